This is an optimization exercise on Yosys and OpenROAD, whose aim is a short achievable clock period and few clock cycles, not a production implementation. Where RTL was checked, it was by simulation tests only, not by an equivalence proof against the original. Order is by start time. A run may have started before the one above it ended, and the first run may already hold edits. The series may have gaps, and a smaller design here may also do less where the tests do not look. For runs 2 to 5, 7, 11 to 14 and 22, only the layout was checked, not whether the RTL still works. In runs 8, 9 and 11 to 22 the design's own scripts or RTL, not TritonCTS, make the clock network. The clock input has no modelled driver; a real chip could not lean on it and would need a root buffer or a full tree. Power and IR drop assume default switching activity.

### flow/config.mk
export PLATFORM = sky130hd
export DESIGN_NAME = segcodec
export DESIGN_NICKNAME = segcodec
export VERILOG_FILES = /design/flow/design.v
export SDC_FILE = /design/flow/constraint.sdc
export NUM_CORES = 4
export LEC_CHECK = 0
export CAP_MARGIN = 20
export CORE_MARGIN = 2
export CORE_UTILIZATION = 40
export SLEW_MARGIN = 20
### flow/constraint.sdc
create_clock -name core_clock -period 6.0 [get_ports {clk}]
set_input_delay 1.2000 -clock core_clock [delete_from_list [all_inputs] [get_ports {clk}]]
set_output_delay 1.2000 -clock core_clock [all_outputs]
set_load 0.01 [all_outputs]
### flow/design.v
module segcodec (
    input             clk,
    input             rst,
    input             h_req,
    input             h_we,
    input      [1:0]  h_size,     
    input      [12:0] h_addr,
    input      [31:0] h_wdata,
    output            h_done,
    output reg        h_err,
    output reg [31:0] h_rdata,
    output reg        mem_en,
    output reg        mem_we,
    output reg [3:0]  mem_be,
    output reg [8:0]  mem_addr,
    output reg [31:0] mem_wdata,
    input      [31:0] mem_rdata
);
    localparam [10:0] FRAME_LEN   = 11'd1446;
    localparam [10:0] MAX_PAYLOAD = 11'd1440;
    localparam [8:0]  LAST_WORD   = 9'd361;
    localparam [3:0] OP_NOP = 4'd0, OP_ENCODE = 4'd1, OP_DECODE = 4'd2, OP_CSUM = 4'd3;
    localparam [3:0] C_NONE = 4'd0, C_BAD_SIZE = 4'd1, C_BAD_CSUM = 4'd2,
                     C_BAD_VERSION = 4'd3, C_LEN_RANGE = 4'd4, C_ILLEGAL = 4'd5;
    localparam [3:0] S_IDLE   = 4'd0,
                     S_DONE   = 4'd1,
                     S_FRD    = 4'd2,    
                     S_FRDW   = 4'd3,    
                     S_FWR    = 4'd4,    
                     S_ENC_WR = 4'd5,    
                     S_SUM_RD = 4'd6,    
                     S_SUM_AC = 4'd7,    
                     S_FIN    = 4'd8,    
                     S_ENC_CS = 4'd9;    
    reg [3:0] state;
    reg [2:0]  tx_flags;    
    reg [10:0] tx_len;
    reg [5:0]  tx_seq;
    reg [5:0]  tx_ackn;
    reg        st_err;
    reg        st_valid;
    reg [3:0]  st_cause;
    reg [3:0]  st_lastop;
    reg [31:0] rx_hdr;
    reg [15:0] csum_r;
    reg [15:0] rx_size;
    reg [15:0] cs_len;
    reg [10:0] plen;
    wire [31:0] tx_hdr = {2'b01, tx_flags, tx_len, 2'b00, tx_seq, 2'b00, tx_ackn};
    wire [31:0] status = {20'd0, st_lastop, st_cause, 2'b00, st_valid, st_err};
    reg [3:0]  op;
    reg [8:0]  widx;        
    reg [15:0] rem;         
    reg [31:0] sum;         
    reg [31:0] hdr_cap;     
    wire        is_reg   = (h_addr < 13'h0020) && (h_size == 2'd2) && (h_addr[1:0] == 2'b00);
    wire        is_frame = (h_addr >= 13'h1000) && (h_addr < 13'h1000 + {2'b00, FRAME_LEN}) &&
                           (h_size == 2'd0);
    wire [12:0] fofs_full = h_addr - 13'h1000;
    wire [10:0] fofs      = fofs_full[10:0];
    reg [31:0] reg_rdata;
    always @(*) begin
        case (h_addr[4:2])
            3'd0: reg_rdata = 32'd0;
            3'd1: reg_rdata = status;
            3'd2: reg_rdata = tx_hdr;
            3'd3: reg_rdata = rx_hdr;
            3'd4: reg_rdata = {16'd0, csum_r};
            3'd5: reg_rdata = {16'd0, rx_size};
            3'd6: reg_rdata = {16'd0, cs_len};
            default: reg_rdata = {21'd0, plen};
        endcase
    end
    wire [31:0] sum_mask = {(rem > 16'd0) ? 8'hFF : 8'h00,
                            (rem > 16'd1) ? 8'hFF : 8'h00,
                            (rem > 16'd2) ? 8'hFF : 8'h00,
                            (rem > 16'd3) ? 8'hFF : 8'h00};
    wire [31:0] word_m   = mem_rdata & sum_mask;
    wire [31:0] sum_next = sum + {16'd0, word_m[31:16]} + {16'd0, word_m[15:0]};
    wire [16:0] fold1  = {1'b0, sum[15:0]} + {1'b0, sum[31:16]};
    wire [16:0] fold2  = {1'b0, fold1[15:0]} + {16'd0, fold1[16]};
    wire [15:0] csum_v = ~fold2[15:0];
    wire [12:0] wbase   = {2'b00, widx, 2'b00};
    wire [12:0] pad_lo  = 13'd6 + {2'b00, tx_len};
    reg  [3:0]  enc_be;
    integer k;
    always @(*) begin
        for (k = 0; k < 4; k = k + 1) begin
            enc_be[3-k] = ((wbase + k) == 13'd4) || ((wbase + k) == 13'd5) ||
                          (((wbase + k) >= pad_lo) && ((wbase + k) < {2'b00, FRAME_LEN}));
        end
        if (widx == 9'd0) enc_be = 4'b1111;
    end
    always @(*) begin
        mem_en    = 1'b0;
        mem_we    = 1'b0;
        mem_be    = 4'b0000;
        mem_addr  = widx;
        mem_wdata = 32'd0;
        case (state)
            S_FRD: begin
                mem_en   = 1'b1;
                mem_addr = fofs[10:2];
            end
            S_FWR: begin
                mem_en    = 1'b1;
                mem_we    = 1'b1;
                mem_addr  = fofs[10:2];
                mem_be    = 4'b1000 >> fofs[1:0];
                mem_wdata = {4{h_wdata[7:0]}};
            end
            S_ENC_WR: begin
                mem_en    = 1'b1;
                mem_we    = 1'b1;
                mem_be    = enc_be;
                mem_wdata = (widx == 9'd0) ? tx_hdr : 32'd0;
            end
            S_SUM_RD: begin
                mem_en = 1'b1;
            end
            S_ENC_CS: begin
                mem_en    = 1'b1;
                mem_we    = 1'b1;
                mem_addr  = 9'd1;
                mem_be    = 4'b1100;
                mem_wdata = {csum_r, 16'd0};
            end
            default: ;
        endcase
    end
    assign h_done = (state == S_DONE);
    always @(posedge clk) begin
        if (rst) begin
            state     <= S_IDLE;
            h_err     <= 1'b0;
            h_rdata   <= 32'd0;
            tx_flags  <= 3'd0;
            tx_len    <= 11'd0;
            tx_seq    <= 6'd0;
            tx_ackn   <= 6'd0;
            st_err    <= 1'b0;
            st_valid  <= 1'b0;
            st_cause  <= C_NONE;
            st_lastop <= 4'd0;
            rx_hdr    <= 32'd0;
            csum_r    <= 16'd0;
            rx_size   <= 16'd0;
            cs_len    <= 16'd0;
            plen      <= 11'd0;
            op        <= OP_NOP;
            widx      <= 9'd0;
            rem       <= 16'd0;
            sum       <= 32'd0;
            hdr_cap   <= 32'd0;
        end else begin
            case (state)
                S_IDLE: if (h_req) begin
                    h_err <= 1'b0;
                    if (is_reg) begin
                        if (!h_we) begin
                            h_rdata <= reg_rdata;
                            state   <= S_DONE;
                        end else begin
                            state <= S_DONE;
                            case (h_addr[4:2])
                                3'd0: begin
                                    op   <= h_wdata[3:0];
                                    widx <= 9'd0;
                                    sum  <= 32'd0;
                                    case (h_wdata[3:0])
                                        OP_NOP: ;
                                        OP_ENCODE: begin
                                            if (tx_len > MAX_PAYLOAD) begin
                                                st_err    <= 1'b1;
                                                st_valid  <= 1'b0;
                                                st_cause  <= C_LEN_RANGE;
                                                st_lastop <= OP_ENCODE;
                                            end else begin
                                                state <= S_ENC_WR;
                                            end
                                        end
                                        OP_DECODE: begin
                                            if (rx_size != {5'd0, FRAME_LEN}) begin
                                                st_err    <= 1'b1;
                                                st_valid  <= 1'b0;
                                                st_cause  <= C_BAD_SIZE;
                                                st_lastop <= OP_DECODE;
                                                rx_hdr    <= 32'd0;
                                                plen      <= 11'd0;
                                            end else begin
                                                rem   <= {5'd0, FRAME_LEN};
                                                state <= S_SUM_RD;
                                            end
                                        end
                                        OP_CSUM: begin
                                            if (cs_len > {5'd0, FRAME_LEN}) begin
                                                st_err    <= 1'b1;
                                                st_valid  <= 1'b0;
                                                st_cause  <= C_LEN_RANGE;
                                                st_lastop <= OP_CSUM;
                                            end else begin
                                                rem   <= cs_len;
                                                state <= (cs_len == 16'd0) ? S_FIN : S_SUM_RD;
                                            end
                                        end
                                        default: begin
                                            st_err    <= 1'b1;
                                            st_valid  <= 1'b0;
                                            st_cause  <= C_ILLEGAL;
                                            st_lastop <= h_wdata[3:0];
                                        end
                                    endcase
                                end
                                3'd2: begin
                                    tx_flags <= h_wdata[29:27];
                                    tx_len   <= h_wdata[26:16];
                                    tx_seq   <= h_wdata[13:8];
                                    tx_ackn  <= h_wdata[5:0];
                                end
                                3'd5: rx_size <= h_wdata[15:0];
                                3'd6: cs_len  <= h_wdata[15:0];
                                default: ;   
                            endcase
                        end
                    end else if (is_frame) begin
                        state <= h_we ? S_FWR : S_FRD;
                    end else begin
                        h_err   <= 1'b1;
                        h_rdata <= 32'd0;
                        state   <= S_DONE;
                    end
                end
                S_DONE: state <= S_IDLE;
                S_FRD: state <= S_FRDW;
                S_FRDW: begin
                    case (fofs[1:0])
                        2'd0: h_rdata <= {24'd0, mem_rdata[31:24]};
                        2'd1: h_rdata <= {24'd0, mem_rdata[23:16]};
                        2'd2: h_rdata <= {24'd0, mem_rdata[15:8]};
                        default: h_rdata <= {24'd0, mem_rdata[7:0]};
                    endcase
                    state <= S_DONE;
                end
                S_FWR: state <= S_DONE;
                S_ENC_WR: begin
                    if (widx == LAST_WORD) begin
                        widx  <= 9'd0;
                        rem   <= {5'd0, FRAME_LEN};
                        sum   <= 32'd0;
                        state <= S_SUM_RD;
                    end else begin
                        widx <= widx + 9'd1;
                    end
                end
                S_SUM_RD: state <= S_SUM_AC;
                S_SUM_AC: begin
                    sum <= sum_next;
                    if (widx == 9'd0) hdr_cap <= mem_rdata;
                    if (rem <= 16'd4) begin
                        rem   <= 16'd0;
                        state <= S_FIN;
                    end else begin
                        rem   <= rem - 16'd4;
                        widx  <= widx + 9'd1;
                        state <= S_SUM_RD;
                    end
                end
                S_FIN: begin
                    csum_r    <= csum_v;
                    st_lastop <= op;
                    st_err    <= 1'b0;
                    st_valid  <= 1'b0;
                    st_cause  <= C_NONE;
                    state     <= S_DONE;
                    case (op)
                        OP_ENCODE: state <= S_ENC_CS;
                        OP_DECODE: begin
                            if (csum_v != 16'd0) begin
                                st_err   <= 1'b1;
                                st_cause <= C_BAD_CSUM;
                                rx_hdr   <= 32'd0;
                                plen     <= 11'd0;
                            end else if (hdr_cap[31:30] != 2'b01) begin
                                st_err   <= 1'b1;
                                st_cause <= C_BAD_VERSION;
                                rx_hdr   <= 32'd0;
                                plen     <= 11'd0;
                            end else begin
                                st_valid <= 1'b1;
                                rx_hdr   <= hdr_cap;
                                plen     <= (hdr_cap[26:16] > MAX_PAYLOAD) ? MAX_PAYLOAD
                                                                           : hdr_cap[26:16];
                            end
                        end
                        default: ;   
                    endcase
                end
                S_ENC_CS: state <= S_DONE;
                default: state <= S_IDLE;
            endcase
        end
    end
endmodule
### flow/run.sh
#!/bin/bash
# synth_recipe.tcl (not shown) runs the flow's synth.tcl, then flattens the netlist and writes it again
# the make line also repeats each setting of config.mk as NAME=value (left out here)
make -C /OpenROAD-flow-scripts/flow DESIGN_CONFIG=/design/flow/config.mk WORK_HOME=/design/flow/orfs CLKGATE_MAP_FILE= SYNTH_SCRIPT=/design/flow/synth_recipe.tcl finish
==> results.json, run 1 <==
{
  "synth_top_area_share": 0.340,
  "rsz0062_at_grt": "no",
  "htreeDepth": 1,
  "cts_buffers": 29,
  "power.total_mw": 3.69,
  "netSwitchingPower_mw": 0.865,
  "p_sw_frac": 0.235,
  "synth_cells": 1917,
  "cpMaxStageDelayCell": "clkdlybuf4s50_1",
  "start_util": 0.403,
  "synth.area.mux_share": 0.0686,
  "grt_pass1_wl_um": 79700,
  "ir_drop_mv": 0.219,
  "synth.area.top_cells": "dfxtp_1 34%, nand2_1 8.0%, a21oi_1 6.0%, nor2_1 5.4%, mux2i_1 4.2%",
  "arrival_ns": 4.31,
  "p_clk_frac": 0.479,
  "pwr-share-comb": 0.059,
  "synth_ff_type": "dfxtp_1",
  "numPortBuffers": 161,
  "status": "complete, no violations",
  "ant_nets": 0,
  "synthAdderAreaFrac": 0.0662,
  "grt_max_degree": 114,
  "clock_latency_ns": 0.57,
  "slew-limit-headroom": 0.382,
  "slowest_delay_ns": 0.62,
  "period_needed_ns": 5.51,
  "cts_buffer_depth": 3,
  "die_w_um": 198,
  "synth_compound_area_frac": 0.206,
  "startpoint_type": "flip-flop",
  "synth_comb_area_leader": "simple AND/OR/NAND/NOR gates",
  "track_usage": 0.261,
  "avgSynthCellArea_um2": 7.87,
  "yosys_register_bits": 256,
  "ioPinCount": 164,
  "crit_top_cell": "ha_1",
  "final_max_slew_viol_count": 0,
  "drt-total-wl_um": 52300,
  "wl_per_cell_um": 20.5,
  "drt-initial-drc-count": 1190,
  "synthSimpleGateAreaFrac": 0.253,
  "core_um2": 37400,
  "crit_chain": "inv_1, ha_1, nor4b_1, xnor2_1, ha_1, nand3_1, or3_1, nor2_1, a21oi_1, a221o_1, a31oi_1, o21bai_1, o311ai_0, clkdlybuf4s50_1",
  "ctsResizeCount": 0,
  "synth_warnings": 1,
  "dieArea_um2": 39300,
  "gr-total-overflow": 0,
  "routed_via_density": 5.79,
  "hold_viol": 0,
  "crit_type": "reg -> out",
  "ys_types": 85,
  "synth_seq_area_share": 0.340,
  "syn_nets": 2069,
  "internal_power_mw": 2.82,
  "power.leakage_nw": 6.67,
  "clock_skew_ns": 0.0179,
  "async_reset_ff_frac": 0,
  "setup_tns_ns": 0,
  "cts_hold_buf": 0,
  "synth_edf_count": 0,
  "yosysTopAreaCell": "dfxtp_1",
  "place_hpwl_um": 39100,
  "grt_pass1_vias": 13700,
  "seqPwrFrac": 0.462,
  "drtPass1Iterations": 6,
  "fmax_ghz": 0.181,
  "grt_antenna_before_repair": 1,
  "maxCapViolations": 0,
  "finalSetupViolations": 0,
  "post_cts_buffers": 0,
  "area_delta_synth_final_pct": 19.9,
  "timing.hold.ws_ns": 0.444,
  "crit_path_max_fanout": 6,
  "vias": 14800,
  "hp-class": "reg -> reg",
  "drive_gt1_frac": 0.0647,
  "cts_tree": "built",
  "synth_commonest_cells": "320 x nand2_1, 256 x dfxtp_1, 217 x nor2_1",
  "cts_root_buf": "clkbuf_16",
  "fillers": 3715,
  "die_h_um": 198,
  "tightest_slew_ns": 0.927,
  "synth_xor_area_frac": 0.0296,
  "clk_pin_slew_ns": 0.06,
  "place.gp.congestion": 0.940,
  "cp-end-kind": "primary output",
  "nets": 2173,
  "yosysMostFrequentCell": "nand2_1",
  "required_ns": 4.80,
  "diodes": 0,
  "remaining_drc_errors": 0,
  "cts.sinks": 256,
  "syn_area_um2": 15100,
  "min_period_over_period": 0.919,
  "rows": 71,
  "powerDensity_nw_per_um2": 204
}
==> power by group through the flow <==
stage | combinational (mW) | clock (mW) | sequential [mW]
2_1_floorplan | 0.0989 | 0 | 1.74
3_3_place_gp | 0.215 | 0 | 1.74
3_5_place_dp | 0.215 | 0 | 1.74
4_1_cts | 0.215 | 1.80 | 1.70
5_1_grt | 0.229 | 1.87 | 1.70
6_report | 0.218 | 1.76 | 1.70
==> cells in the final DEF (no fill, tap or decap), drive strengths merged, types with 25 or more instances in the layout <==
cell and count:
a21o 34, a21oi 182, a22oi 30, buf 34
clkbuf 41, clkdlybuf4s50 159, dfxtp 256, ha 51
inv 25, mux2i 64, nand2 320, nand3 39
nor2 217, nor2b 30, nor3 57, o21ai 93
xnor2 32
==> layout make-up <==
| class | instances | area, µm² | area share |
|---|---|---|---|
| Clock buffer | 41 | 821 | 0.0454 |
| Tap cell | 511 | 639 | 0.0354 |
| Timing Repair Buffer | 193 | 1850 | 0.102 |
| Inverter | 24 | 90.1 | 0.00498 |
| Clock inverter | 8 | 111 | 0.00616 |
| Multi-Input combinational cell | 1517 | 9450 | 0.522 |
| Sequential cell | 256 | 5120 | 0.283 |
==> final timing paths <==
kind                                              start                     end  slack [ns]  cells past startpoint
worst max-delay path             tx_len[2]$_SDFFE_PP0P_               mem_be[3]        0.49                     14
worst min-delay path            hdr_cap[6]$_SDFFE_PP0P_  rx_hdr[6]$_SDFFE_PP0P_        0.44                      2
worst max register to register      rem[8]$_SDFFE_PP0P_    sum[31]$_SDFFE_PP0P_        0.63                     17
worst min register to register  hdr_cap[6]$_SDFFE_PP0P_  rx_hdr[6]$_SDFFE_PP0P_        0.44                      2
==> metrics by stage <==
stage | cell area [µm²] | setup slack [ns] | instances | util
after detailed placement | 17100 | 0.588 | 2501 | 0.458
after global routing | 18100 | 0.236 | 2550 | 0.483
final | 18100 | 0.488 | 2550 | 0.483
after CTS | 18100 | 0.508 | 2550 | 0.483
after global placement | 17100 | 0.679 | 2500 | 0.458
after floorplan | 15100 | 1.16 | 1917 | -
==> layer usage <==
layer	share of wire	track usage	vias up
li1	-	-	7067
met1	0.46	0.372	7004
met2	0.43	0.404	595
met3	0.083	0.0395	90
met4	0.032	0.0827	2
met5	0.00025	0	-
==> cell families after synthesis <==
kind of cell | Yosys count
AOI/OAI and AO/OA | 487
xor gates and xnor gates | 51
adders and majority gates | 69
buffers and inverters | 144
DFF | 256
muxes | 87
and+or+nand+nor | 823
==> worst max-delay path, delay by kind of cell (launching register included) <==
family,cells,cell delay (ns)
xor gates and xnor gates,1,0.13
buffers and inverters,2,0.73
AOI/OAI and AO/OA,5,0.68
DFF,1,0.53
adders and majority gates,2,0.59
and+or+nand+nor,4,1.08
Testbench counts, summed over its fixed seeds: cycles 303,115.
==> inputs of run 2 (changes only) <==
==> flow/design.v (replaced) <==
module segcodec (
    input             clk,
    input             rst,
    input             h_req,
    input             h_we,
    input      [1:0]  h_size,     
    input      [12:0] h_addr,
    input      [31:0] h_wdata,
    output            h_done,
    output reg        h_err,
    output reg [31:0] h_rdata,
    output reg        mem_en,
    output reg        mem_we,
    output reg [3:0]  mem_be,
    output reg [8:0]  mem_addr,
    output reg [31:0] mem_wdata,
    input      [31:0] mem_rdata
);
    localparam [10:0] FRAME_LEN   = 11'd1446;
    localparam [10:0] MAX_PAYLOAD = 11'd1440;
    localparam [8:0]  LAST_WORD   = 9'd361;
    localparam [3:0] OP_NOP = 4'd0, OP_ENCODE = 4'd1, OP_DECODE = 4'd2, OP_CSUM = 4'd3;
    localparam [3:0] C_NONE = 4'd0, C_BAD_SIZE = 4'd1, C_BAD_CSUM = 4'd2,
                     C_BAD_VERSION = 4'd3, C_LEN_RANGE = 4'd4, C_ILLEGAL = 4'd5;
    localparam [1:0] P_RD = 2'd0, P_HDR = 2'd1, P_PAD = 2'd2, P_WAIT = 2'd3;
    reg [2:0]  tx_flags;    
    reg [10:0] tx_len;
    reg [5:0]  tx_seq;
    reg [5:0]  tx_ackn;
    reg        st_err;
    reg        st_valid;
    reg [3:0]  st_cause;
    reg [3:0]  st_lastop;
    reg [31:0] rx_hdr;
    reg [15:0] csum_r;
    reg [15:0] rx_size;
    reg [15:0] cs_len;
    reg [10:0] plen;
    wire [31:0] tx_hdr = {2'b01, tx_flags, tx_len, 2'b00, tx_seq, 2'b00, tx_ackn};
    wire [31:0] status = {20'd0, st_lastop, st_cause, 2'b00, st_valid, st_err};
    reg        s_idle;      
    reg        s_done;      
    reg        s_frd1;      
    reg        s_frd2;      
    reg        s_busy;      
    reg [1:0]  fsel;        
    assign h_done = s_done;
    function [3:0] lmask;    
        input [1:0] r;
        case (r)
            2'd0: lmask = 4'b1111;
            2'd1: lmask = 4'b1000;
            2'd2: lmask = 4'b1100;
            default: lmask = 4'b1110;
        endcase
    endfunction
    function [3:0] hmask;    
        input [1:0] r;
        hmask = 4'b1111 >> r;
    endfunction
    function [35:0] enc_params;
        input [10:0] len;
        reg [10:0] n, e;
        reg [8:0]  nw, ra_end, ps;
        reg [3:0]  lm, m1, pbe, csbe;
        reg        bad, has_rd;
        begin
            bad    = len > MAX_PAYLOAD;
            n      = len + 11'd6;
            e      = len + 11'd5;
            nw     = n[10:2];
            has_rd = len != 11'd0;
            ra_end = e[10:2];
            lm     = lmask(n[1:0]);
            m1     = 4'b0011 & ((ra_end == 9'd1) ? lm : 4'b1111);
            ps     = (nw >= 9'd2) ? nw : 9'd2;
            pbe    = (nw >= 9'd2) ? hmask(n[1:0]) : 4'b1111;
            csbe   = 4'b1100 | ((nw == 9'd1) ? (hmask(n[1:0]) & 4'b0011) : 4'b0000);
            enc_params = {bad, has_rd, ra_end, lm, m1, ps, pbe, csbe};
        end
    endfunction
    function [14:0] cs_params;
        input [15:0] len;
        reg [15:0] e;
        reg [8:0]  ra_end;
        reg [3:0]  lm;
        begin
            e      = len - 16'd1;
            ra_end = e[10:2];
            lm     = lmask(len[1:0]);
            cs_params = {len > {5'd0, FRAME_LEN}, len != 16'd0, ra_end,
                         (ra_end == 9'd0) ? lm : 4'b1111};
        end
    endfunction
    reg        enc_bad, enc_has_rd;
    reg [8:0]  enc_ra_end, enc_ps;
    reg [3:0]  enc_lm, enc_m1, enc_pbe, enc_csbe;
    reg        cs_bad, cs_has_rd;
    reg [8:0]  cs_ra_end;
    reg [3:0]  cs_lm, cs_m0;
    reg        rx_ok;
    always @(posedge clk) begin
        if (rst) begin
            {enc_bad, enc_has_rd, enc_ra_end, enc_lm, enc_m1, enc_ps, enc_pbe, enc_csbe}
                <= enc_params(11'd0);
            {cs_bad, cs_has_rd, cs_ra_end, cs_m0} <= cs_params(16'd0);
            cs_lm <= lmask(2'd0);
            rx_ok <= 1'b0;
        end else begin
            {enc_bad, enc_has_rd, enc_ra_end, enc_lm, enc_m1, enc_ps, enc_pbe, enc_csbe}
                <= enc_params(tx_len);
            {cs_bad, cs_has_rd, cs_ra_end, cs_m0} <= cs_params(cs_len);
            cs_lm <= lmask(cs_len[1:0]);
            rx_ok <= rx_size == {5'd0, FRAME_LEN};
        end
    end
    wire is_reg   = (h_addr[12:5] == 8'd0) && (h_size == 2'd2) && (h_addr[1:0] == 2'b00);
    wire is_frame = h_addr[12] && (h_addr[11:0] < {1'b0, FRAME_LEN}) && (h_size == 2'd0);
    reg [31:0] reg_rdata;
    always @(*) begin
        case (h_addr[4:2])
            3'd0: reg_rdata = 32'd0;
            3'd1: reg_rdata = status;
            3'd2: reg_rdata = tx_hdr;
            3'd3: reg_rdata = rx_hdr;
            3'd4: reg_rdata = {16'd0, csum_r};
            3'd5: reg_rdata = {16'd0, rx_size};
            3'd6: reg_rdata = {16'd0, cs_len};
            default: reg_rdata = {21'd0, plen};
        endcase
    end
    wire [3:0] wop = h_wdata[3:0];
    reg [1:0]  ph;
    reg        e_enc, e_dec;
    reg [8:0]  na;           
    reg [8:0]  ra_end;       
    reg [3:0]  lm;           
    reg [8:0]  ps;           
    reg [3:0]  pbe;          
    reg [3:0]  csbe;         
    reg        dec_fin;      
    reg [3:0]  m_a, m_d;
    reg        h_a, h_d;     
    reg        r1, r2;       
    reg [31:0] d_q;
    reg [15:0] acc;
    reg [1:0]  acc_c;
    reg [31:0] hdr_cap;
    wire       r0 = |m_a;
    wire [31:0] m_d_bits = {{8{m_d[3]}}, {8{m_d[2]}}, {8{m_d[1]}}, {8{m_d[0]}}};
    wire [17:0] acc_next = {2'd0, acc} + {2'd0, d_q[31:16]} + {2'd0, d_q[15:0]} + {16'd0, acc_c};
    wire [16:0] f1 = {1'b0, acc} + {15'd0, acc_c};
    wire [15:0] f2 = f1[16] ? {14'd0, f1[0], ~f1[0]} : f1[15:0];
    wire [15:0] csum_v = ~f2;
    wire [3:0] rd_mask  = (na == ra_end) ? lm : 4'b1111;
    wire [3:0] pad_be   = ((na == ps) ? pbe : 4'b1111) & ((na == LAST_WORD) ? 4'b1100 : 4'b1111);
    wire       fin_ok   = (ph == P_WAIT) && !r0 && !r1 && !r2;
    always @(posedge clk) begin
        if (rst) begin
            s_idle    <= 1'b1;
            s_done    <= 1'b0;
            s_frd1    <= 1'b0;
            s_frd2    <= 1'b0;
            s_busy    <= 1'b0;
            fsel      <= 2'd0;
            h_err     <= 1'b0;
            h_rdata   <= 32'd0;
            mem_en    <= 1'b0;
            mem_we    <= 1'b0;
            mem_be    <= 4'd0;
            mem_addr  <= 9'd0;
            mem_wdata <= 32'd0;
            tx_flags  <= 3'd0;
            tx_len    <= 11'd0;
            tx_seq    <= 6'd0;
            tx_ackn   <= 6'd0;
            st_err    <= 1'b0;
            st_valid  <= 1'b0;
            st_cause  <= C_NONE;
            st_lastop <= 4'd0;
            rx_hdr    <= 32'd0;
            csum_r    <= 16'd0;
            rx_size   <= 16'd0;
            cs_len    <= 16'd0;
            plen      <= 11'd0;
            ph        <= P_WAIT;
            e_enc     <= 1'b0;
            e_dec     <= 1'b0;
            na        <= 9'd0;
            ra_end    <= 9'd0;
            lm        <= 4'd0;
            ps        <= 9'd0;
            pbe       <= 4'd0;
            csbe      <= 4'd0;
            dec_fin   <= 1'b0;
            m_a       <= 4'd0;
            m_d       <= 4'd0;
            h_a       <= 1'b0;
            h_d       <= 1'b0;
            r1        <= 1'b0;
            r2        <= 1'b0;
            d_q       <= 32'd0;
            acc       <= 16'd0;
            acc_c     <= 2'd0;
            hdr_cap   <= 32'd0;
        end else begin
            mem_en  <= 1'b0;
            m_a     <= 4'd0;
            h_a     <= 1'b0;
            dec_fin <= 1'b0;
            s_done  <= 1'b0;
            m_d   <= m_a;
            h_d   <= h_a;
            r1    <= r0;
            r2    <= r1;
            d_q   <= mem_rdata & m_d_bits;
            {acc_c, acc} <= acc_next;
            if (h_d) hdr_cap <= mem_rdata;
            if (dec_fin) begin
                st_lastop <= OP_DECODE;
                st_valid  <= 1'b0;
                st_err    <= 1'b1;
                rx_hdr    <= 32'd0;
                plen      <= 11'd0;
                if (csum_r != 16'd0) begin
                    st_cause <= C_BAD_CSUM;
                end else if (hdr_cap[31:30] != 2'b01) begin
                    st_cause <= C_BAD_VERSION;
                end else begin
                    st_cause <= C_NONE;
                    st_err   <= 1'b0;
                    st_valid <= 1'b1;
                    rx_hdr   <= hdr_cap;
                    plen     <= (hdr_cap[26:16] > MAX_PAYLOAD) ? MAX_PAYLOAD : hdr_cap[26:16];
                end
            end
            if (s_idle && h_req) begin
                h_err <= 1'b0;
                if (is_reg) begin
                    h_rdata <= reg_rdata;
                    s_idle  <= 1'b0;
                    s_done  <= 1'b1;
                    if (h_we) begin
                        case (h_addr[4:2])
                            3'd0: begin
                                e_enc <= wop == OP_ENCODE;
                                e_dec <= wop == OP_DECODE;
                                acc   <= 16'd0;
                                acc_c <= 2'd0;
                                d_q   <= (wop == OP_ENCODE) ? tx_hdr : 32'd0;
                                r1    <= 1'b0;
                                r2    <= 1'b0;
                                case (wop)
                                    OP_NOP: ;
                                    OP_ENCODE: begin
                                        if (enc_bad) begin
                                            st_err    <= 1'b1;
                                            st_valid  <= 1'b0;
                                            st_cause  <= C_LEN_RANGE;
                                            st_lastop <= OP_ENCODE;
                                        end else begin
                                            s_done <= 1'b0;
                                            s_busy <= 1'b1;
                                            ra_end <= enc_ra_end;
                                            lm     <= enc_lm;
                                            ps     <= enc_ps;
                                            pbe    <= enc_pbe;
                                            csbe   <= enc_csbe;
                                            mem_en <= 1'b1;
                                            if (enc_has_rd) begin
                                                mem_we   <= 1'b0;
                                                mem_addr <= 9'd1;
                                                m_a      <= enc_m1;
                                                na       <= 9'd2;
                                                ph       <= (enc_ra_end == 9'd1) ? P_HDR : P_RD;
                                            end else begin
                                                mem_we    <= 1'b1;
                                                mem_addr  <= 9'd0;
                                                mem_be    <= 4'b1111;
                                                mem_wdata <= tx_hdr;
                                                na        <= enc_ps;
                                                ph        <= P_PAD;
                                            end
                                        end
                                    end
                                    OP_DECODE: begin
                                        if (!rx_ok) begin
                                            st_err    <= 1'b1;
                                            st_valid  <= 1'b0;
                                            st_cause  <= C_BAD_SIZE;
                                            st_lastop <= OP_DECODE;
                                            rx_hdr    <= 32'd0;
                                            plen      <= 11'd0;
                                        end else begin
                                            s_done   <= 1'b0;
                                            s_busy   <= 1'b1;
                                            ra_end   <= LAST_WORD;
                                            lm       <= 4'b1100;
                                            mem_en   <= 1'b1;
                                            mem_we   <= 1'b0;
                                            mem_addr <= 9'd0;
                                            m_a      <= 4'b1111;
                                            h_a      <= 1'b1;
                                            na       <= 9'd1;
                                            ph       <= P_RD;
                                        end
                                    end
                                    OP_CSUM: begin
                                        if (cs_bad) begin
                                            st_err    <= 1'b1;
                                            st_valid  <= 1'b0;
                                            st_cause  <= C_LEN_RANGE;
                                            st_lastop <= OP_CSUM;
                                        end else begin
                                            s_done <= 1'b0;
                                            s_busy <= 1'b1;
                                            ra_end <= cs_ra_end;
                                            lm     <= cs_lm;
                                            na     <= 9'd1;
                                            ph     <= P_WAIT;
                                            if (cs_has_rd) begin
                                                mem_en   <= 1'b1;
                                                mem_we   <= 1'b0;
                                                mem_addr <= 9'd0;
                                                m_a      <= cs_m0;
                                                if (cs_ra_end != 9'd0) ph <= P_RD;
                                            end
                                        end
                                    end
                                    default: begin
                                        st_err    <= 1'b1;
                                        st_valid  <= 1'b0;
                                        st_cause  <= C_ILLEGAL;
                                        st_lastop <= wop;
                                    end
                                endcase
                            end
                            3'd2: begin
                                tx_flags <= h_wdata[29:27];
                                tx_len   <= h_wdata[26:16];
                                tx_seq   <= h_wdata[13:8];
                                tx_ackn  <= h_wdata[5:0];
                            end
                            3'd5: rx_size <= h_wdata[15:0];
                            3'd6: cs_len  <= h_wdata[15:0];
                            default: ;   
                        endcase
                    end
                end else if (is_frame) begin
                    s_idle    <= 1'b0;
                    mem_en    <= 1'b1;
                    mem_we    <= h_we;
                    mem_addr  <= h_addr[10:2];
                    mem_be    <= 4'b1000 >> h_addr[1:0];
                    mem_wdata <= {4{h_wdata[7:0]}};
                    fsel      <= h_addr[1:0];
                    if (h_we) s_done <= 1'b1;
                    else      s_frd1 <= 1'b1;
                end else begin
                    h_err  <= 1'b1;
                    s_idle <= 1'b0;
                    s_done <= 1'b1;
                end
            end
            if (s_done) s_idle <= 1'b1;
            if (s_frd1) begin
                s_frd1 <= 1'b0;
                s_frd2 <= 1'b1;
            end
            if (s_frd2) begin
                s_frd2 <= 1'b0;
                s_done <= 1'b1;
                case (fsel)
                    2'd0: h_rdata <= {24'd0, mem_rdata[31:24]};
                    2'd1: h_rdata <= {24'd0, mem_rdata[23:16]};
                    2'd2: h_rdata <= {24'd0, mem_rdata[15:8]};
                    default: h_rdata <= {24'd0, mem_rdata[7:0]};
                endcase
            end
            if (s_busy) begin
                case (ph)
                    P_RD: begin
                        mem_en   <= 1'b1;
                        mem_we   <= 1'b0;
                        mem_addr <= na;
                        m_a      <= rd_mask;
                        na       <= na + 9'd1;
                        if (na == ra_end) ph <= e_enc ? P_HDR : P_WAIT;
                    end
                    P_HDR: begin
                        mem_en    <= 1'b1;
                        mem_we    <= 1'b1;
                        mem_addr  <= 9'd0;
                        mem_be    <= 4'b1111;
                        mem_wdata <= tx_hdr;
                        na        <= ps;
                        ph        <= P_PAD;
                    end
                    P_PAD: begin
                        mem_en    <= 1'b1;
                        mem_we    <= 1'b1;
                        mem_addr  <= na;
                        mem_be    <= pad_be;
                        mem_wdata <= 32'd0;
                        na        <= na + 9'd1;
                        if (na == LAST_WORD) ph <= P_WAIT;
                    end
                    default: begin
                        if (fin_ok) begin
                            s_busy    <= 1'b0;
                            s_done    <= 1'b1;
                            csum_r    <= csum_v;
                            st_lastop <= e_enc ? OP_ENCODE : e_dec ? OP_DECODE : OP_CSUM;
                            st_err    <= 1'b0;
                            st_valid  <= 1'b0;
                            st_cause  <= C_NONE;
                            if (e_dec) dec_fin <= 1'b1;
                            if (e_enc) begin
                                mem_en    <= 1'b1;
                                mem_we    <= 1'b1;
                                mem_addr  <= 9'd1;
                                mem_be    <= csbe;
                                mem_wdata <= {csum_v, 16'd0};
                            end
                        end
                    end
                endcase
            end
        end
    end
endmodule
--- a/flow/config.mk
+++ b/flow/config.mk
@@ -5,7 +5,10 @@
 export SDC_FILE = /design/flow/constraint.sdc
 export NUM_CORES = 4
 export LEC_CHECK = 0
+export ABC_CLOCK_PERIOD_IN_PS = 2200
 export CAP_MARGIN = 20
 export CORE_MARGIN = 2
 export CORE_UTILIZATION = 40
+export SETUP_SLACK_MARGIN = 3.5
 export SLEW_MARGIN = 20
+export TNS_END_PERCENT = 100
==> run 2 against run 1 <==
Against the previous run: register-to-register slack improved by 2.1 ns; combinational power rose by 56%; via count rose by 28%; non-clock buffer count rose by 128; area after synthesis rose by 27%; largest power group unchanged; largest cell class unchanged; sequential power rose by 56%; hold slack got worse by 0.012 ns; first-iteration DRC count rose by 70%; worst setup slack improved by 2.2 ns; sequential cell count rose by 142; synthesized cell count rose by 16%; global-route usage rose by 3.7 points; highest routed layer is now met4.
==> results.json, run 2 <==
{
  "wl_per_cell_um": 25.5,
  "yosysMostFrequentCell": "dfxtp_1",
  "pwr-share-comb": 0.057,
  "yosys_register_bits": 398,
  "vias": 18900,
  "rsz0062_at_grt": "yes",
  "place.gp.congestion": 0.937,
  "ioPinCount": 164,
  "ys_types": 85,
  "period_needed_ns": 3.30,
  "avgSynthCellArea_um2": 8.59,
  "remaining_drc_errors": 0,
  "dieArea_um2": 49500,
  "track_usage": 0.298,
  "p_clk_frac": 0.499,
  "cts_buffers": 45,
  "setup_tns_ns": 0,
  "cts_tree": "built",
  "synth_ff_type": "dfxtp_1",
  "slowest_delay_ns": 0.50,
  "startpoint_type": "flip-flop",
  "mostFrequentLayoutCell": "dfxtp_1",
  "yosysTopAreaCell": "dfxtp_1",
  "p_sw_frac": 0.233,
  "grt_pass1_wl_um": 112000,
  "dpl_worst_slack_ns": 1.31,
  "wl_met3_um": 7840,
  "power.leakage_nw": 10.0,
  "drt-total-wl_um": 78600,
  "fmax_ghz": 0.303,
  "die_w_um": 222,
  "crit_type": "reg -> reg",
  "syn_area_um2": 19100,
  "drtPass1Iterations": 5,
  "final_cell_mix": "389 x dfxtp_1, 285 x nand2_1, 213 x nor2_1",
  "syn_nets": 2375,
  "highest_layer": "met4",
  "maxCapViolations": 0,
  "tightest_slew_ns": 1.12,
  "cts.sinks": 398,
  "cts_buffer_depth": 3,
  "diodes": 0,
  "start_util": 0.402,
  "wl_met1_um": 32000,
  "cpMaxStageDelayCell": "fa_1",
  "seqPwrFrac": 0.444,
  "core_um2": 47400,
  "finalSetupViolations": 0,
  "slew-limit-headroom": 0.251,
  "power.total_mw": 5.98,
  "synth.area.top_cells": "dfxtp_1 42%, nand2_1 6.0%, a21oi_1 4.7%, nor2_1 4.6%, ha_1 3.2%",
  "place_hpwl_um": 53000,
  "cts_root_buf": "clkbuf_16",
  "async_reset_ff_frac": 0,
  "crit_path_max_fanout": 3,
  "synth_cells": 2224,
  "gr-total-overflow": 0,
  "timing.final.ws_setup_ns": 2.70,
  "final_max_slew_viol_count": 0,
  "die_h_um": 222,
  "synth_edf_count": 0,
  "arrival_ns": 3.77,
  "hold_viol": 0,
  "internal_power_mw": 4.59,
  "clock_skew_ns": 0.0149,
  "met2_length_um": 34200,
  "cp-end-kind": "flip-flop",
  "grt_pass1_vias": 17600,
  "timing.hold.ws_ns": 0.432,
  "finalInstanceArea_um2": 25700,
  "powerDensity_nw_per_um2": 233,
  "htreeDepth": 2,
  "place_area_um2": 21700,
  "netSwitchingPower_mw": 1.39,
  "synth_warnings": 1,
  "clk_pin_slew_ns": 0.06,
  "instances_no_fill": 3080,
  "crit_chain": "inv_2, fa_1, fa_1, inv_2, ha_4, fa_2, a21o_1, a221oi_4, o311ai_4, o41ai_4, xor2_1, nor2_1",
  "clock_latency_ns": 0.59,
  "routed_via_density": 6.14,
  "grt_antenna_before_repair": 1,
  "drt-initial-drc-count": 2025,
  "required_ns": 6.47,
  "hp-class": "reg -> reg",
  "ir_drop_mv": 0.176,
  "area_delta_synth_final_pct": 34.4,
  "grt_max_degree": 101,
  "rows": 80,
  "status": "complete, no violations",
  "min_period_over_period": 0.549,
  "synth_commonest_cells": "398 x dfxtp_1, 303 x nand2_1, 236 x nor2_1",
  "numPortBuffers": 161,
  "synth_seq_area_share": 0.417,
  "nets": 2581,
  "synth_top_area_share": 0.417,
  "drive_gt1_frac": 0.233,
  "postLayoutCoreUtil": 0.541,
  "post-place-cells": 2863,
  "ant_nets": 0
}
[run 2: layout make-up]
cell class	instances	area, µm²
tap	615	769
fill	4235	21800
sequential	398	7980
inverter	66	259
multi-input combinational	1598	11800
clock inverter	20	279
clock buffer	62	1320
timing repair buffer	321	3300
[run 2: layer usage]
metal,track usage,up-vias
met3,0.0551,260
met1,0.397,9194
met5,0,-
met2,0.461,1094
met4,0.151,0
li1,-,8369
[run 2: critical path: cells and delay by family, from the launching register on]
| family | cells | cell delay (ns) |
|---|---|---|
| adders and majority gates | 4 | 1.50 |
| AOI/OAI and AO/OA | 4 | 0.99 |
| DFF | 1 | 0.36 |
| xor gates and xnor gates | 1 | 0.18 |
| buffers and inverters | 2 | 0.08 |
| and+or+nand+nor | 1 | 0.05 |
[run 2: final timing paths]
| path | from | end | slack, ns | cells after the start |
|---|---|---|---|---|
| hold reg to reg | s_frd1$_SDFF_PP0_ | s_frd1$_SDFF_PP0_ | 0.43 | 1 |
| hold / removal | s_frd1$_SDFF_PP0_ | s_frd1$_SDFF_PP0_ | 0.43 | 1 |
| setup reg to reg | d_q[1]$_SDFF_PP0_ | acc[15]$_SDFF_PP0_ | 2.70 | 12 |
| setup / recovery | d_q[1]$_SDFF_PP0_ | acc[15]$_SDFF_PP0_ | 2.70 | 12 |
[run 2: timing repair]
item	in CTS	in global routing
pin swaps	67	99
gates cloned	6	9
hold buffers	0	0
setup buffers	78	42
setup endpoints to repair	392	230
gates resized for setup	295	170
[run 2: power by group through the flow]
stage          Clock (mW)  Combinational, mW  Sequential [mW]
5_1_grt              3.11              0.349             2.65
2_1_floorplan           0              0.135             2.71
4_1_cts              3.00              0.299             2.65
6_report             2.98              0.341             2.65
3_5_place_dp            0              0.265             2.71
3_3_place_gp            0              0.262             2.71
[run 2: logic make-up (layout without fill, tap and decap cells)]
logic type                 count (synthesis)  count (layout)  synth area share
adders and majority gates                 68              68            0.0520
muxes                                     87              87            0.0566
AOI/OAI and AO/OA                        567             567             0.198
xor gates and xnor gates                  74              74            0.0339
and+or+nand+nor                          798             802             0.193
DFF                                      398             398             0.417
buffers and inverters                    232             469            0.0483
==> inputs of run 3 (changes only) <==
==> flow/design.v (replaced) <==
module segcodec (
    input             clk,
    input             rst,
    input             h_req,
    input             h_we,
    input      [1:0]  h_size,     
    input      [12:0] h_addr,
    input      [31:0] h_wdata,
    output            h_done,
    output reg        h_err,
    output reg [31:0] h_rdata,
    output reg        mem_en,
    output reg        mem_we,
    output reg [3:0]  mem_be,
    output reg [8:0]  mem_addr,
    output reg [31:0] mem_wdata,
    input      [31:0] mem_rdata
);
    localparam [10:0] FRAME_LEN   = 11'd1446;
    localparam [10:0] MAX_PAYLOAD = 11'd1440;
    localparam [8:0]  LAST_WORD   = 9'd361;
    localparam [3:0] OP_NOP = 4'd0, OP_ENCODE = 4'd1, OP_DECODE = 4'd2, OP_CSUM = 4'd3;
    localparam [3:0] C_NONE = 4'd0, C_BAD_SIZE = 4'd1, C_BAD_CSUM = 4'd2,
                     C_BAD_VERSION = 4'd3, C_LEN_RANGE = 4'd4, C_ILLEGAL = 4'd5;
    localparam [2:0] P_RD = 3'd0, P_RD0 = 3'd1, P_HDR = 3'd2, P_PAD = 3'd3, P_WAIT = 3'd4;
    reg [2:0]  tx_flags;    
    reg [10:0] tx_len;
    reg [5:0]  tx_seq;
    reg [5:0]  tx_ackn;
    reg        st_err;
    reg        st_valid;
    reg [3:0]  st_cause;
    reg [3:0]  st_lastop;
    reg [31:0] rx_hdr;
    reg [15:0] csum_r;
    reg [15:0] rx_size;
    reg [15:0] cs_len;
    reg [10:0] plen;
    wire [31:0] tx_hdr = {2'b01, tx_flags, tx_len, 2'b00, tx_seq, 2'b00, tx_ackn};
    wire [31:0] status = {20'd0, st_lastop, st_cause, 2'b00, st_valid, st_err};
    reg        s_idle;      
    reg        s_done;      
    reg        s_cmd;       
    reg        s_regw;      
    reg        s_frd1;      
    reg        s_frd2;      
    reg        s_busy;      
    reg [1:0]  fsel;        
    reg [2:0]  q_reg;       
    reg [31:0] q_wdata;     
    assign h_done = s_done;
    function [3:0] lmask;    
        input [1:0] r;
        case (r)
            2'd0: lmask = 4'b1111;
            2'd1: lmask = 4'b1000;
            2'd2: lmask = 4'b1100;
            default: lmask = 4'b1110;
        endcase
    endfunction
    function [3:0] hmask;    
        input [1:0] r;
        hmask = 4'b1111 >> r;
    endfunction
    reg        enc_bad;
    reg [8:0]  enc_ra_end, enc_ps;
    reg [3:0]  enc_lm, enc_m1, enc_pbe, enc_csbe;
    reg [2:0]  enc_ph0;
    reg        cs_bad;
    reg [8:0]  cs_ra_end;
    reg [3:0]  cs_lm, cs_m1, cs_m0;
    reg [2:0]  cs_ph0;
    reg        rx_ok;
    function [37:0] enc_pack;
        input [10:0] len;
        reg [10:0] n, e;
        reg [8:0]  nw, ra;
        reg [3:0]  lm;
        begin
            n  = len + 11'd6;
            e  = len + 11'd5;
            nw = n[10:2];
            ra = e[10:2];
            lm = lmask(n[1:0]);
            enc_pack = {len > MAX_PAYLOAD, ra, lm,
                        4'b0011 & ((ra == 9'd1) ? lm : 4'b1111),
                        (nw >= 9'd2) ? nw : 9'd2,
                        (nw >= 9'd2) ? hmask(n[1:0]) : 4'b1111,
                        4'b1100 | ((nw == 9'd1) ? (hmask(n[1:0]) & 4'b0011) : 4'b0000),
                        (ra >= 9'd2) ? P_RD : P_HDR};
        end
    endfunction
    function [24:0] cs_pack;
        input [15:0] len;
        reg [15:0] e;
        reg [8:0]  ra;
        begin
            e  = len - 16'd1;
            ra = e[10:2];
            cs_pack = {len > {5'd0, FRAME_LEN}, ra, lmask(len[1:0]),
                       (len == 16'd0 || ra == 9'd0) ? 4'b0000 :
                       (ra == 9'd1) ? lmask(len[1:0]) : 4'b1111,
                       (ra == 9'd0) ? lmask(len[1:0]) : 4'b1111,
                       (len == 16'd0) ? P_WAIT : (ra >= 9'd2) ? P_RD : P_RD0};
        end
    endfunction
    wire [10:0] len_n = (s_regw && q_reg == 3'd2) ? q_wdata[26:16] : tx_len;
    wire [15:0] csl_n = (s_regw && q_reg == 3'd6) ? q_wdata[15:0] : cs_len;
    wire [15:0] rxs_n = (s_regw && q_reg == 3'd5) ? q_wdata[15:0] : rx_size;
    always @(posedge clk) begin
        {enc_bad, enc_ra_end, enc_lm, enc_m1, enc_ps, enc_pbe, enc_csbe, enc_ph0}
            <= rst ? enc_pack(11'd0) : enc_pack(len_n);
        {cs_bad, cs_ra_end, cs_lm, cs_m1, cs_m0, cs_ph0}
            <= rst ? cs_pack(16'd0) : cs_pack(csl_n);
        rx_ok <= !rst && rxs_n == {5'd0, FRAME_LEN};
    end
    wire a_low    = h_addr[12:5] == 8'd0;
    wire is_reg   = a_low && (h_size == 2'd2) && (h_addr[1:0] == 2'b00);
    wire is_frame = h_addr[12] && (h_addr[11:0] < {1'b0, FRAME_LEN}) && (h_size == 2'd0);
    wire is_cmdw  = is_reg && h_we && (h_addr[4:2] == 3'd0);
    wire go       = s_idle && h_req;
    reg [31:0] reg_rdata;
    always @(*) begin
        case (h_addr[4:2])
            3'd0: reg_rdata = 32'd0;
            3'd1: reg_rdata = status;
            3'd2: reg_rdata = tx_hdr;
            3'd3: reg_rdata = rx_hdr;
            3'd4: reg_rdata = {16'd0, csum_r};
            3'd5: reg_rdata = {16'd0, rx_size};
            3'd6: reg_rdata = {16'd0, cs_len};
            default: reg_rdata = {21'd0, plen};
        endcase
    end
    reg [2:0]  ph;
    reg        e_enc, e_dec;
    reg [8:0]  na;           
    reg [8:0]  ra_end;       
    reg [3:0]  lm;           
    reg [3:0]  m0;           
    reg [8:0]  ps;           
    reg [3:0]  pbe;          
    reg [3:0]  csbe;         
    reg        dec_fin;      
    wire [3:0] wop    = q_wdata[3:0];
    wire       cmd_ok = (wop == OP_ENCODE && !enc_bad) || (wop == OP_DECODE && rx_ok) ||
                        (wop == OP_CSUM && !cs_bad);
    wire       run    = s_busy || (s_cmd && cmd_ok);
    reg [3:0]  m_a, m_d;     
    reg        h_a, h_d;     
    reg        r1, r2;       
    reg [15:0] cs_s, cs_c;   
    reg        nz;           
    reg [16:0] t_q;          
    reg        nz_t;
    reg [31:0] hdr_cap;
    wire        r0 = |m_a;
    wire [31:0] md = mem_rdata & {{8{m_d[3]}}, {8{m_d[2]}}, {8{m_d[1]}}, {8{m_d[0]}}};
    wire [15:0] fa1_s = cs_s ^ cs_c ^ md[31:16];
    wire [15:0] fa1_c = (cs_s & cs_c) | (cs_s & md[31:16]) | (cs_c & md[31:16]);
    wire [15:0] fa1_r = {fa1_c[14:0], fa1_c[15]};
    wire [15:0] fa2_s = fa1_s ^ fa1_r ^ md[15:0];
    wire [15:0] fa2_c = (fa1_s & fa1_r) | (fa1_s & md[15:0]) | (fa1_r & md[15:0]);
    wire [15:0] fa2_r = {fa2_c[14:0], fa2_c[15]};
    wire [15:0] u      = t_q[15:0] + {15'd0, t_q[16]};
    wire [15:0] f2     = !nz_t ? 16'd0 : (t_q == 17'd0) ? 16'hFFFF : u;
    wire [15:0] csum_v = ~f2;
    wire [3:0] rd_mask = (na == ra_end) ? lm : 4'b1111;
    wire [3:0] pad_be  = ((na == ps) ? pbe : 4'b1111) & ((na == LAST_WORD) ? 4'b1100 : 4'b1111);
    wire       fin_ok  = (ph == P_WAIT) && !r0 && !r1 && !r2;
    reg        x_en, x_we;
    reg [8:0]  x_addr;
    reg [3:0]  x_be;
    reg [31:0] x_wdata;
    reg [3:0]  x_m;
    reg        x_h;
    always @(*) begin
        x_en    = 1'b0;
        x_we    = 1'b0;
        x_addr  = na;
        x_be    = 4'b1111;
        x_wdata = 32'd0;
        x_m     = 4'd0;
        x_h     = 1'b0;
        case (ph)
            P_RD: begin
                x_en = 1'b1;
                x_m  = rd_mask;
            end
            P_RD0: begin
                x_en   = 1'b1;
                x_addr = 9'd0;
                x_m    = m0;
                x_h    = e_dec;
            end
            P_HDR: begin
                x_en    = 1'b1;
                x_we    = 1'b1;
                x_addr  = 9'd0;
                x_wdata = tx_hdr;
            end
            P_PAD: begin
                x_en = 1'b1;
                x_we = 1'b1;
                x_be = pad_be;
            end
            default: begin
                x_en    = fin_ok && e_enc;
                x_we    = 1'b1;
                x_addr  = 9'd1;
                x_be    = csbe;
                x_wdata = {csum_v, 16'd0};
            end
        endcase
        if (!run) x_en = 1'b0;
    end
    always @(posedge clk) begin
        m_d  <= m_a;
        h_d  <= h_a;
        r1   <= r0;
        r2   <= r1;
        cs_s <= fa2_s;
        cs_c <= fa2_r;
        nz   <= nz | (|md);
        t_q  <= {1'b0, cs_s} + {1'b0, cs_c};
        nz_t <= nz;
        if (h_d) hdr_cap <= mem_rdata;
        if (s_idle) begin
            q_reg     <= h_addr[4:2];
            q_wdata   <= h_wdata;
            fsel      <= h_addr[1:0];
            h_rdata   <= reg_rdata;
            mem_we    <= h_we && h_addr[12];
            mem_addr  <= h_addr[12] ? h_addr[10:2] : 9'd1;
            mem_be    <= 4'b1000 >> h_addr[1:0];
            mem_wdata <= {4{h_wdata[7:0]}};
            e_enc  <= h_wdata[1:0] == 2'd1;
            e_dec  <= h_wdata[1:0] == 2'd2;
            na     <= 9'd2;
            ps     <= enc_ps;
            pbe    <= enc_pbe;
            csbe   <= enc_csbe;
            h_a    <= 1'b0;
            case (h_wdata[1:0])
                2'd1: begin
                    ph     <= enc_ph0;
                    ra_end <= enc_ra_end;
                    lm     <= enc_lm;
                    m0     <= 4'b0000;
                    m_a    <= enc_m1;
                end
                2'd2: begin
                    ph     <= P_RD;
                    ra_end <= LAST_WORD;
                    lm     <= 4'b1100;
                    m0     <= 4'b1111;
                    m_a    <= 4'b1111;
                end
                default: begin
                    ph     <= cs_ph0;
                    ra_end <= cs_ra_end;
                    lm     <= cs_lm;
                    m0     <= cs_m0;
                    m_a    <= cs_m1;
                end
            endcase
        end else begin
            if (s_frd2) begin
                case (fsel)
                    2'd0: h_rdata <= {24'd0, mem_rdata[31:24]};
                    2'd1: h_rdata <= {24'd0, mem_rdata[23:16]};
                    2'd2: h_rdata <= {24'd0, mem_rdata[15:8]};
                    default: h_rdata <= {24'd0, mem_rdata[7:0]};
                endcase
            end
            mem_we    <= x_we;
            mem_addr  <= x_addr;
            mem_be    <= x_be;
            mem_wdata <= x_wdata;
            m_a       <= run ? x_m : 4'd0;
            h_a       <= run && x_h;
            if (run) begin
                case (ph)
                    P_RD: begin
                        na <= na + 9'd1;
                        if (na == ra_end) ph <= e_enc ? P_HDR : P_RD0;
                    end
                    P_RD0: ph <= P_WAIT;
                    P_HDR: begin
                        na <= ps;
                        ph <= P_PAD;
                    end
                    P_PAD: begin
                        na <= na + 9'd1;
                        if (na == LAST_WORD) ph <= P_WAIT;
                    end
                    default: ;
                endcase
            end
        end
        if (s_cmd) begin
            cs_s <= e_enc ? tx_hdr[31:16] : 16'd0;
            cs_c <= e_enc ? tx_hdr[15:0] : 16'd0;
            nz   <= e_enc;
            r1   <= 1'b1;    
            r2   <= 1'b0;
        end
        if (rst) begin
            s_idle    <= 1'b1;
            s_done    <= 1'b0;
            s_cmd     <= 1'b0;
            s_regw    <= 1'b0;
            s_frd1    <= 1'b0;
            s_frd2    <= 1'b0;
            s_busy    <= 1'b0;
            h_err     <= 1'b0;
            mem_en    <= 1'b0;
            dec_fin   <= 1'b0;
            tx_flags  <= 3'd0;
            tx_len    <= 11'd0;
            tx_seq    <= 6'd0;
            tx_ackn   <= 6'd0;
            st_err    <= 1'b0;
            st_valid  <= 1'b0;
            st_cause  <= C_NONE;
            st_lastop <= 4'd0;
            rx_hdr    <= 32'd0;
            csum_r    <= 16'd0;
            rx_size   <= 16'd0;
            cs_len    <= 16'd0;
            plen      <= 11'd0;
        end else begin
            s_done  <= go && ((is_reg && !is_cmdw) || (is_frame && h_we) || !(is_reg || is_frame));
            s_cmd   <= go && is_cmdw;
            s_regw  <= go && is_reg && h_we && !is_cmdw;
            s_frd1  <= go && is_frame && !h_we;
            h_err   <= s_idle && !(is_reg || is_frame);
            mem_en  <= s_idle ? (go && (is_frame || is_cmdw)) : x_en;
            dec_fin <= 1'b0;
            if (go) s_idle <= 1'b0;
            if (s_done) s_idle <= 1'b1;
            if (s_regw) begin
                case (q_reg)
                    3'd2: begin
                        tx_flags <= q_wdata[29:27];
                        tx_len   <= q_wdata[26:16];
                        tx_seq   <= q_wdata[13:8];
                        tx_ackn  <= q_wdata[5:0];
                    end
                    3'd5: rx_size <= q_wdata[15:0];
                    3'd6: cs_len  <= q_wdata[15:0];
                    default: ;   
                endcase
            end
            s_frd2 <= s_frd1;
            if (s_frd2) s_done <= 1'b1;
            if (s_cmd) begin
                if (cmd_ok) begin
                    s_busy <= 1'b1;
                end else begin
                    s_done <= 1'b1;
                    if (wop != OP_NOP) begin
                        st_err    <= 1'b1;
                        st_valid  <= 1'b0;
                        st_lastop <= wop;
                        case (wop)
                            OP_ENCODE: st_cause <= C_LEN_RANGE;
                            OP_DECODE: begin
                                st_cause <= C_BAD_SIZE;
                                rx_hdr   <= 32'd0;
                                plen     <= 11'd0;
                            end
                            OP_CSUM:   st_cause <= C_LEN_RANGE;
                            default:   st_cause <= C_ILLEGAL;
                        endcase
                    end
                end
            end
            if (s_busy && fin_ok) begin
                s_busy    <= 1'b0;
                s_done    <= 1'b1;
                csum_r    <= csum_v;
                st_lastop <= e_enc ? OP_ENCODE : e_dec ? OP_DECODE : OP_CSUM;
                st_err    <= 1'b0;
                st_valid  <= 1'b0;
                st_cause  <= C_NONE;
                dec_fin   <= e_dec;
            end
            if (dec_fin) begin
                st_valid  <= 1'b0;
                st_err    <= 1'b1;
                rx_hdr    <= 32'd0;
                plen      <= 11'd0;
                if (csum_r != 16'd0) begin
                    st_cause <= C_BAD_CSUM;
                end else if (hdr_cap[31:30] != 2'b01) begin
                    st_cause <= C_BAD_VERSION;
                end else begin
                    st_cause <= C_NONE;
                    st_err   <= 1'b0;
                    st_valid <= 1'b1;
                    rx_hdr   <= hdr_cap;
                    plen     <= (hdr_cap[26:16] > MAX_PAYLOAD) ? MAX_PAYLOAD : hdr_cap[26:16];
                end
            end
        end
    end
endmodule
==> run 3 against run 2 <==
Against the previous run: still clean; utilization down 3.5 points; critical path depth did not move; cell count down 8.7%; clock power rose by 2%; synthesized cell count is 12% lower; critical endpoint is now enc_ps[0]$_SDFF_PP0_; largest power group is now registers.
==> results.json, run 3 <==
{
  "drt-initial-drc-count": 1647,
  "crit_path_max_fanout": 6,
  "seqCellArea_um2": 10100,
  "crit_start": "q_reg[2]$_DFFE_PP_",
  "finalInstanceArea_um2": 24600,
  "cts.sinks": 439,
  "numPortBuffers": 161,
  "timing.rr.end": "enc_ps[0]$_SDFF_PP0_",
  "drive_gt1_frac": 0.148,
  "period_needed_ns": 2.79,
  "yosysTopAreaCell": "dfxtp_1",
  "final_cell_mix": "303 x dfxtp_1, 205 x nand2_1, 171 x nor2_1",
  "required_ns": 6.43,
  "hp-class": "reg -> reg",
  "grt_pass1_wl_um": 96000,
  "cts_tree": "built",
  "r2r_cells": 12,
  "power.leakage_nw": 9.74,
  "drtPass1Iterations": 5,
  "fillers": 4481,
  "mostFrequentLayoutCell": "dfxtp_1",
  "synth_top_area_share": 0.311,
  "place_hpwl_um": 45900,
  "core_um2": 48600,
  "htreeDepth": 2,
  "reg_top3": "h_rdata: 32 flops, hdr_cap: 32 flops, rx_hdr: 32 flops",
  "synth_cells": 1967,
  "vias": 16100,
  "synth_commonest_cells": "305 x dfxtp_1, 209 x nand2_1, 177 x nor2_1",
  "rows": 81,
  "powerDensity_nw_per_um2": 318,
  "synth_seq_area_share": 0.516,
  "yosysMostFrequentCell": "dfxtp_1",
  "avgSynthCellArea_um2": 9.98,
  "synth_edf_count": 134,
  "min_period_over_period": 0.465,
  "gr-total-overflow": 0,
  "status": "complete, no violations",
  "grt_max_degree": 93,
  "p_clk_frac": 0.387,
  "routed_via_density": 5.73,
  "grt_pass1_vias": 15500,
  "rsz0062_at_grt": "yes",
  "dieArea_um2": 50900,
  "final_max_slew_viol_count": 0,
  "finalSetupViolations": 0,
  "clock_latency_ns": 0.58,
  "die_h_um": 226,
  "die_w_um": 226,
  "hold_viol": 0,
  "place_area_um2": 22000,
  "cts_hold_buf": 0,
  "fmax_ghz": 0.359,
  "cpMaxStageDelayCell": "edfxtp_1",
  "area_delta_synth_final_pct": 25.4,
  "grt_antenna_before_repair": 2,
  "wl_per_cell_um": 23.4,
  "start_util": 0.404,
  "netSwitchingPower_mw": 2.19,
  "yosys_register_bits": 439,
  "power.total_mw": 7.84,
  "setup_tns_ns": 0,
  "synth_warnings": 1,
  "clock_skew_ns": 0.0159,
  "multi_input_area_um2": 9360,
  "ys_types": 72,
  "syn_nets": 2114,
  "crit_chain": "nand4bb_4, buf_12, buf_16, mux2i_4, buf_6, ha_4, inv_4, nand2_4, or3_4, a222oi_1, buf_4, nor3_1",
  "cp-end-kind": "flip-flop",
  "slowest_delay_ns": 0.42,
  "cts_root_buf": "clkbuf_16",
  "pwr-share-comb": 0.162,
  "synth_ff_type": "dfxtp_1",
  "syn_area_um2": 19600,
  "r2r_start": "q_reg[2]$_DFFE_PP_",
  "seqPwrFrac": 0.451,
  "ant_nets": 0,
  "crit_type": "reg -> reg",
  "maxCapViolations": 0,
  "p_sw_frac": 0.280,
  "track_usage": 0.252,
  "async_reset_ff_frac": 0,
  "tightest_slew_ns": 1.08,
  "slew-limit-headroom": 0.280,
  "remaining_drc_errors": 0,
  "startpoint_type": "flip-flop",
  "nets": 2297,
  "postLayoutCoreUtil": 0.506,
  "ioPinCount": 164,
  "clk_pin_slew_ns": 0.06,
  "r2r_slack_ns": 3.21,
  "drt-total-wl_um": 65700,
  "place.gp.congestion": 0.932,
  "cts_buffers": 48,
  "synth.area.top_cells": "dfxtp_1 31%, edfxtp_1 20%, nand2_1 4.0%, nor2_1 3.4%, fa_1 3.4%",
  "ir_drop_mv": 0.199,
  "cts_buffer_depth": 3,
  "internal_power_mw": 5.65,
  "worstSetupEndpoint": "enc_ps[0]$_SDFF_PP0_",
  "arrival_ns": 3.22
}
## run 3: cell count changes in the layout (fill, tap and decap cells not counted), moves of 35 or more
cell	before	now
edfxtp_1	0	134
dfxtp_1	389	303
nand2_1	285	205
o21ai_0	56	99
nor2_1	213	171
nand3_1	23	62
a21oi_1	148	113
buf_6	46	11
## run 3: what timing repair did
item | in CTS | in global routing
gates cloned | 5 | 3
gates resized for setup | 226 | 38
setup endpoints to repair | 231 | 149
pin swaps | 32 | 21
setup buffers | 36 | 25
## run 3: worst min-delay path by stage
stage                              start          end  slack (ns)  cells after the start
after floorplan           h_a$_SDFF_PP0_  h_d$_DFF_P_        0.31                      0
after global placement    h_a$_SDFF_PP0_  h_d$_DFF_P_        0.32                      0
after detailed placement  h_a$_SDFF_PP0_  h_d$_DFF_P_        0.32                      0
final                     h_a$_SDFF_PP0_  h_d$_DFF_P_        0.35                      0
after global routing      h_a$_SDFF_PP0_  h_d$_DFF_P_        0.35                      0
after CTS                 h_a$_SDFF_PP0_  h_d$_DFF_P_        0.35                      0
## run 3: area by class of cell
| type | instances | share of cell area |
|---|---|---|
| Antenna cell | 1 | 0.000102 |
| Clock buffer | 63 | 0.0566 |
| Clock inverter | 25 | 0.00935 |
| Tap cell | 622 | 0.0316 |
| Inverter | 70 | 0.0112 |
| Sequential cell | 439 | 0.412 |
| Timing Repair Buffer | 254 | 0.0996 |
| Multi-Input combinational cell | 1337 | 0.380 |
## run 3: cell families after synthesis
kind of cell             after synthesis  share of synthesized area
AO/OA/AOI/OAI                        434                      0.143
XOR/XNOR                              66                     0.0294
adder cells (fa/ha/maj)               64                     0.0534
buffers and inverters                192                     0.0377
flip-flops                           439                      0.516
multiplexers                          91                     0.0542
AND/OR/NAND/NOR                      681                      0.166
## run 3: power by group through the flow
stage	Sequential [mW]	Combinational (mW)	Clock, mW
2_1_floorplan	3.54	0.788	0
3_3_place_gp	3.60	1.22	0
3_5_place_dp	3.60	1.24	0
4_1_cts	3.54	1.25	3.08
5_1_grt	3.56	1.42	3.19
6_report	3.54	1.27	3.03
## run 3: metal layers
layer  GRT usage  share of wire
met3      0.0490          0.083
met5           0              0
met4      0.0840          0.030
met1       0.357           0.44
met2       0.386           0.45
## run 3: critical path, delay by kind of cell, from the launching register on
family                     cells  cell delay (ns)
buffers and inverters          5             0.78
and+or+nand+nor                4             0.75
DFF                            1             0.42
AOI/OAI and AO/OA              1             0.31
muxes                          1             0.20
adders and majority gates      1             0.18
## run 3: metrics by stage
step	setup slack, ns	instances	hold WS [ns]
floorplan	3.36	1967	0.310
global placement	2.12	2652	0.317
detailed placement	2.04	2653	0.317
CTS	3.29	2782	0.348
global route	3.14	2810	0.354
finish	3.21	2811	0.345
==> inputs of run 4 (changes only) <==
--- a/flow/design.v
+++ b/flow/design.v
@@ -36,7 +36,9 @@
     reg [15:0] rx_size;
     reg [15:0] cs_len;
     reg [10:0] plen;
-    wire [31:0] tx_hdr = {2'b01, tx_flags, tx_len, 2'b00, tx_seq, 2'b00, tx_ackn};
+    reg        v_tx, v_rxh, v_cs, v_rxs, v_csl;
+    wire [31:0] tx_hdr = v_tx ? {2'b01, tx_flags, tx_len, 2'b00, tx_seq, 2'b00, tx_ackn}
+                              : 32'h40000000;
     wire [31:0] status = {20'd0, st_lastop, st_cause, 2'b00, st_valid, st_err};
     reg        s_idle;      
     reg        s_done;      
@@ -104,15 +106,21 @@
                        (len == 16'd0) ? P_WAIT : (ra >= 9'd2) ? P_RD : P_RD0};
         end
     endfunction
-    wire [10:0] len_n = (s_regw && q_reg == 3'd2) ? q_wdata[26:16] : tx_len;
-    wire [15:0] csl_n = (s_regw && q_reg == 3'd6) ? q_wdata[15:0] : cs_len;
-    wire [15:0] rxs_n = (s_regw && q_reg == 3'd5) ? q_wdata[15:0] : rx_size;
     always @(posedge clk) begin
-        {enc_bad, enc_ra_end, enc_lm, enc_m1, enc_ps, enc_pbe, enc_csbe, enc_ph0}
-            <= rst ? enc_pack(11'd0) : enc_pack(len_n);
-        {cs_bad, cs_ra_end, cs_lm, cs_m1, cs_m0, cs_ph0}
-            <= rst ? cs_pack(16'd0) : cs_pack(csl_n);
-        rx_ok <= !rst && rxs_n == {5'd0, FRAME_LEN};
+        if (rst) begin
+            {enc_bad, enc_ra_end, enc_lm, enc_m1, enc_ps, enc_pbe, enc_csbe, enc_ph0}
+                <= enc_pack(11'd0);
+            {cs_bad, cs_ra_end, cs_lm, cs_m1, cs_m0, cs_ph0} <= cs_pack(16'd0);
+            rx_ok <= 1'b0;
+        end else if (s_regw) begin
+            if (q_reg == 3'd2)
+                {enc_bad, enc_ra_end, enc_lm, enc_m1, enc_ps, enc_pbe, enc_csbe, enc_ph0}
+                    <= enc_pack(q_wdata[26:16]);
+            if (q_reg == 3'd6)
+                {cs_bad, cs_ra_end, cs_lm, cs_m1, cs_m0, cs_ph0} <= cs_pack(q_wdata[15:0]);
+            if (q_reg == 3'd5)
+                rx_ok <= q_wdata[15:0] == {5'd0, FRAME_LEN};
+        end
     end
     wire a_low    = h_addr[12:5] == 8'd0;
     wire is_reg   = a_low && (h_size == 2'd2) && (h_addr[1:0] == 2'b00);
@@ -125,11 +133,11 @@
             3'd0: reg_rdata = 32'd0;
             3'd1: reg_rdata = status;
             3'd2: reg_rdata = tx_hdr;
-            3'd3: reg_rdata = rx_hdr;
-            3'd4: reg_rdata = {16'd0, csum_r};
-            3'd5: reg_rdata = {16'd0, rx_size};
-            3'd6: reg_rdata = {16'd0, cs_len};
-            default: reg_rdata = {21'd0, plen};
+            3'd3: reg_rdata = v_rxh ? rx_hdr : 32'd0;
+            3'd4: reg_rdata = {16'd0, v_cs ? csum_r : 16'd0};
+            3'd5: reg_rdata = {16'd0, v_rxs ? rx_size : 16'd0};
+            3'd6: reg_rdata = {16'd0, v_csl ? cs_len : 16'd0};
+            default: reg_rdata = {21'd0, v_rxh ? plen : 11'd0};
         endcase
     end
     reg [2:0]  ph;
@@ -226,10 +234,19 @@
         nz_t <= nz;
         if (h_d) hdr_cap <= mem_rdata;
         if (s_idle) begin
+            h_rdata <= reg_rdata;
+        end else begin
+            case (fsel)
+                2'd0: h_rdata <= {24'd0, mem_rdata[31:24]};
+                2'd1: h_rdata <= {24'd0, mem_rdata[23:16]};
+                2'd2: h_rdata <= {24'd0, mem_rdata[15:8]};
+                default: h_rdata <= {24'd0, mem_rdata[7:0]};
+            endcase
+        end
+        if (s_idle) begin
             q_reg     <= h_addr[4:2];
             q_wdata   <= h_wdata;
             fsel      <= h_addr[1:0];
-            h_rdata   <= reg_rdata;
             mem_we    <= h_we && h_addr[12];
             mem_addr  <= h_addr[12] ? h_addr[10:2] : 9'd1;
             mem_be    <= 4'b1000 >> h_addr[1:0];
@@ -265,14 +282,6 @@
                 end
             endcase
         end else begin
-            if (s_frd2) begin
-                case (fsel)
-                    2'd0: h_rdata <= {24'd0, mem_rdata[31:24]};
-                    2'd1: h_rdata <= {24'd0, mem_rdata[23:16]};
-                    2'd2: h_rdata <= {24'd0, mem_rdata[15:8]};
-                    default: h_rdata <= {24'd0, mem_rdata[7:0]};
-                endcase
-            end
             mem_we    <= x_we;
             mem_addr  <= x_addr;
             mem_be    <= x_be;
@@ -316,19 +325,15 @@
             h_err     <= 1'b0;
             mem_en    <= 1'b0;
             dec_fin   <= 1'b0;
-            tx_flags  <= 3'd0;
-            tx_len    <= 11'd0;
-            tx_seq    <= 6'd0;
-            tx_ackn   <= 6'd0;
             st_err    <= 1'b0;
             st_valid  <= 1'b0;
             st_cause  <= C_NONE;
             st_lastop <= 4'd0;
-            rx_hdr    <= 32'd0;
-            csum_r    <= 16'd0;
-            rx_size   <= 16'd0;
-            cs_len    <= 16'd0;
-            plen      <= 11'd0;
+            v_tx      <= 1'b0;
+            v_rxh     <= 1'b0;
+            v_cs      <= 1'b0;
+            v_rxs     <= 1'b0;
+            v_csl     <= 1'b0;
         end else begin
             s_done  <= go && ((is_reg && !is_cmdw) || (is_frame && h_we) || !(is_reg || is_frame));
             s_cmd   <= go && is_cmdw;
@@ -341,14 +346,9 @@
             if (s_done) s_idle <= 1'b1;
             if (s_regw) begin
                 case (q_reg)
-                    3'd2: begin
-                        tx_flags <= q_wdata[29:27];
-                        tx_len   <= q_wdata[26:16];
-                        tx_seq   <= q_wdata[13:8];
-                        tx_ackn  <= q_wdata[5:0];
-                    end
-                    3'd5: rx_size <= q_wdata[15:0];
-                    3'd6: cs_len  <= q_wdata[15:0];
+                    3'd2: v_tx  <= 1'b1;
+                    3'd5: v_rxs <= 1'b1;
+                    3'd6: v_csl <= 1'b1;
                     default: ;   
                 endcase
             end
@@ -367,8 +367,7 @@
                             OP_ENCODE: st_cause <= C_LEN_RANGE;
                             OP_DECODE: begin
                                 st_cause <= C_BAD_SIZE;
-                                rx_hdr   <= 32'd0;
-                                plen     <= 11'd0;
+                                v_rxh    <= 1'b0;
                             end
                             OP_CSUM:   st_cause <= C_LEN_RANGE;
                             default:   st_cause <= C_ILLEGAL;
@@ -379,7 +378,7 @@
             if (s_busy && fin_ok) begin
                 s_busy    <= 1'b0;
                 s_done    <= 1'b1;
-                csum_r    <= csum_v;
+                v_cs      <= 1'b1;
                 st_lastop <= e_enc ? OP_ENCODE : e_dec ? OP_DECODE : OP_CSUM;
                 st_err    <= 1'b0;
                 st_valid  <= 1'b0;
@@ -389,8 +388,7 @@
             if (dec_fin) begin
                 st_valid  <= 1'b0;
                 st_err    <= 1'b1;
-                rx_hdr    <= 32'd0;
-                plen      <= 11'd0;
+                v_rxh     <= 1'b0;
                 if (csum_r != 16'd0) begin
                     st_cause <= C_BAD_CSUM;
                 end else if (hdr_cap[31:30] != 2'b01) begin
@@ -399,10 +397,24 @@
                     st_cause <= C_NONE;
                     st_err   <= 1'b0;
                     st_valid <= 1'b1;
-                    rx_hdr   <= hdr_cap;
-                    plen     <= (hdr_cap[26:16] > MAX_PAYLOAD) ? MAX_PAYLOAD : hdr_cap[26:16];
+                    v_rxh    <= 1'b1;
                 end
             end
         end
     end
+    always @(posedge clk) begin
+        if (s_regw && q_reg == 3'd2) begin
+            tx_flags <= q_wdata[29:27];
+            tx_len   <= q_wdata[26:16];
+            tx_seq   <= q_wdata[13:8];
+            tx_ackn  <= q_wdata[5:0];
+        end
+        if (s_regw && q_reg == 3'd5) rx_size <= q_wdata[15:0];
+        if (s_regw && q_reg == 3'd6) cs_len  <= q_wdata[15:0];
+        if (s_busy && fin_ok) csum_r <= csum_v;
+        if (dec_fin) begin
+            rx_hdr <= hdr_cap;
+            plen   <= (hdr_cap[26:16] > MAX_PAYLOAD) ? MAX_PAYLOAD : hdr_cap[26:16];
+        end
+    end
 endmodule
==> flow/config.mk (replaced) <==
export PLATFORM = sky130hd
export DESIGN_NAME = segcodec
export DESIGN_NICKNAME = segcodec
export VERILOG_FILES = /design/flow/design.v
export SDC_FILE = /design/flow/constraint.sdc
export NUM_CORES = 4
export LEC_CHECK = 0
export ABC_CLOCK_PERIOD_IN_PS = 2000
export CAP_MARGIN = 20
export CORE_MARGIN = 2
export CORE_UTILIZATION = 40
export SETUP_SLACK_MARGIN = 4.0
export SLEW_MARGIN = 20
export TNS_END_PERCENT = 100
==> run 4 against run 3 <==
Against the previous run: synthesized cell count shrank 15%; die area shrank 3.0%; design area grew 2.2%; sequential share of layout area grew 3.3 points; non-clock buffer count grew 69; fmax grew 23%; utilization up 3.2 points; clock power decreased by 3%; count of clock-buffer cells in the layout rose by 5.
==> results.json, run 4 <==
{
  "die_h_um": 222,
  "remaining_drc_errors": 0,
  "timing.hold.ws_ns": 0.334,
  "min_period_over_period": 0.379,
  "place_hpwl_um": 42800,
  "netSwitchingPower_mw": 2.51,
  "slew-limit-headroom": 0.392,
  "yosysTopAreaCell": "edfxtp_1",
  "vias": 15100,
  "finalSetupViolations": 0,
  "cts_buffers": 48,
  "routed_via_density": 5.85,
  "setup_tns_ns": 0,
  "power.leakage_nw": 9.43,
  "wl_per_cell_um": 25.0,
  "crit_start": "h_rdata[10]$_SDFF_PN0_",
  "seqPwrFrac": 0.436,
  "synth_top_area_share": 0.346,
  "period_needed_ns": 2.27,
  "avgSynthCellArea_um2": 11.4,
  "pwr-share-comb": 0.220,
  "dieArea_um2": 49300,
  "cp_num_buf_inv": 1,
  "nets": 2090,
  "place_area_um2": 21300,
  "synth.area.top_cells": "edfxtp_1 35%, dfxtp_1 24%, fa_1 3.5%, nand2_1 3.1%, xnor2_1 2.3%",
  "synth_cells": 1667,
  "hold_viol": 0,
  "clock_latency_ns": 0.59,
  "cpMaxStageDelayCell": "dfxtp_2",
  "crit_path_max_fanout": 1,
  "final_max_slew_viol_count": 0,
  "yosys_register_bits": 444,
  "ant_nets": 0,
  "fmax_ghz": 0.440,
  "clock_skew_ns": 0.0127,
  "timing.final.ws_setup_ns": 3.73,
  "ys_types": 85,
  "fillers": 3997,
  "r2r_cells": 8,
  "status": "complete, no violations",
  "cts_tree": "built",
  "final_cell_mix": "219 x edfxtp_1, 160 x dfxtp_1, 153 x nand2_1",
  "post-place-cells": 2348,
  "maxCapViolations": 0,
  "async_reset_ff_frac": 0,
  "r2r_slack_ns": 3.89,
  "yosysMostFrequentCell": "dfxtp_1",
  "worst-path-stages": 1,
  "p_clk_frac": 0.344,
  "startpoint_type": "flip-flop",
  "synth_edf_count": 219,
  "gr-total-overflow": 0,
  "grt_pass1_wl_um": 92700,
  "critPathTopFamily": "flip-flops",
  "htreeDepth": 2,
  "dpl_worst_slack_ns": 2.04,
  "start_util": 0.407,
  "cts_root_buf": "clkbuf_16",
  "cts_hold_buf": 0,
  "synth_ff_type": "dfxtp_1",
  "reg_top3": "h_rdata: 32 flops, hdr_cap: 32 flops, rx_hdr: 32 flops",
  "power.total_mw": 8.57,
  "core_um2": 46800,
  "slowest_delay_ns": 0.37,
  "grt_pass1_vias": 14600,
  "place.gp.congestion": 0.915,
  "die_w_um": 222,
  "timing.rr.end": "na[0]$_SDFFE_PP0P_",
  "cts_buffer_depth": 3,
  "required_ns": 4.80,
  "rows": 79,
  "arrival_ns": 1.07,
  "grt_antenna_before_repair": 2,
  "drive_gt1_frac": 0.306,
  "instances_no_fill": 2586,
  "internal_power_mw": 6.06,
  "p_sw_frac": 0.293,
  "cts.sinks": 444,
  "drt-total-wl_um": 64600,
  "clk_pin_slew_ns": 0.06,
  "numPortBuffers": 161,
  "synth_warnings": 1,
  "tightest_slew_ns": 0.912,
  "postLayoutCoreUtil": 0.538,
  "drtPass1Iterations": 6,
  "hp-class": "reg -> reg",
  "mostFrequentLayoutCell": "edfxtp_1",
  "r2r_start": "q_wdata[0]$_DFFE_PP_",
  "track_usage": 0.250,
  "diodes": 0,
  "cp-end-kind": "primary output",
  "ioPinCount": 164,
  "synth_commonest_cells": "225 x dfxtp_1, 219 x edfxtp_1, 157 x nand2_1",
  "ir_drop_mv": 0.186,
  "syn_area_um2": 19000,
  "grt_max_degree": 73,
  "crit_type": "reg -> out",
  "powerDensity_nw_per_um2": 341,
  "synth_seq_area_share": 0.582,
  "rsz0062_at_grt": "yes",
  "finalInstanceArea_um2": 25200,
  "drt-initial-drc-count": 1763,
  "area_delta_synth_final_pct": 32.2,
  "syn_nets": 1817,
  "worstSetupEndpoint": "h_rdata[10]",
  "crit_chain": "buf_6"
}
==> run 4: changes by cell type after synthesis, sizes merged, moves of 41 or more <==
cell | previous run | this run
nor2 | 177 | 96
mux2i | 58 | 6
dfxtp | 305 | 225
a21oi | 118 | 77
nand2 | 209 | 157
edfxtp | 134 | 219
==> run 4: layer usage <==
metal | track usage | routed length (µm) | share of wire
met1 | 0.359 | 27800 | 0.43
met4 | 0.0804 | 2020 | 0.031
met5 | 0 | 18 | 0.00028
met3 | 0.0512 | 6020 | 0.093
met2 | 0.379 | 28700 | 0.44
==> run 4: worst min path at each step <==
stage,from,cells past startpoint,end
2_1_floorplan,h_a$_SDFF_PP0_,0,h_d$_DFF_P_
3_3_place_gp,h_a$_SDFF_PP0_,0,h_d$_DFF_P_
3_5_place_dp,h_a$_SDFF_PP0_,0,h_d$_DFF_P_
4_1_cts,h_a$_SDFF_PP0_,0,h_d$_DFF_P_
5_1_grt,h_a$_SDFF_PP0_,0,h_d$_DFF_P_
6_report,h_a$_SDFF_PP0_,0,h_d$_DFF_P_
==> run 4: cell families (layout without fill, tap and decap cells) <==
logic type	Yosys count	in the layout	share of synthesized area
AOI/OAI and AO/OA	403	404	0.144
xor gates and xnor gates	68	68	0.0313
adders and majority gates	67	67	0.0571
buffers and inverters	164	473	0.0343
DFF	444	444	0.582
muxes	18	18	0.0150
and+or+nand+nor	503	505	0.136
==> run 4: cell type report <==
class	instances	area [µm²]	share of cell area
clock buffers	68	1420	0.0564
inverters	60	254	0.0101
repair inverters	1	5.00	0.000199
flip-flops and latches	444	11200	0.444
clock inverters	21	159	0.00632
repair buffers	323	3120	0.124
well taps	607	759	0.0302
multi-input cells	1062	8260	0.328
==> run 4: repair_timing <==
| action | 4_1_cts | 5_1_grt |
|---|---|---|
| setup buffers | 93 | 46 |
| endpoints found under the setup margin | 360 | 217 |
| gates resized for setup | 698 | 147 |
| pin swaps | 60 | 73 |
| cloned | 3 | 7 |
==> run 4: power groups by stage <==
| stage | combinational, mW | clock (mW) | sequential, mW |
|---|---|---|---|
| global route | 2.08 | 3.10 | 3.77 |
| detailed placement | 1.57 | 0 | 3.81 |
| finish | 1.89 | 2.95 | 3.74 |
| floorplan | 1.13 | 0 | 3.71 |
| CTS | 1.72 | 2.98 | 3.73 |
| global placement | 1.54 | 0 | 3.80 |
==> inputs of run 5 (changes only) <==
==> flow/config.mk (replaced) <==
export PLATFORM = sky130hd
export DESIGN_NAME = segcodec
export DESIGN_NICKNAME = segcodec
export VERILOG_FILES = /design/flow/design.v
export SDC_FILE = /design/flow/constraint.sdc
export NUM_CORES = 4
export LEC_CHECK = 0
export ABC_CLOCK_PERIOD_IN_PS = 1500
export CAP_MARGIN = 20
export CORE_MARGIN = 2
export CORE_UTILIZATION = 60
export SETUP_SLACK_MARGIN = 4.5
export SLEW_MARGIN = 20
export TNS_END_PERCENT = 100
==> run 5 against run 4 <==
Against the previous run: still clean; first-iteration DRC count up 110%; largest power group unchanged; sequential power up 3%; critical path depth rose by 9; sequential share of layout area shrank 5.7 points; clock power up 1%; hold slack worse by 0.011 ns; sequential cell count unchanged; highest routed layer unchanged; total power grew 13%; register-to-register slack worse by 0.61 ns; area after synthesis stayed put; cell count down 0.62%.
==> results.json, run 5 <==
{
  "status": "complete, no violations",
  "synth_edf_count": 219,
  "drive_gt1_frac": 0.529,
  "cts_buffers": 45,
  "period_needed_ns": 2.72,
  "yosys_register_bits": 444,
  "place.gp.congestion": 0.972,
  "yosysMostFrequentCell": "dfxtp_1",
  "crit_chain": "inv_2, ha_4, and2_4, nor4_4, buf_4, o31ai_4, buf_6, buf_4, a22oi_2, nor2_1",
  "die_w_um": 182,
  "power.leakage_nw": 11.1,
  "power.total_mw": 9.68,
  "ant_nets": 0,
  "final_cell_mix": "219 x edfxtp_1, 203 x buf_6, 184 x buf_4",
  "nets": 2276,
  "rsz0062_at_grt": "yes",
  "cpMaxStageDelayCell": "edfxtp_1",
  "synth_top_area_share": 0.346,
  "place_hpwl_um": 41600,
  "drt-initial-drc-count": 3656,
  "ir_drop_mv": 0.368,
  "cts_tree": "built",
  "wl_met1_um": 28000,
  "met2_length_um": 37700,
  "wl_met3_um": 13800,
  "grt_max_degree": 53,
  "crit_start": "q_wdata[0]$_DFFE_PP_",
  "async_reset_ff_frac": 0,
  "crit_path_max_fanout": 5,
  "clk_pin_slew_ns": 0.07,
  "finalSetupViolations": 0,
  "drtPass1Iterations": 12,
  "synth.area.top_cells": "edfxtp_1 35%, dfxtp_1 24%, fa_1 3.5%, nand2_1 3.1%, xnor2_1 2.3%",
  "routed_via_density": 7.30,
  "powerDensity_nw_per_um2": 333,
  "mostFrequentLayoutCell": "edfxtp_1",
  "reg_top3": "h_rdata: 32 flops, hdr_cap: 32 flops, rx_hdr: 32 flops",
  "clock_latency_ns": 0.59,
  "required_ns": 6.47,
  "highest_layer": "met5",
  "area_delta_synth_final_pct": 52.8,
  "hp-class": "reg -> reg",
  "wl_per_cell_um": 34.1,
  "slowest_delay_ns": 0.88,
  "yosysTopAreaCell": "edfxtp_1",
  "avgSynthCellArea_um2": 11.4,
  "track_usage": 0.431,
  "synth_cells": 1667,
  "grt_pass1_wl_um": 106000,
  "remaining_drc_errors": 0,
  "cts.sinks": 444,
  "ys_types": 85,
  "grt_antenna_before_repair": 6,
  "syn_area_um2": 19000,
  "synth_warnings": 1,
  "crit_type": "reg -> reg",
  "setup_tns_ns": 0,
  "core_um2": 31400,
  "start_util": 0.606,
  "numPortBuffers": 161,
  "clock_skew_ns": 0.0384,
  "dieArea_um2": 33100,
  "crit_top_cell": "buf_4",
  "min_period_over_period": 0.453,
  "tightest_slew_ns": 1.08,
  "htreeDepth": 2,
  "arrival_ns": 3.19,
  "synth_commonest_cells": "225 x dfxtp_1, 219 x edfxtp_1, 157 x nand2_1",
  "cp-end-kind": "flip-flop",
  "syn_nets": 1817,
  "final_max_slew_viol_count": 0,
  "synth_ff_type": "dfxtp_1",
  "r2r_start": "q_wdata[0]$_DFFE_PP_",
  "vias": 18800,
  "ioPinCount": 164,
  "cts_root_buf": "clkbuf_16",
  "fmax_ghz": 0.368,
  "drt-total-wl_um": 87600,
  "cts_buffer_depth": 3,
  "slew-limit-headroom": 0.276,
  "die_h_um": 182,
  "rows": 65,
  "hp-start": "h_a$_SDFF_PP0_",
  "gr-total-overflow": 0,
  "hold_viol": 0,
  "synth_seq_area_share": 0.582,
  "grt_pass1_vias": 16700,
  "maxCapViolations": 0,
  "startpoint_type": "flip-flop"
}
run 5: changes by cell type in the layout (fill, tap and decap cells not counted), sizes merged, moves of 3 or more:
cell           before  now
buf               257  458
bufbuf              0    4
clkbuf             77   66
clkdlybuf4s15       2    5
clkdlybuf4s50      31   27
clkinv             18   15
clkinvlp            4    7
diode               0    5
dlygate4sd2        21   10
run 5: worst paths after layout:
kind | end | slack, ns | cells after the start
worst min-delay path | h_d$_DFF_P_ | 0.32 | 0
worst min register to register | h_d$_DFF_P_ | 0.32 | 0
worst max-delay path | st_lastop[3]$_SDFFE_PP0P_ | 3.28 | 10
worst max register to register | st_lastop[3]$_SDFFE_PP0P_ | 3.28 | 10
run 5: routing by layer:
layer | vias up | global-route usage
met5 | - | 0
met1 | 8869 | 0.583
met4 | 12 | 0.211
met3 | 696 | 0.104
met2 | 2079 | 0.657
li1 | 7106 | -
run 5: kinds of logic after synthesis:
group	Yosys count	share of synthesized area
simple gates	503	0.136
flops	444	0.582
compound gates	403	0.144
buf+inv	164	0.0343
xor+xnor	68	0.0313
fa+ha+maj	67	0.0571
mux	18	0.0150
run 5: area by class of cell:
class                      instances  area, µm²
sequential                       444      11300
multi-input combinational       1064       9950
timing repair buffer             508       5460
fill                             970       2320
clock buffer                      64       1360
tap                              402        503
inverter                          60        310
clock inverter                    20        184
timing repair inverter             3       26.3
antenna                            5       12.5
run 5: stage by stage:
| step | worst slack, ns | area [µm²] | util | hold slack, ns | std cells |
|---|---|---|---|---|---|
| 6_report | 3.28 | 29100 | 0.926 | 0.323 | 2570 |
| 5_1_grt | 3.39 | 29100 | 0.926 | 0.333 | 2567 |
| 4_1_cts | 3.75 | 27200 | 0.867 | 0.338 | 2478 |
| 3_5_place_dp | 2.06 | 21700 | 0.692 | 0.321 | 2143 |
| 3_3_place_gp | 2.10 | 21700 | 0.691 | 0.317 | 2141 |
| 2_1_floorplan | 3.47 | 20400 | - | 0.310 | 1667 |
run 5: what timing repair did:
| action | in CTS | in global routing |
|---|---|---|
| pin swaps | 197 | 177 |
| cloned | 20 | 5 |
| hold buffers | 0 | 0 |
| resized for setup | 1058 | 276 |
| setup buffers | 231 | 82 |
| endpoints found under the setup margin | 466 | 376 |
run 5: where the power goes:
group | total (mW) | switching [mW] | internal (mW) | leakage [nW]
Clock | 2.99 | 1.31 | 1.68 | 0.769
Sequential | 3.84 | 0.339 | 3.50 | 3.92
Combinational | 2.85 | 1.46 | 1.39 | 6.40
Total | 9.68 | 3.10 | 6.58 | 11.1
run 5: worst max-delay path, delay by kind of cell (launching register included):
family	cells	cell delay, ns
flip-flops	1	0.88
buffers and inverters	4	0.67
AND/OR/NAND/NOR	3	0.64
adder cells (fa/ha/maj)	1	0.21
AO/OA/AOI/OAI	2	0.20
==> inputs of run 6 (changes only) <==
--- a/flow/design.v
+++ b/flow/design.v
@@ -149,7 +149,7 @@
     reg [8:0]  ps;           
     reg [3:0]  pbe;          
     reg [3:0]  csbe;         
-    reg        dec_fin;      
+    reg        s_fin;        
     wire [3:0] wop    = q_wdata[3:0];
     wire       cmd_ok = (wop == OP_ENCODE && !enc_bad) || (wop == OP_DECODE && rx_ok) ||
                         (wop == OP_CSUM && !cs_bad);
@@ -175,7 +175,8 @@
     wire [15:0] csum_v = ~f2;
     wire [3:0] rd_mask = (na == ra_end) ? lm : 4'b1111;
     wire [3:0] pad_be  = ((na == ps) ? pbe : 4'b1111) & ((na == LAST_WORD) ? 4'b1100 : 4'b1111);
-    wire       fin_ok  = (ph == P_WAIT) && !r0 && !r1 && !r2;
+    wire       fin_ok  = (ph == P_WAIT) && !r0 && !r1 && !(r2 && e_enc);
+    wire       csum_z  = nz_t && (t_q == 17'h00000 || t_q == 17'h0FFFF || t_q == 17'h1FFFE);
     reg        x_en, x_we;
     reg [8:0]  x_addr;
     reg [3:0]  x_be;
@@ -324,7 +325,7 @@
             s_busy    <= 1'b0;
             h_err     <= 1'b0;
             mem_en    <= 1'b0;
-            dec_fin   <= 1'b0;
+            s_fin     <= 1'b0;
             st_err    <= 1'b0;
             st_valid  <= 1'b0;
             st_cause  <= C_NONE;
@@ -341,7 +342,7 @@
             s_frd1  <= go && is_frame && !h_we;
             h_err   <= s_idle && !(is_reg || is_frame);
             mem_en  <= s_idle ? (go && (is_frame || is_cmdw)) : x_en;
-            dec_fin <= 1'b0;
+            s_fin   <= 1'b0;
             if (go) s_idle <= 1'b0;
             if (s_done) s_idle <= 1'b1;
             if (s_regw) begin
@@ -376,28 +377,28 @@
                 end
             end
             if (s_busy && fin_ok) begin
-                s_busy    <= 1'b0;
-                s_done    <= 1'b1;
+                s_busy <= 1'b0;
+                s_done <= 1'b1;
+                s_fin  <= 1'b1;
+            end
+            if (s_fin) begin
                 v_cs      <= 1'b1;
                 st_lastop <= e_enc ? OP_ENCODE : e_dec ? OP_DECODE : OP_CSUM;
                 st_err    <= 1'b0;
                 st_valid  <= 1'b0;
                 st_cause  <= C_NONE;
-                dec_fin   <= e_dec;
-            end
-            if (dec_fin) begin
-                st_valid  <= 1'b0;
-                st_err    <= 1'b1;
-                v_rxh     <= 1'b0;
-                if (csum_r != 16'd0) begin
-                    st_cause <= C_BAD_CSUM;
-                end else if (hdr_cap[31:30] != 2'b01) begin
-                    st_cause <= C_BAD_VERSION;
-                end else begin
-                    st_cause <= C_NONE;
-                    st_err   <= 1'b0;
-                    st_valid <= 1'b1;
-                    v_rxh    <= 1'b1;
+                if (e_dec) begin
+                    st_err <= 1'b1;
+                    v_rxh  <= 1'b0;
+                    if (!csum_z) begin
+                        st_cause <= C_BAD_CSUM;
+                    end else if (hdr_cap[31:30] != 2'b01) begin
+                        st_cause <= C_BAD_VERSION;
+                    end else begin
+                        st_err   <= 1'b0;
+                        st_valid <= 1'b1;
+                        v_rxh    <= 1'b1;
+                    end
                 end
             end
         end
@@ -411,8 +412,8 @@
         end
         if (s_regw && q_reg == 3'd5) rx_size <= q_wdata[15:0];
         if (s_regw && q_reg == 3'd6) cs_len  <= q_wdata[15:0];
-        if (s_busy && fin_ok) csum_r <= csum_v;
-        if (dec_fin) begin
+        if (s_fin) csum_r <= csum_v;
+        if (s_fin && e_dec) begin
             rx_hdr <= hdr_cap;
             plen   <= (hdr_cap[26:16] > MAX_PAYLOAD) ? MAX_PAYLOAD : hdr_cap[26:16];
         end
==> flow/config.mk (replaced) <==
export PLATFORM = sky130hd
export DESIGN_NAME = segcodec
export DESIGN_NICKNAME = segcodec
export VERILOG_FILES = /design/flow/design.v
export SDC_FILE = /design/flow/constraint.sdc
export NUM_CORES = 4
export LEC_CHECK = 0
export ABC_CLOCK_PERIOD_IN_PS = 2000
export CAP_MARGIN = 20
export CORE_MARGIN = 2
export CORE_UTILIZATION = 40
export SETUP_SLACK_MARGIN = 4.0
export SLEW_MARGIN = 20
export TNS_END_PERCENT = 100
==> run 6 against run 5 <==
Against the previous run: still clean on timing, DRC and antenna; non-clock buffer count down 190; sequential cell count unchanged; utilization is 39 points lower; sequential share of layout area is 6.0 points higher; critical path type unchanged; hold slack gained 0.0077 ns; global-route usage shrank 17 points; critical endpoint is now enc_csbe[1]$_SDFFE_PP1P_.
==> results.json, run 6 <==
{
  "status": "complete, no violations",
  "reg_top3": "h_rdata: 32 flops, hdr_cap: 32 flops, rx_hdr: 32 flops",
  "synth_ff_type": "dfxtp_1",
  "fillers": 3908,
  "cts_root_buf": "clkbuf_16",
  "drt-initial-drc-count": 1622,
  "critPathTopFamily": "compound AO/OA/AOI/OAI gates",
  "crit_chain": "nand4_4, or4b_1, a2111o_1, a211o_1, buf_4, o31ai_2",
  "dieArea_um2": 48500,
  "cpMaxStageDelayCell": "or4b_1",
  "grt_antenna_before_repair": 2,
  "grt_max_degree": 75,
  "synth.area.top_cells": "edfxtp_1 35%, dfxtp_1 24%, nand2_1 3.6%, fa_1 3.5%, ha_1 2.3%",
  "synth_top_area_share": 0.352,
  "final_max_slew_viol_count": 0,
  "power.total_mw": 8.27,
  "track_usage": 0.262,
  "rows": 79,
  "cp-end-kind": "flip-flop",
  "ir_drop_mv": 0.260,
  "synth_edf_count": 219,
  "gr-total-overflow": 0,
  "crit_type": "reg -> reg",
  "remaining_drc_errors": 0,
  "maxCapViolations": 0,
  "finalSetupViolations": 0,
  "required_ns": 6.51,
  "min_period_over_period": 0.394,
  "cts_buffers": 49,
  "ys_types": 79,
  "async_reset_ff_frac": 0,
  "tightest_slew_ns": 1.07,
  "drtPass1Iterations": 6,
  "powerDensity_nw_per_um2": 331,
  "r2r_slack_ns": 3.64,
  "slew-limit-headroom": 0.288,
  "ioPinCount": 164,
  "syn_nets": 1773,
  "arrival_ns": 2.88,
  "synth_commonest_cells": "225 x dfxtp_1, 219 x edfxtp_1, 179 x nand2_1",
  "core_um2": 46400,
  "slowest_delay_ns": 0.55,
  "cts.sinks": 444,
  "crit_path_max_fanout": 9,
  "start_util": 0.403,
  "cts_tree": "built",
  "yosysTopAreaCell": "edfxtp_1",
  "cts_buffer_depth": 3,
  "synth_seq_area_share": 0.593,
  "drive_gt1_frac": 0.336,
  "startpoint_type": "flip-flop",
  "routed_via_density": 5.80,
  "synth_warnings": 1,
  "ant_nets": 0,
  "grt_pass1_wl_um": 92400,
  "yosysMostFrequentCell": "dfxtp_1",
  "hp-class": "reg -> reg",
  "final_cell_mix": "219 x edfxtp_1, 173 x nand2_1, 157 x dfxtp_1",
  "clock_skew_ns": 0.0256,
  "synth_cells": 1622,
  "nets": 2045,
  "area_delta_synth_final_pct": 33.6,
  "vias": 14700,
  "numPortBuffers": 161,
  "setup_tns_ns": 0,
  "avgSynthCellArea_um2": 11.5,
  "syn_area_um2": 18700,
  "cp_num_buf_inv": 1,
  "rsz0062_at_grt": "yes",
  "hold_viol": 0,
  "htreeDepth": 2,
  "place.gp.congestion": 0.893,
  "drt-total-wl_um": 64800,
  "clock_latency_ns": 0.62,
  "wl_per_cell_um": 25.5,
  "mostFrequentLayoutCell": "edfxtp_1",
  "die_h_um": 220,
  "place_hpwl_um": 42600,
  "die_w_um": 220,
  "yosys_register_bits": 444,
  "period_needed_ns": 2.36,
  "grt_pass1_vias": 14100,
  "power.leakage_nw": 9.26,
  "clk_pin_slew_ns": 0.06,
  "fmax_ghz": 0.423
}
==> run 6: cell count changes after synthesis, moves of 11 or more <==
cell       previous run  this run
o2bb2ai_1             0        25
a21oi_1              77        66
o211ai_1             18        32
buf_2                18         1
o22ai_1              32         7
nor2_1               95       116
nand2_1             157       179
inv_1                58        33
==> run 6: cell families after synthesis <==
group / after synthesis / synth area share
xor+xnor: 69 / 0.0323
mux: 16 / 0.0141
flops: 444 / 0.593
buf+inv: 136 / 0.0286
fa+ha+maj: 68 / 0.0588
compound gates: 365 / 0.136
simple gates: 524 / 0.137
==> run 6: area by class of cell <==
class,count,area [µm²],area share
clock buffer,73,1440,0.0576
timing repair inverter,3,22.5,0.000902
timing repair buffer,318,2970,0.119
antenna,3,7.51,0.000301
inverter,35,164,0.00657
clock inverter,19,226,0.00907
sequential,444,11200,0.448
multi-input combinational,1043,8200,0.328
tap,607,759,0.0304
==> run 6: power breakdown <==
group | switching [mW] | leakage [nW] | internal (mW)
logic | 0.765 | 4.53 | 0.711
clock network | 1.27 | 0.816 | 1.80
registers | 0.276 | 3.91 | 3.44
total | 2.31 | 9.26 | 5.96
==> run 6: routing by layer <==
metal	wire length [µm]	global-route usage	vias up
li1	-	-	6520
met1	28500	0.376	7345
met2	28300	0.390	772
met3	6290	0.0685	112
met4	1700	0.0787	0
met5	0	0	-
==> run 6: worst paths after layout <==
check	to	startpoint	cells past startpoint
hold reg to reg	h_d$_DFF_P_	h_a$_SDFF_PP0_	0
hold / removal	h_d$_DFF_P_	h_a$_SDFF_PP0_	0
setup / recovery	enc_csbe[1]$_SDFFE_PP1P_	q_wdata[21]$_DFFE_PP_	6
setup reg to reg	enc_csbe[1]$_SDFFE_PP1P_	q_wdata[21]$_DFFE_PP_	6
==> run 6: timing repair <==
| action | 4_1_cts | 5_1_grt |
|---|---|---|
| hold buffers | 0 | 0 |
| gates resized for setup | 734 | 160 |
| setup buffers | 99 | 34 |
| endpoints found under the hold margin | 0 | 0 |
| gates cloned | 7 | 1 |
| pin swaps | 72 | 69 |
| endpoints found under the setup margin | 396 | 237 |
==> run 6: through the flow <==
stage	setup slack, ns	instances	cell area (µm²)	hold slack (ns)	utilization
floorplan	3.35	1622	19200	0.310	-
global placement	1.98	2309	21100	0.315	0.455
detailed placement	1.99	2309	21100	0.318	0.455
CTS	3.69	2507	24100	0.332	0.520
global route	3.57	2543	25000	0.337	0.538
finish	3.64	2545	25000	0.330	0.539
Testbench counts for the RTL of run 6, summed over its fixed seeds: cycles 131,844.
==> inputs of run 7 (changes only) <==
--- a/flow/design.v
+++ b/flow/design.v
@@ -35,7 +35,7 @@
     reg [15:0] csum_r;
     reg [15:0] rx_size;
     reg [15:0] cs_len;
-    reg [10:0] plen;
+    wire [10:0] plen = (rx_hdr[26:16] > MAX_PAYLOAD) ? MAX_PAYLOAD : rx_hdr[26:16];
     reg        v_tx, v_rxh, v_cs, v_rxs, v_csl;
     wire [31:0] tx_hdr = v_tx ? {2'b01, tx_flags, tx_len, 2'b00, tx_seq, 2'b00, tx_ackn}
                               : 32'h40000000;
@@ -75,35 +75,31 @@
     reg        rx_ok;
     function [37:0] enc_pack;
         input [10:0] len;
-        reg [10:0] n, e;
+        reg [1:0]  nr;
         reg [8:0]  nw, ra;
         reg [3:0]  lm;
         begin
-            n  = len + 11'd6;
-            e  = len + 11'd5;
-            nw = n[10:2];
-            ra = e[10:2];
-            lm = lmask(n[1:0]);
+            nr = len[1:0] + 2'd2;
+            nw = len[10:2] + 9'd1 + {8'd0, len[1]};
+            ra = len[10:2] + 9'd1 + {8'd0, len[1] & len[0]};
+            lm = lmask(nr);
             enc_pack = {len > MAX_PAYLOAD, ra, lm,
-                        4'b0011 & ((ra == 9'd1) ? lm : 4'b1111),
-                        (nw >= 9'd2) ? nw : 9'd2,
-                        (nw >= 9'd2) ? hmask(n[1:0]) : 4'b1111,
-                        4'b1100 | ((nw == 9'd1) ? (hmask(n[1:0]) & 4'b0011) : 4'b0000),
-                        (ra >= 9'd2) ? P_RD : P_HDR};
+                        4'b0011 & ((len <= 11'd2) ? lm : 4'b1111),
+                        (len >= 11'd2) ? nw : 9'd2,
+                        (len >= 11'd2) ? hmask(nr) : 4'b1111,
+                        4'b1100 | ((len <= 11'd1) ? (hmask(nr) & 4'b0011) : 4'b0000),
+                        (len >= 11'd3) ? P_RD : P_HDR};
         end
     endfunction
     function [24:0] cs_pack;
         input [15:0] len;
-        reg [15:0] e;
-        reg [8:0]  ra;
         begin
-            e  = len - 16'd1;
-            ra = e[10:2];
-            cs_pack = {len > {5'd0, FRAME_LEN}, ra, lmask(len[1:0]),
-                       (len == 16'd0 || ra == 9'd0) ? 4'b0000 :
-                       (ra == 9'd1) ? lmask(len[1:0]) : 4'b1111,
-                       (ra == 9'd0) ? lmask(len[1:0]) : 4'b1111,
-                       (len == 16'd0) ? P_WAIT : (ra >= 9'd2) ? P_RD : P_RD0};
+            cs_pack = {len > {5'd0, FRAME_LEN},
+                       len[10:2] - {8'd0, len[1:0] == 2'd0},
+                       lmask(len[1:0]),
+                       (len <= 16'd4) ? 4'b0000 : (len <= 16'd8) ? lmask(len[1:0]) : 4'b1111,
+                       (len <= 16'd4) ? lmask(len[1:0]) : 4'b1111,
+                       (len == 16'd0) ? P_WAIT : (len >= 16'd9) ? P_RD : P_RD0};
         end
     endfunction
     always @(posedge clk) begin
@@ -156,14 +152,15 @@
     wire       run    = s_busy || (s_cmd && cmd_ok);
     reg [3:0]  m_a, m_d;     
     reg        h_a, h_d;     
-    reg        r1, r2;       
+    reg        r1, r2, r3;   
+    reg [31:0] d_q;          
+    reg [3:0]  m_q;          
     reg [15:0] cs_s, cs_c;   
     reg        nz;           
     reg [16:0] t_q;          
     reg        nz_t;
-    reg [31:0] hdr_cap;
     wire        r0 = |m_a;
-    wire [31:0] md = mem_rdata & {{8{m_d[3]}}, {8{m_d[2]}}, {8{m_d[1]}}, {8{m_d[0]}}};
+    wire [31:0] md = d_q & {{8{m_q[3]}}, {8{m_q[2]}}, {8{m_q[1]}}, {8{m_q[0]}}};
     wire [15:0] fa1_s = cs_s ^ cs_c ^ md[31:16];
     wire [15:0] fa1_c = (cs_s & cs_c) | (cs_s & md[31:16]) | (cs_c & md[31:16]);
     wire [15:0] fa1_r = {fa1_c[14:0], fa1_c[15]};
@@ -175,7 +172,7 @@
     wire [15:0] csum_v = ~f2;
     wire [3:0] rd_mask = (na == ra_end) ? lm : 4'b1111;
     wire [3:0] pad_be  = ((na == ps) ? pbe : 4'b1111) & ((na == LAST_WORD) ? 4'b1100 : 4'b1111);
-    wire       fin_ok  = (ph == P_WAIT) && !r0 && !r1 && !(r2 && e_enc);
+    wire       fin_ok  = (ph == P_WAIT) && !r0 && !r1 && !r2 && !(r3 && e_enc);
     wire       csum_z  = nz_t && (t_q == 17'h00000 || t_q == 17'h0FFFF || t_q == 17'h1FFFE);
     reg        x_en, x_we;
     reg [8:0]  x_addr;
@@ -228,12 +225,15 @@
         h_d  <= h_a;
         r1   <= r0;
         r2   <= r1;
+        r3   <= r2;
+        d_q  <= mem_rdata;
+        m_q  <= m_d;
         cs_s <= fa2_s;
         cs_c <= fa2_r;
         nz   <= nz | (|md);
         t_q  <= {1'b0, cs_s} + {1'b0, cs_c};
         nz_t <= nz;
-        if (h_d) hdr_cap <= mem_rdata;
+        if (h_d) rx_hdr <= mem_rdata;
         if (s_idle) begin
             h_rdata <= reg_rdata;
         end else begin
@@ -314,6 +314,8 @@
             nz   <= e_enc;
             r1   <= 1'b1;    
             r2   <= 1'b0;
+            r3   <= 1'b0;
+            m_q  <= 4'd0;
         end
         if (rst) begin
             s_idle    <= 1'b1;
@@ -392,7 +394,7 @@
                     v_rxh  <= 1'b0;
                     if (!csum_z) begin
                         st_cause <= C_BAD_CSUM;
-                    end else if (hdr_cap[31:30] != 2'b01) begin
+                    end else if (rx_hdr[31:30] != 2'b01) begin
                         st_cause <= C_BAD_VERSION;
                     end else begin
                         st_err   <= 1'b0;
@@ -413,9 +415,5 @@
         if (s_regw && q_reg == 3'd5) rx_size <= q_wdata[15:0];
         if (s_regw && q_reg == 3'd6) cs_len  <= q_wdata[15:0];
         if (s_fin) csum_r <= csum_v;
-        if (s_fin && e_dec) begin
-            rx_hdr <= hdr_cap;
-            plen   <= (hdr_cap[26:16] > MAX_PAYLOAD) ? MAX_PAYLOAD : hdr_cap[26:16];
-        end
     end
 endmodule
==> run 7 against run 6 <==
Against the previous run: still clean; combinational power grew 5%; worst setup slack gained 0.041 ns; sequential share of layout area shrank 2.1 points; hold slack gained 0.0013 ns; largest cell class unchanged.
==> results.json, run 7 <==
{
  "whs_endpoint": "h_d$_DFF_P_",
  "power.leakage_nw": 9.41,
  "synth_comb_area_leader": "simple AND/OR/NAND/NOR gates",
  "r2r_slack_ns": 3.68,
  "clock_latency_ns": 0.59,
  "slew-limit-headroom": 0.441,
  "nets": 2130,
  "hold_viol": 0,
  "wl_per_cell_um": 23.8,
  "synth_warnings": 1,
  "crit_path_max_fanout": 8,
  "vias": 14800,
  "cts_buffers": 48,
  "synth.area.mux_share": 0.0115,
  "area_delta_synth_final_pct": 35.7,
  "ant_nets": 0,
  "clock_skew_ns": 0.0272,
  "grt_pass1_wl_um": 89200,
  "yosys_register_bits": 438,
  "status": "complete, no violations",
  "yosysMostFrequentCell": "dfxtp_1",
  "start_util": 0.404,
  "synth_ff_type": "dfxtp_1",
  "maxCapViolations": 0,
  "syn_nets": 1850,
  "r2r_start": "m_q[1]$_SDFF_PP0_",
  "setup_tns_ns": 0,
  "cts_hold_buf": 0,
  "hp-start": "h_a$_SDFF_PP0_",
  "place_hpwl_um": 42400,
  "die_h_um": 218,
  "rsz0062_at_grt": "yes",
  "place_area_um2": 20700,
  "fmax_ghz": 0.431,
  "rows": 78,
  "required_ns": 6.47,
  "async_reset_ff_frac": 0,
  "clk_pin_slew_ns": 0.06,
  "finalInstanceArea_um2": 24900,
  "drt-initial-drc-count": 1292,
  "avgSynthCellArea_um2": 10.8,
  "final_cell_mix": "194 x dfxtp_1, 176 x edfxtp_1, 175 x nand2_1",
  "period_needed_ns": 2.32,
  "routed_via_density": 5.65,
  "finalSetupViolations": 0,
  "final_max_slew_viol_count": 0,
  "cp-end-kind": "flip-flop",
  "dieArea_um2": 47600,
  "crit_type": "reg -> reg",
  "synth.area.top_cells": "edfxtp_1 29%, dfxtp_1 29%, nand2_1 3.7%, fa_1 3.6%, a21oi_1 2.7%",
  "min_path_cells": 0,
  "drive_gt1_frac": 0.311,
  "synth_top_area_share": 0.288,
  "cts_root_buf": "clkbuf_16",
  "tightest_slew_ns": 0.837,
  "syn_area_um2": 18400,
  "grt_antenna_before_repair": 3,
  "mostFrequentLayoutCell": "dfxtp_1",
  "gr-total-overflow": 0,
  "min_period_over_period": 0.387,
  "remaining_drc_errors": 0,
  "cts_tree": "built",
  "synth_edf_count": 176,
  "core_um2": 45400,
  "ioPinCount": 164,
  "timing.rr.end": "nz$_DFF_P_",
  "drtPass1Iterations": 7,
  "synth_cells": 1694,
  "reg_top3": "d_q: 32 flops, h_rdata: 32 flops, rx_hdr: 32 flops",
  "place.gp.congestion": 0.896,
  "arrival_ns": 2.79,
  "synth_xor_area_frac": 0.0310,
  "synth_seq_area_share": 0.574,
  "htreeDepth": 2,
  "ys_types": 71,
  "dpl_worst_slack_ns": 2.06,
  "grt_max_degree": 59,
  "synthAdderAreaFrac": 0.0633,
  "ir_drop_mv": 0.223,
  "track_usage": 0.252,
  "synth_compound_area_frac": 0.139,
  "drt-total-wl_um": 62100,
  "die_w_um": 218,
  "hp-class": "reg -> reg",
  "startpoint_type": "flip-flop",
  "cts.sinks": 438,
  "numPortBuffers": 161,
  "cts_buffer_depth": 3,
  "synthSimpleGateAreaFrac": 0.149,
  "fillers": 3887,
  "r2r_cells": 5,
  "timing.final.ws_setup_ns": 3.68,
  "synth_commonest_cells": "262 x dfxtp_1, 183 x nand2_1, 176 x edfxtp_1",
  "yosysTopAreaCell": "edfxtp_1",
  "powerDensity_nw_per_um2": 334,
  "grt_pass1_vias": 14200
}
## run 7: routing by layer
| metal | part of all wire | GRT usage |
|---|---|---|
| met4 | 0.037 | 0.0905 |
| met3 | 0.078 | 0.0476 |
| met5 | 0 | 0 |
| met1 | 0.41 | 0.332 |
| met2 | 0.47 | 0.414 |
## run 7: cell type report
class | instances | area [µm²] | area share
timing repair buffer | 318 | 2970 | 0.119
sequential | 438 | 10600 | 0.427
tap | 600 | 751 | 0.0301
antenna | 1 | 2.50 | 0.000100
inverter | 65 | 262 | 0.0105
clock inverter | 27 | 312 | 0.0125
multi-input combinational | 1102 | 8620 | 0.346
timing repair inverter | 1 | 5.00 | 0.000201
clock buffer | 61 | 1360 | 0.0547
## run 7: power by group
group	internal, mW	total (mW)	switching, mW
clock network	1.87	3.10	1.23
registers	3.38	3.65	0.266
logic	0.721	1.56	0.842
total	5.97	8.31	2.34
## run 7: cell families after synthesis
logic type | count (synthesis)
AO/OA/AOI/OAI | 389
flip-flops | 438
adder cells (fa/ha/maj) | 73
buffers and inverters | 155
XOR/XNOR | 65
AND/OR/NAND/NOR | 563
multiplexers | 11
## run 7: worst max-delay path by stage
stage	from	slack (ns)	cells past startpoint	to
CTS	m_q[1]$_SDFF_PP0_	3.67	5	nz$_DFF_P_
finish	m_q[1]$_SDFF_PP0_	3.68	5	nz$_DFF_P_
global placement	h_addr[4]	1.94	5	h_rdata[3]$_DFF_P_
floorplan	h_addr[2]	3.55	8	h_rdata[7]$_DFF_P_
detailed placement	h_addr[4]	2.06	6	h_rdata[1]$_DFF_P_
global route	m_q[1]$_SDFF_PP0_	3.64	5	nz$_DFF_P_
## run 7: critical path: stages (launching register included)
cell and delay [ns]:
dfxtp_4 0.39, and2_4 0.16, or4_1 0.51, or4_4 0.43, or4_4 0.46, mux2_2 0.27
## run 7: through the flow
stage / std cells / power (mW) / hold WS, ns / utilization
CTS: 2570 / 8.16 / 0.335 / 0.525
floorplan: 1694 / 4.43 / 0.310 / -
detailed placement: 2383 / 4.90 / 0.321 / 0.456
global placement: 2381 / 4.89 / 0.315 / 0.455
global route: 2612 / 8.66 / 0.339 / 0.549
finish: 2613 / 8.31 / 0.332 / 0.549
## run 7: repair_timing
item / in CTS / in global routing
gates cloned: 4 / 4
hold endpoints to repair: 0 / 0
setup endpoints to repair: 259 / 199
gates resized for setup: 605 / 215
setup buffers: 95 / 38
pin swaps: 53 / 97
==> inputs of run 8 (changes only) <==
--- a/flow/design.v
+++ b/flow/design.v
@@ -43,10 +43,13 @@
     reg        s_idle;      
     reg        s_done;      
     reg        s_cmd;       
+    reg        s_ref;       
+    reg        q_nop;       
+    reg [3:0]  q_cause;     
     reg        s_regw;      
     reg        s_frd1;      
     reg        s_frd2;      
-    reg        s_busy;      
+    reg        s_run;       
     reg [1:0]  fsel;        
     reg [2:0]  q_reg;       
     reg [31:0] q_wdata;     
@@ -146,17 +149,17 @@
     reg [3:0]  pbe;          
     reg [3:0]  csbe;         
     reg        s_fin;        
-    wire [3:0] wop    = q_wdata[3:0];
+    wire [3:0] wop    = h_wdata[3:0];
     wire       cmd_ok = (wop == OP_ENCODE && !enc_bad) || (wop == OP_DECODE && rx_ok) ||
                         (wop == OP_CSUM && !cs_bad);
-    wire       run    = s_busy || (s_cmd && cmd_ok);
+    wire       run    = s_run;
     reg [3:0]  m_a, m_d;     
     reg        h_a, h_d;     
     reg        r1, r2, r3;   
     reg [31:0] d_q;          
     reg [3:0]  m_q;          
     reg [15:0] cs_s, cs_c;   
-    reg        nz;           
+    reg [31:0] nzv;          
     reg [16:0] t_q;          
     reg        nz_t;
     wire        r0 = |m_a;
@@ -172,7 +175,7 @@
     wire [15:0] csum_v = ~f2;
     wire [3:0] rd_mask = (na == ra_end) ? lm : 4'b1111;
     wire [3:0] pad_be  = ((na == ps) ? pbe : 4'b1111) & ((na == LAST_WORD) ? 4'b1100 : 4'b1111);
-    wire       fin_ok  = (ph == P_WAIT) && !r0 && !r1 && !r2 && !(r3 && e_enc);
+    wire       fin_ok  = (ph == P_WAIT) && !s_cmd && !r0 && !r1 && !r2 && !(r3 && e_enc);
     wire       csum_z  = nz_t && (t_q == 17'h00000 || t_q == 17'h0FFFF || t_q == 17'h1FFFE);
     reg        x_en, x_we;
     reg [8:0]  x_addr;
@@ -230,9 +233,9 @@
         m_q  <= m_d;
         cs_s <= fa2_s;
         cs_c <= fa2_r;
-        nz   <= nz | (|md);
+        nzv  <= nzv | md;
         t_q  <= {1'b0, cs_s} + {1'b0, cs_c};
-        nz_t <= nz;
+        nz_t <= |nzv;
         if (h_d) rx_hdr <= mem_rdata;
         if (s_idle) begin
             h_rdata <= reg_rdata;
@@ -311,7 +314,7 @@
         if (s_cmd) begin
             cs_s <= e_enc ? tx_hdr[31:16] : 16'd0;
             cs_c <= e_enc ? tx_hdr[15:0] : 16'd0;
-            nz   <= e_enc;
+            nzv  <= {31'd0, e_enc};
             r1   <= 1'b1;    
             r2   <= 1'b0;
             r3   <= 1'b0;
@@ -324,7 +327,8 @@
             s_regw    <= 1'b0;
             s_frd1    <= 1'b0;
             s_frd2    <= 1'b0;
-            s_busy    <= 1'b0;
+            s_run     <= 1'b0;
+            s_ref     <= 1'b0;
             h_err     <= 1'b0;
             mem_en    <= 1'b0;
             s_fin     <= 1'b0;
@@ -340,6 +344,13 @@
         end else begin
             s_done  <= go && ((is_reg && !is_cmdw) || (is_frame && h_we) || !(is_reg || is_frame));
             s_cmd   <= go && is_cmdw;
+            s_ref   <= go && is_cmdw && !cmd_ok;
+            if (go && is_cmdw && cmd_ok) s_run <= 1'b1;
+            if (s_idle) begin
+                q_nop   <= wop == OP_NOP;
+                q_cause <= (wop == OP_ENCODE || wop == OP_CSUM) ? C_LEN_RANGE :
+                           (wop == OP_DECODE) ? C_BAD_SIZE : C_ILLEGAL;
+            end
             s_regw  <= go && is_reg && h_we && !is_cmdw;
             s_frd1  <= go && is_frame && !h_we;
             h_err   <= s_idle && !(is_reg || is_frame);
@@ -357,29 +368,18 @@
             end
             s_frd2 <= s_frd1;
             if (s_frd2) s_done <= 1'b1;
-            if (s_cmd) begin
-                if (cmd_ok) begin
-                    s_busy <= 1'b1;
-                end else begin
-                    s_done <= 1'b1;
-                    if (wop != OP_NOP) begin
-                        st_err    <= 1'b1;
-                        st_valid  <= 1'b0;
-                        st_lastop <= wop;
-                        case (wop)
-                            OP_ENCODE: st_cause <= C_LEN_RANGE;
-                            OP_DECODE: begin
-                                st_cause <= C_BAD_SIZE;
-                                v_rxh    <= 1'b0;
-                            end
-                            OP_CSUM:   st_cause <= C_LEN_RANGE;
-                            default:   st_cause <= C_ILLEGAL;
-                        endcase
-                    end
+            if (s_ref) begin
+                s_done <= 1'b1;
+                if (!q_nop) begin
+                    st_err    <= 1'b1;
+                    st_valid  <= 1'b0;
+                    st_lastop <= q_wdata[3:0];
+                    st_cause  <= q_cause;
+                    if (q_cause == C_BAD_SIZE) v_rxh <= 1'b0;
                 end
             end
-            if (s_busy && fin_ok) begin
-                s_busy <= 1'b0;
+            if (s_run && fin_ok) begin
+                s_run  <= 1'b0;
                 s_done <= 1'b1;
                 s_fin  <= 1'b1;
             end
==> flow/flow/run.sh (new file) <==
#!/bin/bash
# The standard layout, except that the clock tree is built by flow/pre_cts.tcl:
# the clock port drives 4 root buffers, each of which drives the
# leaf buffers nearest to it; each leaf buffer drives a cluster of about
# 20 flip-flops. Two buffers from the port to every flip-flop.
set -euo pipefail
here=$(pwd)
export PRE_CTS_TCL=$here/flow/pre_cts.tcl
bash standard.sh > standard.log 2>&1
==> flow/flow/pre_cts.tcl (new file) <==
# Two-level clock tree: the clock port drives one root buffer, which drives
# one leaf buffer per cluster of flip-flops (k-means on their positions).
proc mytree_build {per_leaf} {
  set db [ord::get_db]
  set block [ord::get_db_block]
  set bufm [$db findMaster sky130_fd_sc_hd__clkbuf_16]
  set clk_net [$block findNet clk]
  set sinks {}
  set xs {}
  set ys {}
  foreach it [$clk_net getITerms] {
    set bb [[$it getInst] getBBox]
    lappend sinks $it
    lappend xs [expr {([$bb xMin] + [$bb xMax]) / 2.0}]
    lappend ys [expr {([$bb yMin] + [$bb yMax]) / 2.0}]
  }
  set n [llength $sinks]
  set k [expr {int(ceil($n / double($per_leaf)))}]
  # initial centres on a grid over the sinks' bounding box
  set x0 [tcl::mathfunc::min {*}$xs]; set x1 [tcl::mathfunc::max {*}$xs]
  set y0 [tcl::mathfunc::min {*}$ys]; set y1 [tcl::mathfunc::max {*}$ys]
  set gx [expr {int(ceil(sqrt($k)))}]
  set gy [expr {int(ceil($k / double($gx)))}]
  set cx {}; set cy {}
  for {set j 0} {$j < $k} {incr j} {
    set a [expr {$j % $gx}]; set b [expr {$j / $gx}]
    lappend cx [expr {$x0 + ($a + 0.5) * ($x1 - $x0) / $gx}]
    lappend cy [expr {$y0 + ($b + 0.5) * ($y1 - $y0) / $gy}]
  }
  # k-means with a soft size cap: a centre that is full is skipped
  set cap [expr {int(ceil($n / double($k) * 1.15))}]
  for {set iter 0} {$iter < 30} {incr iter} {
    set cnt [lrepeat $k 0]
    set assign {}
    # visit sinks in order of their distance to the nearest centre, far first
    for {set i 0} {$i < $n} {incr i} {
      set px [lindex $xs $i]; set py [lindex $ys $i]
      set ds {}
      for {set j 0} {$j < $k} {incr j} {
        lappend ds [list [expr {abs($px - [lindex $cx $j]) + abs($py - [lindex $cy $j])}] $j]
      }
      set ds [lsort -real -index 0 $ds]
      set best [lindex $ds 0 1]
      foreach d $ds {
        set j [lindex $d 1]
        if {[lindex $cnt $j] < $cap} { set best $j; break }
      }
      lset cnt $best [expr {[lindex $cnt $best] + 1}]
      lappend assign $best
    }
    set sx [lrepeat $k 0.0]; set sy [lrepeat $k 0.0]
    for {set i 0} {$i < $n} {incr i} {
      set j [lindex $assign $i]
      lset sx $j [expr {[lindex $sx $j] + [lindex $xs $i]}]
      lset sy $j [expr {[lindex $sy $j] + [lindex $ys $i]}]
    }
    for {set j 0} {$j < $k} {incr j} {
      if {[lindex $cnt $j] > 0} {
        lset cx $j [expr {[lindex $sx $j] / [lindex $cnt $j]}]
        lset cy $j [expr {[lindex $sy $j] / [lindex $cnt $j]}]
      }
    }
  }
  # root buffers: the clock port drives nroot of them, each driving the
  # leaves nearest to it (k-means on the leaf positions)
  set lx {}; set ly {}; set lids {}
  for {set j 0} {$j < $k} {incr j} {
    if {[lindex $cnt $j] > 0} { lappend lx [lindex $cx $j]; lappend ly [lindex $cy $j]; lappend lids $j }
  }
  set nl [llength $lids]
  set nroot $::mytree_roots
  if {$nroot > $nl} { set nroot $nl }
  set rx {}; set ry {}
  set lxs [lsort -real $lx]
  set lx0 [tcl::mathfunc::min {*}$lx]; set lx1 [tcl::mathfunc::max {*}$lx]
  set ly0 [tcl::mathfunc::min {*}$ly]; set ly1 [tcl::mathfunc::max {*}$ly]
  set rgx [expr {int(ceil(sqrt($nroot)))}]
  set rgy [expr {int(ceil($nroot / double($rgx)))}]
  for {set r 0} {$r < $nroot} {incr r} {
    set a [expr {$r % $rgx}]; set b [expr {$r / $rgx}]
    lappend rx [expr {$lx0 + ($a + 0.5) * ($lx1 - $lx0) / $rgx}]
    lappend ry [expr {$ly0 + ($b + 0.5) * ($ly1 - $ly0) / $rgy}]
  }
  set rcap [expr {int(ceil($nl / double($nroot)))}]
  for {set iter 0} {$iter < 20} {incr iter} {
    set rcnt [lrepeat $nroot 0]
    set rassign {}
    for {set i 0} {$i < $nl} {incr i} {
      set ds {}
      for {set r 0} {$r < $nroot} {incr r} {
        lappend ds [list [expr {abs([lindex $lx $i] - [lindex $rx $r]) + abs([lindex $ly $i] - [lindex $ry $r])}] $r]
      }
      set ds [lsort -real -index 0 $ds]
      set best [lindex $ds 0 1]
      foreach d $ds { set r [lindex $d 1]; if {[lindex $rcnt $r] < $rcap} { set best $r; break } }
      lset rcnt $best [expr {[lindex $rcnt $best] + 1}]
      lappend rassign $best
    }
    set sx [lrepeat $nroot 0.0]; set sy [lrepeat $nroot 0.0]
    for {set i 0} {$i < $nl} {incr i} {
      set r [lindex $rassign $i]
      lset sx $r [expr {[lindex $sx $r] + [lindex $lx $i]}]
      lset sy $r [expr {[lindex $sy $r] + [lindex $ly $i]}]
    }
    for {set r 0} {$r < $nroot} {incr r} {
      if {[lindex $rcnt $r] > 0} {
        lset rx $r [expr {[lindex $sx $r] / [lindex $rcnt $r]}]
        lset ry $r [expr {[lindex $sy $r] / [lindex $rcnt $r]}]
      }
    }
  }
  for {set r 0} {$r < $nroot} {incr r} {
    if {[lindex $rcnt $r] == 0} continue
    set root [odb::dbInst_create $block $bufm "clkbuf_root_$r"]
    $root setLocation [expr {int([lindex $rx $r])}] [expr {int([lindex $ry $r])}]
    $root setPlacementStatus PLACED
    set rnet [odb::dbNet_create $block "clknet_root_$r"]
    $rnet setSigType CLOCK
    [$root findITerm X] connect $rnet
    [$root findITerm A] connect $clk_net
  }
  for {set i 0} {$i < $nl} {incr i} {
    set j [lindex $lids $i]
    set leaf [odb::dbInst_create $block $bufm "clkbuf_leaf_$j"]
    $leaf setLocation [expr {int([lindex $cx $j])}] [expr {int([lindex $cy $j])}]
    $leaf setPlacementStatus PLACED
    set lnet [odb::dbNet_create $block "clknet_leaf_$j"]
    $lnet setSigType CLOCK
    [$leaf findITerm X] connect $lnet
    [$leaf findITerm A] connect [$block findNet "clknet_root_[lindex $rassign $i]"]
  }
  for {set i 0} {$i < $n} {incr i} {
    set it [lindex $sinks $i]
    set lnet [$block findNet "clknet_leaf_[lindex $assign $i]"]
    $it disconnect
    $it connect $lnet
  }
  $clk_net setSigType CLOCK
  global_connect
  puts "mytree: $n sinks, $nl leaves, $nroot roots, leaf sizes $cnt, root fanouts $rcnt"
}

# Build the tree here, before the CTS step would run TritonCTS, and turn its
# clock_tree_synthesis call into setting the clock to propagated; the rest of
# the CTS step (legalization, timing repair) runs as usual.
set ::mytree_roots 4
mytree_build 20
rename clock_tree_synthesis tritoncts_clock_tree_synthesis
proc clock_tree_synthesis {args} {
  set_propagated_clock [all_clocks]
  puts "clock tree built by pre_cts.tcl; clock_tree_synthesis $args not run"
}
==> flow/standard.sh (new file) <==
#!/bin/bash
# synth_recipe.tcl (not shown) runs the flow's synth.tcl, then flattens the netlist and writes it again
# the make line also repeats each setting of config.mk as NAME=value (left out here)
make -C /OpenROAD-flow-scripts/flow DESIGN_CONFIG=/design/flow/config.mk WORK_HOME=/design/flow/orfs CLKGATE_MAP_FILE= SYNTH_SCRIPT=/design/flow/synth_recipe.tcl "${@:-finish}"
removed: flow/run.sh
==> run 8 against run 7 <==
Against the previous run: largest cell class unchanged; design area fell by 3.5%; sequential cell count rose by 35; still clean on timing, DRC and antenna; clock skew rose by 0.0021 ns; wire length rose by 2.2%; worst setup slack improved by 0.011 ns; largest power group unchanged; critical path type is now in -> reg; synthesized cell count rose by 5.3%; total power fell by 10%; die area rose by 5.4%; utilization fell by 4.5 points; sequential share of layout area rose by 4.6 points; sequential power rose by 7.7%.
==> results.json, run 8 <==
{
  "routed_via_density": 5.66,
  "drt-initial-drc-count": 1536,
  "drt-total-wl_um": 63500,
  "rows": 80,
  "finalSetupViolations": 0,
  "core_um2": 47700,
  "die_w_um": 224,
  "cpMaxStageDelayCell": "clkdlybuf4s50_1",
  "dieArea_um2": 50200,
  "yosysTopAreaCell": "dfxtp_1",
  "synth_comb_area_leader": "simple AND/OR/NAND/NOR gates",
  "synth.area.mux_share": 0.0135,
  "avgSynthCellArea_um2": 10.9,
  "numPortBuffers": 161,
  "drive_gt1_frac": 0.237,
  "ys_types": 83,
  "dpl_worst_slack_ns": 2.06,
  "synth_xor_area_frac": 0.0285,
  "grt.busiest_layer": "met2",
  "die_h_um": 224,
  "clock_skew_ns": 0.0293,
  "synthSimpleGateAreaFrac": 0.154,
  "track_usage": 0.242,
  "clock_latency_ns": 0.34,
  "start_util": 0.406,
  "min_period_over_period": 0.385,
  "setup_tns_ns": 0,
  "yosys_register_bits": 473,
  "use_met1": 0.325,
  "async_reset_ff_frac": 0,
  "grt_antenna_before_repair": 3,
  "syn_nets": 1940,
  "grt.met3_usage": 0.0307,
  "startpoint_type": "input pin",
  "hp-class": "reg -> reg",
  "powerDensity_nw_per_um2": 310,
  "period_needed_ns": 2.31,
  "final_cell_mix": "230 x dfxtp_1, 179 x nand2_1, 179 x edfxtp_1",
  "final_max_slew_viol_count": 0,
  "status": "complete, no violations",
  "synth_seq_area_share": 0.582,
  "vias": 14800,
  "clk_pin_slew_ns": 0.09,
  "cp-end-kind": "flip-flop",
  "drtPass1Iterations": 6,
  "required_ns": 6.26,
  "place_hpwl_um": 44800,
  "fillers": 4323,
  "multi_input_area_um2": 8200,
  "cts_hold_buf": 0,
  "maxCapViolations": 0,
  "wl_per_cell_um": 24.3,
  "synth_warnings": 1,
  "nets": 2157,
  "ir_drop_mv": 0.146,
  "critPathTopFamily": "buffers and inverters",
  "grt_pass1_vias": 14200,
  "cp_num_buf_inv": 1,
  "synth_ff_type": "dfxtp_1",
  "remaining_drc_errors": 0,
  "fmax_ghz": 0.433,
  "mostFrequentLayoutCell": "dfxtp_1",
  "ioPinCount": 164,
  "slowest_delay_ns": 0.57,
  "timing.final.ws_setup_ns": 3.69,
  "met2_usage": 0.402,
  "grt_pass1_wl_um": 90900,
  "hold_viol": 0,
  "synth_top_area_share": 0.304,
  "crit_path_max_fanout": 3,
  "place.gp.congestion": 0.881,
  "power.leakage_nw": 9.06,
  "gr-total-overflow": 0,
  "slew-limit-headroom": 0.389,
  "synth_edf_count": 179,
  "synth_compound_area_frac": 0.126,
  "synth_commonest_cells": "294 x dfxtp_1, 187 x nand2_1, 179 x edfxtp_1",
  "arrival_ns": 2.57,
  "grt_max_degree": 72,
  "crit_type": "in -> reg",
  "ant_nets": 0,
  "synthAdderAreaFrac": 0.0606,
  "area_delta_synth_final_pct": 24.1,
  "tightest_slew_ns": 0.916,
  "synth_cells": 1783,
  "postLayoutCoreUtil": 0.503,
  "synth.area.top_cells": "dfxtp_1 30%, edfxtp_1 28%, nand2_1 3.6%, fa_1 3.4%, nor2_1 3.1%",
  "rsz0062_at_grt": "yes",
  "crit_chain": "clkdlybuf4s50_1, mux4_2, o21ai_1, nand2_1",
  "yosysMostFrequentCell": "dfxtp_1",
  "syn_area_um2": 19400,
  "seqCellArea_um2": 11300
}
-- run 8: cell families (layout without fill, tap and decap cells) --
| kind of cell | after synthesis | after routing |
|---|---|---|
| multiplexers | 16 | 16 |
| buffers and inverters | 174 | 389 |
| AO/OA/AOI/OAI | 370 | 370 |
| adder cells (fa/ha/maj) | 74 | 74 |
| other | 0 | 3 |
| flip-flops | 473 | 473 |
| AND/OR/NAND/NOR | 613 | 613 |
| XOR/XNOR | 63 | 63 |
-- run 8: final timing paths --
path,startpoint,endpoint,slack [ns],cells after the start
max,mem_rdata[22],h_rdata[6]$_DFF_P_,3.69,4
min,h_a$_SDFF_PP0_,h_d$_DFF_P_,0.33,0
min reg2reg,h_a$_SDFF_PP0_,h_d$_DFF_P_,0.33,0
max reg2reg,s_idle$_SDFFE_PP1P_,mem_wdata[23]$_DFF_P_,3.98,5
-- run 8: final cells by class --
class | instances | share of cell area
Antenna cell | 3 | 0.000312
Tap cell | 615 | 0.0320
Timing Repair inverter | 3 | 0.000833
Inverter | 82 | 0.0149
Sequential cell | 473 | 0.472
Multi-Input combinational cell | 1136 | 0.341
Buffer | 27 | 0.0281
Timing Repair Buffer | 277 | 0.110
-- run 8: report_power, final --
group / total (mW) / internal (mW) / switching [mW]
registers: 3.93 / 3.65 / 0.283
logic: 1.75 / 0.778 / 0.968
clock network: 1.78 / 0.809 / 0.969
total: 7.46 / 5.24 / 2.22
-- run 8: stage by stage --
| stage | hold WS, ns | total power [mW] | cells | area [µm²] |
|---|---|---|---|---|
| 6_report | 0.334 | 7.46 | 2616 | 24000 |
| 5_1_grt | 0.351 | 7.81 | 2613 | 24000 |
| 4_1_cts | 0.335 | 7.37 | 2586 | 23300 |
| 3_5_place_dp | 0.314 | 5.53 | 2479 | 21600 |
| 3_3_place_gp | 0.315 | 5.51 | 2479 | 21600 |
| 2_1_floorplan | 0.310 | 4.98 | 1783 | 19700 |
-- run 8: timing repair --
item | in CTS | in global routing
setup buffers | 75 | 25
setup endpoints to repair | 325 | 196
cloned | 5 | 2
endpoints found under the hold margin | 0 | 0
pin swaps | 60 | 64
gates resized for setup | 647 | 132
-- run 8: routing by layer --
layer  vias to the layer above  share of wire
li1                       6777              -
met1                      7302           0.41
met2                       617           0.47
met3                       119          0.078
met4                         0          0.045
met5                         -              0
Testbench counts for the RTL of run 8, summed over its fixed seeds: cycles 132,121.
==> inputs of run 9 (changes only) <==
--- a/flow/flow/run.sh
+++ b/flow/flow/run.sh
@@ -6,4 +6,6 @@
 set -euo pipefail
 here=$(pwd)
 export PRE_CTS_TCL=$here/flow/pre_cts.tcl
-bash standard.sh > standard.log 2>&1
+# Sizing may change a cell's footprint (the platform sets MATCH_CELL_FOOTPRINT=1,
+# which keeps the port buffers as the slow cells they start as).
+bash standard.sh MATCH_CELL_FOOTPRINT=0 finish > standard.log 2>&1
==> run 9 against run 8 <==
Against the previous run: clock power is essentially flat; critical endpoint is now h_rdata[10]$_SDFF_PN0_; highest routed layer unchanged; fmax increased by 1.6%; combinational power about the same; design area increased by 0.58%; sequential power is essentially flat; register-to-register slack barely moved.
==> results.json, run 9 <==
{
  "status": "complete, no violations",
  "remaining_drc_errors": 0,
  "ys_types": 83,
  "instances_no_fill": 2621,
  "finalSetupViolations": 0,
  "min_path_cells": 0,
  "gr-total-overflow": 0,
  "grt_pass1_vias": 14400,
  "power.leakage_nw": 9.34,
  "powerDensity_nw_per_um2": 310,
  "period_needed_ns": 2.28,
  "routed_via_density": 5.67,
  "maxCapViolations": 0,
  "clk_pin_slew_ns": 0.08,
  "area_delta_synth_final_pct": 24.8,
  "r2r_cells": 6,
  "ioPinCount": 164,
  "vias": 14900,
  "hold_viol": 0,
  "diodes": 0,
  "arrival_ns": 2.47,
  "tightest_slew_ns": 0.970,
  "avgSynthCellArea_um2": 10.9,
  "dpl_worst_slack_ns": 1.99,
  "grt_pass1_wl_um": 91200,
  "required_ns": 6.20,
  "wl_per_cell_um": 24.3,
  "drive_gt1_frac": 0.235,
  "internal_power_mw": 5.27,
  "syn_nets": 1940,
  "synth_edf_count": 179,
  "drtPass1Iterations": 7,
  "drt-initial-drc-count": 1366,
  "cp-end-kind": "flip-flop",
  "synth_top_area_share": 0.304,
  "cts_hold_buf": 0,
  "crit_start": "h_addr[3]",
  "dieArea_um2": 50200,
  "rsz0062_at_grt": "yes",
  "async_reset_ff_frac": 0,
  "synth_cells": 1783,
  "pwr-share-comb": 0.234,
  "ir_drop_mv": 0.168,
  "synth.area.top_cells": "dfxtp_1 30%, edfxtp_1 28%, nand2_1 3.6%, fa_1 3.4%, nor2_1 3.1%",
  "p_clk_frac": 0.241,
  "place_hpwl_um": 45100,
  "clock_skew_ns": 0.0426,
  "crit_path_max_fanout": 5,
  "fmax_ghz": 0.439,
  "setup_tns_ns": 0,
  "hp-start": "h_a$_SDFF_PP0_",
  "hp-class": "reg -> reg",
  "slowest_delay_ns": 0.55,
  "drt-total-wl_um": 63700,
  "cpMaxStageDelayCell": "a222oi_1",
  "clock_latency_ns": 0.37,
  "track_usage": 0.245,
  "r2r_start": "q_wdata[7]$_DFFE_PP_",
  "cp_num_buf_inv": 2,
  "p_sw_frac": 0.298,
  "crit_type": "in -> reg",
  "multi_input_area_um2": 8130,
  "critPathTopFamily": "compound AO/OA/AOI/OAI gates",
  "final_max_slew_viol_count": 0,
  "place.gp.congestion": 0.892,
  "numPortBuffers": 161,
  "start_util": 0.406,
  "die_w_um": 224,
  "power.total_mw": 7.50,
  "worst-path-stages": 6,
  "synth_ff_type": "dfxtp_1",
  "nets": 2165,
  "post-place-cells": 2480,
  "grt_max_degree": 63,
  "fillers": 4205,
  "yosysTopAreaCell": "dfxtp_1",
  "mostFrequentLayoutCell": "dfxtp_1",
  "yosysMostFrequentCell": "dfxtp_1",
  "timing.hold.ws_ns": 0.339,
  "timing.final.ws_setup_ns": 3.72,
  "yosys_register_bits": 473,
  "synth_commonest_cells": "294 x dfxtp_1, 187 x nand2_1, 179 x edfxtp_1",
  "die_h_um": 224,
  "synth_seq_area_share": 0.582,
  "rows": 80,
  "final_cell_mix": "228 x dfxtp_1, 183 x nand2_1, 179 x edfxtp_1",
  "min_period_over_period": 0.379,
  "startpoint_type": "input pin",
  "synth_warnings": 1,
  "syn_area_um2": 19400,
  "grt_antenna_before_repair": 0,
  "netSwitchingPower_mw": 2.23,
  "seqPwrFrac": 0.525,
  "ant_nets": 0,
  "slew-limit-headroom": 0.353,
  "crit_chain": "buf_16, nor2b_4, and3_4, buf_4, a222oi_1, a311oi_1",
  "seqCellArea_um2": 11400,
  "core_um2": 47700
}
-- run 9: power groups by stage --
stage,logic [mW],registers (mW),clock network (mW)
after floorplan,1.07,3.91,0
after global placement,1.52,4.00,0
after global routing,1.95,3.97,1.95
final,1.76,3.94,1.81
after CTS,1.66,3.92,1.84
after detailed placement,1.55,4.00,0
-- run 9: metal layers --
layer / up-vias / global-route usage / routed length, µm
li1: 6805 / - / -
met1: 7304 / 0.322 / 25800
met2: 622 / 0.401 / 29700
met3: 129 / 0.0386 / 4950
met4: 0 / 0.104 / 3260
met5: - / 0 / 0
-- run 9: final timing paths --
kind / to / slack [ns]
worst max-delay path: h_rdata[10]$_SDFF_PN0_ / 3.72
worst min-delay path: h_d$_DFF_P_ / 0.34
worst max register to register: cs_m0[0]$_SDFFE_PP1P_ / 3.98
worst min register to register: h_d$_DFF_P_ / 0.34
-- run 9: timing repair --
action / in CTS / in global routing
setup endpoints to repair: 329 / 220
resized for setup: 510 / 130
setup buffers: 67 / 35
gates cloned: 9 / 2
pin swaps: 47 / 43
-- run 9: cell families (layout without fill, tap and decap cells) --
logic type | count (synthesis) | after routing | synth area share
mux | 16 | 16 | 0.0135
fa+ha+maj | 74 | 74 | 0.0606
buf+inv | 174 | 396 | 0.0362
flops | 473 | 473 | 0.582
simple gates | 613 | 614 | 0.154
xor+xnor | 63 | 63 | 0.0285
compound gates | 370 | 370 | 0.126
-- run 9: area by class of cell --
class | instances | area share
buffer | 28 | 0.0290
inverter | 82 | 0.0143
multi-input combinational | 1137 | 0.337
sequential | 473 | 0.470
tap | 615 | 0.0318
timing repair buffer | 282 | 0.117
timing repair inverter | 4 | 0.00114
-- run 9: worst register-to-register path, delay by kind of cell (launching register included) --
kind               cells  cell delay [ns]
DFF                    1             0.45
AOI/OAI and AO/OA      2             0.25
and+or+nand+nor        4             1.18
-- run 9: stage by stage --
step           utilization  instance area, µm²
6_report             0.506               24200
5_1_grt              0.506               24200
4_1_cts              0.492               23500
3_5_place_dp         0.453               21600
3_3_place_gp         0.453               21600
2_1_floorplan            -               19700
==> inputs of run 10 (changes only) <==
==> flow/run.sh (new file) <==
#!/bin/bash
# synth_recipe.tcl (not shown) runs the flow's synth.tcl, then flattens the netlist and writes it again
# the make line also repeats each setting of config.mk as NAME=value (left out here)
make -C /OpenROAD-flow-scripts/flow DESIGN_CONFIG=/design/flow/config.mk WORK_HOME=/design/flow/orfs CLKGATE_MAP_FILE= SYNTH_SCRIPT=/design/flow/synth_recipe.tcl finish
removed: flow/flow/run.sh
removed: flow/flow/pre_cts.tcl
removed: flow/standard.sh
==> run 10 against run 9 <==
Against the previous run: global-route usage is 0.28 points higher; sequential share of layout area shrank 1.1 points; critical endpoint is now h_done; first-iteration DRC count rose by 10%; critical path depth shrank 5; design area is 2.4% higher; still clean on timing, DRC and antenna.
==> results.json, run 10 <==
{
  "status": "complete, no violations",
  "instances_no_fill": 2674,
  "ys_types": 83,
  "crit_type": "reg -> out",
  "mostFrequentLayoutCell": "dfxtp_1",
  "synth_warnings": 1,
  "power.leakage_nw": 9.47,
  "drt-total-wl_um": 63700,
  "grt_pass1_vias": 14600,
  "yosys_register_bits": 473,
  "vias": 15000,
  "avgSynthCellArea_um2": 10.9,
  "fmax_ghz": 0.437,
  "slew-limit-headroom": 0.378,
  "timing.hold.ws_ns": 0.326,
  "track_usage": 0.247,
  "period_needed_ns": 2.29,
  "die_h_um": 224,
  "yosysTopAreaCell": "dfxtp_1",
  "nets": 2174,
  "arrival_ns": 1.09,
  "timing.final.ws_setup_ns": 3.71,
  "clk_pin_slew_ns": 0.06,
  "cts.sinks": 473,
  "drt-initial-drc-count": 1508,
  "critPathTopFamily": "flip-flops",
  "gr-total-overflow": 0,
  "cp_num_buf_inv": 1,
  "cts_buffers": 50,
  "synth_cells": 1783,
  "diodes": 0,
  "setup_tns_ns": 0,
  "synth_seq_area_share": 0.582,
  "cts_tree": "built",
  "min_period_over_period": 0.381,
  "wl_per_cell_um": 23.8,
  "htreeDepth": 2,
  "grt_pass1_wl_um": 91900,
  "area_delta_synth_final_pct": 27.8,
  "fillers": 4248,
  "cts_buffer_depth": 3,
  "routed_via_density": 5.60,
  "async_reset_ff_frac": 0,
  "synth_top_area_share": 0.304,
  "ant_nets": 0,
  "powerDensity_nw_per_um2": 353,
  "cp-end-kind": "primary output",
  "clock_latency_ns": 0.60,
  "synth_xor_area_frac": 0.0285,
  "start_util": 0.406,
  "rows": 80,
  "synth_edf_count": 179,
  "die_w_um": 224,
  "slowest_delay_ns": 0.36,
  "syn_area_um2": 19400,
  "crit_path_max_fanout": 2,
  "dpl_worst_slack_ns": 2.06,
  "syn_nets": 1940,
  "grt_max_degree": 72,
  "drive_gt1_frac": 0.243,
  "finalSetupViolations": 0,
  "final_max_slew_viol_count": 0,
  "final_cell_mix": "225 x dfxtp_1, 181 x nand2_1, 179 x edfxtp_1",
  "post-place-cells": 2479,
  "synth.area.mux_share": 0.0135,
  "dieArea_um2": 50200,
  "required_ns": 4.80,
  "grt_antenna_before_repair": 2,
  "hold_viol": 0,
  "cts_root_buf": "clkbuf_16",
  "synth_commonest_cells": "294 x dfxtp_1, 187 x nand2_1, 179 x edfxtp_1",
  "synth_ff_type": "dfxtp_1",
  "place_hpwl_um": 44800,
  "synthAdderAreaFrac": 0.0606,
  "rsz0062_at_grt": "yes",
  "hp-class": "reg -> reg",
  "clock_skew_ns": 0.0234,
  "core_um2": 47700,
  "crit_chain": "buf_6",
  "ir_drop_mv": 0.211,
  "maxCapViolations": 0,
  "ioPinCount": 164,
  "synth_comb_area_leader": "simple AND/OR/NAND/NOR gates",
  "synth.area.top_cells": "dfxtp_1 30%, edfxtp_1 28%, nand2_1 3.6%, fa_1 3.4%, nor2_1 3.1%",
  "tightest_slew_ns": 0.933,
  "startpoint_type": "flip-flop",
  "synth_compound_area_frac": 0.126,
  "cpMaxStageDelayCell": "dfxtp_4",
  "yosysMostFrequentCell": "dfxtp_1",
  "numPortBuffers": 161,
  "place.gp.congestion": 0.881,
  "r2r_slack_ns": 3.92,
  "synthSimpleGateAreaFrac": 0.154,
  "remaining_drc_errors": 0,
  "drtPass1Iterations": 8
}
-- run 10: cell families after synthesis --
kind of cell | after synthesis
xor gates and xnor gates | 63
buffers and inverters | 174
DFF | 473
muxes | 16
and+or+nand+nor | 613
adders and majority gates | 74
AOI/OAI and AO/OA | 370
-- run 10: final cells by class --
cell class                 instances  area (µm²)  area share
clock buffer                      69        1380      0.0559
clock inverter                    25         224     0.00905
inverter                          82         349      0.0141
multi-input combinational       1136        8070       0.326
sequential                       473       11400       0.459
tap                              615         769      0.0311
timing repair buffer             271        2560       0.104
timing repair inverter             3        20.0    0.000809
-- run 10: power by group --
group / switching (mW) / internal [mW]
registers: 0.281 / 3.66
logic: 0.966 / 0.785
clock network: 1.29 / 1.75
-- run 10: routing by layer --
layer / vias to the layer above / global-route usage / wire, µm
met3: 121 / 0.0439 / 4980
met5: - / 0 / 0
met2: 661 / 0.405 / 30200
met1: 7329 / 0.325 / 26000
met4: 0 / 0.100 / 2590
li1: 6866 / - / -
-- run 10: final timing paths --
path                                            start                          to  cells past startpoint
worst max-delay path                s_done$_SDFF_PP0_                      h_done                      1
worst min-delay path                   h_a$_SDFF_PP0_                 h_d$_DFF_P_                      0
worst max register to register  q_wdata[18]$_DFFE_PP_  enc_ra_end[7]$_SDFFE_PP0P_                      7
worst min register to register         h_a$_SDFF_PP0_                 h_d$_DFF_P_                      0
-- run 10: timing repair --
action | 4_1_cts | 5_1_grt
setup buffers | 58 | 39
hold buffers | 0 | 0
resized for setup | 574 | 128
cloned | 3 | 1
hold endpoints to repair | 0 | 0
endpoints found under the setup margin | 312 | 197
pin swaps | 31 | 56
-- run 10: metrics by stage --
step	power, mW	instance area [µm²]	util
after floorplan	4.98	19700	-
after global placement	5.51	21600	0.453
after detailed placement	5.53	21600	0.453
after CTS	8.65	23900	0.502
after global routing	9.11	24700	0.518
final	8.73	24700	0.518
==> inputs of run 11 (changes only) <==
--- a/flow/design.v
+++ b/flow/design.v
@@ -48,6 +48,9 @@
     reg [3:0]  q_cause;     
     reg        s_regw;      
     reg        s_frd1;      
+    reg        s_fwr1;      
+    reg        s_err1;      
+    reg        q_rng;       
     reg        s_frd2;      
     reg        s_run;       
     reg [1:0]  fsel;        
@@ -123,7 +126,8 @@
     end
     wire a_low    = h_addr[12:5] == 8'd0;
     wire is_reg   = a_low && (h_size == 2'd2) && (h_addr[1:0] == 2'b00);
-    wire is_frame = h_addr[12] && (h_addr[11:0] < {1'b0, FRAME_LEN}) && (h_size == 2'd0);
+    wire fspace   = h_addr[12] && (h_size == 2'd0);
+    wire in_rng   = h_addr[11:0] < {1'b0, FRAME_LEN};
     wire is_cmdw  = is_reg && h_we && (h_addr[4:2] == 3'd0);
     wire go       = s_idle && h_req;
     reg [31:0] reg_rdata;
@@ -161,6 +165,8 @@
     reg [15:0] cs_s, cs_c;   
     reg [31:0] nzv;          
     reg [16:0] t_q;          
+    reg [15:0] t1_q;         
+    reg        tz_q;         
     reg        nz_t;
     wire        r0 = |m_a;
     wire [31:0] md = d_q & {{8{m_q[3]}}, {8{m_q[2]}}, {8{m_q[1]}}, {8{m_q[0]}}};
@@ -170,13 +176,13 @@
     wire [15:0] fa2_s = fa1_s ^ fa1_r ^ md[15:0];
     wire [15:0] fa2_c = (fa1_s & fa1_r) | (fa1_s & md[15:0]) | (fa1_r & md[15:0]);
     wire [15:0] fa2_r = {fa2_c[14:0], fa2_c[15]};
-    wire [15:0] u      = t_q[15:0] + {15'd0, t_q[16]};
-    wire [15:0] f2     = !nz_t ? 16'd0 : (t_q == 17'd0) ? 16'hFFFF : u;
+    wire [15:0] u      = t_q[16] ? t1_q : t_q[15:0];
+    wire [15:0] f2     = !nz_t ? 16'd0 : tz_q ? 16'hFFFF : u;
     wire [15:0] csum_v = ~f2;
     wire [3:0] rd_mask = (na == ra_end) ? lm : 4'b1111;
     wire [3:0] pad_be  = ((na == ps) ? pbe : 4'b1111) & ((na == LAST_WORD) ? 4'b1100 : 4'b1111);
     wire       fin_ok  = (ph == P_WAIT) && !s_cmd && !r0 && !r1 && !r2 && !(r3 && e_enc);
-    wire       csum_z  = nz_t && (t_q == 17'h00000 || t_q == 17'h0FFFF || t_q == 17'h1FFFE);
+    wire       csum_z  = nz_t && (tz_q || t_q == 17'h0FFFF || t_q == 17'h1FFFE);
     reg        x_en, x_we;
     reg [8:0]  x_addr;
     reg [3:0]  x_be;
@@ -235,6 +241,8 @@
         cs_c <= fa2_r;
         nzv  <= nzv | md;
         t_q  <= {1'b0, cs_s} + {1'b0, cs_c};
+        t1_q <= cs_s + cs_c + 16'd1;
+        tz_q <= cs_s == 16'd0 && cs_c == 16'd0;
         nz_t <= |nzv;
         if (h_d) rx_hdr <= mem_rdata;
         if (s_idle) begin
@@ -252,7 +260,8 @@
             q_wdata   <= h_wdata;
             fsel      <= h_addr[1:0];
             mem_we    <= h_we && h_addr[12];
-            mem_addr  <= h_addr[12] ? h_addr[10:2] : 9'd1;
+            mem_addr  <= h_addr[12] ? (in_rng ? h_addr[10:2] : 9'd0) : 9'd1;
+            q_rng     <= in_rng;
             mem_be    <= 4'b1000 >> h_addr[1:0];
             mem_wdata <= {4{h_wdata[7:0]}};
             e_enc  <= h_wdata[1:0] == 2'd1;
@@ -286,10 +295,12 @@
                 end
             endcase
         end else begin
-            mem_we    <= x_we;
-            mem_addr  <= x_addr;
-            mem_be    <= x_be;
-            mem_wdata <= x_wdata;
+            if (!s_fwr1) begin
+                mem_we    <= x_we;
+                mem_addr  <= x_addr;
+                mem_be    <= x_be;
+                mem_wdata <= x_wdata;
+            end
             m_a       <= run ? x_m : 4'd0;
             h_a       <= run && x_h;
             if (run) begin
@@ -327,6 +338,8 @@
             s_regw    <= 1'b0;
             s_frd1    <= 1'b0;
             s_frd2    <= 1'b0;
+            s_fwr1    <= 1'b0;
+            s_err1    <= 1'b0;
             s_run     <= 1'b0;
             s_ref     <= 1'b0;
             h_err     <= 1'b0;
@@ -342,7 +355,7 @@
             v_rxs     <= 1'b0;
             v_csl     <= 1'b0;
         end else begin
-            s_done  <= go && ((is_reg && !is_cmdw) || (is_frame && h_we) || !(is_reg || is_frame));
+            s_done  <= go && is_reg && !is_cmdw;
             s_cmd   <= go && is_cmdw;
             s_ref   <= go && is_cmdw && !cmd_ok;
             if (go && is_cmdw && cmd_ok) s_run <= 1'b1;
@@ -352,9 +365,12 @@
                            (wop == OP_DECODE) ? C_BAD_SIZE : C_ILLEGAL;
             end
             s_regw  <= go && is_reg && h_we && !is_cmdw;
-            s_frd1  <= go && is_frame && !h_we;
-            h_err   <= s_idle && !(is_reg || is_frame);
-            mem_en  <= s_idle ? (go && (is_frame || is_cmdw)) : x_en;
+            s_frd1  <= go && fspace && !h_we;
+            s_fwr1  <= go && fspace && h_we;
+            s_err1  <= go && !is_reg && !fspace;
+            h_err   <= !s_idle && (s_err1 || ((s_fwr1 || s_frd2) && !q_rng));
+            mem_en  <= s_idle ? (go && ((fspace && !h_we) || is_cmdw)) : (x_en || (s_fwr1 && q_rng));
+            if (s_fwr1 || s_err1) s_done <= 1'b1;
             s_fin   <= 1'b0;
             if (go) s_idle <= 1'b0;
             if (s_done) s_idle <= 1'b1;
==> flow/flow/run.sh (new file) <==
#!/bin/bash
# The standard layout, except that the clock tree is built by flow/pre_cts.tcl:
# the clock port drives 4 root buffers, each of which drives the
# leaf buffers nearest to it; each leaf buffer drives a cluster of about
# 20 flip-flops. Two buffers from the port to every flip-flop.
set -euo pipefail
here=$(pwd)
export PRE_CTS_TCL=$here/flow/pre_cts.tcl
# Sizing may change a cell's footprint (the platform sets MATCH_CELL_FOOTPRINT=1,
# which keeps the port buffers as the slow cells they start as).
bash standard.sh MATCH_CELL_FOOTPRINT=0 finish > standard.log 2>&1
==> flow/flow/pre_cts.tcl: back to that of run 8 <==
==> flow/standard.sh (new file) <==
#!/bin/bash
# synth_recipe.tcl (not shown) runs the flow's synth.tcl, then flattens the netlist and writes it again
# the make line also repeats each setting of config.mk as NAME=value (left out here)
make -C /OpenROAD-flow-scripts/flow DESIGN_CONFIG=/design/flow/config.mk WORK_HOME=/design/flow/orfs CLKGATE_MAP_FILE= SYNTH_SCRIPT=/design/flow/synth_recipe.tcl "${@:-finish}"
removed: flow/run.sh
==> run 11 against run 10 <==
Against the previous run: still clean on timing, DRC and antenna; critical endpoint is now h_rdata[3]$_DFF_P_; wire length increased by 7.2%; fmax decreased by 0.65%; critical path type is now in -> reg; total power about the same; via count is 5.6% higher; design area increased by 6.7%; worst setup slack lost 0.015 ns.
==> results.json, run 11 <==
{
  "fmax_ghz": 0.434,
  "grt_max_degree": 76,
  "core_um2": 51400,
  "grt_antenna_before_repair": 1,
  "final_cell_mix": "224 x edfxtp_1, 201 x dfxtp_1, 170 x nor2_1",
  "cp_num_buf_inv": 3,
  "period_needed_ns": 2.30,
  "track_usage": 0.243,
  "p_sw_frac": 0.316,
  "pwr-share-comb": 0.300,
  "seqCellArea_um2": 12200,
  "met2_usage": 0.411,
  "wl_per_cell_um": 24.2,
  "startpoint_type": "input pin",
  "setup_tns_ns": 0,
  "power.leakage_nw": 10.2,
  "timing.hold.ws_ns": 0.334,
  "crit_chain": "buf_8, buf_8, and4b_2, buf_12, a222oi_1, a21oi_1, a221o_1",
  "slowest_delay_ns": 0.29,
  "numPortBuffers": 161,
  "crit_type": "in -> reg",
  "async_reset_ff_frac": 0,
  "yosysMostFrequentCell": "dfxtp_1",
  "timing.final.ws_setup_ns": 3.70,
  "powerDensity_nw_per_um2": 331,
  "syn_nets": 2067,
  "synth.area.top_cells": "edfxtp_1 32%, dfxtp_1 26%, fa_1 3.3%, nand2_1 3.2%, nor2_1 3.2%",
  "synth_ff_type": "dfxtp_1",
  "seqPwrFrac": 0.487,
  "area_delta_synth_final_pct": 26.8,
  "synth_warnings": 1,
  "internal_power_mw": 5.97,
  "drtPass1Iterations": 6,
  "finalSetupViolations": 0,
  "start_util": 0.405,
  "synth_top_area_share": 0.323,
  "dpl_worst_slack_ns": 2.17,
  "synth_seq_area_share": 0.582,
  "rsz0062_at_grt": "yes",
  "synth_cells": 1909,
  "drt-initial-drc-count": 1377,
  "multi_input_area_um2": 9100,
  "drive_gt1_frac": 0.263,
  "yosys_register_bits": 493,
  "cts_hold_buf": 0,
  "vias": 15800,
  "clock_latency_ns": 0.38,
  "ioPinCount": 164,
  "crit_top_cell": "buf_8",
  "p_clk_frac": 0.213,
  "netSwitchingPower_mw": 2.76,
  "required_ns": 6.25,
  "rows": 83,
  "diodes": 0,
  "ys_types": 72,
  "synth_edf_count": 224,
  "place_hpwl_um": 47700,
  "clock_skew_ns": 0.0475,
  "slew-limit-headroom": 0.315,
  "min_period_over_period": 0.384,
  "grt_pass1_wl_um": 97800,
  "die_w_um": 232,
  "maxCapViolations": 0,
  "cp-end-kind": "flip-flop",
  "status": "complete, no violations",
  "power.total_mw": 8.73,
  "hp-class": "reg -> reg",
  "arrival_ns": 2.55,
  "synth_commonest_cells": "269 x dfxtp_1, 224 x edfxtp_1, 180 x nand2_1, 180 x nor2_1, 118 x inv_1",
  "drt-total-wl_um": 68300,
  "dieArea_um2": 53900,
  "fillers": 4474,
  "crit_path_max_fanout": 11,
  "critPathTopFamily": "compound AO/OA/AOI/OAI gates",
  "ant_nets": 0,
  "grt.busiest_layer": "met2",
  "gr-total-overflow": 0,
  "hold_viol": 0,
  "yosysTopAreaCell": "edfxtp_1",
  "place.gp.congestion": 0.938,
  "avgSynthCellArea_um2": 10.9,
  "use_met1": 0.327,
  "routed_via_density": 5.60,
  "final_max_slew_viol_count": 0,
  "remaining_drc_errors": 0,
  "grt_pass1_vias": 15400,
  "ir_drop_mv": 0.179,
  "cpMaxStageDelayCell": "a222oi_1",
  "die_h_um": 232,
  "mostFrequentLayoutCell": "edfxtp_1",
  "tightest_slew_ns": 1.03,
  "grt.met3_usage": 0.0332,
  "clk_pin_slew_ns": 0.09,
  "syn_area_um2": 20800,
  "nets": 2304
}
==> run 11: cell count changes in the layout (fill, tap and decap cells not counted), moves of 21 or more <==
cell | previous run | this run
inv_1 | 73 | 108
buf_4 | 89 | 113
dlymetal6s2s_1 | 4 | 40
clkbuf_2 | 0 | 44
dlygate4sd2_1 | 24 | 0
buf_2 | 25 | 4
dfxtp_1 | 225 | 201
edfxtp_1 | 179 | 224
==> run 11: area by class of cell <==
type,instances,share of cell area
Sequential cell,493,0.464
Multi-Input combinational cell,1189,0.345
Timing Repair Buffer,315,0.115
Tap cell,680,0.0322
Buffer,28,0.0265
Inverter,119,0.0183
==> run 11: stage by stage <==
step / instances / util / instance area, µm²
detailed placement: 2660 / 0.452 / 23200
global route: 2824 / 0.513 / 26400
CTS: 2772 / 0.496 / 25500
finish: 2824 / 0.513 / 26400
floorplan: 1909 / - / 21200
global placement: 2660 / 0.452 / 23200
==> run 11: path summary, 6_finish.rpt <==
kind,slack (ns),endpoint,startpoint,cells after the start
min,0.33,h_d$_DFF_P_,h_a$_SDFF_PP0_,0
min reg2reg,0.33,h_d$_DFF_P_,h_a$_SDFF_PP0_,0
max reg2reg,3.76,enc_ps[8]$_SDFFE_PP0P_,q_wdata[19]$_DFFE_PP_,7
max,3.70,h_rdata[3]$_DFF_P_,h_addr[2],7
==> run 11: metal layers <==
metal / vias up / wire length (µm)
met5: - / 12
met4: 2 / 2410
met3: 128 / 5270
met2: 661 / 32900
met1: 7809 / 27800
li1: 7214 / -
==> run 11: cell families after synthesis <==
family                     after synthesis  share of synthesized area
DFF                                    493                      0.582
and+or+nand+nor                        592                      0.135
AOI/OAI and AO/OA                      417                      0.131
buffers and inverters                  228                     0.0433
xor gates and xnor gates                73                     0.0307
adders and majority gates               75                     0.0574
muxes                                   31                     0.0207
==> run 11: timing repair <==
action | 4_1_cts | 5_1_grt
setup endpoints to repair | 339 | 216
setup buffers | 80 | 51
gates cloned | 4 | 1
pin swaps | 83 | 81
resized for setup | 552 | 129
==> run 11: worst reg2reg max path: cells and delay by family (launching register included) <==
kind	cells	cell delay (ns)
AO/OA/AOI/OAI	2	0.36
adder cells (fa/ha/maj)	1	0.23
flip-flops	1	0.49
XOR/XNOR	1	0.15
AND/OR/NAND/NOR	3	0.94
==> run 11: power groups by stage <==
stage	sequential [mW]	clock [mW]	combinational [mW]
after floorplan	4.15	0	1.44
after global placement	4.27	0	2.01
after detailed placement	4.28	0	2.01
after CTS	4.23	1.90	2.36
after global routing	4.28	2.01	2.85
final	4.25	1.86	2.61
==> inputs of run 12 (changes only) <==
--- a/flow/design.v
+++ b/flow/design.v
@@ -51,6 +51,8 @@
     reg        s_fwr1;      
     reg        s_err1;      
     reg        q_rng;       
+    reg [8:0]  q_faddr;     
+    reg [3:0]  q_fbe;       
     reg        s_frd2;      
     reg        s_run;       
     reg [1:0]  fsel;        
@@ -71,59 +73,58 @@
         hmask = 4'b1111 >> r;
     endfunction
     reg        enc_bad;
-    reg [8:0]  enc_ra_end, enc_ps;
-    reg [3:0]  enc_lm, enc_m1, enc_pbe, enc_csbe;
+    reg [3:0]  enc_lm, enc_m1;
     reg [2:0]  enc_ph0;
+    reg [8:0]  enc_ra_end, enc_ps;
+    reg [3:0]  enc_pbe, enc_csbe;
     reg        cs_bad;
-    reg [8:0]  cs_ra_end;
     reg [3:0]  cs_lm, cs_m1, cs_m0;
     reg [2:0]  cs_ph0;
+    reg [8:0]  cs_ra_end;
     reg        rx_ok;
-    function [37:0] enc_pack;
+    function [11:0] enc_pack1;
         input [10:0] len;
-        reg [1:0]  nr;
-        reg [8:0]  nw, ra;
-        reg [3:0]  lm;
+        reg [3:0] lm;
         begin
-            nr = len[1:0] + 2'd2;
-            nw = len[10:2] + 9'd1 + {8'd0, len[1]};
-            ra = len[10:2] + 9'd1 + {8'd0, len[1] & len[0]};
-            lm = lmask(nr);
-            enc_pack = {len > MAX_PAYLOAD, ra, lm,
-                        4'b0011 & ((len <= 11'd2) ? lm : 4'b1111),
-                        (len >= 11'd2) ? nw : 9'd2,
-                        (len >= 11'd2) ? hmask(nr) : 4'b1111,
-                        4'b1100 | ((len <= 11'd1) ? (hmask(nr) & 4'b0011) : 4'b0000),
-                        (len >= 11'd3) ? P_RD : P_HDR};
+            lm = lmask(len[1:0] + 2'd2);
+            enc_pack1 = {len > MAX_PAYLOAD, lm,
+                         4'b0011 & ((len <= 11'd2) ? lm : 4'b1111),
+                         (len >= 11'd3) ? P_RD : P_HDR};
         end
     endfunction
-    function [24:0] cs_pack;
+    function [15:0] cs_pack1;
         input [15:0] len;
         begin
-            cs_pack = {len > {5'd0, FRAME_LEN},
-                       len[10:2] - {8'd0, len[1:0] == 2'd0},
-                       lmask(len[1:0]),
-                       (len <= 16'd4) ? 4'b0000 : (len <= 16'd8) ? lmask(len[1:0]) : 4'b1111,
-                       (len <= 16'd4) ? lmask(len[1:0]) : 4'b1111,
-                       (len == 16'd0) ? P_WAIT : (len >= 16'd9) ? P_RD : P_RD0};
+            cs_pack1 = {len > {5'd0, FRAME_LEN}, lmask(len[1:0]),
+                        (len <= 16'd4) ? 4'b0000 : (len <= 16'd8) ? lmask(len[1:0]) : 4'b1111,
+                        (len <= 16'd4) ? lmask(len[1:0]) : 4'b1111,
+                        (len == 16'd0) ? P_WAIT : (len >= 16'd9) ? P_RD : P_RD0};
         end
     endfunction
     always @(posedge clk) begin
         if (rst) begin
-            {enc_bad, enc_ra_end, enc_lm, enc_m1, enc_ps, enc_pbe, enc_csbe, enc_ph0}
-                <= enc_pack(11'd0);
-            {cs_bad, cs_ra_end, cs_lm, cs_m1, cs_m0, cs_ph0} <= cs_pack(16'd0);
+            {enc_bad, enc_lm, enc_m1, enc_ph0} <= enc_pack1(11'd0);
+            {cs_bad, cs_lm, cs_m1, cs_m0, cs_ph0} <= cs_pack1(16'd0);
             rx_ok <= 1'b0;
         end else if (s_regw) begin
             if (q_reg == 3'd2)
-                {enc_bad, enc_ra_end, enc_lm, enc_m1, enc_ps, enc_pbe, enc_csbe, enc_ph0}
-                    <= enc_pack(q_wdata[26:16]);
+                {enc_bad, enc_lm, enc_m1, enc_ph0} <= enc_pack1(q_wdata[26:16]);
             if (q_reg == 3'd6)
-                {cs_bad, cs_ra_end, cs_lm, cs_m1, cs_m0, cs_ph0} <= cs_pack(q_wdata[15:0]);
+                {cs_bad, cs_lm, cs_m1, cs_m0, cs_ph0} <= cs_pack1(q_wdata[15:0]);
             if (q_reg == 3'd5)
                 rx_ok <= q_wdata[15:0] == {5'd0, FRAME_LEN};
         end
     end
+    wire [10:0] len_e = v_tx ? tx_len : 11'd0;
+    wire [15:0] len_c = v_csl ? cs_len : 16'd0;
+    wire [1:0]  enc_nr = len_e[1:0] + 2'd2;
+    always @(posedge clk) begin
+        enc_ra_end <= len_e[10:2] + 9'd1 + {8'd0, len_e[1] & len_e[0]};
+        enc_ps     <= (len_e >= 11'd2) ? len_e[10:2] + 9'd1 + {8'd0, len_e[1]} : 9'd2;
+        enc_pbe    <= (len_e >= 11'd2) ? hmask(enc_nr) : 4'b1111;
+        enc_csbe   <= 4'b1100 | ((len_e <= 11'd1) ? (hmask(enc_nr) & 4'b0011) : 4'b0000);
+        cs_ra_end  <= len_c[10:2] - {8'd0, len_c[1:0] == 2'd0};
+    end
     wire a_low    = h_addr[12:5] == 8'd0;
     wire is_reg   = a_low && (h_size == 2'd2) && (h_addr[1:0] == 2'b00);
     wire fspace   = h_addr[12] && (h_size == 2'd0);
@@ -146,12 +147,12 @@
     reg [2:0]  ph;
     reg        e_enc, e_dec;
     reg [8:0]  na;           
-    reg [8:0]  ra_end;       
     reg [3:0]  lm;           
     reg [3:0]  m0;           
-    reg [8:0]  ps;           
-    reg [3:0]  pbe;          
-    reg [3:0]  csbe;         
+    wire [8:0] ra_end = e_enc ? enc_ra_end : e_dec ? LAST_WORD : cs_ra_end;
+    wire [8:0] ps     = enc_ps;
+    wire [3:0] pbe    = enc_pbe;
+    wire [3:0] csbe   = enc_csbe;
     reg        s_fin;        
     wire [3:0] wop    = h_wdata[3:0];
     wire       cmd_ok = (wop == OP_ENCODE && !enc_bad) || (wop == OP_DECODE && rx_ok) ||
@@ -262,45 +263,39 @@
             mem_we    <= h_we && h_addr[12];
             mem_addr  <= h_addr[12] ? (in_rng ? h_addr[10:2] : 9'd0) : 9'd1;
             q_rng     <= in_rng;
+            q_faddr   <= h_addr[10:2];
+            q_fbe     <= 4'b1000 >> h_addr[1:0];
             mem_be    <= 4'b1000 >> h_addr[1:0];
             mem_wdata <= {4{h_wdata[7:0]}};
             e_enc  <= h_wdata[1:0] == 2'd1;
             e_dec  <= h_wdata[1:0] == 2'd2;
             na     <= 9'd2;
-            ps     <= enc_ps;
-            pbe    <= enc_pbe;
-            csbe   <= enc_csbe;
             h_a    <= 1'b0;
             case (h_wdata[1:0])
                 2'd1: begin
                     ph     <= enc_ph0;
-                    ra_end <= enc_ra_end;
                     lm     <= enc_lm;
                     m0     <= 4'b0000;
                     m_a    <= enc_m1;
                 end
                 2'd2: begin
                     ph     <= P_RD;
-                    ra_end <= LAST_WORD;
                     lm     <= 4'b1100;
                     m0     <= 4'b1111;
                     m_a    <= 4'b1111;
                 end
                 default: begin
                     ph     <= cs_ph0;
-                    ra_end <= cs_ra_end;
                     lm     <= cs_lm;
                     m0     <= cs_m0;
                     m_a    <= cs_m1;
                 end
             endcase
         end else begin
-            if (!s_fwr1) begin
-                mem_we    <= x_we;
-                mem_addr  <= x_addr;
-                mem_be    <= x_be;
-                mem_wdata <= x_wdata;
-            end
+            mem_we    <= s_fwr1 || x_we;
+            mem_addr  <= s_fwr1 ? q_faddr : x_addr;
+            mem_be    <= s_fwr1 ? q_fbe : x_be;
+            mem_wdata <= s_fwr1 ? {4{q_wdata[7:0]}} : x_wdata;
             m_a       <= run ? x_m : 4'd0;
             h_a       <= run && x_h;
             if (run) begin
==> run 12 against run 11 <==
Against the previous run: still clean on timing, DRC and antenna; area after synthesis is 5.8% lower; sequential cell count fell by 13; first-iteration DRC count rose by 11%; register-to-register slack better by 0.05 ns; clock skew shrank 0.010 ns; largest cell class unchanged; largest power group unchanged; highest routed layer unchanged.
==> results.json, run 12 <==
{
  "status": "complete, no violations",
  "drive_gt1_frac": 0.269,
  "routed_via_density": 5.62,
  "setup_tns_ns": 0,
  "final_max_slew_viol_count": 0,
  "drt-total-wl_um": 65800,
  "final_cell_mix": "235 x dfxtp_1, 167 x edfxtp_1, 165 x nor2_1",
  "min_period_over_period": 0.382,
  "die_h_um": 225,
  "synth_seq_area_share": 0.575,
  "grt_antenna_before_repair": 1,
  "r2r_start": "cs_c[0]$_DFF_P_",
  "nets": 2234,
  "yosys_register_bits": 480,
  "cts_hold_buf": 0,
  "ioPinCount": 164,
  "internal_power_mw": 5.43,
  "p_clk_frac": 0.238,
  "instances_no_fill": 2697,
  "crit_path_max_fanout": 8,
  "timing.hold.ws_ns": 0.340,
  "start_util": 0.403,
  "grt_pass1_vias": 14700,
  "synth_cells": 1827,
  "seqPwrFrac": 0.523,
  "syn_nets": 1984,
  "synth_edf_count": 167,
  "cp-end-kind": "flip-flop",
  "timing.rr.end": "t1_q[12]$_DFF_P_",
  "yosysMostFrequentCell": "dfxtp_1",
  "crit_type": "in -> reg",
  "synth_top_area_share": 0.320,
  "clk_pin_slew_ns": 0.09,
  "ys_types": 75,
  "timing.final.ws_setup_ns": 3.71,
  "required_ns": 6.23,
  "dpl_worst_slack_ns": 2.04,
  "remaining_drc_errors": 0,
  "pwr-share-comb": 0.239,
  "whs_endpoint": "h_d$_DFF_P_",
  "diodes": 0,
  "yosysTopAreaCell": "dfxtp_1",
  "synth_ff_type": "dfxtp_1",
  "synth_commonest_cells": "313 x dfxtp_1, 177 x nor2_1, 167 x edfxtp_1",
  "seqCellArea_um2": 11400,
  "r2r_cells": 9,
  "vias": 15100,
  "gr-total-overflow": 0,
  "numPortBuffers": 161,
  "ant_nets": 0,
  "die_w_um": 225,
  "track_usage": 0.254,
  "startpoint_type": "input pin",
  "rows": 81,
  "powerDensity_nw_per_um2": 311,
  "power.leakage_nw": 9.62,
  "maxCapViolations": 0,
  "hp-class": "reg -> reg",
  "core_um2": 48600,
  "min_path_cells": 0,
  "fillers": 4331,
  "grt_pass1_wl_um": 95400,
  "place.gp.congestion": 0.962,
  "mostFrequentLayoutCell": "dfxtp_1",
  "clock_skew_ns": 0.0373,
  "p_sw_frac": 0.297,
  "place_hpwl_um": 46800,
  "drt-initial-drc-count": 1525,
  "r2r_slack_ns": 3.81,
  "post-place-cells": 2528,
  "netSwitchingPower_mw": 2.29,
  "drtPass1Iterations": 5,
  "wl_per_cell_um": 24.4,
  "syn_area_um2": 19600,
  "period_needed_ns": 2.29,
  "fmax_ghz": 0.436,
  "hp-start": "h_a$_SDFF_PP0_",
  "avgSynthCellArea_um2": 10.7,
  "power.total_mw": 7.72,
  "synth.area.top_cells": "dfxtp_1 32%, edfxtp_1 26%, fa_1 3.5%, nor2_1 3.4%, nand2_1 3.0%",
  "async_reset_ff_frac": 0,
  "ir_drop_mv": 0.216,
  "multi_input_area_um2": 8650,
  "grt_max_degree": 81,
  "slew-limit-headroom": 0.291,
  "area_delta_synth_final_pct": 26.8,
  "hold_viol": 0,
  "tightest_slew_ns": 1.06,
  "clock_latency_ns": 0.36,
  "synth_warnings": 1,
  "finalSetupViolations": 0,
  "arrival_ns": 2.53,
  "rsz0062_at_grt": "yes",
  "dieArea_um2": 50800
}
[run 12: cell count changes in the layout (fill, tap and decap cells not counted), sizes merged, moves of 26 or more]
| cell | change |
|---|---|
| clkbuf | -42 |
| nand2 | -26 |
| inv | -40 |
| edfxtp | -57 |
| dfxtp | +44 |
| buf | +45 |
[run 12: cell type report]
class,count,share of cell area
flip-flops and latches,480,0.458
repair buffers,311,0.120
plain buffers,28,0.0282
well taps,622,0.0313
multi-input cells,1174,0.348
inverters,81,0.0136
repair inverters,1,0.000302
[run 12: cells by family (layout without fill, tap and decap cells)]
| group | Yosys count | after routing | synth area share |
|---|---|---|---|
| AND/OR/NAND/NOR | 574 | 577 | 0.138 |
| adder cells (fa/ha/maj) | 74 | 74 | 0.0602 |
| AO/OA/AOI/OAI | 420 | 420 | 0.136 |
| XOR/XNOR | 71 | 71 | 0.0317 |
| flip-flops | 480 | 480 | 0.575 |
| buffers and inverters | 176 | 421 | 0.0354 |
| multiplexers | 32 | 32 | 0.0227 |
[run 12: worst max-delay path by stage]
stage                          from                 end  slack [ns]  cells after the start
after global routing      h_addr[3]  h_rdata[0]$_DFF_P_        3.68                      8
after detailed placement  h_addr[2]  h_rdata[5]$_DFF_P_        2.04                      5
after global placement    h_addr[4]  h_rdata[5]$_DFF_P_        2.11                      5
after floorplan           h_addr[3]  h_rdata[3]$_DFF_P_        3.71                      7
final                     h_addr[3]  h_rdata[5]$_DFF_P_        3.71                      7
after CTS                 h_addr[3]  h_rdata[5]$_DFF_P_        3.70                      7
[run 12: metal layers]
metal	global-route usage	wire length (µm)	part of all wire	vias to the layer above
met5	0	13	0.00020	-
met2	0.394	28900	0.44	628
li1	-	-	-	6986
met3	0.0638	6330	0.096	113
met4	0.0769	2520	0.038	2
met1	0.349	28000	0.43	7415
[run 12: metrics by stage]
stage	util	cell area, µm²
2_1_floorplan	-	20000
3_3_place_gp	0.451	21900
3_5_place_dp	0.451	21900
4_1_cts	0.497	24200
5_1_grt	0.511	24900
6_report	0.511	24900
[run 12: what timing repair did]
action,CTS,global route
gates resized for setup,551,144
setup endpoints to repair,331,194
setup buffers,102,33
gates cloned,5,1
pin swaps,77,54
[run 12: power groups by stage]
stage               registers [mW]  clock network, mW  logic [mW]
CTS                           4.02               1.87        1.73
global placement              4.09                  0        1.55
global route                  4.08               1.98        2.04
finish                        4.04               1.84        1.85
detailed placement            4.10                  0        1.57
floorplan                     3.99                  0        1.09
[run 12: critical path: stages]
cell and delay [ns]:
buf_12 0.12, buf_12 0.12, nor2b_4 0.12, and3_4 0.20, a222oi_1 0.37, a21oi_1 0.16, a211o_1 0.25
==> inputs of run 13 (changes only) <==
--- a/flow/config.mk
+++ b/flow/config.mk
@@ -8,7 +8,7 @@
 export ABC_CLOCK_PERIOD_IN_PS = 2000
 export CAP_MARGIN = 20
 export CORE_MARGIN = 2
-export CORE_UTILIZATION = 40
+export CORE_UTILIZATION = 55
 export SETUP_SLACK_MARGIN = 4.0
 export SLEW_MARGIN = 20
 export TNS_END_PERCENT = 100
==> run 13 against run 12 <==
Against the previous run: cell count decreased by 5.7%; largest power group unchanged; total power rose by 0.22%; hold slack improved by 0.0061 ns.
==> results.json, run 13 <==
{
  "drtPass1Iterations": 6,
  "hp-class": "reg -> reg",
  "async_reset_ff_frac": 0,
  "post-place-cells": 2366,
  "synth_cells": 1827,
  "startpoint_type": "input pin",
  "core_um2": 35300,
  "r2r_slack_ns": 3.78,
  "ir_drop_mv": 0.283,
  "grt_antenna_before_repair": 3,
  "mostFrequentLayoutCell": "dfxtp_1",
  "crit_top_cell": "nor3_1",
  "hp-start": "h_a$_SDFF_PP0_",
  "track_usage": 0.348,
  "grt_pass1_wl_um": 94200,
  "synth_seq_area_share": 0.575,
  "avgSynthCellArea_um2": 10.7,
  "powerDensity_nw_per_um2": 312,
  "min_period_over_period": 0.386,
  "wl_met1_um": 27200,
  "dieArea_um2": 37200,
  "critPathTopFamily": "compound AO/OA/AOI/OAI gates",
  "arrival_ns": 2.53,
  "routed_via_density": 6.19,
  "clk_pin_slew_ns": 0.09,
  "slowest_delay_ns": 0.58,
  "drive_gt1_frac": 0.269,
  "numPortBuffers": 161,
  "slew-limit-headroom": 0.328,
  "yosysTopAreaCell": "dfxtp_1",
  "yosys_register_bits": 480,
  "grt_pass1_vias": 14900,
  "clock_skew_ns": 0.0294,
  "timing.final.ws_setup_ns": 3.68,
  "wl_per_cell_um": 25.8,
  "crit_chain": "buf_12, inv_8, ha_4, a222oi_1, nor3_1, a31oi_1, nor3_1",
  "place.gp.congestion": 0.930,
  "wl_met3_um": 7660,
  "final_max_slew_viol_count": 0,
  "clock_latency_ns": 0.35,
  "syn_area_um2": 19600,
  "fillers": 2608,
  "crit_type": "in -> reg",
  "area_delta_synth_final_pct": 26.4,
  "setup_tns_ns": 0,
  "tightest_slew_ns": 1.01,
  "required_ns": 6.21,
  "start_util": 0.555,
  "status": "complete, no violations",
  "dpl_worst_slack_ns": 2.18,
  "met2_length_um": 28100,
  "cp-end-kind": "flip-flop",
  "synth_ff_type": "dfxtp_1",
  "synth_commonest_cells": "313 x dfxtp_1, 177 x nor2_1, 167 x edfxtp_1",
  "finalSetupViolations": 0,
  "hold_viol": 0,
  "drt-total-wl_um": 65700,
  "gr-total-overflow": 0,
  "timing.rr.end": "t1_q[12]$_DFF_P_",
  "rows": 69,
  "place_hpwl_um": 43800,
  "crit_path_max_fanout": 4,
  "cpMaxStageDelayCell": "a222oi_1",
  "whs_endpoint": "h_d$_DFF_P_",
  "min_path_cells": 0,
  "ant_nets": 0,
  "r2r_cells": 9,
  "highest_layer": "met5",
  "synth_edf_count": 167,
  "period_needed_ns": 2.32,
  "synth_top_area_share": 0.320,
  "vias": 15700,
  "cp_num_buf_inv": 2,
  "synth.area.top_cells": "dfxtp_1 32%, edfxtp_1 26%, fa_1 3.5%, nor2_1 3.4%, nand2_1 3.0%",
  "drt-initial-drc-count": 1915,
  "yosysMostFrequentCell": "dfxtp_1",
  "remaining_drc_errors": 0,
  "ys_types": 75,
  "die_w_um": 193,
  "multi_input_area_um2": 8660,
  "ioPinCount": 164,
  "seqCellArea_um2": 11400,
  "die_h_um": 193,
  "nets": 2240,
  "fmax_ghz": 0.432,
  "r2r_start": "cs_c[0]$_DFF_P_",
  "synth_warnings": 1,
  "final_cell_mix": "241 x dfxtp_1, 167 x edfxtp_1, 163 x nor2_1",
  "rsz0062_at_grt": "yes",
  "syn_nets": 1984,
  "maxCapViolations": 0,
  "timing.hold.ws_ns": 0.346,
  "grt_max_degree": 81,
  "power.leakage_nw": 9.80,
  "instances_no_fill": 2544
}
==> run 13: changes by cell type in the layout (fill, tap and decap cells not counted), sizes merged, moves of 2 or more <==
cell	change
diode	+2
clkdlybuf4s50	-8
clkbuf	+16
dlymetal6s2s	+7
buf	-10
==> run 13: timing repair <==
action | 4_1_cts | 5_1_grt
pin swaps | 73 | 69
hold buffers | 0 | 0
endpoints found under the setup margin | 322 | 210
gates cloned | 10 | 2
gates resized for setup | 495 | 188
setup buffers | 99 | 37
==> run 13: final cells by class <==
class,instances,share of cell area
flip-flops and latches,480,0.460
multi-input cells,1175,0.349
repair buffers,316,0.125
plain buffers,28,0.0283
well taps,461,0.0233
inverters,81,0.0140
repair inverters,1,0.000303
diodes,2,0.000202
==> run 13: worst max-delay path by stage <==
| stage | startpoint | endpoint | slack (ns) | depth (start not counted) |
|---|---|---|---|---|
| after floorplan | h_addr[3] | h_rdata[3]$_DFF_P_ | 3.71 | 7 |
| after global placement | h_addr[2] | h_rdata[0]$_DFF_P_ | 2.20 | 7 |
| after detailed placement | h_addr[2] | h_rdata[4]$_DFF_P_ | 2.18 | 7 |
| after CTS | mem_rdata[28] | h_rdata[4]$_DFF_P_ | 3.80 | 4 |
| after global routing | h_wdata[1] | s_run$_SDFFE_PP0P_ | 3.70 | 7 |
| final | h_wdata[1] | s_run$_SDFFE_PP0P_ | 3.68 | 7 |
==> run 13: kinds of logic after synthesis <==
group / synth area share
simple gates: 0.138
compound gates: 0.136
fa+ha+maj: 0.0602
mux: 0.0227
flops: 0.575
buf+inv: 0.0354
xor+xnor: 0.0317
==> run 13: routing by layer <==
layer	GRT usage	vias up
met5	0	-
met4	0.122	2
met3	0.0838	146
met2	0.513	941
met1	0.501	7639
li1	-	7013
==> run 13: per-stage QoR <==
| stage | area, µm² | total power, mW | util |
|---|---|---|---|
| after global routing | 24800 | 8.06 | 0.702 |
| after global placement | 21700 | 5.64 | 0.616 |
| after CTS | 24000 | 7.58 | 0.679 |
| after detailed placement | 21700 | 5.67 | 0.616 |
| final | 24800 | 7.74 | 0.702 |
| after floorplan | 20000 | 5.08 | - |
==> run 13: power breakdown <==
| group | internal [mW] | switching [mW] |
|---|---|---|
| combinational | 0.857 | 1.03 |
| clock | 0.837 | 0.981 |
| sequential | 3.75 | 0.284 |
| total | 5.44 | 2.30 |
==> inputs of run 14 (changes only) <==
==> flow/config.mk (replaced) <==
export PLATFORM = sky130hd
export DESIGN_NAME = segcodec
export DESIGN_NICKNAME = segcodec
export VERILOG_FILES = /design/flow/design.v
export SDC_FILE = /design/flow/constraint.sdc
export NUM_CORES = 4
export LEC_CHECK = 0
export ABC_CLOCK_PERIOD_IN_PS = 1200
export CAP_MARGIN = 20
export CORE_MARGIN = 2
export CORE_UTILIZATION = 40
export SETUP_SLACK_MARGIN = 4.0
export SLEW_MARGIN = 20
export TNS_END_PERCENT = 100
==> run 14 against run 13 <==
Against the previous run: design area is 0.35% higher; clock skew increased by 0.0079 ns; die area is 37% higher; clock power is essentially flat; sequential share of layout area down 0.12 points; utilization down 19 points; first-iteration DRC count decreased by 20%; worst setup slack better by 0.025 ns; critical path type unchanged.
==> results.json, run 14 <==
{
  "status": "complete, no violations",
  "post-place-cells": 2528,
  "synth_edf_count": 167,
  "cp_num_buf_inv": 2,
  "numPortBuffers": 161,
  "diodes": 0,
  "clock_skew_ns": 0.0373,
  "place.gp.congestion": 0.962,
  "die_h_um": 225,
  "synth_comb_area_leader": "simple AND/OR/NAND/NOR gates",
  "track_usage": 0.254,
  "gr-total-overflow": 0,
  "ioPinCount": 164,
  "synth_commonest_cells": "313 x dfxtp_1, 177 x nor2_1, 167 x edfxtp_1",
  "cpMaxStageDelayCell": "a222oi_1",
  "rows": 81,
  "dpl_worst_slack_ns": 2.04,
  "period_needed_ns": 2.29,
  "synth.area.top_cells": "dfxtp_1 32%, edfxtp_1 26%, fa_1 3.5%, nor2_1 3.4%, nand2_1 3.0%",
  "seqPwrFrac": 0.523,
  "synth_top_area_share": 0.320,
  "synthAdderAreaFrac": 0.0602,
  "finalSetupViolations": 0,
  "timing.rr.end": "t1_q[12]$_DFF_P_",
  "die_w_um": 225,
  "p_sw_frac": 0.297,
  "setup_tns_ns": 0,
  "drtPass1Iterations": 5,
  "yosysTopAreaCell": "dfxtp_1",
  "place_hpwl_um": 46800,
  "power.total_mw": 7.72,
  "arrival_ns": 2.53,
  "crit_top_cell": "buf_12",
  "start_util": 0.403,
  "remaining_drc_errors": 0,
  "crit_path_max_fanout": 8,
  "whs_endpoint": "h_d$_DFF_P_",
  "synthSimpleGateAreaFrac": 0.138,
  "ir_drop_mv": 0.216,
  "timing.final.ws_setup_ns": 3.71,
  "grt_pass1_vias": 14700,
  "grt_max_degree": 81,
  "grt_pass1_wl_um": 95400,
  "min_period_over_period": 0.382,
  "crit_chain": "buf_12, buf_12, nor2b_4, and3_4, a222oi_1, a21oi_1, a211o_1",
  "ys_types": 75,
  "r2r_slack_ns": 3.81,
  "synth_warnings": 1,
  "fmax_ghz": 0.436,
  "drt-total-wl_um": 65800,
  "crit_type": "in -> reg",
  "syn_area_um2": 19600,
  "area_delta_synth_final_pct": 26.8,
  "synth_seq_area_share": 0.575,
  "synth_cells": 1827,
  "instances_no_fill": 2697,
  "yosys_register_bits": 480,
  "drive_gt1_frac": 0.269,
  "r2r_start": "cs_c[0]$_DFF_P_",
  "critPathTopFamily": "compound AO/OA/AOI/OAI gates",
  "routed_via_density": 5.62,
  "internal_power_mw": 5.43,
  "synth.area.mux_share": 0.0227,
  "startpoint_type": "input pin",
  "hold_viol": 0,
  "slew-limit-headroom": 0.291,
  "synth_xor_area_frac": 0.0317,
  "timing.hold.ws_ns": 0.340,
  "r2r_cells": 9,
  "required_ns": 6.23,
  "avgSynthCellArea_um2": 10.7,
  "rsz0062_at_grt": "yes",
  "maxCapViolations": 0,
  "vias": 15100,
  "clk_pin_slew_ns": 0.09,
  "power.leakage_nw": 9.62,
  "netSwitchingPower_mw": 2.29,
  "slowest_delay_ns": 0.37,
  "pwr-share-comb": 0.239,
  "min_path_cells": 0,
  "grt_antenna_before_repair": 1,
  "final_max_slew_viol_count": 0,
  "powerDensity_nw_per_um2": 311,
  "ant_nets": 0,
  "final_cell_mix": "235 x dfxtp_1, 167 x edfxtp_1, 165 x nor2_1",
  "core_um2": 48600,
  "hp-start": "h_a$_SDFF_PP0_",
  "drt-initial-drc-count": 1525,
  "yosysMostFrequentCell": "dfxtp_1",
  "dieArea_um2": 50800,
  "p_clk_frac": 0.238,
  "synth_ff_type": "dfxtp_1",
  "mostFrequentLayoutCell": "dfxtp_1",
  "hp-class": "reg -> reg",
  "cp-end-kind": "flip-flop",
  "tightest_slew_ns": 1.06,
  "syn_nets": 1984,
  "wl_per_cell_um": 24.4,
  "synth_compound_area_frac": 0.136,
  "nets": 2234,
  "clock_latency_ns": 0.36,
  "async_reset_ff_frac": 0
}
==> run 14: area by class of cell <==
| cell class | count | area [µm²] |
|---|---|---|
| plain buffers | 28 | 701 |
| repair inverters | 1 | 7.51 |
| multi-input cells | 1174 | 8650 |
| well taps | 622 | 778 |
| inverters | 81 | 339 |
| repair buffers | 311 | 2990 |
| flip-flops and latches | 480 | 11400 |
| fillers | 4331 | 23800 |
==> run 14: power groups by stage <==
stage / logic, mW / registers, mW / clock network, mW
after floorplan: 1.09 / 3.99 / 0
after global placement: 1.55 / 4.09 / 0
after detailed placement: 1.57 / 4.10 / 0
after CTS: 1.73 / 4.02 / 1.87
after global routing: 2.04 / 4.08 / 1.98
final: 1.85 / 4.04 / 1.84
==> run 14: repair_timing <==
action                     4_1_cts  5_1_grt
hold buffers                     0        0
pin swaps                       77       54
resized for setup              551      144
setup buffers                  102       33
setup endpoints to repair      331      194
cloned                           5        1
==> run 14: per-stage QoR <==
stage               utilization  area [µm²]
finish                    0.511       24900
floorplan                     -       20000
detailed placement        0.451       21900
global route              0.511       24900
global placement          0.451       21900
CTS                       0.497       24200
==> run 14: worst reg2reg max path: stages, from the launching register on <==
cell	delay, ns
dfxtp_4	0.36
inv_4	0.06
ha_4	0.13
inv_4	0.03
fa_2	0.34
a21o_1	0.18
a211o_1	0.36
a211oi_2	0.29
o31ai_1	0.14
xor2_1	0.15
==> run 14: how the worst max path moves through the flow <==
stage,from,to,cells past startpoint
CTS,h_addr[3],h_rdata[5]$_DFF_P_,7
global route,h_addr[3],h_rdata[0]$_DFF_P_,8
floorplan,h_addr[3],h_rdata[3]$_DFF_P_,7
finish,h_addr[3],h_rdata[5]$_DFF_P_,7
global placement,h_addr[4],h_rdata[5]$_DFF_P_,5
detailed placement,h_addr[2],h_rdata[5]$_DFF_P_,5
==> run 14: kinds of logic (layout without fill, tap and decap cells) <==
logic type                 after synthesis  count (layout)
and+or+nand+nor                        574             577
DFF                                    480             480
AOI/OAI and AO/OA                      420             420
buffers and inverters                  176             421
adders and majority gates               74              74
xor gates and xnor gates                71              71
muxes                                   32              32
==> run 14: per-layer routing <==
metal / share of wire / vias up / GRT usage
li1: - / 6986 / -
met1: 0.43 / 7415 / 0.349
met2: 0.44 / 628 / 0.394
met3: 0.096 / 113 / 0.0638
met4: 0.038 / 2 / 0.0769
met5: 0.00020 / - / 0
==> inputs of run 15 (changes only) <==
--- a/flow/design.v
+++ b/flow/design.v
@@ -42,6 +42,7 @@
     wire [31:0] status = {20'd0, st_lastop, st_cause, 2'b00, st_valid, st_err};
     reg        s_idle;      
     reg        s_done;      
+    reg        s_gap;       
     reg        s_cmd;       
     reg        s_ref;       
     reg        q_nop;       
@@ -59,6 +60,17 @@
     reg [2:0]  q_reg;       
     reg [31:0] q_wdata;     
     assign h_done = s_done;
+    reg        i_req, i_we;
+    reg [1:0]  i_size;
+    reg [12:0] i_addr;
+    reg [31:0] i_wdata;
+    always @(posedge clk) begin
+        i_req   <= h_req;
+        i_we    <= h_we;
+        i_size  <= h_size;
+        i_addr  <= h_addr;
+        i_wdata <= h_wdata;
+    end
     function [3:0] lmask;    
         input [1:0] r;
         case (r)
@@ -75,42 +87,46 @@
     reg        enc_bad;
     reg [3:0]  enc_lm, enc_m1;
     reg [2:0]  enc_ph0;
+    reg        enc_ra2;
     reg [8:0]  enc_ra_end, enc_ps;
     reg [3:0]  enc_pbe, enc_csbe;
     reg        cs_bad;
     reg [3:0]  cs_lm, cs_m1, cs_m0;
     reg [2:0]  cs_ph0;
+    reg        cs_ra2;
     reg [8:0]  cs_ra_end;
     reg        rx_ok;
-    function [11:0] enc_pack1;
+    function [12:0] enc_pack1;
         input [10:0] len;
         reg [3:0] lm;
         begin
             lm = lmask(len[1:0] + 2'd2);
             enc_pack1 = {len > MAX_PAYLOAD, lm,
                          4'b0011 & ((len <= 11'd2) ? lm : 4'b1111),
-                         (len >= 11'd3) ? P_RD : P_HDR};
+                         (len >= 11'd3) ? P_RD : P_HDR,
+                         len >= 11'd3 && len <= 11'd6};
         end
     endfunction
-    function [15:0] cs_pack1;
+    function [16:0] cs_pack1;
         input [15:0] len;
         begin
             cs_pack1 = {len > {5'd0, FRAME_LEN}, lmask(len[1:0]),
                         (len <= 16'd4) ? 4'b0000 : (len <= 16'd8) ? lmask(len[1:0]) : 4'b1111,
                         (len <= 16'd4) ? lmask(len[1:0]) : 4'b1111,
-                        (len == 16'd0) ? P_WAIT : (len >= 16'd9) ? P_RD : P_RD0};
+                        (len == 16'd0) ? P_WAIT : (len >= 16'd9) ? P_RD : P_RD0,
+                        len >= 16'd9 && len <= 16'd12};
         end
     endfunction
     always @(posedge clk) begin
         if (rst) begin
-            {enc_bad, enc_lm, enc_m1, enc_ph0} <= enc_pack1(11'd0);
-            {cs_bad, cs_lm, cs_m1, cs_m0, cs_ph0} <= cs_pack1(16'd0);
+            {enc_bad, enc_lm, enc_m1, enc_ph0, enc_ra2} <= enc_pack1(11'd0);
+            {cs_bad, cs_lm, cs_m1, cs_m0, cs_ph0, cs_ra2} <= cs_pack1(16'd0);
             rx_ok <= 1'b0;
         end else if (s_regw) begin
             if (q_reg == 3'd2)
-                {enc_bad, enc_lm, enc_m1, enc_ph0} <= enc_pack1(q_wdata[26:16]);
+                {enc_bad, enc_lm, enc_m1, enc_ph0, enc_ra2} <= enc_pack1(q_wdata[26:16]);
             if (q_reg == 3'd6)
-                {cs_bad, cs_lm, cs_m1, cs_m0, cs_ph0} <= cs_pack1(q_wdata[15:0]);
+                {cs_bad, cs_lm, cs_m1, cs_m0, cs_ph0, cs_ra2} <= cs_pack1(q_wdata[15:0]);
             if (q_reg == 3'd5)
                 rx_ok <= q_wdata[15:0] == {5'd0, FRAME_LEN};
         end
@@ -125,15 +141,15 @@
         enc_csbe   <= 4'b1100 | ((len_e <= 11'd1) ? (hmask(enc_nr) & 4'b0011) : 4'b0000);
         cs_ra_end  <= len_c[10:2] - {8'd0, len_c[1:0] == 2'd0};
     end
-    wire a_low    = h_addr[12:5] == 8'd0;
-    wire is_reg   = a_low && (h_size == 2'd2) && (h_addr[1:0] == 2'b00);
-    wire fspace   = h_addr[12] && (h_size == 2'd0);
-    wire in_rng   = h_addr[11:0] < {1'b0, FRAME_LEN};
-    wire is_cmdw  = is_reg && h_we && (h_addr[4:2] == 3'd0);
-    wire go       = s_idle && h_req;
+    wire a_low    = i_addr[12:5] == 8'd0;
+    wire is_reg   = a_low && (i_size == 2'd2) && (i_addr[1:0] == 2'b00);
+    wire fspace   = i_addr[12] && (i_size == 2'd0);
+    wire in_rng   = i_addr[11:0] < {1'b0, FRAME_LEN};
+    wire is_cmdw  = is_reg && i_we && (i_addr[4:2] == 3'd0);
+    wire go       = s_idle && i_req;
     reg [31:0] reg_rdata;
     always @(*) begin
-        case (h_addr[4:2])
+        case (i_addr[4:2])
             3'd0: reg_rdata = 32'd0;
             3'd1: reg_rdata = status;
             3'd2: reg_rdata = tx_hdr;
@@ -150,11 +166,14 @@
     reg [3:0]  lm;           
     reg [3:0]  m0;           
     wire [8:0] ra_end = e_enc ? enc_ra_end : e_dec ? LAST_WORD : cs_ra_end;
+    reg  [8:0] ra_end_r;     
+    reg        ra2;          
+    wire       rd_last = s_cmd ? ra2 : (na == ra_end_r);
     wire [8:0] ps     = enc_ps;
     wire [3:0] pbe    = enc_pbe;
     wire [3:0] csbe   = enc_csbe;
     reg        s_fin;        
-    wire [3:0] wop    = h_wdata[3:0];
+    wire [3:0] wop    = i_wdata[3:0];
     wire       cmd_ok = (wop == OP_ENCODE && !enc_bad) || (wop == OP_DECODE && rx_ok) ||
                         (wop == OP_CSUM && !cs_bad);
     wire       run    = s_run;
@@ -165,8 +184,7 @@
     reg [3:0]  m_q;          
     reg [15:0] cs_s, cs_c;   
     reg [31:0] nzv;          
-    reg [16:0] t_q;          
-    reg [15:0] t1_q;         
+    reg [8:0]  lo_q, lo1_q, hi_q, hi1_q;
     reg        tz_q;         
     reg        nz_t;
     wire        r0 = |m_a;
@@ -177,10 +195,12 @@
     wire [15:0] fa2_s = fa1_s ^ fa1_r ^ md[15:0];
     wire [15:0] fa2_c = (fa1_s & fa1_r) | (fa1_s & md[15:0]) | (fa1_r & md[15:0]);
     wire [15:0] fa2_r = {fa2_c[14:0], fa2_c[15]};
+    wire [16:0] t_q    = {lo_q[8] ? hi1_q : hi_q, lo_q[7:0]};
+    wire [15:0] t1_q   = {lo1_q[8] ? hi1_q[7:0] : hi_q[7:0], lo1_q[7:0]};
     wire [15:0] u      = t_q[16] ? t1_q : t_q[15:0];
     wire [15:0] f2     = !nz_t ? 16'd0 : tz_q ? 16'hFFFF : u;
     wire [15:0] csum_v = ~f2;
-    wire [3:0] rd_mask = (na == ra_end) ? lm : 4'b1111;
+    wire [3:0] rd_mask = rd_last ? lm : 4'b1111;
     wire [3:0] pad_be  = ((na == ps) ? pbe : 4'b1111) & ((na == LAST_WORD) ? 4'b1100 : 4'b1111);
     wire       fin_ok  = (ph == P_WAIT) && !s_cmd && !r0 && !r1 && !r2 && !(r3 && e_enc);
     wire       csum_z  = nz_t && (tz_q || t_q == 17'h0FFFF || t_q == 17'h1FFFE);
@@ -241,8 +261,11 @@
         cs_s <= fa2_s;
         cs_c <= fa2_r;
         nzv  <= nzv | md;
-        t_q  <= {1'b0, cs_s} + {1'b0, cs_c};
-        t1_q <= cs_s + cs_c + 16'd1;
+        ra_end_r <= ra_end;
+        lo_q  <= {1'b0, cs_s[7:0]} + {1'b0, cs_c[7:0]};
+        lo1_q <= {1'b0, cs_s[7:0]} + {1'b0, cs_c[7:0]} + 9'd1;
+        hi_q  <= {1'b0, cs_s[15:8]} + {1'b0, cs_c[15:8]};
+        hi1_q <= {1'b0, cs_s[15:8]} + {1'b0, cs_c[15:8]} + 9'd1;
         tz_q <= cs_s == 16'd0 && cs_c == 16'd0;
         nz_t <= |nzv;
         if (h_d) rx_hdr <= mem_rdata;
@@ -257,35 +280,38 @@
             endcase
         end
         if (s_idle) begin
-            q_reg     <= h_addr[4:2];
-            q_wdata   <= h_wdata;
-            fsel      <= h_addr[1:0];
-            mem_we    <= h_we && h_addr[12];
-            mem_addr  <= h_addr[12] ? (in_rng ? h_addr[10:2] : 9'd0) : 9'd1;
+            q_reg     <= i_addr[4:2];
+            q_wdata   <= i_wdata;
+            fsel      <= i_addr[1:0];
+            mem_we    <= i_we && i_addr[12];
+            mem_addr  <= i_addr[12] ? (in_rng ? i_addr[10:2] : 9'd0) : 9'd1;
             q_rng     <= in_rng;
-            q_faddr   <= h_addr[10:2];
-            q_fbe     <= 4'b1000 >> h_addr[1:0];
-            mem_be    <= 4'b1000 >> h_addr[1:0];
-            mem_wdata <= {4{h_wdata[7:0]}};
-            e_enc  <= h_wdata[1:0] == 2'd1;
-            e_dec  <= h_wdata[1:0] == 2'd2;
+            q_faddr   <= i_addr[10:2];
+            q_fbe     <= 4'b1000 >> i_addr[1:0];
+            mem_be    <= 4'b1000 >> i_addr[1:0];
+            mem_wdata <= {4{i_wdata[7:0]}};
+            e_enc  <= i_wdata[1:0] == 2'd1;
+            e_dec  <= i_wdata[1:0] == 2'd2;
             na     <= 9'd2;
             h_a    <= 1'b0;
-            case (h_wdata[1:0])
+            case (i_wdata[1:0])
                 2'd1: begin
                     ph     <= enc_ph0;
+                    ra2    <= enc_ra2;
                     lm     <= enc_lm;
                     m0     <= 4'b0000;
                     m_a    <= enc_m1;
                 end
                 2'd2: begin
                     ph     <= P_RD;
+                    ra2    <= 1'b0;
                     lm     <= 4'b1100;
                     m0     <= 4'b1111;
                     m_a    <= 4'b1111;
                 end
                 default: begin
                     ph     <= cs_ph0;
+                    ra2    <= cs_ra2;
                     lm     <= cs_lm;
                     m0     <= cs_m0;
                     m_a    <= cs_m1;
@@ -302,7 +328,7 @@
                 case (ph)
                     P_RD: begin
                         na <= na + 9'd1;
-                        if (na == ra_end) ph <= e_enc ? P_HDR : P_RD0;
+                        if (rd_last) ph <= e_enc ? P_HDR : P_RD0;
                     end
                     P_RD0: ph <= P_WAIT;
                     P_HDR: begin
@@ -329,6 +355,7 @@
         if (rst) begin
             s_idle    <= 1'b1;
             s_done    <= 1'b0;
+            s_gap     <= 1'b0;
             s_cmd     <= 1'b0;
             s_regw    <= 1'b0;
             s_frd1    <= 1'b0;
@@ -359,16 +386,17 @@
                 q_cause <= (wop == OP_ENCODE || wop == OP_CSUM) ? C_LEN_RANGE :
                            (wop == OP_DECODE) ? C_BAD_SIZE : C_ILLEGAL;
             end
-            s_regw  <= go && is_reg && h_we && !is_cmdw;
-            s_frd1  <= go && fspace && !h_we;
-            s_fwr1  <= go && fspace && h_we;
+            s_regw  <= go && is_reg && i_we && !is_cmdw;
+            s_frd1  <= go && fspace && !i_we;
+            s_fwr1  <= go && fspace && i_we;
             s_err1  <= go && !is_reg && !fspace;
             h_err   <= !s_idle && (s_err1 || ((s_fwr1 || s_frd2) && !q_rng));
-            mem_en  <= s_idle ? (go && ((fspace && !h_we) || is_cmdw)) : (x_en || (s_fwr1 && q_rng));
+            mem_en  <= s_idle ? (go && ((fspace && !i_we) || is_cmdw)) : (x_en || (s_fwr1 && q_rng));
             if (s_fwr1 || s_err1) s_done <= 1'b1;
             s_fin   <= 1'b0;
             if (go) s_idle <= 1'b0;
-            if (s_done) s_idle <= 1'b1;
+            s_gap   <= s_done;
+            if (s_gap) s_idle <= 1'b1;
             if (s_regw) begin
                 case (q_reg)
                     3'd2: v_tx  <= 1'b1;
--- a/flow/flow/pre_cts.tcl
+++ b/flow/flow/pre_cts.tcl
@@ -144,7 +144,7 @@
 # clock_tree_synthesis call into setting the clock to propagated; the rest of
 # the CTS step (legalization, timing repair) runs as usual.
 set ::mytree_roots 4
-mytree_build 20
+mytree_build 15
 rename clock_tree_synthesis tritoncts_clock_tree_synthesis
 proc clock_tree_synthesis {args} {
   set_propagated_clock [all_clocks]
--- a/flow/config.mk
+++ b/flow/config.mk
@@ -5,7 +5,7 @@
 export SDC_FILE = /design/flow/constraint.sdc
 export NUM_CORES = 4
 export LEC_CHECK = 0
-export ABC_CLOCK_PERIOD_IN_PS = 1200
+export ABC_CLOCK_PERIOD_IN_PS = 2000
 export CAP_MARGIN = 20
 export CORE_MARGIN = 2
 export CORE_UTILIZATION = 40
==> run 15 against run 14 <==
Against the previous run: still clean; sequential share of layout area up 2.8 points; sequential cell count up 63; total power up 22%; utilization down 0.62 points; combinational power up 36%; clock power up 28%; largest cell class unchanged; highest routed layer unchanged.
==> results.json, run 15 <==
{
  "status": "complete, no violations",
  "multi_input_area_um2": 8450,
  "yosysMostFrequentCell": "dfxtp_1",
  "vias": 15400,
  "die_w_um": 233,
  "area_delta_synth_final_pct": 24.3,
  "tightest_slew_ns": 1.19,
  "ant_nets": 0,
  "postLayoutCoreUtil": 0.505,
  "synth_seq_area_share": 0.598,
  "powerDensity_nw_per_um2": 360,
  "core_um2": 51600,
  "ioPinCount": 164,
  "dieArea_um2": 54300,
  "synth_commonest_cells": "375 x dfxtp_1, 196 x nor2_1, 168 x edfxtp_1",
  "timing.final.ws_setup_ns": 3.89,
  "r2r_cells": 6,
  "gr-total-overflow": 0,
  "fmax_ghz": 0.473,
  "synth_ff_type": "dfxtp_1",
  "crit_type": "reg -> reg",
  "grt_max_degree": 74,
  "diodes": 0,
  "drtPass1Iterations": 10,
  "clock_skew_ns": 0.0465,
  "dpl_worst_slack_ns": 3.11,
  "rows": 83,
  "wl_per_cell_um": 23.0,
  "grt_pass1_wl_um": 94200,
  "track_usage": 0.232,
  "place_area_um2": 23300,
  "async_reset_ff_frac": 0,
  "cp-end-kind": "flip-flop",
  "finalInstanceArea_um2": 26100,
  "routed_via_density": 5.49,
  "period_needed_ns": 2.11,
  "startpoint_type": "flip-flop",
  "yosys_register_bits": 543,
  "arrival_ns": 2.37,
  "clock_latency_ns": 0.39,
  "syn_area_um2": 21000,
  "synth_edf_count": 168,
  "synth.area.top_cells": "dfxtp_1 36%, edfxtp_1 24%, nor2_1 3.5%, fa_1 3.2%, a21oi_1 3.0%",
  "start_util": 0.406,
  "syn_nets": 2072,
  "finalSetupViolations": 0,
  "hold_viol": 0,
  "place.gp.congestion": 0.925,
  "maxCapViolations": 0,
  "drive_gt1_frac": 0.231,
  "drt-initial-drc-count": 1494,
  "synth_warnings": 1,
  "drt-total-wl_um": 64700,
  "numPortBuffers": 161,
  "grt_antenna_before_repair": 2,
  "fillers": 4598,
  "ir_drop_mv": 0.194,
  "final_max_slew_viol_count": 0,
  "avgSynthCellArea_um2": 11.0,
  "min_period_over_period": 0.352,
  "mostFrequentLayoutCell": "dfxtp_1",
  "required_ns": 6.25,
  "place_hpwl_um": 46400,
  "final_cell_mix": "299 x dfxtp_1, 180 x nor2_1, 168 x edfxtp_1",
  "ys_types": 76,
  "die_h_um": 233,
  "clk_pin_slew_ns": 0.07,
  "synth_top_area_share": 0.358,
  "synth_cells": 1913,
  "yosysTopAreaCell": "dfxtp_1",
  "slew-limit-headroom": 0.206,
  "power.leakage_nw": 10.1,
  "remaining_drc_errors": 0,
  "crit_path_max_fanout": 6,
  "setup_tns_ns": 0,
  "rsz0062_at_grt": "yes",
  "grt_pass1_vias": 14800,
  "seqCellArea_um2": 12700,
  "nets": 2295,
  "min_path_cells": 0,
  "hp-class": "reg -> reg"
}
-- run 15: repair_timing --
item	CTS	global route
pin swaps	27	40
cloned	3	2
hold buffers	0	0
setup endpoints to repair	305	190
setup buffers	52	32
resized for setup	450	171
-- run 15: logic make-up after synthesis --
group,share of synthesized area
AOI/OAI and AO/OA,0.122
xor gates and xnor gates,0.0260
adders and majority gates,0.0575
buffers and inverters,0.0379
DFF,0.598
muxes,0.0245
and+or+nand+nor,0.134
-- run 15: layout make-up --
type,instances,share of cell area
sequential,543,0.486
tap,680,0.0326
timing repair buffer,264,0.0989
buffer,41,0.0394
timing repair inverter,2,0.000480
multi-input combinational,1163,0.324
inverter,121,0.0185
-- run 15: metrics by stage --
stage          power (mW)  hold WS [ns]  cells
4_1_cts              9.17         0.335   2780
5_1_grt              9.86         0.350   2814
3_3_place_gp         6.53         0.316   2684
3_5_place_dp         6.58         0.318   2684
2_1_floorplan        5.90         0.310   1913
6_report             9.39         0.333   2814
-- run 15: worst max-delay path, stage by stage (launching register included) --
cell and delay [ns]:
edfxtp_1 0.53, buf_4 0.21, nand2_1 0.16, xnor2_2 0.34, nand3_1 0.22, or3_1 0.40, xnor2_1 0.13
-- run 15: report_power, final --
part / total (mW) / internal, mW / switching (mW)
clock: 2.36 / 1.21 / 1.15
sequential: 4.52 / 4.22 / 0.305
combinational: 2.51 / 1.19 / 1.31
total: 9.39 / 6.62 / 2.77
-- run 15: per-layer routing --
layer	vias to the layer above	GRT usage	share of wire
li1	7150	-	-
met1	7519	0.332	0.44
met2	637	0.358	0.44
met3	127	0.0464	0.088
met4	4	0.0631	0.034
met5	-	0	0.00039
-- run 15: worst paths after layout --
check	start	slack, ns	end
min	h_a$_SDFF_PP0_	0.33	h_d$_DFF_P_
max	tx_len[4]$_DFFE_PP_	3.89	enc_ra_end[7]$_DFF_P_
min reg2reg	h_a$_SDFF_PP0_	0.33	h_d$_DFF_P_
max reg2reg	tx_len[4]$_DFFE_PP_	3.89	enc_ra_end[7]$_DFF_P_
Testbench counts for the RTL of run 15, summed over its fixed seeds: cycles 134,415.
==> inputs of run 16 (changes only) <==
--- a/flow/flow/pre_cts.tcl
+++ b/flow/flow/pre_cts.tcl
@@ -144,7 +144,7 @@
 # clock_tree_synthesis call into setting the clock to propagated; the rest of
 # the CTS step (legalization, timing repair) runs as usual.
 set ::mytree_roots 4
-mytree_build 15
+mytree_build 20
 rename clock_tree_synthesis tritoncts_clock_tree_synthesis
 proc clock_tree_synthesis {args} {
   set_propagated_clock [all_clocks]
==> run 16 against run 15 <==
Against the previous run: register-to-register slack barely moved; synthesized cell count did not move; fmax rose by 0.65%; wire length rose by 0.75%; total power fell by 3.9%; cell count barely moved; clock skew fell by 0.014 ns; sequential power barely moved; sequential cell count did not move; combinational power fell by 2%; design area fell by 0.91%; critical path depth rose by 3; critical path type unchanged; critical endpoint is now enc_ps[7]$_SDFF_PN0_.
==> results.json, run 16 <==
{
  "period_needed_ns": 2.10,
  "hold_viol": 0,
  "internal_power_mw": 6.32,
  "seqPwrFrac": 0.499,
  "die_w_um": 233,
  "start_util": 0.406,
  "drive_gt1_frac": 0.226,
  "track_usage": 0.233,
  "numPortBuffers": 161,
  "hp-start": "h_a$_SDFF_PP0_",
  "p_sw_frac": 0.299,
  "synth_ff_type": "dfxtp_1",
  "clk_pin_slew_ns": 0.09,
  "startpoint_type": "flip-flop",
  "place_hpwl_um": 46400,
  "min_period_over_period": 0.350,
  "gr-total-overflow": 0,
  "synth_cells": 1913,
  "wl_per_cell_um": 23.2,
  "critPathTopFamily": "simple AND/OR/NAND/NOR gates",
  "final_max_slew_viol_count": 0,
  "die_h_um": 233,
  "place_area_um2": 23300,
  "yosysTopAreaCell": "dfxtp_1",
  "async_reset_ff_frac": 0,
  "ioPinCount": 164,
  "synth_commonest_cells": "375 x dfxtp_1, 196 x nor2_1, 168 x edfxtp_1",
  "vias": 15500,
  "mostFrequentLayoutCell": "dfxtp_1",
  "rsz0062_at_grt": "yes",
  "remaining_drc_errors": 0,
  "drt-total-wl_um": 65200,
  "slowest_delay_ns": 0.37,
  "cp-end-kind": "flip-flop",
  "crit_type": "reg -> reg",
  "drt-initial-drc-count": 1455,
  "final_cell_mix": "298 x dfxtp_1, 179 x nor2_1, 168 x edfxtp_1",
  "p_clk_frac": 0.227,
  "synth_xor_area_frac": 0.0260,
  "crit_start": "v_tx$_SDFFE_PP0P_",
  "ant_nets": 0,
  "avgSynthCellArea_um2": 11.0,
  "setup_tns_ns": 0,
  "netSwitchingPower_mw": 2.70,
  "syn_nets": 2072,
  "synthSimpleGateAreaFrac": 0.134,
  "status": "complete, no violations",
  "finalSetupViolations": 0,
  "diodes": 0,
  "place.gp.congestion": 0.925,
  "slew-limit-headroom": 0.271,
  "synth_seq_area_share": 0.598,
  "synth.area.mux_share": 0.0245,
  "drtPass1Iterations": 6,
  "fmax_ghz": 0.477,
  "grt_max_degree": 74,
  "arrival_ns": 2.35,
  "grt_antenna_before_repair": 2,
  "required_ns": 6.26,
  "syn_area_um2": 21000,
  "synth_edf_count": 168,
  "core_um2": 51600,
  "synth_compound_area_frac": 0.122,
  "r2r_start": "v_tx$_SDFFE_PP0P_",
  "cp_num_buf_inv": 3,
  "crit_path_max_fanout": 6,
  "routed_via_density": 5.53,
  "cts_hold_buf": 0,
  "pwr-share-comb": 0.273,
  "synth_comb_area_leader": "simple AND/OR/NAND/NOR gates",
  "maxCapViolations": 0,
  "nets": 2294,
  "dieArea_um2": 54300,
  "powerDensity_nw_per_um2": 349,
  "finalInstanceArea_um2": 25800,
  "ir_drop_mv": 0.166,
  "area_delta_synth_final_pct": 23.1,
  "clock_skew_ns": 0.0330,
  "cpMaxStageDelayCell": "or3_4",
  "rows": 83,
  "grt_pass1_vias": 14800,
  "crit_chain": "buf_12, buf_4, nand4_4, buf_4, or3_4, xnor2_4, nand2b_4, or3_1, xnor2_1",
  "ys_types": 76,
  "yosysMostFrequentCell": "dfxtp_1",
  "tightest_slew_ns": 1.09,
  "grt_pass1_wl_um": 94800,
  "timing.hold.ws_ns": 0.336,
  "clock_latency_ns": 0.37,
  "yosys_register_bits": 543,
  "synth.area.top_cells": "dfxtp_1 36%, edfxtp_1 24%, nor2_1 3.5%, fa_1 3.2%, a21oi_1 3.0%",
  "crit_top_cell": "buf_4",
  "synth_top_area_share": 0.358,
  "synthAdderAreaFrac": 0.0575,
  "synth_warnings": 1,
  "power.leakage_nw": 10.0,
  "hp-class": "reg -> reg"
}
run 16: through the flow:
| stage | cells | worst slack (ns) | power (mW) | util |
|---|---|---|---|---|
| 6_report | 2813 | 3.90 | 9.02 | 0.500 |
| 4_1_cts | 2781 | 3.87 | 8.86 | 0.484 |
| 2_1_floorplan | 1913 | 3.90 | 5.90 | - |
| 5_1_grt | 2813 | 3.82 | 9.50 | 0.500 |
| 3_3_place_gp | 2684 | 3.14 | 6.53 | 0.452 |
| 3_5_place_dp | 2684 | 3.11 | 6.58 | 0.452 |
run 16: cell type report:
class,instances,area (µm²)
multi-input combinational,1163,8390
inverter,121,482
tap,680,851
fill,4618,25800
timing repair buffer,272,2630
sequential,543,12700
timing repair inverter,2,12.5
buffer,32,801
run 16: cell families after synthesis:
group,count (synthesis)
flops,543
xor+xnor,60
mux,36
buf+inv,208
fa+ha+maj,76
simple gates,588
compound gates,402
run 16: worst paths after layout:
kind	endpoint	cells after the start	slack, ns
worst min register to register	h_d$_DFF_P_	0	0.34
worst max-delay path	enc_ps[7]$_SDFF_PN0_	9	3.90
worst min-delay path	h_d$_DFF_P_	0	0.34
worst max register to register	enc_ps[7]$_SDFF_PN0_	9	3.90
run 16: what timing repair did:
action | in CTS | in global routing
setup endpoints to repair | 304 | 200
setup buffers | 62 | 31
resized for setup | 446 | 165
gates cloned | 3 | 1
pin swaps | 25 | 37
run 16: power by group through the flow:
stage / Clock [mW] / Sequential [mW] / Combinational, mW
after floorplan: 0 / 4.48 / 1.42
after global placement: 0 / 4.57 / 1.96
after detailed placement: 0 / 4.58 / 2.00
after CTS: 2.10 / 4.50 / 2.27
after global routing: 2.22 / 4.55 / 2.73
final: 2.05 / 4.51 / 2.46
run 16: layer usage:
metal / global-route usage / vias to the layer above / wire length (µm)
li1: - / 7154 / -
met1: 0.340 / 7599 / 28700
met2: 0.362 / 667 / 29100
met3: 0.0337 / 120 / 5230
met4: 0.0613 / 2 / 2090
met5: 0 / - / 8
==> inputs of run 17 (changes only) <==
--- a/flow/design.v
+++ b/flow/design.v
@@ -131,10 +131,12 @@
                 rx_ok <= q_wdata[15:0] == {5'd0, FRAME_LEN};
         end
     end
-    wire [10:0] len_e = v_tx ? tx_len : 11'd0;
-    wire [15:0] len_c = v_csl ? cs_len : 16'd0;
+    reg  [10:0] len_e;
+    reg  [15:0] len_c;
     wire [1:0]  enc_nr = len_e[1:0] + 2'd2;
     always @(posedge clk) begin
+        len_e      <= v_tx ? tx_len : 11'd0;
+        len_c      <= v_csl ? cs_len : 16'd0;
         enc_ra_end <= len_e[10:2] + 9'd1 + {8'd0, len_e[1] & len_e[0]};
         enc_ps     <= (len_e >= 11'd2) ? len_e[10:2] + 9'd1 + {8'd0, len_e[1]} : 9'd2;
         enc_pbe    <= (len_e >= 11'd2) ? hmask(enc_nr) : 4'b1111;
@@ -181,22 +183,42 @@
     reg        h_a, h_d;     
     reg        r1, r2, r3;   
     reg [31:0] d_q;          
-    reg [3:0]  m_q;          
     reg [15:0] cs_s, cs_c;   
     reg [31:0] nzv;          
-    reg [8:0]  lo_q, lo1_q, hi_q, hi1_q;
+    reg [16:0] t_q;          
+    reg [15:0] t1_q;         
     reg        tz_q;         
+    function [16:0] add16;
+        input [15:0] a, b;
+        input        cin;
+        reg [15:0] g, p, gn, pn;
+        integer i, d;
+        begin
+            g = a & b;
+            p = a ^ b;
+            g[0] = g[0] | (p[0] & cin);
+            for (d = 1; d < 16; d = d * 2) begin
+                gn = g;
+                pn = p;
+                for (i = d; i < 16; i = i + 1) begin
+                    gn[i] = g[i] | (p[i] & g[i - d]);
+                    pn[i] = p[i] & p[i - d];
+                end
+                g = gn;
+                p = pn;
+            end
+            add16 = {g[15], (a ^ b) ^ {g[14:0], cin}};
+        end
+    endfunction
     reg        nz_t;
     wire        r0 = |m_a;
-    wire [31:0] md = d_q & {{8{m_q[3]}}, {8{m_q[2]}}, {8{m_q[1]}}, {8{m_q[0]}}};
+    wire [31:0] md = d_q;
     wire [15:0] fa1_s = cs_s ^ cs_c ^ md[31:16];
     wire [15:0] fa1_c = (cs_s & cs_c) | (cs_s & md[31:16]) | (cs_c & md[31:16]);
     wire [15:0] fa1_r = {fa1_c[14:0], fa1_c[15]};
     wire [15:0] fa2_s = fa1_s ^ fa1_r ^ md[15:0];
     wire [15:0] fa2_c = (fa1_s & fa1_r) | (fa1_s & md[15:0]) | (fa1_r & md[15:0]);
     wire [15:0] fa2_r = {fa2_c[14:0], fa2_c[15]};
-    wire [16:0] t_q    = {lo_q[8] ? hi1_q : hi_q, lo_q[7:0]};
-    wire [15:0] t1_q   = {lo1_q[8] ? hi1_q[7:0] : hi_q[7:0], lo1_q[7:0]};
     wire [15:0] u      = t_q[16] ? t1_q : t_q[15:0];
     wire [15:0] f2     = !nz_t ? 16'd0 : tz_q ? 16'hFFFF : u;
     wire [15:0] csum_v = ~f2;
@@ -256,16 +278,13 @@
         r1   <= r0;
         r2   <= r1;
         r3   <= r2;
-        d_q  <= mem_rdata;
-        m_q  <= m_d;
+        d_q  <= mem_rdata & {{8{m_d[3]}}, {8{m_d[2]}}, {8{m_d[1]}}, {8{m_d[0]}}};
         cs_s <= fa2_s;
         cs_c <= fa2_r;
         nzv  <= nzv | md;
         ra_end_r <= ra_end;
-        lo_q  <= {1'b0, cs_s[7:0]} + {1'b0, cs_c[7:0]};
-        lo1_q <= {1'b0, cs_s[7:0]} + {1'b0, cs_c[7:0]} + 9'd1;
-        hi_q  <= {1'b0, cs_s[15:8]} + {1'b0, cs_c[15:8]};
-        hi1_q <= {1'b0, cs_s[15:8]} + {1'b0, cs_c[15:8]} + 9'd1;
+        t_q   <= add16(cs_s, cs_c, 1'b0);
+        t1_q  <= add16(cs_s, cs_c, 1'b1);
         tz_q <= cs_s == 16'd0 && cs_c == 16'd0;
         nz_t <= |nzv;
         if (h_d) rx_hdr <= mem_rdata;
@@ -279,17 +298,17 @@
                 default: h_rdata <= {24'd0, mem_rdata[7:0]};
             endcase
         end
+        mem_we    <= s_fwr1 || (run && x_we);
+        mem_be    <= s_fwr1 ? q_fbe : x_be;
+        mem_wdata <= s_fwr1 ? {4{q_wdata[7:0]}} : x_wdata;
         if (s_idle) begin
             q_reg     <= i_addr[4:2];
             q_wdata   <= i_wdata;
             fsel      <= i_addr[1:0];
-            mem_we    <= i_we && i_addr[12];
             mem_addr  <= i_addr[12] ? (in_rng ? i_addr[10:2] : 9'd0) : 9'd1;
             q_rng     <= in_rng;
             q_faddr   <= i_addr[10:2];
             q_fbe     <= 4'b1000 >> i_addr[1:0];
-            mem_be    <= 4'b1000 >> i_addr[1:0];
-            mem_wdata <= {4{i_wdata[7:0]}};
             e_enc  <= i_wdata[1:0] == 2'd1;
             e_dec  <= i_wdata[1:0] == 2'd2;
             na     <= 9'd2;
@@ -318,10 +337,7 @@
                 end
             endcase
         end else begin
-            mem_we    <= s_fwr1 || x_we;
             mem_addr  <= s_fwr1 ? q_faddr : x_addr;
-            mem_be    <= s_fwr1 ? q_fbe : x_be;
-            mem_wdata <= s_fwr1 ? {4{q_wdata[7:0]}} : x_wdata;
             m_a       <= run ? x_m : 4'd0;
             h_a       <= run && x_h;
             if (run) begin
@@ -350,7 +366,7 @@
             r1   <= 1'b1;    
             r2   <= 1'b0;
             r3   <= 1'b0;
-            m_q  <= 4'd0;
+            d_q  <= 32'd0;
         end
         if (rst) begin
             s_idle    <= 1'b1;
==> run 17 against run 16 <==
Against the previous run: still clean on timing, DRC and antenna; global-route usage shrank 1.5 points; sequential power increased by 4%; sequential cell count increased by 15; design area decreased by 2.3%; via count down 3.4%; fmax rose by 2.3%; clock power about the same; critical endpoint is now h_rdata[5]; largest power group unchanged.
==> results.json, run 17 <==
{
  "power.leakage_nw": 9.97,
  "syn_area_um2": 21300,
  "slew-limit-headroom": 0.351,
  "mostFrequentLayoutCell": "dfxtp_1",
  "ir_drop_mv": 0.210,
  "synth.area.top_cells": "dfxtp_1 37%, edfxtp_1 24%, fa_1 3.2%, nor2_1 3.1%, nand2_1 2.6%",
  "fmax_ghz": 0.487,
  "cp_num_buf_inv": 1,
  "ys_types": 84,
  "synth_edf_count": 168,
  "gr-total-overflow": 0,
  "place_hpwl_um": 45700,
  "synth_ff_type": "dfxtp_1",
  "async_reset_ff_frac": 0,
  "wl_met3_um": 5280,
  "vias": 15000,
  "final_cell_mix": "311 x dfxtp_1, 173 x nor2_1, 168 x edfxtp_1",
  "cts_hold_buf": 0,
  "drive_gt1_frac": 0.174,
  "worst-path-stages": 1,
  "finalSetupViolations": 0,
  "start_util": 0.405,
  "die_h_um": 235,
  "crit_path_max_fanout": 1,
  "seqPwrFrac": 0.507,
  "grt_pass1_vias": 14300,
  "clk_pin_slew_ns": 0.08,
  "final_max_slew_viol_count": 0,
  "synth_commonest_cells": "390 x dfxtp_1, 177 x nor2_1, 168 x edfxtp_1",
  "grt_pass1_wl_um": 90300,
  "p_clk_frac": 0.225,
  "drt-initial-drc-count": 1576,
  "cpMaxStageDelayCell": "dfxtp_4",
  "period_needed_ns": 2.05,
  "timing.rr.end": "mem_wdata[28]$_DFF_P_",
  "cp-end-kind": "primary output",
  "synth_top_area_share": 0.367,
  "crit_type": "reg -> out",
  "rsz0062_at_grt": "yes",
  "power.total_mw": 9.23,
  "setup_tns_ns": 0,
  "status": "complete, no violations",
  "yosysTopAreaCell": "dfxtp_1",
  "grt_max_degree": 82,
  "ant_nets": 0,
  "wl_per_cell_um": 22.7,
  "area_delta_synth_final_pct": 18.7,
  "crit_chain": "buf_6",
  "netSwitchingPower_mw": 2.76,
  "r2r_start": "t_q[16]$_DFF_P_",
  "synth_seq_area_share": 0.604,
  "numPortBuffers": 161,
  "synth_warnings": 1,
  "r2r_slack_ns": 3.98,
  "remaining_drc_errors": 0,
  "hp-class": "reg -> reg",
  "nets": 2212,
  "synth_cells": 1889,
  "syn_nets": 2047,
  "crit_start": "h_rdata[5]$_DFF_P_",
  "p_sw_frac": 0.300,
  "arrival_ns": 0.85,
  "worstSetupEndpoint": "h_rdata[5]",
  "avgSynthCellArea_um2": 11.3,
  "core_um2": 52600,
  "slowest_delay_ns": 0.37,
  "drt-total-wl_um": 62300,
  "yosysMostFrequentCell": "dfxtp_1",
  "routed_via_density": 5.47,
  "maxCapViolations": 0,
  "ioPinCount": 164,
  "track_usage": 0.219,
  "pwr-share-comb": 0.268,
  "startpoint_type": "flip-flop",
  "hold_viol": 0,
  "hp-start": "h_a$_SDFF_PP0_",
  "clock_latency_ns": 0.37,
  "clock_skew_ns": 0.0312,
  "grt_antenna_before_repair": 3,
  "wl_met1_um": 27300,
  "yosys_register_bits": 558,
  "powerDensity_nw_per_um2": 366,
  "met2_length_um": 27800,
  "die_w_um": 235,
  "internal_power_mw": 6.46,
  "critPathTopFamily": "flip-flops",
  "highest_layer": "met4",
  "dieArea_um2": 55000,
  "postLayoutCoreUtil": 0.480,
  "rows": 84,
  "min_period_over_period": 0.342,
  "tightest_slew_ns": 0.973,
  "r2r_cells": 4,
  "required_ns": 4.80,
  "drtPass1Iterations": 7,
  "place.gp.congestion": 0.954
}
run 17: cell types whose count changed after synthesis, moves of 10 or more:
cell     previous run  this run
a21o_1              4        16
nand3_1            42        31
dfxtp_1           375       390
xor2_1             26        38
inv_1             121        85
o21ai_0            84        98
nor2_1            196       177
a21oi_1           125        78
a32oi_1            16         6
buf_2               2        18
and2_1             31        55
run 17: logic make-up (layout without fill, tap and decap cells):
family,Yosys count,in the layout,share of synthesized area
AO/OA/AOI/OAI,379,379,0.119
XOR/XNOR,72,72,0.0297
adder cells (fa/ha/maj),75,75,0.0561
buffers and inverters,186,349,0.0346
flip-flops,558,558,0.604
multiplexers,32,32,0.0207
other,0,2,0
AND/OR/NAND/NOR,587,587,0.136
run 17: metal layers:
layer / vias to the layer above / track usage
met3: 97 / 0.0365
met2: 611 / 0.345
met1: 7335 / 0.314
met4: 0 / 0.0521
met5: - / 0
li1: 6963 / -
run 17: what timing repair did:
action / CTS / global route
gates cloned: 3 / 2
endpoints found under the setup margin: 252 / 130
pin swaps: 8 / 10
setup buffers: 23 / 27
gates resized for setup: 414 / 103
run 17: how the worst min path moves through the flow:
stage                       end  slack, ns  cells past startpoint
floorplan           h_d$_DFF_P_       0.31                      0
global placement    h_d$_DFF_P_       0.31                      0
detailed placement  h_d$_DFF_P_       0.31                      0
CTS                 h_d$_DFF_P_       0.33                      0
global route        h_d$_DFF_P_       0.34                      0
finish              h_d$_DFF_P_       0.33                      0
run 17: layout make-up:
| class | instances | area (µm²) |
|---|---|---|
| antenna | 2 | 5.00 |
| buffer | 32 | 801 |
| fill | 4807 | 27300 |
| inverter | 87 | 338 |
| multi-input combinational | 1145 | 8000 |
| sequential | 558 | 13000 |
| tap | 688 | 861 |
| timing repair buffer | 228 | 2250 |
| timing repair inverter | 2 | 15.0 |
run 17: metrics by stage:
| stage | instances | setup slack, ns | cell area (µm²) | hold WS (ns) |
|---|---|---|---|---|
| after floorplan | 1889 | 3.94 | 21300 | 0.310 |
| after global placement | 2653 | 3.00 | 23500 | 0.315 |
| after detailed placement | 2653 | 2.97 | 23500 | 0.313 |
| after CTS | 2711 | 3.94 | 24600 | 0.331 |
| after global routing | 2740 | 3.93 | 25200 | 0.341 |
| final | 2742 | 3.95 | 25200 | 0.330 |
run 17: power by group through the flow:
stage | clock network (mW) | registers (mW) | logic [mW]
after floorplan | 0 | 4.61 | 1.56
after global placement | 0 | 4.71 | 2.12
after detailed placement | 0 | 4.72 | 2.18
after CTS | 2.11 | 4.66 | 2.31
after global routing | 2.24 | 4.72 | 2.75
final | 2.07 | 4.68 | 2.47
Testbench counts for the RTL of run 17, summed over its fixed seeds: cycles 134,415.
==> inputs of run 18 (changes only) <==
--- a/flow/design.v
+++ b/flow/design.v
@@ -49,6 +49,7 @@
     reg [3:0]  q_cause;     
     reg        s_regw;      
     reg        s_frd1;      
+    reg        r_rng;       
     reg        s_fwr1;      
     reg        s_err1;      
     reg        q_rng;       
@@ -123,12 +124,12 @@
             {cs_bad, cs_lm, cs_m1, cs_m0, cs_ph0, cs_ra2} <= cs_pack1(16'd0);
             rx_ok <= 1'b0;
         end else if (s_regw) begin
-            if (q_reg == 3'd2)
-                {enc_bad, enc_lm, enc_m1, enc_ph0, enc_ra2} <= enc_pack1(q_wdata[26:16]);
-            if (q_reg == 3'd6)
-                {cs_bad, cs_lm, cs_m1, cs_m0, cs_ph0, cs_ra2} <= cs_pack1(q_wdata[15:0]);
-            if (q_reg == 3'd5)
-                rx_ok <= q_wdata[15:0] == {5'd0, FRAME_LEN};
+            if (i_addr[4:2] == 3'd2)
+                {enc_bad, enc_lm, enc_m1, enc_ph0, enc_ra2} <= enc_pack1(i_wdata[26:16]);
+            if (i_addr[4:2] == 3'd6)
+                {cs_bad, cs_lm, cs_m1, cs_m0, cs_ph0, cs_ra2} <= cs_pack1(i_wdata[15:0]);
+            if (i_addr[4:2] == 3'd5)
+                rx_ok <= i_wdata[15:0] == {5'd0, FRAME_LEN};
         end
     end
     reg  [10:0] len_e;
@@ -149,6 +150,11 @@
     wire in_rng   = i_addr[11:0] < {1'b0, FRAME_LEN};
     wire is_cmdw  = is_reg && i_we && (i_addr[4:2] == 3'd0);
     wire go       = s_idle && i_req;
+    wire st0      = s_gap || (s_idle && !i_req);
+    wire h_isreg  = h_addr[12:5] == 8'd0 && h_size == 2'd2 && h_addr[1:0] == 2'b00;
+    wire fw       = h_req && st0 && h_isreg && h_we && h_addr[4:2] != 3'd0;
+    wire fr       = h_req && st0 && h_addr[12] && h_size == 2'd0 && !h_we;
+    wire h_inrng  = h_addr[11:0] < {1'b0, FRAME_LEN};
     reg [31:0] reg_rdata;
     always @(*) begin
         case (i_addr[4:2])
@@ -299,13 +305,16 @@
             endcase
         end
         mem_we    <= s_fwr1 || (run && x_we);
+        mem_addr  <= st0 ? h_addr[10:2] : s_idle ? 9'd1 : s_fwr1 ? q_faddr : x_addr;
         mem_be    <= s_fwr1 ? q_fbe : x_be;
         mem_wdata <= s_fwr1 ? {4{q_wdata[7:0]}} : x_wdata;
+        if (st0) begin
+            fsel  <= h_addr[1:0];
+            r_rng <= h_inrng;
+        end
         if (s_idle) begin
             q_reg     <= i_addr[4:2];
             q_wdata   <= i_wdata;
-            fsel      <= i_addr[1:0];
-            mem_addr  <= i_addr[12] ? (in_rng ? i_addr[10:2] : 9'd0) : 9'd1;
             q_rng     <= in_rng;
             q_faddr   <= i_addr[10:2];
             q_fbe     <= 4'b1000 >> i_addr[1:0];
@@ -337,7 +346,6 @@
                 end
             endcase
         end else begin
-            mem_addr  <= s_fwr1 ? q_faddr : x_addr;
             m_a       <= run ? x_m : 4'd0;
             h_a       <= run && x_h;
             if (run) begin
@@ -393,7 +401,7 @@
             v_rxs     <= 1'b0;
             v_csl     <= 1'b0;
         end else begin
-            s_done  <= go && is_reg && !is_cmdw;
+            s_done  <= (go && is_reg && !i_we) || fw;
             s_cmd   <= go && is_cmdw;
             s_ref   <= go && is_cmdw && !cmd_ok;
             if (go && is_cmdw && cmd_ok) s_run <= 1'b1;
@@ -402,19 +410,20 @@
                 q_cause <= (wop == OP_ENCODE || wop == OP_CSUM) ? C_LEN_RANGE :
                            (wop == OP_DECODE) ? C_BAD_SIZE : C_ILLEGAL;
             end
-            s_regw  <= go && is_reg && i_we && !is_cmdw;
-            s_frd1  <= go && fspace && !i_we;
+            s_regw  <= fw;
+            s_frd1  <= fr;
             s_fwr1  <= go && fspace && i_we;
             s_err1  <= go && !is_reg && !fspace;
-            h_err   <= !s_idle && (s_err1 || ((s_fwr1 || s_frd2) && !q_rng));
-            mem_en  <= s_idle ? (go && ((fspace && !i_we) || is_cmdw)) : (x_en || (s_fwr1 && q_rng));
+            h_err   <= !s_idle && (s_err1 || (s_fwr1 && !q_rng) || (s_frd2 && !r_rng));
+            mem_en  <= (fr && h_inrng) || (go && is_cmdw) || x_en || (s_fwr1 && q_rng);
             if (s_fwr1 || s_err1) s_done <= 1'b1;
             s_fin   <= 1'b0;
             if (go) s_idle <= 1'b0;
             s_gap   <= s_done;
             if (s_gap) s_idle <= 1'b1;
+            if (fw || fr) s_idle <= 1'b0;
             if (s_regw) begin
-                case (q_reg)
+                case (i_addr[4:2])
                     3'd2: v_tx  <= 1'b1;
                     3'd5: v_rxs <= 1'b1;
                     3'd6: v_csl <= 1'b1;
@@ -461,14 +470,14 @@
         end
     end
     always @(posedge clk) begin
-        if (s_regw && q_reg == 3'd2) begin
-            tx_flags <= q_wdata[29:27];
-            tx_len   <= q_wdata[26:16];
-            tx_seq   <= q_wdata[13:8];
-            tx_ackn  <= q_wdata[5:0];
+        if (s_regw && i_addr[4:2] == 3'd2) begin
+            tx_flags <= i_wdata[29:27];
+            tx_len   <= i_wdata[26:16];
+            tx_seq   <= i_wdata[13:8];
+            tx_ackn  <= i_wdata[5:0];
         end
-        if (s_regw && q_reg == 3'd5) rx_size <= q_wdata[15:0];
-        if (s_regw && q_reg == 3'd6) cs_len  <= q_wdata[15:0];
+        if (s_regw && i_addr[4:2] == 3'd5) rx_size <= i_wdata[15:0];
+        if (s_regw && i_addr[4:2] == 3'd6) cs_len  <= i_wdata[15:0];
         if (s_fin) csum_r <= csum_v;
     end
 endmodule
--- a/flow/config.mk
+++ b/flow/config.mk
@@ -9,6 +9,6 @@
 export CAP_MARGIN = 20
 export CORE_MARGIN = 2
 export CORE_UTILIZATION = 40
-export SETUP_SLACK_MARGIN = 4.0
+export SETUP_SLACK_MARGIN = 4.3
 export SLEW_MARGIN = 20
 export TNS_END_PERCENT = 100
==> run 18 against run 17 <==
Against the previous run: critical path type is now reg -> reg; clock power is 2% lower; area after synthesis is 2.1% lower; fmax is 0.92% lower; sequential share of layout area is 5.1 points lower; wire length is 7.5% higher; global-route usage is 1.6 points higher; worst setup slack worse by 0.019 ns; still clean; synthesized cell count is 0.53% lower; critical path depth is 3 higher; hold slack better by 0.021 ns.
==> results.json, run 18 <==
{
  "crit_type": "reg -> reg",
  "nets": 2287,
  "final_max_slew_viol_count": 0,
  "timing.rr.end": "h_rdata[14]$_SDFF_PN0_",
  "avgSynthCellArea_um2": 11.1,
  "r2r_cells": 4,
  "finalInstanceArea_um2": 26900,
  "rows": 83,
  "synth_warnings": 1,
  "hp-class": "reg -> reg",
  "vias": 15700,
  "die_h_um": 232,
  "ir_drop_mv": 0.233,
  "ys_types": 82,
  "grt_max_degree": 76,
  "tightest_slew_ns": 1.14,
  "crit_path_max_fanout": 4,
  "grt_pass1_wl_um": 95100,
  "required_ns": 6.17,
  "numPortBuffers": 161,
  "syn_area_um2": 20800,
  "die_w_um": 232,
  "startpoint_type": "flip-flop",
  "powerDensity_nw_per_um2": 350,
  "start_util": 0.405,
  "synth_ff_type": "dfxtp_1",
  "maxCapViolations": 0,
  "period_needed_ns": 2.07,
  "hold_viol": 0,
  "yosys_register_bits": 537,
  "area_delta_synth_final_pct": 29.3,
  "slowest_delay_ns": 0.96,
  "clk_pin_slew_ns": 0.09,
  "cts_hold_buf": 0,
  "drt-total-wl_um": 67000,
  "final_cell_mix": "272 x dfxtp_1, 152 x nor2_1, 147 x edfxtp_1",
  "crit_chain": "clkbuf_16, and4b_4, a222oi_1, a21oi_1",
  "fillers": 4458,
  "dieArea_um2": 53900,
  "drive_gt1_frac": 0.323,
  "synth_seq_area_share": 0.587,
  "core_um2": 51400,
  "finalSetupViolations": 0,
  "clock_latency_ns": 0.37,
  "drt-initial-drc-count": 1703,
  "drtPass1Iterations": 6,
  "power.leakage_nw": 10.5,
  "cp-end-kind": "flip-flop",
  "place.gp.congestion": 0.922,
  "yosysMostFrequentCell": "dfxtp_1",
  "rsz0062_at_grt": "yes",
  "yosysTopAreaCell": "dfxtp_1",
  "grt_pass1_vias": 15100,
  "synth_commonest_cells": "390 x dfxtp_1, 164 x nor2_1, 151 x nand2_1",
  "min_period_over_period": 0.345,
  "syn_nets": 2035,
  "track_usage": 0.234,
  "routed_via_density": 5.58,
  "grt_antenna_before_repair": 1,
  "place_area_um2": 23100,
  "worstSetupEndpoint": "h_rdata[14]$_SDFF_PN0_",
  "arrival_ns": 2.24,
  "synth_edf_count": 147,
  "setup_tns_ns": 0,
  "ant_nets": 0,
  "place_hpwl_um": 46200,
  "status": "complete, no violations",
  "mostFrequentLayoutCell": "dfxtp_1",
  "crit_start": "i_addr[3]$_DFF_P_",
  "ioPinCount": 164,
  "r2r_slack_ns": 3.93,
  "synth_top_area_share": 0.375,
  "clock_skew_ns": 0.0367,
  "synth_cells": 1879,
  "wl_per_cell_um": 23.8,
  "r2r_start": "i_addr[3]$_DFF_P_",
  "gr-total-overflow": 0,
  "async_reset_ff_frac": 0,
  "fmax_ghz": 0.483,
  "slew-limit-headroom": 0.240,
  "synth.area.top_cells": "dfxtp_1 38%, edfxtp_1 21%, fa_1 3.3%, nor2_1 3.0%, nand2_1 2.7%",
  "cpMaxStageDelayCell": "a222oi_1",
  "remaining_drc_errors": 0
}
[run 18: cell types whose count changed after synthesis, moves of 7 or more]
| cell | before | now |
|---|---|---|
| a211o_1 | 2 | 11 |
| a21oi_1 | 78 | 71 |
| buf_2 | 18 | 30 |
| clkbuf_1 | 67 | 55 |
| edfxtp_1 | 168 | 147 |
| nand3_1 | 31 | 38 |
| nor2_1 | 177 | 164 |
| nor4_1 | 22 | 31 |
| xor2_1 | 38 | 46 |
[run 18: power breakdown]
group          internal [mW]  leakage (nW)  total (mW)  switching (mW)
Clock                  0.926         0.382        2.02            1.10
Sequential              4.18          4.61        4.54           0.362
Combinational           1.38          5.46        2.85            1.47
[run 18: cell type report]
type                            instances  area [µm²]  area share
Multi-Input combinational cell       1159        9310       0.346
Timing Repair inverter                  2        16.3    0.000605
Timing Repair Buffer                  313        3120       0.116
Buffer                                 31         776      0.0288
Inverter                               87         359      0.0133
Tap cell                              680         851      0.0316
Antenna cell                            1        2.50   0.0000930
Sequential cell                       537       12500       0.463
[run 18: what timing repair did]
action                                  CTS  global route
pin swaps                                64           120
gates cloned                              7             7
resized for setup                       702           250
hold endpoints to repair                  0             0
setup buffers                            72            60
endpoints found under the setup margin  371           217
[run 18: cell families (layout without fill, tap and decap cells)]
group,after synthesis,in the layout,share of synthesized area
AO/OA/AOI/OAI,391,391,0.125
XOR/XNOR,75,75,0.0316
adder cells (fa/ha/maj),73,73,0.0561
buffers and inverters,186,433,0.0363
flip-flops,537,537,0.587
multiplexers,33,33,0.0218
other,0,1,0
AND/OR/NAND/NOR,584,587,0.142
[run 18: through the flow]
stage / hold slack, ns / worst slack [ns] / util / total power [mW] / cells
4_1_cts: 0.355 / 3.94 / 0.494 / 9.05 / 2742
6_report: 0.350 / 3.93 / 0.523 / 9.41 / 2810
3_3_place_gp: 0.316 / 3.11 / 0.450 / 6.65 / 2632
5_1_grt: 0.353 / 3.84 / 0.523 / 9.85 / 2809
2_1_floorplan: 0.310 / 3.87 / - / 6.00 / 1879
3_5_place_dp: 0.336 / 3.15 / 0.450 / 6.70 / 2632
[run 18: how the worst min path moves through the flow]
| stage | start | end | slack [ns] | depth (start not counted) |
|---|---|---|---|---|
| after floorplan | h_a$_SDFF_PP0_ | h_d$_DFF_P_ | 0.31 | 0 |
| after global placement | h_a$_SDFF_PP0_ | h_d$_DFF_P_ | 0.32 | 0 |
| after detailed placement | h_a$_SDFF_PP0_ | h_d$_DFF_P_ | 0.34 | 0 |
| after CTS | h_a$_SDFF_PP0_ | h_d$_DFF_P_ | 0.35 | 0 |
| after global routing | h_a$_SDFF_PP0_ | h_d$_DFF_P_ | 0.35 | 0 |
| final | h_a$_SDFF_PP0_ | h_d$_DFF_P_ | 0.35 | 0 |
[run 18: metal layers]
layer  up-vias  share of wire  GRT usage  wire length, µm
met1      7711           0.43      0.340            29000
met2       724           0.44      0.360            29600
met3       101          0.097     0.0485             6480
met5         -              0          0                0
met4         0          0.028     0.0501             1900
li1       7132              -          -                -
[run 18: worst max-delay path: cells and delay by family (launching register included)]
family                 cells  cell delay [ns]
AOI/OAI and AO/OA          2             1.13
and+or+nand+nor            1             0.22
DFF                        1             0.41
buffers and inverters      1             0.14
Testbench counts for the RTL of run 18, summed over its fixed seeds: cycles 133,596.
==> inputs of run 19 (changes only) <==
==> flow/design.v: back to that of run 17 <==
==> run 19 against run 18 <==
Against the previous run: still clean on timing, DRC and antenna; sequential power rose by 4%; design area rose by 0.56%; total power grew 5.5%; clock skew is 0.012 ns higher; area after synthesis increased by 2.2%; register-to-register slack better by 0.17 ns; worst setup slack better by 0.042 ns; wire length shrank 2.8%; sequential cell count grew 21; largest cell class unchanged; largest power group unchanged.
==> results.json, run 19 <==
{
  "status": "complete, no violations",
  "ioPinCount": 164,
  "area_delta_synth_final_pct": 27.2,
  "seqCellArea_um2": 13100,
  "rows": 84,
  "crit_start": "h_rdata[4]$_DFF_P_",
  "timing.hold.ws_ns": 0.335,
  "arrival_ns": 0.83,
  "nets": 2314,
  "syn_area_um2": 21300,
  "synth_cells": 1889,
  "drt-total-wl_um": 65100,
  "fillers": 4512,
  "clock_skew_ns": 0.0490,
  "r2r_start": "i_addr[3]$_DFF_P_",
  "hp-start": "m_a[0]$_DFF_P_",
  "power.leakage_nw": 10.5,
  "rsz0062_at_grt": "yes",
  "required_ns": 4.80,
  "synth_warnings": 1,
  "drive_gt1_frac": 0.304,
  "final_cell_mix": "286 x dfxtp_1, 168 x edfxtp_1, 161 x nor2_1",
  "post-place-cells": 2653,
  "slew-limit-headroom": 0.476,
  "fmax_ghz": 0.493,
  "startpoint_type": "flip-flop",
  "die_h_um": 235,
  "grt_antenna_before_repair": 1,
  "diodes": 0,
  "instances_no_fill": 2842,
  "multi_input_area_um2": 8970,
  "tightest_slew_ns": 0.784,
  "track_usage": 0.227,
  "crit_chain": "buf_6",
  "ant_nets": 0,
  "yosysMostFrequentCell": "dfxtp_1",
  "power.total_mw": 9.92,
  "syn_nets": 2047,
  "synth.area.top_cells": "dfxtp_1 37%, edfxtp_1 24%, fa_1 3.2%, nor2_1 3.1%, nand2_1 2.6%",
  "period_needed_ns": 2.03,
  "place.gp.congestion": 0.949,
  "yosys_register_bits": 558,
  "synth_commonest_cells": "390 x dfxtp_1, 177 x nor2_1, 168 x edfxtp_1",
  "cpMaxStageDelayCell": "dfxtp_2",
  "wl_per_cell_um": 22.9,
  "powerDensity_nw_per_um2": 367,
  "dieArea_um2": 55000,
  "numPortBuffers": 161,
  "maxCapViolations": 0,
  "core_um2": 52600,
  "place_hpwl_um": 45500,
  "ys_types": 84,
  "start_util": 0.405,
  "gr-total-overflow": 0,
  "remaining_drc_errors": 0,
  "synth_top_area_share": 0.367,
  "crit_path_max_fanout": 1,
  "min_period_over_period": 0.338,
  "synth_ff_type": "dfxtp_1",
  "drt-initial-drc-count": 1768,
  "hp-class": "reg -> reg",
  "cts_hold_buf": 0,
  "clock_latency_ns": 0.37,
  "grt_pass1_wl_um": 93200,
  "die_w_um": 235,
  "grt_max_degree": 76,
  "cp_num_buf_inv": 1,
  "ir_drop_mv": 0.222,
  "vias": 15700,
  "final_max_slew_viol_count": 0,
  "routed_via_density": 5.52,
  "critPathTopFamily": "flip-flops",
  "crit_type": "reg -> out",
  "async_reset_ff_frac": 0,
  "yosysTopAreaCell": "dfxtp_1",
  "mostFrequentLayoutCell": "dfxtp_1",
  "synth_edf_count": 168,
  "drtPass1Iterations": 8,
  "clk_pin_slew_ns": 0.09,
  "cp-end-kind": "primary output",
  "avgSynthCellArea_um2": 11.3,
  "hold_viol": 0,
  "finalSetupViolations": 0,
  "setup_tns_ns": 0,
  "slowest_delay_ns": 0.36,
  "synth_seq_area_share": 0.604,
  "grt_pass1_vias": 15000
}
run 19: area by class of cell:
type	instances	area share
repair buffers	328	0.111
inverters	87	0.0125
flip-flops and latches	558	0.483
well taps	688	0.0318
plain buffers	32	0.0296
multi-input cells	1147	0.332
repair inverters	2	0.000555
run 19: repair_timing:
item / CTS / global route
pin swaps: 64 / 96
gates resized for setup: 637 / 187
setup endpoints to repair: 387 / 215
cloned: 5 / 3
setup buffers: 96 / 53
run 19: worst paths after layout:
| path | end | slack [ns] | cells after the start |
|---|---|---|---|
| setup / recovery | h_rdata[4] | 3.97 | 1 |
| hold / removal | m_d[0]$_DFF_P_ | 0.33 | 0 |
| setup reg to reg | h_rdata[6]$_DFF_P_ | 4.10 | 7 |
| hold reg to reg | m_d[0]$_DFF_P_ | 0.33 | 0 |
run 19: kinds of logic (layout without fill, tap and decap cells):
family          count (synthesis)  after routing  synth area share
fa+ha+maj                      75             75            0.0561
mux                            32             32            0.0207
compound gates                379            379             0.119
xor+xnor                       72             72            0.0297
simple gates                  587            589             0.136
flops                         558            558             0.604
buf+inv                       186            449            0.0346
run 19: through the flow:
step | utilization | worst slack, ns | area, µm²
after global placement | 0.450 | 3.05 | 23700
after CTS | 0.492 | 3.96 | 25900
final | 0.515 | 3.97 | 27100
after detailed placement | 0.451 | 3.05 | 23700
after global routing | 0.515 | 3.93 | 27100
after floorplan | - | 3.94 | 21600
run 19: power by group:
group          internal, mW  switching (mW)  leakage (nW)  total, mW
logic                  1.57            1.56          5.27       3.13
registers              4.36           0.355          4.82       4.71
clock network         0.954            1.12         0.394       2.08
run 19: metal layers:
metal	wire, µm	GRT usage	vias to the layer above
li1	-	-	7162
met1	27500	0.314	7699
met3	5930	0.0438	105
met5	0	0	-
met2	29400	0.359	717
met4	2230	0.0708	0
Testbench counts for the RTL of run 19, summed over its fixed seeds: cycles 134,415.
==> inputs of run 20 (changes only) <==
==> flow/design.v: back to that of run 18 <==
--- a/flow/config.mk
+++ b/flow/config.mk
@@ -9,6 +9,6 @@
 export CAP_MARGIN = 20
 export CORE_MARGIN = 2
 export CORE_UTILIZATION = 40
-export SETUP_SLACK_MARGIN = 4.3
+export SETUP_SLACK_MARGIN = 4.6
 export SLEW_MARGIN = 20
 export TNS_END_PERCENT = 100
==> run 20 against run 19 <==
Against the previous run: total power is 2.2% higher; still clean; clock power down 2%; cell count increased by 3.8%; largest cell class unchanged; sequential cell count shrank 21; fmax fell by 0.64%; global-route usage increased by 3.0 points.
==> results.json, run 20 <==
{
  "status": "complete, no violations",
  "ioPinCount": 164,
  "cts_hold_buf": 0,
  "fmax_ghz": 0.490,
  "ir_drop_mv": 0.203,
  "cp-end-kind": "primary output",
  "multi_input_area_um2": 10400,
  "die_h_um": 232,
  "critPathTopFamily": "flip-flops",
  "finalSetupViolations": 0,
  "final_cell_mix": "227 x dfxtp_1, 198 x buf_6, 147 x edfxtp_1",
  "dieArea_um2": 53900,
  "hp-class": "reg -> reg",
  "postLayoutCoreUtil": 0.585,
  "final_max_slew_viol_count": 0,
  "area_delta_synth_final_pct": 44.4,
  "grt.met3_usage": 0.0543,
  "gr-total-overflow": 0,
  "rsz0062_at_grt": "yes",
  "startpoint_type": "flip-flop",
  "drt-total-wl_um": 73000,
  "synth_top_area_share": 0.375,
  "clk_pin_slew_ns": 0.09,
  "diodes": 0,
  "cpMaxStageDelayCell": "dfxtp_2",
  "synth_edf_count": 147,
  "arrival_ns": 0.84,
  "grt_pass1_vias": 16200,
  "ys_types": 82,
  "seqCellArea_um2": 12600,
  "synth.area.top_cells": "dfxtp_1 38%, edfxtp_1 21%, fa_1 3.3%, nor2_1 3.0%, nand2_1 2.7%",
  "slew-limit-headroom": 0.555,
  "rows": 83,
  "vias": 16700,
  "drive_gt1_frac": 0.469,
  "cp_num_buf_inv": 1,
  "avgSynthCellArea_um2": 11.1,
  "mostFrequentLayoutCell": "dfxtp_1",
  "clock_skew_ns": 0.0381,
  "synth_warnings": 1,
  "drt-initial-drc-count": 1845,
  "synth_cells": 1879,
  "setup_tns_ns": 0,
  "min_period_over_period": 0.340,
  "place.gp.congestion": 0.927,
  "syn_area_um2": 20800,
  "tightest_slew_ns": 0.662,
  "nets": 2428,
  "wl_per_cell_um": 24.8,
  "crit_path_max_fanout": 1,
  "maxCapViolations": 0,
  "grt_max_degree": 76,
  "grt.busiest_layer": "met2",
  "yosysMostFrequentCell": "dfxtp_1",
  "hold_viol": 0,
  "place_hpwl_um": 47200,
  "required_ns": 4.80,
  "fillers": 4058,
  "timing.hold.ws_ns": 0.354,
  "yosysTopAreaCell": "dfxtp_1",
  "remaining_drc_errors": 0,
  "use_met1": 0.361,
  "start_util": 0.405,
  "drtPass1Iterations": 6,
  "routed_via_density": 5.67,
  "synth_seq_area_share": 0.587,
  "clock_latency_ns": 0.37,
  "crit_chain": "buf_6",
  "slowest_delay_ns": 0.37,
  "yosys_register_bits": 537,
  "core_um2": 51400,
  "powerDensity_nw_per_um2": 338,
  "synth_commonest_cells": "390 x dfxtp_1, 164 x nor2_1, 151 x nand2_1",
  "ant_nets": 0,
  "crit_type": "reg -> out",
  "numPortBuffers": 161,
  "met2_usage": 0.404,
  "post-place-cells": 2631,
  "synth_ff_type": "dfxtp_1",
  "power.leakage_nw": 11.6,
  "die_w_um": 232,
  "period_needed_ns": 2.04,
  "track_usage": 0.257,
  "grt_pass1_wl_um": 103000,
  "async_reset_ff_frac": 0,
  "instances_no_fill": 2950,
  "syn_nets": 2035,
  "grt_antenna_before_repair": 0
}
-- run 20: changes by cell type in the layout (fill, tap and decap cells not counted), moves of 25 or more --
cell	change
nand2_1	-29
buf_2	-36
inv_1	-25
dfxtp_1	-59
dfxtp_4	+25
o21ai_0	-30
dfxtp_2	+34
a21oi_1	-28
buf_6	+127
-- run 20: path summary, 6_finish.rpt --
check	start	end	slack [ns]	depth (start not counted)
max	h_rdata[0]$_DFF_P_	h_rdata[0]	3.96	1
min reg2reg	m_a[2]$_DFF_P_	m_d[2]$_DFF_P_	0.35	0
min	m_a[2]$_DFF_P_	m_d[2]$_DFF_P_	0.35	0
max reg2reg	i_addr[2]$_DFF_P_	cs_m0[2]$_SDFFE_PP1P_	4.09	9
-- run 20: power by group --
group	internal [mW]	switching (mW)
clock	0.926	1.11
sequential	4.20	0.368
combinational	1.81	1.72
-- run 20: cells by family (layout without fill, tap and decap cells) --
logic type,Yosys count,in the layout,synth area share
flip-flops,537,537,0.587
XOR/XNOR,75,75,0.0316
adder cells (fa/ha/maj),73,73,0.0561
buffers and inverters,186,573,0.0363
AND/OR/NAND/NOR,584,587,0.142
multiplexers,33,33,0.0218
AO/OA/AOI/OAI,391,392,0.125
-- run 20: cell type report --
type                    count  area share
flip-flops and latches    537       0.418
multi-input cells        1160       0.346
plain buffers              31      0.0258
repair inverters            4     0.00217
repair buffers            451       0.167
inverters                  87      0.0127
well taps                 680      0.0283
-- run 20: what timing repair did --
item | CTS | global route
setup buffers | 199 | 67
resized for setup | 1014 | 238
pin swaps | 175 | 144
cloned | 18 | 2
setup endpoints to repair | 500 | 384
-- run 20: metal layers --
layer	wire length, µm	share of wire
met1	29900	0.41
met2	32900	0.45
met3	7780	0.11
met4	2420	0.033
met5	0	0
-- run 20: through the flow --
stage	instance area (µm²)	power [mW]	setup WS, ns
finish	30000	10.1	3.96
floorplan	22000	6.37	3.87
global route	30000	10.6	3.89
detailed placement	23800	7.04	3.09
global placement	23800	6.99	3.08
CTS	28500	9.73	3.88
Testbench counts for the RTL of run 20, summed over its fixed seeds: cycles 133,596.
==> inputs of run 21 (changes only) <==
--- a/flow/config.mk
+++ b/flow/config.mk
@@ -8,7 +8,7 @@
 export ABC_CLOCK_PERIOD_IN_PS = 2000
 export CAP_MARGIN = 20
 export CORE_MARGIN = 2
-export CORE_UTILIZATION = 40
-export SETUP_SLACK_MARGIN = 4.6
+export CORE_UTILIZATION = 50
+export SETUP_SLACK_MARGIN = 4.3
 export SLEW_MARGIN = 20
 export TNS_END_PERCENT = 100
==> run 21 against run 20 <==
Against the previous run: utilization increased by 6.6 points; via count decreased by 6.2%; synthesized cell count unchanged; worst setup slack got worse by 0.033 ns; fmax decreased by 1.6%; hold slack got worse by 0.010 ns; critical path depth increased by 5; largest cell class unchanged.
==> results.json, run 21 <==
{
  "synth_edf_count": 147,
  "ir_drop_mv": 0.246,
  "r2r_cells": 4,
  "hp-class": "reg -> reg",
  "grt_pass1_wl_um": 93900,
  "finalInstanceArea_um2": 26600,
  "grt.busiest_layer": "met2",
  "drtPass1Iterations": 6,
  "numPortBuffers": 161,
  "track_usage": 0.286,
  "timing.hold.ws_ns": 0.344,
  "wl_per_cell_um": 24.7,
  "avgSynthCellArea_um2": 11.1,
  "yosys_register_bits": 537,
  "clk_pin_slew_ns": 0.09,
  "worst-path-stages": 6,
  "crit_chain": "buf_8, a211o_1, a211o_1, a31oi_4, nand4_1, a31oi_1",
  "powerDensity_nw_per_um2": 354,
  "gr-total-overflow": 0,
  "place_hpwl_um": 45200,
  "grt_pass1_vias": 14900,
  "final_max_slew_viol_count": 0,
  "final_cell_mix": "277 x dfxtp_1, 150 x nor2_1, 147 x edfxtp_1",
  "core_um2": 40900,
  "worstSetupEndpoint": "mem_en$_SDFF_PP0_",
  "die_h_um": 208,
  "ant_nets": 0,
  "hold_viol": 0,
  "maxCapViolations": 0,
  "met2_usage": 0.426,
  "syn_area_um2": 20800,
  "async_reset_ff_frac": 0,
  "place.gp.congestion": 0.911,
  "critPathTopFamily": "compound AO/OA/AOI/OAI gates",
  "area_delta_synth_final_pct": 27.9,
  "instances_no_fill": 2677,
  "start_util": 0.509,
  "use_met1": 0.425,
  "grt_max_degree": 76,
  "crit_type": "in -> reg",
  "ioPinCount": 164,
  "status": "complete, no violations",
  "routed_via_density": 5.85,
  "synth_commonest_cells": "390 x dfxtp_1, 164 x nor2_1, 151 x nand2_1",
  "period_needed_ns": 2.07,
  "rows": 74,
  "grt.met3_usage": 0.0610,
  "power.leakage_nw": 10.4,
  "cp-end-kind": "flip-flop",
  "clock_skew_ns": 0.0471,
  "slowest_delay_ns": 0.30,
  "clock_latency_ns": 0.37,
  "cpMaxStageDelayCell": "a211o_1",
  "slew-limit-headroom": 0.279,
  "synth_top_area_share": 0.375,
  "rsz0062_at_grt": "yes",
  "r2r_start": "i_addr[4]$_DFF_P_",
  "ys_types": 82,
  "drive_gt1_frac": 0.317,
  "tightest_slew_ns": 1.08,
  "drt-initial-drc-count": 1510,
  "synth_seq_area_share": 0.587,
  "required_ns": 6.29,
  "arrival_ns": 2.37,
  "mostFrequentLayoutCell": "dfxtp_1",
  "remaining_drc_errors": 0,
  "synth_warnings": 1,
  "syn_nets": 2035,
  "timing.rr.end": "h_rdata[14]$_SDFF_PN0_",
  "grt_antenna_before_repair": 2,
  "crit_top_cell": "a211o_1",
  "place_area_um2": 22900,
  "fmax_ghz": 0.482,
  "synth.area.top_cells": "dfxtp_1 38%, edfxtp_1 21%, fa_1 3.3%, nor2_1 3.0%, nand2_1 2.7%",
  "die_w_um": 208,
  "cp_num_buf_inv": 1,
  "setup_tns_ns": 0,
  "yosysMostFrequentCell": "dfxtp_1",
  "nets": 2302,
  "synth_ff_type": "dfxtp_1",
  "post-place-cells": 2486,
  "dieArea_um2": 43300,
  "crit_start": "h_addr[1]",
  "vias": 15700,
  "startpoint_type": "input pin",
  "drt-total-wl_um": 66200,
  "r2r_slack_ns": 3.95,
  "finalSetupViolations": 0,
  "synth_cells": 1879,
  "yosysTopAreaCell": "dfxtp_1",
  "min_period_over_period": 0.346,
  "crit_path_max_fanout": 2
}
==> run 21: what timing repair did <==
action,CTS,global route
pin swaps,66,118
setup endpoints to repair,387,231
cloned,7,4
hold endpoints to repair,0,0
setup buffers,90,58
gates resized for setup,704,206
hold buffers,0,0
==> run 21: kinds of logic after synthesis <==
group,after synthesis,share of synthesized area
and+or+nand+nor,584,0.142
DFF,537,0.587
AOI/OAI and AO/OA,391,0.125
buffers and inverters,186,0.0363
xor gates and xnor gates,75,0.0316
adders and majority gates,73,0.0561
muxes,33,0.0218
==> run 21: routing by layer <==
| layer | part of all wire | routed length [µm] | vias to the layer above |
|---|---|---|---|
| li1 | - | - | 7159 |
| met1 | 0.44 | 29000 | 7681 |
| met2 | 0.44 | 29000 | 724 |
| met3 | 0.093 | 6180 | 109 |
| met4 | 0.031 | 2050 | 0 |
| met5 | 0 | 0 | - |
==> run 21: where the power goes <==
group	internal [mW]	total, mW	leakage (nW)	switching [mW]
Clock	0.926	2.02	0.382	1.10
Combinational	1.39	2.85	5.45	1.46
Sequential	4.17	4.54	4.61	0.364
Total	6.49	9.41	10.4	2.92
==> run 21: layout make-up <==
type                       count  area (µm²)
sequential                   537       12400
timing repair buffer         329        3160
timing repair inverter         2        18.8
fill                        3211       14300
buffer                        31         776
inverter                      87         354
antenna                        1        2.50
tap                          532         666
multi-input combinational   1158        9190
==> run 21: how the worst min path moves through the flow <==
stage / start / end / slack (ns) / cells after the start
after floorplan: h_a$_SDFF_PP0_ / h_d$_DFF_P_ / 0.31 / 0
after global placement: h_a$_SDFF_PP0_ / h_d$_DFF_P_ / 0.31 / 0
after detailed placement: h_a$_SDFF_PP0_ / h_d$_DFF_P_ / 0.33 / 0
after CTS: h_a$_SDFF_PP0_ / h_d$_DFF_P_ / 0.35 / 0
after global routing: h_a$_SDFF_PP0_ / h_d$_DFF_P_ / 0.35 / 0
final: h_a$_SDFF_PP0_ / h_d$_DFF_P_ / 0.34 / 0
==> run 21: through the flow <==
stage | worst slack, ns | util | power, mW
3_5_place_dp | 3.05 | 0.561 | 6.69
3_3_place_gp | 2.86 | 0.560 | 6.64
2_1_floorplan | 3.87 | - | 6.00
5_1_grt | 3.91 | 0.650 | 9.84
6_report | 3.93 | 0.650 | 9.41
4_1_cts | 3.86 | 0.618 | 9.07
==> run 21: worst reg2reg max path, stage by stage, from the launching register on <==
cell,delay [ns]
dfxtp_4,0.36
buf_12,0.15
and4b_4,0.23
a222oi_1,0.96
a21oi_1,0.17
==> inputs of run 22 (changes only) <==
--- a/flow/design.v
+++ b/flow/design.v
@@ -45,21 +45,14 @@
     reg        s_gap;       
     reg        s_cmd;       
     reg        s_ref;       
-    reg        q_nop;       
-    reg [3:0]  q_cause;     
     reg        s_regw;      
     reg        s_frd1;      
     reg        r_rng;       
     reg        s_fwr1;      
     reg        s_err1;      
-    reg        q_rng;       
-    reg [8:0]  q_faddr;     
-    reg [3:0]  q_fbe;       
     reg        s_frd2;      
     reg        s_run;       
     reg [1:0]  fsel;        
-    reg [2:0]  q_reg;       
-    reg [31:0] q_wdata;     
     assign h_done = s_done;
     reg        i_req, i_we;
     reg [1:0]  i_size;
@@ -305,19 +298,14 @@
             endcase
         end
         mem_we    <= s_fwr1 || (run && x_we);
-        mem_addr  <= st0 ? h_addr[10:2] : s_idle ? 9'd1 : s_fwr1 ? q_faddr : x_addr;
-        mem_be    <= s_fwr1 ? q_fbe : x_be;
-        mem_wdata <= s_fwr1 ? {4{q_wdata[7:0]}} : x_wdata;
+        mem_addr  <= st0 ? h_addr[10:2] : s_idle ? 9'd1 : s_fwr1 ? i_addr[10:2] : x_addr;
+        mem_be    <= s_fwr1 ? 4'b1000 >> i_addr[1:0] : x_be;
+        mem_wdata <= s_fwr1 ? {4{i_wdata[7:0]}} : x_wdata;
         if (st0) begin
             fsel  <= h_addr[1:0];
             r_rng <= h_inrng;
         end
         if (s_idle) begin
-            q_reg     <= i_addr[4:2];
-            q_wdata   <= i_wdata;
-            q_rng     <= in_rng;
-            q_faddr   <= i_addr[10:2];
-            q_fbe     <= 4'b1000 >> i_addr[1:0];
             e_enc  <= i_wdata[1:0] == 2'd1;
             e_dec  <= i_wdata[1:0] == 2'd2;
             na     <= 9'd2;
@@ -405,17 +393,12 @@
             s_cmd   <= go && is_cmdw;
             s_ref   <= go && is_cmdw && !cmd_ok;
             if (go && is_cmdw && cmd_ok) s_run <= 1'b1;
-            if (s_idle) begin
-                q_nop   <= wop == OP_NOP;
-                q_cause <= (wop == OP_ENCODE || wop == OP_CSUM) ? C_LEN_RANGE :
-                           (wop == OP_DECODE) ? C_BAD_SIZE : C_ILLEGAL;
-            end
             s_regw  <= fw;
             s_frd1  <= fr;
             s_fwr1  <= go && fspace && i_we;
             s_err1  <= go && !is_reg && !fspace;
-            h_err   <= !s_idle && (s_err1 || (s_fwr1 && !q_rng) || (s_frd2 && !r_rng));
-            mem_en  <= (fr && h_inrng) || (go && is_cmdw) || x_en || (s_fwr1 && q_rng);
+            h_err   <= !s_idle && (s_err1 || (s_fwr1 && !in_rng) || (s_frd2 && !r_rng));
+            mem_en  <= (fr && h_inrng) || (go && is_cmdw) || x_en || (s_fwr1 && in_rng);
             if (s_fwr1 || s_err1) s_done <= 1'b1;
             s_fin   <= 1'b0;
             if (go) s_idle <= 1'b0;
@@ -434,12 +417,18 @@
             if (s_frd2) s_done <= 1'b1;
             if (s_ref) begin
                 s_done <= 1'b1;
-                if (!q_nop) begin
+                if (i_wdata[3:0] != OP_NOP) begin
                     st_err    <= 1'b1;
                     st_valid  <= 1'b0;
-                    st_lastop <= q_wdata[3:0];
-                    st_cause  <= q_cause;
-                    if (q_cause == C_BAD_SIZE) v_rxh <= 1'b0;
+                    st_lastop <= i_wdata[3:0];
+                    case (i_wdata[3:0])
+                        OP_ENCODE, OP_CSUM: st_cause <= C_LEN_RANGE;
+                        OP_DECODE: begin
+                            st_cause <= C_BAD_SIZE;
+                            v_rxh    <= 1'b0;
+                        end
+                        default:   st_cause <= C_ILLEGAL;
+                    endcase
                 end
             end
             if (s_run && fin_ok) begin
--- a/flow/config.mk
+++ b/flow/config.mk
@@ -8,7 +8,7 @@
 export ABC_CLOCK_PERIOD_IN_PS = 2000
 export CAP_MARGIN = 20
 export CORE_MARGIN = 2
-export CORE_UTILIZATION = 50
+export CORE_UTILIZATION = 40
 export SETUP_SLACK_MARGIN = 4.3
 export SLEW_MARGIN = 20
 export TNS_END_PERCENT = 100
==> run 22 against run 21 <==
Against the previous run: clock skew fell by 0.0043 ns; sequential cell count fell by 25; cell count rose by 3.6%; area after synthesis fell by 4.7%; clock power fell by 4%; highest routed layer unchanged; wire length fell by 3.2%; design area fell by 3.6%; largest cell class unchanged; synthesized cell count fell by 2.0%; still clean on timing, DRC and antenna; via count fell by 2.6%; global-route usage fell by 4.8 points; die area rose by 19%; sequential share of layout area fell by 1.2 points; critical path type unchanged.
==> results.json, run 22 <==
{
  "ioPinCount": 164,
  "hold_viol": 0,
  "status": "complete, no violations",
  "nets": 2267,
  "critPathTopFamily": "simple AND/OR/NAND/NOR gates",
  "period_needed_ns": 2.07,
  "synth_ff_type": "dfxtp_1",
  "min_period_over_period": 0.345,
  "crit_path_max_fanout": 4,
  "synth_cells": 1841,
  "synth_warnings": 1,
  "grt_pass1_vias": 14500,
  "routed_via_density": 5.51,
  "timing.final.ws_setup_ns": 3.93,
  "yosys_register_bits": 512,
  "power.leakage_nw": 10.0,
  "clk_pin_slew_ns": 0.09,
  "grt_pass1_wl_um": 92000,
  "synth_top_area_share": 0.393,
  "rsz0062_at_grt": "yes",
  "yosysTopAreaCell": "dfxtp_1",
  "synth_edf_count": 122,
  "avgSynthCellArea_um2": 10.8,
  "numPortBuffers": 161,
  "track_usage": 0.238,
  "clock_skew_ns": 0.0428,
  "synth_xor_area_frac": 0.0318,
  "drt-total-wl_um": 64100,
  "dpl_worst_slack_ns": 3.02,
  "mostFrequentLayoutCell": "dfxtp_1",
  "vias": 15300,
  "power.total_mw": 8.73,
  "place.gp.congestion": 0.939,
  "ant_nets": 0,
  "gr-total-overflow": 0,
  "ys_types": 85,
  "r2r_start": "i_addr[3]$_DFF_P_",
  "grt_antenna_before_repair": 0,
  "synth_compound_area_frac": 0.128,
  "core_um2": 49000,
  "synth.area.mux_share": 0.0235,
  "final_max_slew_viol_count": 0,
  "powerDensity_nw_per_um2": 340,
  "slew-limit-headroom": 0.487,
  "synth_commonest_cells": "390 x dfxtp_1, 177 x nor2_1, 155 x nand2_1",
  "synth_seq_area_share": 0.578,
  "slowest_delay_ns": 0.32,
  "dieArea_um2": 51400,
  "die_w_um": 227,
  "yosysMostFrequentCell": "dfxtp_1",
  "syn_nets": 1997,
  "fmax_ghz": 0.483,
  "setup_tns_ns": 0,
  "place_hpwl_um": 45100,
  "area_delta_synth_final_pct": 29.4,
  "start_util": 0.405,
  "rows": 81,
  "drtPass1Iterations": 7,
  "grt_max_degree": 50,
  "hp-class": "reg -> reg",
  "remaining_drc_errors": 0,
  "ir_drop_mv": 0.217,
  "synthAdderAreaFrac": 0.0589,
  "tightest_slew_ns": 0.767,
  "cpMaxStageDelayCell": "a31o_2",
  "crit_type": "in -> reg",
  "synth.area.top_cells": "dfxtp_1 39%, edfxtp_1 18%, fa_1 3.4%, nor2_1 3.3%, nand2_1 2.9%",
  "die_h_um": 227,
  "syn_area_um2": 19800,
  "drive_gt1_frac": 0.317,
  "maxCapViolations": 0,
  "cp_num_buf_inv": 1,
  "synth_comb_area_leader": "simple AND/OR/NAND/NOR gates",
  "arrival_ns": 2.33,
  "hp-start": "h_a$_SDFF_PP0_",
  "clock_latency_ns": 0.37,
  "startpoint_type": "input pin",
  "required_ns": 6.25,
  "async_reset_ff_frac": 0,
  "final_cell_mix": "280 x dfxtp_1, 159 x nor2_1, 141 x nand2_1, 141 x buf_4, 122 x edfxtp_1",
  "synthSimpleGateAreaFrac": 0.143,
  "crit_chain": "dlymetal6s2s_1, nand4bb_1, nor3_2, nand4b_1, a31o_2",
  "wl_per_cell_um": 23.1,
  "crit_start": "h_addr[9]",
  "finalSetupViolations": 0,
  "cp-end-kind": "flip-flop",
  "drt-initial-drc-count": 1503
}
[run 22: layer usage]
layer | global-route usage | vias to the layer above | routed length [µm]
li1 | - | 6989 | -
met1 | 0.342 | 7471 | 27600
met2 | 0.374 | 705 | 28800
met3 | 0.0397 | 108 | 5580
met4 | 0.0571 | 0 | 2040
met5 | 0 | - | 0
[run 22: worst paths after layout]
| kind | cells after the start | to | slack (ns) |
|---|---|---|---|
| setup / recovery | 5 | s_idle$_SDFFE_PP1P_ | 3.93 |
| hold / removal | 0 | h_d$_DFF_P_ | 0.34 |
| hold reg to reg | 0 | h_d$_DFF_P_ | 0.34 |
| setup reg to reg | 6 | h_rdata[4]$_DFF_P_ | 4.02 |
[run 22: cell type report]
type                            count  area, µm²
Fill cell                        4186      23300
Sequential cell                   512      11700
Multi-Input combinational cell   1150       8910
Timing Repair Buffer              328       3090
Tap cell                          664        831
Buffer                             30        751
Inverter                           87        369
Timing Repair inverter              2       17.5
Antenna cell                        1       2.50
[run 22: logic make-up after synthesis]
logic type,after synthesis
AOI/OAI and AO/OA,391
and+or+nand+nor,579
xor gates and xnor gates,72
muxes,34
buffers and inverters,180
DFF,512
adders and majority gates,73
[run 22: power by group]
part / internal [mW] / switching, mW
Sequential: 3.95 / 0.330
Clock: 0.896 / 1.05
Combinational: 1.23 / 1.27
Total: 6.08 / 2.65
[run 22: what timing repair did]
| item | 4_1_cts | 5_1_grt |
|---|---|---|
| endpoints found under the setup margin | 381 | 203 |
| setup buffers | 83 | 69 |
| hold buffers | 0 | 0 |
| gates resized for setup | 728 | 208 |
| pin swaps | 66 | 111 |
| cloned | 4 | 2 |
[run 22: through the flow]
step,cells,area [µm²],hold slack (ns),util
after CTS,2702,24300,0.338,0.496
final,2774,25700,0.337,0.524
after global routing,2773,25700,0.347,0.524
after floorplan,1841,20000,0.310,-
after detailed placement,2585,22100,0.313,0.451
after global placement,2585,22100,0.316,0.451

==> re-timing with driven ports <==
How much do the figures lean on ideal ports? The routed layouts below were timed once more, with nothing changed but the port constraints. Step 1 sets driving cells, clkbuf_16 on the clock port and buf_2 on the other inputs (assumed; they add their load-dependent delay and slew). Step 2 times the ports against the registers' clock, not the clock port: input delays grow and output delays shrink by t, the midpoint of the rising clock arrivals with the driver on. Slacks: ideal ports / drivers / drivers and shift; pairs: ideal ports / drivers.
run	shift t [ns]	slack for setup (ns)	worst hold slack (ns)	worst setup path at the end	worst slew at a driven data input, ns
run 1	0.614	0.488 / 0.437 / 0.565	0.444 / 0.444 / 0.444	input to register	0.07
run 2	0.641	2.704 / 2.704 / 2.635	0.432 / 0.432 / 0.432	input to register	0.09
run 3	0.634	3.212 / 3.212 / 2.746	0.345 / 0.345 / 0.345	input to register	0.06
run 4	0.637	3.726 / 3.675 / 3.172	0.334 / 0.334 / 0.334	input to register	0.17
run 5	0.629	3.282 / 3.282 / 2.967	0.323 / 0.323 / 0.323	input to register	0.18
run 6	0.657	3.636 / 3.636 / 3.103	0.330 / 0.330 / 0.330	input to register	0.06
run 7	0.635	3.677 / 3.677 / 3.273	0.332 / 0.332 / 0.332	input to register	0.14
run 8	0.451	3.688 / 3.683 / 3.233	0.334 / 0.334 / 0.334	input to register	0.22
run 9	0.465	3.724 / 3.698 / 3.234	0.339 / 0.339 / 0.339	input to register	0.21
run 10	0.647	3.712 / 3.655 / 3.229	0.326 / 0.326 / 0.326	input to register	0.14
run 11	0.473	3.697 / 3.758 / 3.299	0.334 / 0.334 / 0.334	input to register	0.08
run 12	0.477	3.708 / 3.791 / 3.314	0.340 / 0.340 / 0.340	input to register	0.10
run 13	0.455	3.683 / 3.720 / 3.265	0.346 / 0.346 / 0.346	input to register	0.23
run 14	0.477	3.708 / 3.791 / 3.314	0.340 / 0.340 / 0.340	input to register	0.10
run 15	0.496	3.888 / 3.822 / 3.611	0.333 / 0.333 / 0.333	input to register	0.04
run 16	0.477	3.902 / 3.835 / 3.619	0.336 / 0.336 / 0.336	input to register	0.04
run 17	0.476	3.948 / 3.826 / 3.669	0.330 / 0.330 / 0.330	input to register	0.04
run 18	0.471	3.929 / 3.826 / 3.606	0.350 / 0.350 / 0.350	input to register	0.06
run 19	0.468	3.971 / 3.853 / 3.722	0.335 / 0.335 / 0.335	input to register	0.06
run 20	0.469	3.958 / 3.838 / 3.574	0.354 / 0.354 / 0.354	input to register	0.15
run 21	0.462	3.925 / 3.857 / 3.540	0.344 / 0.344 / 0.344	input to register	0.08
run 22	0.470	3.928 / 3.859 / 3.548	0.337 / 0.337 / 0.337	input to register	0.06
After both steps every run listed still meets setup and hold. For run 4, which loses most, drivers alone change the setup slack by -0.051 ns; drivers and shift together by -0.554 ns.
